Background: an optimization exercise with open tools, aiming at a short achievable clock period and few clock cycles. Do not read the settings as production practice. At most, simulation tests tie the RTL to the original design; equivalence was not proved. The runs stand in the order in which they began. Some may have run side by side, so a run need not build on the results above it, and the first need not be the original design. Some runs may be left out. An edit can pass the tests and still lose a function that they never use. For runs 1 to 5, only the layout was checked, not whether the RTL still works. Power is estimated from default activity; no workload was simulated.

==> run.sh <==
#!/bin/bash
# synth_recipe.tcl (not shown) runs the flow's synth.tcl, then flattens the netlist and writes it again
# the make line also repeats each setting of config.mk as NAME=value (left out here)
make -C /OpenROAD-flow-scripts/flow DESIGN_CONFIG=/design/flow/config.mk WORK_HOME=/design/flow/orfs CLKGATE_MAP_FILE= SYNTH_SCRIPT=/design/flow/synth_recipe.tcl finish
==> config.mk <==
export PLATFORM = sky130hd
export DESIGN_NAME = tcpu_core
export DESIGN_NICKNAME = tcpu_core
export VERILOG_FILES = /design/flow/design.v
export SDC_FILE = /design/flow/constraint.sdc
export NUM_CORES = 4
export LEC_CHECK = 0
export ABC_CLOCK_PERIOD_IN_PS = 4000
export CAP_MARGIN = 20
export CORE_MARGIN = 2
export CORE_UTILIZATION = 30
export PLACE_DENSITY = 0.45
export SETUP_SLACK_MARGIN = 5
export SLEW_MARGIN = 20
export TNS_END_PERCENT = 100
==> constraint.sdc <==
create_clock -name core_clock -period 10.0 [get_ports {clk}]
set_input_delay 2.0000 -clock core_clock [delete_from_list [all_inputs] [get_ports {clk}]]
set_output_delay 2.0000 -clock core_clock [all_outputs]
set_load 0.01 [all_outputs]
==> design.v <==
module tcpu_core (
    input  wire        clk,
    input  wire        rst,
    output reg         mem_req,
    output reg         mem_we,
    output reg  [15:0] mem_addr,
    output reg  [7:0]  mem_wdata,
    input  wire        mem_gnt,
    input  wire        mem_rvalid,
    input  wire [7:0]  mem_rdata,
    input  wire        ev_post,
    input  wire [2:0]  ev_kind,
    input  wire [15:0] ev_payload,
    output reg         disk_req,
    output reg         disk_drive,
    output reg         disk_write,
    output reg  [15:0] disk_maddr,
    output reg  [15:0] disk_daddr,
    output reg         halted,
    output reg         waiting,
    output reg  [1:0]  halt_cause,
    input  wire [3:0]  dbg_sel,
    output reg  [15:0] dbg_data
);
    localparam [1:0] HC_NONE = 2'd0, HC_HALT = 2'd1, HC_BADOP = 2'd2, HC_BADDST = 2'd3;
    localparam [2:0] D_OP = 3'd0, D_OB = 3'd1, D_IA0 = 3'd2, D_IA1 = 3'd3,
                     D_IB0 = 3'd4, D_IB1 = 3'd5, D_OF0 = 3'd6, D_OF1 = 3'd7;
    localparam [1:0] T_F = 2'd0,    
                     T_X = 2'd1,    
                     T_D = 2'd2;    
    localparam [2:0] LIMIT = 3'd4;  
    reg  [15:0] x [0:7];    
    reg  [15:0] ipr;        
    reg  [2:0]  ev_k;
    reg  [15:0] ev_p;
    reg         rq_f;       
    reg         rq_x;       
    reg  [1:0]  tq [0:7];   
    reg  [3:0]  tcnt;
    reg  [7:0]  iq [0:3];   
    reg  [2:0]  iq_cnt;
    reg  [2:0]  fcred;      
    reg  [15:0] fp;         
    reg         fhold;      
    reg  [2:0]  dst;        
    reg  [15:0] dptr;       
    reg  [15:0] istart;     
    reg  [7:0]  op, ob;
    reg  [15:0] ia, ib, of;
    reg  [1:0]  mu_cnt;     
    reg         mu_we;
    reg  [15:0] mu_addr;
    reg  [15:0] mu_wd;
    reg         ld_busy, ld_word, ld_got, ld_ret;
    reg  [2:0]  ld_dst;
    reg  [7:0]  ld_lo;
    reg         sc_v;       
    reg  [15:0] sc_d;       
    reg  [15:0] sc_nip;
    reg         halting;
    reg         wt;         
    wire [7:0] head = iq[0];
    wire       have = (iq_cnt != 3'd0);
    wire [7:0]  op_m = (dst == D_OP) ? head : op;
    wire [7:0]  ob_m = (dst == D_OB) ? head : ob;
    wire [15:0] ia_m = {(dst == D_IA1) ? head : ia[15:8], (dst == D_IA0) ? head : ia[7:0]};
    wire [15:0] ib_m = {(dst == D_IB1) ? head : ib[15:8], (dst == D_IB0) ? head : ib[7:0]};
    wire [15:0] of_m = {(dst == D_OF1) ? head : of[15:8], (dst == D_OF0) ? head : of[7:0]};
    wire [3:0] cls = op_m[7:4];
    wire [3:0] sub = op_m[3:0];
    reg op_legal;
    always @* begin
        case (head[7:4])
            4'h0:    op_legal = (head[3:0] <= 4'd4);
            4'h1:    op_legal = 1'b1 & ~head[3];
            4'h2:    op_legal = (head[3:0] <= 4'd5);
            4'h3:    op_legal = (head[1:0] != 2'd3);
            4'h4:    op_legal = (head[3:0] <= 4'd5);
            4'h5:    op_legal = (head[3:2] == 2'd0);
            default: op_legal = 1'b0;
        endcase
    end
    wire is_c0    = (cls == 4'h0);
    wire is_alu   = (cls == 4'h1);
    wire is_not   = (op_m == 8'h20);
    wire is_neg   = (op_m == 8'h21);
    wire is_pop   = (op_m == 8'h22);
    wire is_push  = (op_m == 8'h23);
    wire is_jmp   = (op_m == 8'h24);
    wire is_call  = (op_m == 8'h25);
    wire is_mem   = (cls == 4'h3);
    wire is_load  = is_mem & ~op_m[3];
    wire is_store = is_mem &  op_m[3];
    wire is_jcc   = (cls == 4'h4);
    wire is_disk  = (cls == 4'h5);
    wire is_ret   = (op_m == 8'h01);
    wire is_halt  = (op_m == 8'h02);
    wire is_wait  = (op_m == 8'h03);
    wire is_poll  = (op_m == 8'h04);
    wire a_dst = is_alu | is_not | is_neg | is_pop | is_load;
    wire a_src = is_store | is_jcc | is_disk;
    wire b_src = is_alu | is_push | is_jmp | is_call | is_mem | is_jcc | is_disk;
    wire [3:0] ca = ob_m[7:4];
    wire [3:0] cb = ob_m[3:0];
    wire [1:0] la = !a_src ? 2'd0 : (ca == 4'd13) ? 2'd1 : (ca == 4'd14) ? 2'd2 : 2'd0;
    wire [1:0] lb = !b_src ? 2'd0 : (cb == 4'd13) ? 2'd1 : (cb == 4'd14) ? 2'd2 : 2'd0;
    wire [1:0] lo = is_mem ? op_m[1:0] : 2'd0;
    reg       last;
    reg [2:0] dnext;
    always @* begin
        last  = 1'b0;
        dnext = D_OP;
        case (dst)
            D_OP:  begin last = is_c0; dnext = D_OB; end
            D_OB:  begin
                last  = (la == 2'd0) & (lb == 2'd0) & (lo == 2'd0);
                dnext = (la != 2'd0) ? D_IA0 : (lb != 2'd0) ? D_IB0 : D_OF0;
            end
            D_IA0: begin
                last  = (la == 2'd1) & (lb == 2'd0) & (lo == 2'd0);
                dnext = (la == 2'd2) ? D_IA1 : (lb != 2'd0) ? D_IB0 : D_OF0;
            end
            D_IA1: begin
                last  = (lb == 2'd0) & (lo == 2'd0);
                dnext = (lb != 2'd0) ? D_IB0 : D_OF0;
            end
            D_IB0: begin
                last  = (lb == 2'd1) & (lo == 2'd0);
                dnext = (lb == 2'd2) ? D_IB1 : D_OF0;
            end
            D_IB1: begin
                last  = (lo == 2'd0);
                dnext = D_OF0;
            end
            D_OF0: begin
                last  = (lo == 2'd1);
                dnext = D_OF1;
            end
            default: begin
                last  = 1'b1;
                dnext = D_OP;
            end
        endcase
    end
    reg [15:0] va, vb;
    always @* begin
        case (ca)
            4'd0, 4'd1, 4'd2, 4'd3, 4'd4, 4'd5, 4'd6, 4'd7: va = x[ca[2:0]];
            4'd8:  va = 16'h0000;
            4'd9:  va = 16'h0001;
            4'd10: va = 16'h0002;
            4'd11: va = 16'h0003;
            4'd12: va = 16'h0004;
            4'd13: va = ia_m;
            4'd14: va = ia_m;
            default: va = 16'hFFFF;
        endcase
        case (cb)
            4'd0, 4'd1, 4'd2, 4'd3, 4'd4, 4'd5, 4'd6, 4'd7: vb = x[cb[2:0]];
            4'd8:  vb = 16'h0000;
            4'd9:  vb = 16'h0001;
            4'd10: vb = 16'h0002;
            4'd11: vb = 16'h0003;
            4'd12: vb = 16'h0004;
            4'd13: vb = ib_m;
            4'd14: vb = ib_m;
            default: vb = 16'hFFFF;
        endcase
    end
    wire [15:0] xa = x[ca[2:0]];
    wire [15:0] sp = x[7];
    reg [15:0] alu;
    always @* begin
        case (sub[2:0])
            3'd0: alu = xa + vb;
            3'd1: alu = xa - vb;
            3'd2: alu = xa ^ vb;
            3'd3: alu = xa & vb;
            3'd4: alu = xa | vb;
            3'd5: alu = (vb[15:4] != 12'd0) ? 16'h0000 : (xa << vb[3:0]);
            3'd6: alu = (vb[15:4] != 12'd0) ? 16'h0000 : (xa >> vb[3:0]);
            default: begin
                if ($signed(xa) > $signed(vb))      alu = 16'h0001;
                else if ($signed(xa) < $signed(vb)) alu = 16'hFFFF;
                else                                alu = 16'h0000;
            end
        endcase
    end
    wire t_eq = (va == 16'h0000);
    wire t_gt = (va == 16'h0001);
    wire t_lt = (va == 16'hFFFF);
    reg  taken;
    always @* begin
        case (sub[2:0])
            3'd0: taken = t_eq;
            3'd1: taken = ~t_eq;
            3'd2: taken = t_lt;
            3'd3: taken = t_gt;
            3'd4: taken = t_lt | t_eq;
            default: taken = t_gt | t_eq;
        endcase
    end
    wire acc    = mem_req & mem_gnt;
    wire acc_rd = acc & ~mem_we;
    wire rfree  = ~mem_req | mem_gnt;      
    wire [1:0] rtag = tq[0];
    wire resp_f = mem_rvalid & (rtag == T_F);
    wire resp_d = mem_rvalid & (rtag == T_D);
    wire [15:0] nip = dptr + 16'd1;        
    wire is_memop = is_load | is_store | is_push | is_pop | is_call | is_ret;
    wire ex_ok    = ~ld_busy & (~is_memop | (mu_cnt == 2'd0));
    wire dec_run  = have & ~halting & ~wt & ~sc_v;
    wire cons     = dec_run & (~last | ex_ok);
    wire ex       = cons & last;
    wire bad_op   = dec_run & (dst == D_OP) & ~op_legal;
    wire bad_dst  = dec_run & (dst == D_OB) & a_dst & head[7];
    wire cons_ok  = cons & ~bad_op & ~bad_dst;
    wire exe      = ex & ~bad_op & ~bad_dst;
    wire [15:0] sp_p2 = sp + 16'd2;
    wire [15:0] sp_m2 = sp - 16'd2;
    wire [15:0] ea    = (is_store ? va : vb) + of_m;
    wire        d_go   = exe & is_memop;
    wire        d_we   = is_store | is_push | is_call;
    wire        d_word = is_push | is_call | is_pop | is_ret | op_m[2];
    wire [15:0] d_addr = (is_pop | is_ret) ? sp_p2 : (is_push | is_call) ? sp : ea;
    wire [15:0] d_wd   = is_call ? nip : vb;
    wire sc_hit = sc_v & ((sc_d[15:3] == 13'd0) | (sc_d == 16'hFFFF));
    wire        j_go   = exe & (is_jmp | is_call | (is_jcc & taken));
    wire        r_go   = resp_d & ld_ret & (ld_got | ~ld_word);
    wire [15:0] r_tgt  = {mem_rdata, ld_lo};
    wire        flush  = j_go | r_go | sc_hit | (exe & is_ret);
    wire [15:0] f_tgt  = r_go ? r_tgt : sc_hit ? sc_nip : vb;
    wire rd_room = (tcnt <= 4'd5);
    wire [2:0] fcred_c = flush ? 3'd0 : (fcred - {2'd0, cons_ok});
    wire [15:0] fp_c   = flush ? f_tgt : fp;
    wire fhold_c = (exe & is_ret) ? 1'b1 : r_go ? 1'b0 : fhold;
    wire f_ok    = ~fhold_c & ~halting & ~bad_op & ~bad_dst & ~(exe & is_halt) &
                   (fcred_c < LIMIT) & rd_room;
    integer i;
    reg [3:0] tcnt_n;
    reg [1:0] ptag;
    reg [2:0] qn;
    always @(posedge clk) begin
        if (rst) begin
            mem_req    <= 1'b0;
            mem_we     <= 1'b0;
            mem_addr   <= 16'h0000;
            mem_wdata  <= 8'h00;
            rq_f       <= 1'b0;
            rq_x       <= 1'b0;
            tcnt       <= 4'd0;
            iq_cnt     <= 3'd0;
            fcred      <= 3'd0;
            fp         <= 16'h0000;
            fhold      <= 1'b0;
            dst        <= D_OP;
            dptr       <= 16'h0000;
            istart     <= 16'h0000;
            op         <= 8'h00;
            ob         <= 8'h00;
            ia         <= 16'h0000;
            ib         <= 16'h0000;
            of         <= 16'h0000;
            mu_cnt     <= 2'd0;
            mu_we      <= 1'b0;
            mu_addr    <= 16'h0000;
            mu_wd      <= 16'h0000;
            ld_busy    <= 1'b0;
            ld_word    <= 1'b0;
            ld_got     <= 1'b0;
            ld_ret     <= 1'b0;
            ld_dst     <= 3'd0;
            ld_lo      <= 8'h00;
            sc_v       <= 1'b0;
            sc_d       <= 16'h0000;
            sc_nip     <= 16'h0000;
            halting    <= 1'b0;
            wt         <= 1'b0;
            halted     <= 1'b0;
            waiting    <= 1'b0;
            halt_cause <= HC_NONE;
            ipr        <= 16'h0000;
            ev_k       <= 3'd0;
            ev_p       <= 16'h0000;
            disk_req   <= 1'b0;
            disk_drive <= 1'b0;
            disk_write <= 1'b0;
            disk_maddr <= 16'h0000;
            disk_daddr <= 16'h0000;
            for (i = 0; i < 8; i = i + 1) begin
                x[i]  <= 16'h0000;
                tq[i] <= T_F;
            end
            for (i = 0; i < 4; i = i + 1)
                iq[i] <= 8'h00;
        end else begin
            tcnt_n = tcnt;
            if (mem_rvalid) begin
                for (i = 0; i < 7; i = i + 1)
                    tq[i] <= tq[i + 1];
                tcnt_n = tcnt_n - 4'd1;
            end
            if (flush) begin
                for (i = 0; i < 8; i = i + 1)
                    if (tq[i] == T_F) begin
                        if (mem_rvalid) begin
                            if (i > 0) tq[i - 1] <= T_X;
                        end else
                            tq[i] <= T_X;
                    end
            end
            if (acc_rd) begin
                ptag = ~rq_f ? T_D : (rq_x | flush) ? T_X : T_F;
                tq[tcnt_n[2:0]] <= ptag;
                tcnt_n = tcnt_n + 4'd1;
            end
            tcnt <= tcnt_n;
            if (flush) begin
                iq_cnt <= 3'd0;
            end else begin
                qn = iq_cnt;
                if (cons_ok) begin
                    for (i = 0; i < 3; i = i + 1)
                        iq[i] <= iq[i + 1];
                    qn = qn - 3'd1;
                end
                if (resp_f) begin
                    iq[qn[1:0]] <= mem_rdata;
                    qn = qn + 3'd1;
                end
                iq_cnt <= qn;
            end
            if (cons_ok) begin
                dptr <= dptr + 16'd1;
                case (dst)
                    D_OP:  begin op <= head; istart <= dptr; end
                    D_OB:  ob <= head;
                    D_IA0: ia[7:0]  <= head;
                    D_IA1: ia[15:8] <= head;
                    D_IB0: ib[7:0]  <= head;
                    D_IB1: ib[15:8] <= head;
                    D_OF0: of[7:0]  <= head;
                    default: of[15:8] <= head;
                endcase
                dst <= last ? D_OP : dnext;
                if (last) begin
                    ia <= 16'h0000;
                    ib <= 16'h0000;
                    of <= 16'h0000;
                end
            end
            if (flush) begin
                ia   <= 16'h0000;
                ib   <= 16'h0000;
                of   <= 16'h0000;
                dst  <= D_OP;
                dptr <= f_tgt;
            end
            fhold <= fhold_c;
            if (rfree) begin
                if (mu_cnt != 2'd0 && (mu_we || rd_room)) begin
                    mem_req   <= 1'b1;
                    mem_we    <= mu_we;
                    mem_addr  <= mu_addr;
                    mem_wdata <= mu_wd[7:0];
                    rq_f      <= 1'b0;
                    rq_x      <= 1'b0;
                    mu_cnt    <= mu_cnt - 2'd1;
                    mu_addr   <= mu_addr + 16'd1;
                    mu_wd     <= {8'h00, mu_wd[15:8]};
                    fcred     <= fcred_c;
                    fp        <= fp_c;
                end else if (mu_cnt == 2'd0 && d_go && (d_we || rd_room)) begin
                    mem_req   <= 1'b1;
                    mem_we    <= d_we;
                    mem_addr  <= d_addr;
                    mem_wdata <= d_wd[7:0];
                    rq_f      <= 1'b0;
                    rq_x      <= 1'b0;
                    mu_cnt    <= {1'b0, d_word};
                    mu_we     <= d_we;
                    mu_addr   <= d_addr + 16'd1;
                    mu_wd     <= {8'h00, d_wd[15:8]};
                    fcred     <= fcred_c;
                    fp        <= fp_c;
                end else if (mu_cnt == 2'd0 && ~d_go && f_ok) begin
                    mem_req   <= 1'b1;
                    mem_we    <= 1'b0;
                    mem_addr  <= fp_c;
                    mem_wdata <= 8'h00;
                    rq_f      <= 1'b1;
                    rq_x      <= 1'b0;
                    fcred     <= fcred_c + 3'd1;
                    fp        <= fp_c + 16'd1;
                end else begin
                    mem_req   <= 1'b0;
                    mem_we    <= 1'b0;
                    rq_f      <= 1'b0;
                    rq_x      <= 1'b0;
                    fcred     <= fcred_c;
                    fp        <= fp_c;
                    if (d_go) begin
                        mu_cnt  <= d_word ? 2'd2 : 2'd1;
                        mu_we   <= d_we;
                        mu_addr <= d_addr;
                        mu_wd   <= d_wd;
                    end
                end
            end else begin
                if (flush & rq_f) rq_x <= 1'b1;
                fcred <= fcred_c;
                fp    <= fp_c;
                if (d_go) begin
                    mu_cnt  <= d_word ? 2'd2 : 2'd1;
                    mu_we   <= d_we;
                    mu_addr <= d_addr;
                    mu_wd   <= d_wd;
                end
            end
            sc_v   <= exe & is_memop & d_we;
            sc_d   <= d_addr - nip;
            sc_nip <= nip;
            if (d_go & ~d_we) begin
                ld_busy <= 1'b1;
                ld_word <= d_word;
                ld_got  <= 1'b0;
                ld_ret  <= is_ret;
                ld_dst  <= ca[2:0];
            end
            if (resp_d) begin
                if (ld_word & ~ld_got) begin
                    ld_lo  <= mem_rdata;
                    ld_got <= 1'b1;
                end else begin
                    ld_busy <= 1'b0;
                    if (!ld_ret)
                        x[ld_dst] <= ld_word ? {mem_rdata, ld_lo} : {8'h00, mem_rdata};
                end
            end
            disk_req <= exe & is_disk;
            if (exe & is_disk) begin
                disk_drive <= op_m[0];
                disk_write <= op_m[1];
                disk_maddr <= va;
                disk_daddr <= vb;
            end
            if (exe) begin
                ipr <= j_go ? vb : nip;
                if (is_alu)
                    x[ca[2:0]] <= alu;
                else if (is_not)
                    x[ca[2:0]] <= ~xa;
                else if (is_neg)
                    x[ca[2:0]] <= 16'h0000 - xa;
                else if (is_pop | is_ret)
                    x[7] <= sp_p2;
                else if (is_push | is_call)
                    x[7] <= sp_m2;
                else if (is_halt) begin
                    halting    <= 1'b1;
                    halt_cause <= HC_HALT;
                end
            end
            if (r_go)
                ipr <= r_tgt;
            if (bad_op) begin
                halting    <= 1'b1;
                halt_cause <= HC_BADOP;
                ipr        <= dptr;
            end
            if (bad_dst) begin
                halting    <= 1'b1;
                halt_cause <= HC_BADDST;
                ipr        <= istart;
            end
            halted <= halting & (mu_cnt == 2'd0) & ~ld_busy & ~(mem_req & mem_we & ~mem_gnt);
            if (exe & (is_poll | (is_wait & (ev_k != 3'd0)))) begin
                x[0] <= {13'd0, ev_k};
                x[1] <= ev_p;
                ev_k <= 3'd0;
                ev_p <= 16'h0000;
            end
            if (exe & is_wait & (ev_k == 3'd0)) begin
                wt      <= 1'b1;
                waiting <= 1'b1;
            end
            if (wt) begin
                if (ev_k != 3'd0) begin
                    x[0] <= {13'd0, ev_k};
                    x[1] <= ev_p;
                    ev_k <= 3'd0;
                    ev_p <= 16'h0000;
                    wt      <= 1'b0;
                    waiting <= 1'b0;
                end else if (ev_post) begin
                    x[0] <= {13'd0, ev_kind};
                    x[1] <= ev_payload;
                    wt      <= 1'b0;
                    waiting <= 1'b0;
                end
            end
            if (ev_post & ~(wt & (ev_k == 3'd0))) begin
                ev_k <= ev_kind;
                ev_p <= ev_payload;
            end
        end
    end
    always @* begin
        case (dbg_sel)
            4'd0, 4'd1, 4'd2, 4'd3, 4'd4, 4'd5, 4'd6, 4'd7: dbg_data = x[dbg_sel[2:0]];
            4'd8:    dbg_data = ipr;
            default: dbg_data = 16'h0000;
        endcase
    end
endmodule
==> flow_metrics.tcl, run 1 <==
set metrics [dict create \
    grt_remaining_overflow 0 \
    clockRootBuffer "clkbuf_16" \
    intPower_mw 10.0 \
    path_class "register to register" \
    final_nets 4859 \
    area_delta_synth_final_pct 42.8 \
    postSynthRegisterBits 489 \
    synth_edf_count 176 \
    routed_via_density 6.21 \
    max_stage_delay_ns 0.73 \
    rows 125 \
    drt-pass1-iter-count 6 \
    rsz0062_at_grt "yes" \
    hold_start "istart[15]$_SDFFE_PP0P_" \
    worst_pin_slew_ns 1.24 \
    top_register "x" \
    rr_startpoint "dst[2]$_SDFFE_PP0N_" \
    switching_share_pct 51.5 \
    io_buffers 116 \
    clock_latency_ns 0.67 \
    yosysUniqueCellTypes 106 \
    syn_avg_cell_area_um2 8.29 \
    required_ns 10.36 \
    finalSetupViolCount 0 \
    setup_tns_ns 0 \
    synth_fp_nets 4370 \
    synth_area_um2 35100 \
    hpwl_um 129000 \
    largest_reg_flops 128 \
    pwr-share-seq_pct 12.9 \
    drive_gt1_share_pct 32.0 \
    r2r_slack_ns 3.81 \
    p_clk_share_pct 11.7 \
    antenna_cells 0 \
    reg2reg_to "x[6][10]$_DFFE_PP_" \
    cpMaxStageDelayCell "a222oi_1" \
    ys.warnings.count 1 \
    cts-htree-levels 3 \
    reg2reg_depth 25 \
    yosysSeqAreaShare_pct 33.0 \
    period_needed_ns 6.19 \
    start_kind "register" \
    antenna_found_initial 8 \
    io_pins 117 \
    path_max_fanout 8 \
    switchingPower_mw 10.6 \
    cp-end-kind "register" \
    wl_per_cell_um 30.9 \
    final_max_slew_viol_count 0 \
    gp_congestion 0.978 \
    cp_num_buf_inv 5 \
    cts_tree "done" \
    grt_pass1_vias 36200 \
    core_area_um2 116000 \
    vias 39100 \
    relSlewSlack_pct 16.9 \
    grt_pass1_wl_um 272000 \
    crit_family "compound AO/OA/AOI/OAI gates" \
    layout_commonest_cell "nor2_1" \
    peakVddDrop_v 0.000382 \
    min_to "istart[15]$_SDFFE_PP0P_" \
    finalHoldWorstSlack_ns 0.456 \
    maxCapViolCount 0 \
    clk_pin_slew_ns 0.06 \
    skew_ns 0.0474 \
    grt_max_degree 77 \
    power_density_nw_per_um2 412 \
    power_frac_comb_pct 75.4 \
    dieArea_um2 120000 \
    start_util_pct 30.2 \
    cp.arrival_ns 6.55 \
    hold_path_class "register to register" \
    leakage_nw 17.9 \
    clock_sinks 489 \
    largest_registers "x x128, iq x32" \
    drcViolationCount 0 \
    cts_buffers 67 \
    hold_depth 2 \
    cts_hold_repair.buffers 0 \
    chipHeight_um 346 \
    drtIter0Drc 5190 \
    synthFlopType "dfxtp_1" \
    min_period_over_period_pct 61.9 \
    outcome "complete, no violations" \
    fp.dieW_um 346 \
    syn_inst 4231 \
    antenna_left 0 \
    final_cell_mix "nor2_1 (535), buf_4 (399), nand2_1 (348)" \
    synthArstFlopShare_pct 0 \
    track_usage_pct 30.9 \
    wl_um 194000 \
    report.final.hold_viol_count 0 \
    cts_max_path_buffers 3 \
    fmax_ghz 0.162 \
]
-- cells in the mapped netlist, types with 36 or more instances --
cell type	number	share of area (%)
clkbuf_1	252	2.7
and3_1	48	0.86
o221ai_1	46	1.1
edfxtp_1	176	15
mux4_2	64	4.1
o211ai_1	38	0.81
nand2_1	389	4.2
dfxtp_1	313	18
o21ai_0	194	2.8
o22ai_1	155	2.8
xor2_1	47	1.2
mux2i_1	172	4.9
nor4_1	36	0.64
ha_1	99	3.5
nor2_1	570	6.1
nor3_1	79	1.1
a22oi_1	83	1.8
inv_1	140	1.5
a31oi_1	64	1.1
buf_2	58	0.83
a21oi_1	260	3.7
nand3_1	114	1.6
a211oi_1	164	3.5
a221oi_1	36	0.90
xnor2_1	69	1.7
-- power by group through the flow --
stage	sequential, mW	combinational (mW)	clock [mW]
global route	2.69	16.0	2.52
floorplan	2.57	6.25	0
finish	2.67	15.6	2.42
detailed placement	2.69	9.91	0
CTS	2.65	13.5	2.44
global placement	2.69	9.94	0
-- per-layer routing --
layer	part of all wire (%)	track usage (%)	vias to the layer above	wire length, um
met5	0.037	0	-	72
met1	39	39.6	19200	76200
met3	10	8.19	608	20100
met4	7.5	18.5	10	14500
li1	-	-	16900	-
met2	43	46.5	2443	83500
-- worst reg2reg max path, stage by stage, from the launching register on --
cell and delay (ns):
dfxtp_4 0.36, buf_12 0.13, nor3b_4 0.18, buf_6 0.15, buf_12 0.13, mux2_8 0.42, mux4_2 0.45, mux2_4 0.32
o21ai_4 0.24, inv_8 0.08, ha_4 0.18, fa_2 0.35, a21o_1 0.19, a21o_1 0.19, a21oi_2 0.15, o21bai_2 0.08
a21o_1 0.20, a211oi_2 0.24, nor2_1 0.07, nor2_1 0.15, o221ai_1 0.12, a222oi_1 0.73, nand2_1 0.24, o22ai_4 0.25
buf_12 0.18, o22ai_2 0.09
-- repair_timing --
item / CTS / global route
gates resized for setup: 814 / 314
endpoints found under the setup margin: 632 / 461
setup buffers: 328 / 136
gates cloned: 22 / 9
pin swaps: 214 / 176
hold endpoints to repair: 0 / 0
-- cell families (layout without fill, tap and decap cells) --
| family | count (synthesis) | after routing | share of synthesized area [%] |
|---|---|---|---|
| AO/OA/AOI/OAI | 1321 | 1322 | 25.9 |
| XOR/XNOR | 116 | 116 | 2.90 |
| adder cells (fa/ha/maj) | 111 | 111 | 3.99 |
| buffers and inverters | 509 | 1043 | 6.01 |
| flip-flops | 489 | 489 | 33.0 |
| multiplexers | 260 | 267 | 9.85 |
| AND/OR/NAND/NOR | 1425 | 1427 | 18.4 |
-- area by class of cell --
class	count	area, um2
Clock buffer	99	1900
Clock inverter	25	254
Fill cell	11400	66000
Inverter	148	638
Multi-Input combinational cell	3243	25900
Sequential cell	489	11600
Tap cell	1524	1910
Timing Repair Buffer	767	7840
Timing Repair inverter	4	25.0
-- stage by stage --
stage	util (%)	instances	setup slack, ns	power (mW)	instance area (um2)
after CTS	40.7	6154	3.96	18.6	47300
after floorplan	-	4231	4.20	8.82	35500
after global placement	33.0	5678	2.37	12.6	38300
after detailed placement	33.0	5680	2.27	12.6	38300
final	43.1	6299	3.81	20.6	50100
after global routing	43.1	6299	3.74	21.2	50100
-- worst max-delay path by stage --
stage,startpoint,end,slack (ns),depth (start not counted)
after floorplan,dst[1]$_SDFFE_PP0N_,sc_d[14]$_SDFF_PP0_,4.20,31
after global placement,dst[0]$_SDFFE_PP0N_,sc_d[15]$_SDFF_PP0_,2.37,28
after detailed placement,dst[0]$_SDFFE_PP0N_,x[2][7]$_DFFE_PP_,2.27,20
after CTS,dst[2]$_SDFFE_PP0N_,x[6][10]$_DFFE_PP_,3.96,25
after global routing,dst[2]$_SDFFE_PP0N_,x[6][10]$_DFFE_PP_,3.74,25
final,dst[2]$_SDFFE_PP0N_,x[6][10]$_DFFE_PP_,3.81,25
==> run 2, diff against run 1 <==
--- a/config.mk
+++ b/config.mk
@@ -6,10 +6,8 @@
 export NUM_CORES = 4
 export LEC_CHECK = 0
-export ABC_CLOCK_PERIOD_IN_PS = 4000
 export CAP_MARGIN = 20
 export CORE_MARGIN = 2
 export CORE_UTILIZATION = 30
 export PLACE_DENSITY = 0.45
-export SETUP_SLACK_MARGIN = 5
+export SETUP_SLACK_MARGIN = 3
 export SLEW_MARGIN = 20
-export TNS_END_PERCENT = 100
==> run 2 against run 1 <==
- worst setup slack lost 0.73 ns
- clock power shrank 2%
- critical path type unchanged
- combinational power shrank 32%
- cell area shrank 19%
- cell count shrank 7.4%
- highest routed layer is now met4
- synthesized cell count is the same
- largest cell class unchanged
==> flow_metrics.tcl, run 2 <==
set metrics [dict create \
    grt_max_degree 76 \
    worst_pin_slew_ns 1.19 \
    synth_area_um2 35100 \
    startpoint "ob[4]$_SDFFE_PP0N_" \
    yosysUniqueCellTypes 106 \
    yosysTopAreaCellShare_pct 17.9 \
    start_util_pct 30.2 \
    grt_pass1_wl_um 254000 \
    synthFlopType "dfxtp_1" \
    io_buffers 116 \
    multi_input_area_um2 21900 \
    final_cell_mix "nor2_1 (560), nand2_1 (388), dfxtp_1 (312)" \
    core_area_um2 116000 \
    largest_registers "x x128, iq x32" \
    leakage_nw 14.3 \
    routed_via_density 6.22 \
    cp.arrival_ns 7.41 \
    drtIter0Drc 4992 \
    maxCapViolCount 0 \
    report.final.hold_viol_count 0 \
    final_nets 4391 \
    start_kind "register" \
    yosysSeqAreaShare_pct 33.0 \
    cts_hold_repair.buffers 0 \
    crit_end "sc_d[15]$_SDFF_PP0_" \
    rows 125 \
    synthArstFlopShare_pct 0 \
    cts-htree-levels 3 \
    synthTopCellsByArea "dfxtp_1 (18%), edfxtp_1 (15%), nor2_1 (6.1%)" \
    fillers 12200 \
    grt_pass1_vias 33400 \
    drive_gt1_share_pct 12.3 \
    drt-pass1-iter-count 6 \
    finalSetupViolCount 0 \
    fp.dieW_um 346 \
    outcome "complete, no violations" \
    top_register "x" \
    final_max_slew_viol_count 0 \
    hpwl_um 130000 \
    yosys-top-cells-count "nor2_1 (570), nand2_1 (389), dfxtp_1 (313)" \
    r2r_slack_ns 3.09 \
    min_period_over_period_pct 69.1 \
    required_ns 10.50 \
    rsz0062_at_grt "yes" \
    path_max_fanout 44 \
    setup_tns_ns 0 \
    peakVddDrop_v 0.000226 \
    area_delta_synth_final_pct 16.3 \
    hold_path_class "register to register" \
    total_power_mw 15.6 \
    synth_edf_count 176 \
    reg2reg_to "sc_d[15]$_SDFF_PP0_" \
    period_needed_ns 6.91 \
    seqCellArea_um2 11600 \
    syn_avg_cell_area_um2 8.29 \
    finalWorstSetupSlack_ns 3.09 \
    chipHeight_um 346 \
    cp-end-kind "register" \
    cts_tree "done" \
    dieArea_um2 120000 \
    clk_pin_slew_ns 0.06 \
    dp_slack_ns 2.05 \
    gp_congestion 0.991 \
    io_pins 117 \
    power_density_nw_per_um2 382 \
    rr_startpoint "ob[4]$_SDFFE_PP0N_" \
    cts_buffers 66 \
    fmax_ghz 0.145 \
    antenna_left 0 \
    cts_max_path_buffers 3 \
    grt_remaining_overflow 0 \
    clock_sinks 489 \
    antenna_found_initial 4 \
    dp.cells 5682 \
    wl_per_cell_um 31.1 \
    syn_inst 4231 \
    instances_no_fill 5830 \
    clock_latency_ns 0.66 \
    layout_commonest_cell "nor2_1" \
    ys.warnings.count 1 \
    largest_reg_flops 128 \
    clockRootBuffer "clkbuf_16" \
    drcViolationCount 0 \
    yosysTopAreaCell "dfxtp_1" \
    skew_ns 0.0447 \
    path_class "register to register" \
    hold_depth 2 \
    synth.most_common_cell "nor2_1" \
    synth_fp_nets 4370 \
    track_usage_pct 29.0 \
    postSynthRegisterBits 489 \
    reg2reg_depth 17 \
    relSlewSlack_pct 19.3 \
    vias 36200 \
    wl_um 181000 \
]
## run 2: cell count changes in the layout (fill, tap and decap cells not counted), moves of 40 or more
cell     before  now
buf_4       399  180
buf_6       162    6
o22ai_1      85  154
o22ai_2      66    5
o21ai_0     134  188
buf_12       57    4
a21oi_1     205  256
a21oi_2      47    5
ha_1         57   99
nand2_1     348  388
## run 2: power breakdown
group          leakage, nW  internal, mW  switching [mW]  total [mW]
registers             4.39          2.39           0.246        2.64
clock network         1.02          1.33            1.03        2.36
logic                 8.88          3.16            7.40        10.6
total                 14.3          6.89            8.68        15.6
## run 2: critical path, cell delays in order (launching register included)
cell,delay (ns)
dfxtp_2,0.31
buf_4,0.51
nor2b_2,0.31
mux2i_4,0.39
buf_4,0.19
o22ai_1,0.08
o32ai_2,0.83
clkinv_1,0.70
o21ai_0,1.07
mux2_2,0.38
ha_1,0.26
xor2_1,0.17
a21oi_1,0.61
ha_1,0.39
a21oi_1,0.17
xor2_1,0.19
xnor2_1,0.14
nor2_1,0.06
## run 2: layout make-up
cell class                 count  area share (%)
clock inverter                27           0.638
tap                         1524            4.68
inverter                     148            1.36
clock buffer                  93            4.52
antenna                        2          0.0123
timing repair buffer         311            6.75
sequential                   489            28.3
multi-input combinational   3236            53.7
## run 2: logic make-up (layout without fill, tap and decap cells)
| group | after synthesis | count (layout) | share of synthesized area (%) |
|---|---|---|---|
| AND/OR/NAND/NOR | 1425 | 1425 | 18.4 |
| buffers and inverters | 509 | 579 | 6.01 |
| multiplexers | 260 | 263 | 9.85 |
| flip-flops | 489 | 489 | 33.0 |
| AO/OA/AOI/OAI | 1321 | 1321 | 25.9 |
| XOR/XNOR | 116 | 116 | 2.90 |
| other | 0 | 2 | 0 |
| adder cells (fa/ha/maj) | 111 | 111 | 3.99 |
## run 2: through the flow
stage | util (%) | hold slack, ns | area (um2)
floorplan | - | 0.436 | 35100
global placement | 32.8 | 0.441 | 38000
detailed placement | 32.8 | 0.446 | 38100
CTS | 34.8 | 0.455 | 40400
global route | 35.1 | 0.467 | 40800
finish | 35.1 | 0.457 | 40800
## run 2: layer usage
metal | global-route usage (%) | routed length, um | up-vias
met5 | 0 | 0 | -
met2 | 44.3 | 79300 | 2036
met3 | 5.58 | 15900 | 423
met4 | 14.8 | 11000 | 0
li1 | - | - | 15900
met1 | 38.8 | 75100 | 17900
## run 2: worst min path at each step
| stage | from | end | slack [ns] |
|---|---|---|---|
| floorplan | istart[15]$_SDFFE_PP0P_ | istart[15]$_SDFFE_PP0P_ | 0.44 |
| global placement | istart[14]$_SDFFE_PP0P_ | istart[14]$_SDFFE_PP0P_ | 0.44 |
| detailed placement | istart[14]$_SDFFE_PP0P_ | istart[14]$_SDFFE_PP0P_ | 0.45 |
| CTS | istart[14]$_SDFFE_PP0P_ | istart[14]$_SDFFE_PP0P_ | 0.45 |
| global route | istart[13]$_SDFFE_PP0P_ | istart[13]$_SDFFE_PP0P_ | 0.47 |
| finish | mu_wd[9]$_SDFFE_PP0P_ | mu_wd[9]$_SDFFE_PP0P_ | 0.46 |
## run 2: repair_timing
| item | 4_1_cts | 5_1_grt |
|---|---|---|
| gates cloned | 2 | 3 |
| setup buffers | 10 | 11 |
| endpoints found under the setup margin | 283 | 256 |
| pin swaps | 1 | 6 |
| resized for setup | 18 | 49 |
==> run 3, diff against run 2 <==
--- a/design.v
+++ b/design.v
@@ -48,4 +48,12 @@
     reg  [7:0]  op, ob;
     reg  [15:0] ia, ib, of;
+    reg         e_v;
+    reg         e_alu, e_not, e_neg, e_pop, e_push, e_jmp, e_call, e_ld, e_st,
+                e_jcc, e_disk, e_ret, e_halt, e_wait, e_poll;
+    reg  [2:0]  e_sub;      
+    reg  [2:0]  e_ra, e_rb;
+    reg         e_areg, e_breg;
+    reg  [15:0] e_aimm, e_bimm, e_of, e_nip;
+    reg         e_pt;       
     reg  [1:0]  mu_cnt;     
     reg         mu_we;
@@ -56,6 +64,6 @@
     reg  [7:0]  ld_lo;
     reg         sc_v;       
-    reg  [15:0] sc_d;       
-    reg  [15:0] sc_nip;
+    reg  [15:0] sc_w;       
+    reg  [15:0] sc_base;    
     reg         halting;
     reg         wt;         
@@ -68,10 +76,9 @@
     wire [15:0] of_m = {(dst == D_OF1) ? head : of[15:8], (dst == D_OF0) ? head : of[7:0]};
     wire [3:0] cls = op_m[7:4];
-    wire [3:0] sub = op_m[3:0];
     reg op_legal;
     always @* begin
         case (head[7:4])
             4'h0:    op_legal = (head[3:0] <= 4'd4);
-            4'h1:    op_legal = 1'b1 & ~head[3];
+            4'h1:    op_legal = ~head[3];
             4'h2:    op_legal = (head[3:0] <= 4'd5);
             4'h3:    op_legal = (head[1:0] != 2'd3);
@@ -143,34 +150,37 @@
         endcase
     end
-    reg [15:0] va, vb;
+    reg [15:0] aimm, bimm;
     always @* begin
         case (ca)
-            4'd0, 4'd1, 4'd2, 4'd3, 4'd4, 4'd5, 4'd6, 4'd7: va = x[ca[2:0]];
-            4'd8:  va = 16'h0000;
-            4'd9:  va = 16'h0001;
-            4'd10: va = 16'h0002;
-            4'd11: va = 16'h0003;
-            4'd12: va = 16'h0004;
-            4'd13: va = ia_m;
-            4'd14: va = ia_m;
-            default: va = 16'hFFFF;
+            4'd9:  aimm = 16'h0001;
+            4'd10: aimm = 16'h0002;
+            4'd11: aimm = 16'h0003;
+            4'd12: aimm = 16'h0004;
+            4'd13: aimm = ia_m;
+            4'd14: aimm = ia_m;
+            4'd15: aimm = 16'hFFFF;
+            default: aimm = 16'h0000;
         endcase
         case (cb)
-            4'd0, 4'd1, 4'd2, 4'd3, 4'd4, 4'd5, 4'd6, 4'd7: vb = x[cb[2:0]];
-            4'd8:  vb = 16'h0000;
-            4'd9:  vb = 16'h0001;
-            4'd10: vb = 16'h0002;
-            4'd11: vb = 16'h0003;
-            4'd12: vb = 16'h0004;
-            4'd13: vb = ib_m;
-            4'd14: vb = ib_m;
-            default: vb = 16'hFFFF;
+            4'd9:  bimm = 16'h0001;
+            4'd10: bimm = 16'h0002;
+            4'd11: bimm = 16'h0003;
+            4'd12: bimm = 16'h0004;
+            4'd13: bimm = ib_m;
+            4'd14: bimm = ib_m;
+            4'd15: bimm = 16'hFFFF;
+            default: bimm = 16'h0000;
         endcase
     end
-    wire [15:0] xa = x[ca[2:0]];
+    wire [15:0] d_nip = dptr + 16'd1;
+    wire d_pred = cb[3] & (is_jmp | is_call | (is_jcc & (bimm <= dptr)));
+    wire [15:0] xa = x[e_ra];
+    wire [15:0] xb = x[e_rb];
     wire [15:0] sp = x[7];
+    wire [15:0] va = e_areg ? xa : e_aimm;
+    wire [15:0] vb = e_breg ? xb : e_bimm;
     reg [15:0] alu;
     always @* begin
-        case (sub[2:0])
+        case (e_sub)
             3'd0: alu = xa + vb;
             3'd1: alu = xa - vb;
@@ -192,5 +202,5 @@
     reg  taken;
     always @* begin
-        case (sub[2:0])
+        case (e_sub)
             3'd0: taken = t_eq;
             3'd1: taken = ~t_eq;
@@ -201,4 +211,15 @@
         endcase
     end
+    wire e_memop = e_ld | e_st | e_push | e_pop | e_call | e_ret;
+    wire e_go    = e_v & ~ld_busy & (~e_memop | (mu_cnt == 2'd0)) & ~sc_v & ~wt & ~halting;
+    wire exe     = e_go;
+    wire [15:0] sp_p2 = sp + 16'd2;
+    wire [15:0] sp_m2 = sp - 16'd2;
+    wire [15:0] ea    = (e_st ? va : vb) + e_of;
+    wire        d_go   = exe & e_memop;
+    wire        d_we   = e_st | e_push | e_call;
+    wire        d_word = e_push | e_call | e_pop | e_ret | e_sub[2];
+    wire [15:0] d_addr = (e_pop | e_ret) ? sp_p2 : (e_push | e_call) ? sp : ea;
+    wire [15:0] d_wd   = e_call ? e_nip : vb;
     wire acc    = mem_req & mem_gnt;
     wire acc_rd = acc & ~mem_we;
@@ -207,33 +228,28 @@
     wire resp_f = mem_rvalid & (rtag == T_F);
     wire resp_d = mem_rvalid & (rtag == T_D);
-    wire [15:0] nip = dptr + 16'd1;        
-    wire is_memop = is_load | is_store | is_push | is_pop | is_call | is_ret;
-    wire ex_ok    = ~ld_busy & (~is_memop | (mu_cnt == 2'd0));
-    wire dec_run  = have & ~halting & ~wt & ~sc_v;
-    wire cons     = dec_run & (~last | ex_ok);
-    wire ex       = cons & last;
-    wire bad_op   = dec_run & (dst == D_OP) & ~op_legal;
-    wire bad_dst  = dec_run & (dst == D_OB) & a_dst & head[7];
-    wire cons_ok  = cons & ~bad_op & ~bad_dst;
-    wire exe      = ex & ~bad_op & ~bad_dst;
-    wire [15:0] sp_p2 = sp + 16'd2;
-    wire [15:0] sp_m2 = sp - 16'd2;
-    wire [15:0] ea    = (is_store ? va : vb) + of_m;
-    wire        d_go   = exe & is_memop;
-    wire        d_we   = is_store | is_push | is_call;
-    wire        d_word = is_push | is_call | is_pop | is_ret | op_m[2];
-    wire [15:0] d_addr = (is_pop | is_ret) ? sp_p2 : (is_push | is_call) ? sp : ea;
-    wire [15:0] d_wd   = is_call ? nip : vb;
-    wire sc_hit = sc_v & ((sc_d[15:3] == 13'd0) | (sc_d == 16'hFFFF));
-    wire        j_go   = exe & (is_jmp | is_call | (is_jcc & taken));
+    wire [15:0] sc_d   = sc_w + 16'd1 - sc_base;
+    wire        sc_hit = sc_v & (sc_d[15:5] == 11'd0);
+    wire        want   = e_jmp | e_call | (e_jcc & taken);
+    wire        x_red  = exe & (e_jmp | e_call | e_jcc) & (want != e_pt);
     wire        r_go   = resp_d & ld_ret & (ld_got | ~ld_word);
     wire [15:0] r_tgt  = {mem_rdata, ld_lo};
-    wire        flush  = j_go | r_go | sc_hit | (exe & is_ret);
-    wire [15:0] f_tgt  = r_go ? r_tgt : sc_hit ? sc_nip : vb;
+    wire        xflush = x_red | r_go | sc_hit | (exe & e_ret);
+    wire [15:0] x_tgt  = r_go ? r_tgt : sc_hit ? sc_base : want ? vb : e_nip;
+    wire        kill   = xflush | (exe & e_halt);
+    wire ex_free  = ~e_v | e_go;
+    wire dec_run  = have & ~halting & ~kill;
+    wire bad_op   = (dst == D_OP) & ~op_legal;
+    wire bad_dst  = (dst == D_OB) & a_dst & head[7];
+    wire bad_fire = dec_run & (bad_op | bad_dst) & ~e_v & ~sc_v & ~wt;
+    wire cons     = dec_run & ~bad_op & ~bad_dst & (~last | ex_free);
+    wire issue    = cons & last;
+    wire d_red    = issue & d_pred;
+    wire        flush  = xflush | d_red;
+    wire [15:0] f_tgt  = xflush ? x_tgt : bimm;
     wire rd_room = (tcnt <= 4'd5);
-    wire [2:0] fcred_c = flush ? 3'd0 : (fcred - {2'd0, cons_ok});
-    wire [15:0] fp_c   = flush ? f_tgt : fp;
-    wire fhold_c = (exe & is_ret) ? 1'b1 : r_go ? 1'b0 : fhold;
-    wire f_ok    = ~fhold_c & ~halting & ~bad_op & ~bad_dst & ~(exe & is_halt) &
+    wire [2:0]  fcred_c = flush ? 3'd0 : (fcred - {2'd0, cons});
+    wire [15:0] fp_c    = flush ? f_tgt : fp;
+    wire fhold_c = (exe & e_ret) ? 1'b1 : r_go ? 1'b0 : fhold;
+    wire f_ok    = ~fhold_c & ~halting & ~bad_fire & ~(exe & e_halt) &
                    (fcred_c < LIMIT) & rd_room;
     integer i;
@@ -262,4 +278,30 @@
             ib         <= 16'h0000;
             of         <= 16'h0000;
+            e_v        <= 1'b0;
+            e_alu      <= 1'b0;
+            e_not      <= 1'b0;
+            e_neg      <= 1'b0;
+            e_pop      <= 1'b0;
+            e_push     <= 1'b0;
+            e_jmp      <= 1'b0;
+            e_call     <= 1'b0;
+            e_ld       <= 1'b0;
+            e_st       <= 1'b0;
+            e_jcc      <= 1'b0;
+            e_disk     <= 1'b0;
+            e_ret      <= 1'b0;
+            e_halt     <= 1'b0;
+            e_wait     <= 1'b0;
+            e_poll     <= 1'b0;
+            e_sub      <= 3'd0;
+            e_ra       <= 3'd0;
+            e_rb       <= 3'd0;
+            e_areg     <= 1'b0;
+            e_breg     <= 1'b0;
+            e_aimm     <= 16'h0000;
+            e_bimm     <= 16'h0000;
+            e_of       <= 16'h0000;
+            e_nip      <= 16'h0000;
+            e_pt       <= 1'b0;
             mu_cnt     <= 2'd0;
             mu_we      <= 1'b0;
@@ -273,6 +315,6 @@
             ld_lo      <= 8'h00;
             sc_v       <= 1'b0;
-            sc_d       <= 16'h0000;
-            sc_nip     <= 16'h0000;
+            sc_w       <= 16'h0000;
+            sc_base    <= 16'h0000;
             halting    <= 1'b0;
             wt         <= 1'b0;
@@ -320,5 +362,5 @@
             end else begin
                 qn = iq_cnt;
-                if (cons_ok) begin
+                if (cons) begin
                     for (i = 0; i < 3; i = i + 1)
                         iq[i] <= iq[i + 1];
@@ -331,6 +373,6 @@
                 iq_cnt <= qn;
             end
-            if (cons_ok) begin
-                dptr <= dptr + 16'd1;
+            if (cons) begin
+                dptr <= d_nip;
                 case (dst)
                     D_OP:  begin op <= head; istart <= dptr; end
@@ -357,4 +399,35 @@
                 dptr <= f_tgt;
             end
+            if (issue) begin
+                e_v    <= 1'b1;
+                e_alu  <= is_alu;
+                e_not  <= is_not;
+                e_neg  <= is_neg;
+                e_pop  <= is_pop;
+                e_push <= is_push;
+                e_jmp  <= is_jmp;
+                e_call <= is_call;
+                e_ld   <= is_load;
+                e_st   <= is_store;
+                e_jcc  <= is_jcc;
+                e_disk <= is_disk;
+                e_ret  <= is_ret;
+                e_halt <= is_halt;
+                e_wait <= is_wait;
+                e_poll <= is_poll;
+                e_sub  <= op_m[2:0];
+                e_ra   <= ca[2:0];
+                e_rb   <= cb[2:0];
+                e_areg <= ~ca[3];
+                e_breg <= ~cb[3];
+                e_aimm <= aimm;
+                e_bimm <= bimm;
+                e_of   <= of_m;
+                e_nip  <= d_nip;
+                e_pt   <= d_pred;
+            end else if (e_go)
+                e_v <= 1'b0;
+            if (kill)
+                e_v <= 1'b0;
             fhold <= fhold_c;
             if (rfree) begin
@@ -418,13 +491,13 @@
                 end
             end
-            sc_v   <= exe & is_memop & d_we;
-            sc_d   <= d_addr - nip;
-            sc_nip <= nip;
+            sc_v    <= d_go & d_we;
+            sc_w    <= d_addr;
+            sc_base <= e_call ? vb : e_nip;
             if (d_go & ~d_we) begin
                 ld_busy <= 1'b1;
                 ld_word <= d_word;
                 ld_got  <= 1'b0;
-                ld_ret  <= is_ret;
-                ld_dst  <= ca[2:0];
+                ld_ret  <= e_ret;
+                ld_dst  <= e_ra;
             end
             if (resp_d) begin
@@ -438,24 +511,24 @@
                 end
             end
-            disk_req <= exe & is_disk;
-            if (exe & is_disk) begin
-                disk_drive <= op_m[0];
-                disk_write <= op_m[1];
+            disk_req <= exe & e_disk;
+            if (exe & e_disk) begin
+                disk_drive <= e_sub[0];
+                disk_write <= e_sub[1];
                 disk_maddr <= va;
                 disk_daddr <= vb;
             end
             if (exe) begin
-                ipr <= j_go ? vb : nip;
-                if (is_alu)
-                    x[ca[2:0]] <= alu;
-                else if (is_not)
-                    x[ca[2:0]] <= ~xa;
-                else if (is_neg)
-                    x[ca[2:0]] <= 16'h0000 - xa;
-                else if (is_pop | is_ret)
+                ipr <= want ? vb : e_nip;
+                if (e_alu)
+                    x[e_ra] <= alu;
+                else if (e_not)
+                    x[e_ra] <= ~xa;
+                else if (e_neg)
+                    x[e_ra] <= 16'h0000 - xa;
+                else if (e_pop | e_ret)
                     x[7] <= sp_p2;
-                else if (is_push | is_call)
+                else if (e_push | e_call)
                     x[7] <= sp_m2;
-                else if (is_halt) begin
+                else if (e_halt) begin
                     halting    <= 1'b1;
                     halt_cause <= HC_HALT;
@@ -464,16 +537,11 @@
             if (r_go)
                 ipr <= r_tgt;
-            if (bad_op) begin
-                halting    <= 1'b1;
-                halt_cause <= HC_BADOP;
-                ipr        <= dptr;
-            end
-            if (bad_dst) begin
+            if (bad_fire) begin
                 halting    <= 1'b1;
-                halt_cause <= HC_BADDST;
-                ipr        <= istart;
+                halt_cause <= bad_op ? HC_BADOP : HC_BADDST;
+                ipr        <= bad_op ? dptr : istart;
             end
             halted <= halting & (mu_cnt == 2'd0) & ~ld_busy & ~(mem_req & mem_we & ~mem_gnt);
-            if (exe & (is_poll | (is_wait & (ev_k != 3'd0)))) begin
+            if (exe & (e_poll | (e_wait & (ev_k != 3'd0)))) begin
                 x[0] <= {13'd0, ev_k};
                 x[1] <= ev_p;
@@ -481,5 +549,5 @@
                 ev_p <= 16'h0000;
             end
-            if (exe & is_wait & (ev_k == 3'd0)) begin
+            if (exe & e_wait & (ev_k == 3'd0)) begin
                 wt      <= 1'b1;
                 waiting <= 1'b1;
--- a/config.mk
+++ b/config.mk
@@ -6,8 +6,10 @@
 export NUM_CORES = 4
 export LEC_CHECK = 0
+export ABC_CLOCK_PERIOD_IN_PS = 4000
 export CAP_MARGIN = 20
 export CORE_MARGIN = 2
 export CORE_UTILIZATION = 30
 export PLACE_DENSITY = 0.45
-export SETUP_SLACK_MARGIN = 3
+export SETUP_SLACK_MARGIN = 5
 export SLEW_MARGIN = 20
+export TNS_END_PERCENT = 100
==> run 3 against run 2 <==
- synthesized cell count increased by 13%
- clock power increased by 21%
- highest routed layer is now met5
- still clean on timing, DRC and antenna
- cell count increased by 18%
- critical path type is now input pin to output pin
- first-iteration DRC count decreased by 4.6%
- critical endpoint is now dbg_data[5]
- core utilization increased by 5.4 points
- clock skew decreased by 0.0080 ns
- global-route usage decreased by 0.81 points
- total power increased by 16%
==> flow_metrics.tcl, run 3 <==
set metrics [dict create \
    outcome "complete, no violations" \
    drcViolationCount 0 \
    synth_fp_nets 4927 \
    wl_met2_um 86500 \
    grt_max_degree 91 \
    drt-met1-wl_um 84200 \
    grt_pass1_vias 38300 \
    switching_share_pct 50.6 \
    layout_commonest_cell "nor2_1" \
    finalWorstSetupSlack_ns 4.57 \
    relSlewSlack_pct 6.30 \
    cts_hold_repair.buffers 0 \
    drive_gt1_share_pct 26.9 \
    final_max_slew_viol_count 0 \
    p_clk_share_pct 15.8 \
    skew_ns 0.0367 \
    synthFlopType "dfxtp_1" \
    fp.dieW_um 367 \
    report.final.hold_viol_count 0 \
    cp-end-kind "output pin" \
    yosysUniqueCellTypes 115 \
    antenna_left 0 \
    placed_area_um2 42700 \
    yosysSeqAreaShare_pct 34.2 \
    yosys-top-cells-count "nor2_1 (608), nand2_1 (446), dfxtp_1 (411)" \
    cts_max_path_buffers 3 \
    wl_per_cell_um 29.1 \
    largest_registers "x x128, iq x32" \
    dieArea_um2 135000 \
    track_usage_pct 28.2 \
    worst_pin_slew_ns 1.37 \
    synth-xor-area-share_pct 2.05 \
    hold_path_class "register to register" \
    grt_pass1_wl_um 280000 \
    seqCellArea_um2 13500 \
    yosysTopAreaCellShare_pct 20.8 \
    synth.most_common_cell "nor2_1" \
    start_util_pct 30.1 \
    reg2reg_depth 27 \
    min_period_over_period_pct 54.3 \
    routed_via_density 5.96 \
    wl_um 200000 \
    yosysTopAreaCell "dfxtp_1" \
    synthSimpleGateAreaFrac_pct 20.0 \
    synth_compound_gate_area_share_pct 22.3 \
    synth_edf_count 176 \
    cp.arrival_ns 3.43 \
    dp_slack_ns 1.92 \
    vias 41000 \
    r2r_slack_ns 4.63 \
    rsz0062_at_grt "yes" \
    cts_buffers 75 \
    grt_remaining_overflow 0 \
    highest_layer "met5" \
    required_ns 8.00 \
    syn_inst 4761 \
    fillers 13300 \
    top_register "x" \
    largest_reg_flops 128 \
    core_area_um2 131000 \
    rows 133 \
    min_to "istart[4]$_SDFFE_PP0P_" \
    syn_avg_cell_area_um2 8.30 \
    peakVddDrop_v 0.000276 \
    final_cell_mix "nor2_1 (581), nand2_1 (396), dfxtp_1 (395)" \
    path_class "input pin to output pin" \
    chipHeight_um 367 \
    design_area_um2 53100 \
    dp.cells 6380 \
    pwr-share-seq_pct 18.1 \
    multi_input_area_um2 27800 \
    period_needed_ns 5.43 \
    power_density_nw_per_um2 338 \
    cts_tree "done" \
    synthAdderAreaFrac_pct 4.17 \
    reg2reg_to "x[0][3]$_DFFE_PP_" \
    hold_depth 2 \
    io_pins 117 \
    drt-pass1-iter-count 6 \
    drtIter0Drc 4764 \
    area_delta_synth_final_pct 34.4 \
    hold_start "istart[4]$_SDFFE_PP0P_" \
    start_kind "input pin" \
    synth_area_um2 39500 \
    synth_comb_area_leader "compound AO/OA/AOI/OAI gates" \
    clock_latency_ns 0.71 \
    synthMuxAreaShare_pct 11.8 \
    path_max_fanout 8 \
    postSynthRegisterBits 587 \
    hpwl_um 135000 \
    io_buffers 116 \
    gp_congestion 0.990 \
    final_core_util_pct 40.5 \
    leakage_nw 19.5 \
    cts-htree-levels 3 \
    intPower_mw 8.88 \
    maxCapViolCount 0 \
    fmax_ghz 0.184 \
    switchingPower_mw 9.10 \
    clockRootBuffer "clkbuf_16" \
    power_frac_comb_pct 66.1 \
    clock_sinks 587 \
    clk_pin_slew_ns 0.05 \
    setup_tns_ns 0 \
    final_nets 5229 \
    dr_wl_met3_um 18400 \
    antenna_found_initial 11 \
    synthArstFlopShare_pct 0 \
    instances_no_fill 6882 \
    ys.warnings.count 1 \
    finalSetupViolCount 0 \
    synthTopCellsByArea "dfxtp_1 (21%), edfxtp_1 (13%), nor2_1 (5.8%)" \
]
[run 3: cell count changes in the layout (fill, tap and decap cells not counted), moves of 43 or more]
cell     delta
nor3_1     +50
a21oi_2    +43
o21ai_1    +48
a21oi_1    +47
o22ai_1   -118
buf_6      +87
buf_4     +127
o21ai_2    +81
buf_12     +45
dfxtp_1    +83
[run 3: critical path: stages]
cell	delay, ns
buf_16	0.13
buf_16	0.15
mux4_2	0.53
mux2i_4	0.29
o21ai_4	0.14
buf_2	0.16
[run 3: logic make-up (layout without fill, tap and decap cells)]
group,Yosys count,after routing
flops,587,587
mux,344,344
xor+xnor,91,91
simple gates,1709,1716
other cells,0,1
fa+ha+maj,130,130
buf+inv,542,895
compound gates,1358,1363
[run 3: through the flow]
step	power [mW]	hold WS, ns
2_1_floorplan	8.17	0.432
3_3_place_gp	11.6	0.437
3_5_place_dp	11.6	0.443
4_1_cts	16.5	0.451
5_1_grt	18.5	0.468
6_report	18.0	0.451
[run 3: worst max path at each step]
stage,slack [ns],end,start,cells past startpoint
floorplan,4.68,fp[10]$_SDFF_PP0_,mem_rvalid,21
global placement,2.03,fp[14]$_SDFF_PP0_,dst[0]$_SDFFE_PP0N_,20
detailed placement,1.92,fp[14]$_SDFF_PP0_,dst[0]$_SDFFE_PP0N_,20
CTS,4.58,dbg_data[5],dbg_sel[0],6
global route,4.55,x[6][14]$_DFFE_PP_,register,27
finish,4.57,dbg_data[5],dbg_sel[0],6
[run 3: final cells by class]
cell class	count	area share [%]
Tap cell	1755	4.13
Inverter	157	1.16
Antenna cell	1	0.00471
Clock inverter	43	0.907
Clock buffer	97	3.86
Multi-Input combinational cell	3644	52.4
Timing Repair Buffer	598	12.0
Sequential cell	587	25.5
[run 3: per-layer routing]
metal  track usage [%]  up-vias
li1                  -    18200
met3              5.28      431
met4              13.5        4
met1              38.5    20300
met5                 0        -
met2              42.6     2158
[run 3: what timing repair did]
item / CTS / global route
setup buffers: 236 / 85
cloned: 25 / 15
setup endpoints to repair: 647 / 418
pin swaps: 157 / 186
resized for setup: 694 / 420
[run 3: power by group through the flow]
stage	registers [mW]	clock network, mW	logic [mW]
final	3.25	2.85	11.9
after global routing	3.28	2.98	12.3
after floorplan	3.03	0	5.14
after global placement	3.34	0	8.26
after detailed placement	3.33	0	8.24
after CTS	3.23	2.89	10.4
==> run 4, diff against run 3 <==
--- a/design.v
+++ b/design.v
@@ -41,9 +41,10 @@
     reg  [2:0]  iq_cnt;
     reg  [2:0]  fcred;      
-    reg  [15:0] fp;         
+    reg  [15:0] fl;         
+    reg         fl_ex;      
     reg         fhold;      
     reg  [2:0]  dst;        
     reg  [15:0] dptr;       
-    reg  [15:0] istart;     
+    reg  [15:0] cs;         
     reg  [7:0]  op, ob;
     reg  [15:0] ia, ib, of;
@@ -54,16 +55,24 @@
     reg  [2:0]  e_ra, e_rb;
     reg         e_areg, e_breg;
-    reg  [15:0] e_aimm, e_bimm, e_of, e_nip;
+    reg  [15:0] e_aimm, e_bimm, e_nip;
     reg         e_pt;       
+    reg         e_bsreg;    
+    reg  [2:0]  e_bsidx;
+    reg  [15:0] e_bsimm, e_off;
+    reg         e_wck;      
+    reg  [10:0] e_lohi, e_lohi1;   
     reg  [1:0]  mu_cnt;     
     reg         mu_we;
-    reg  [15:0] mu_addr;
+    reg  [15:0] mu_addr;    
+    reg         mu_nx;      
     reg  [15:0] mu_wd;
-    reg         ld_busy, ld_word, ld_got, ld_ret;
-    reg  [2:0]  ld_dst;
+    reg         l0_v, l0_word, l0_got, l0_ret;
+    reg  [2:0]  l0_dst;
+    reg         l1_v, l1_word, l1_ret;
+    reg  [2:0]  l1_dst;
     reg  [7:0]  ld_lo;
     reg         sc_v;       
     reg  [15:0] sc_w;       
-    reg  [15:0] sc_base;    
+    reg         sc_word;    
     reg         halting;
     reg         wt;         
@@ -174,10 +183,72 @@
     end
     wire [15:0] d_nip = dptr + 16'd1;
+    wire        d_bsreg = is_store ? ~ca[3] : is_load ? ~cb[3] : 1'b1;
+    wire [2:0]  d_bsidx = is_store ? ca[2:0] : is_load ? cb[2:0] : 3'd7;
+    wire [15:0] d_bsimm = is_store ? aimm : bimm;
+    wire [15:0] d_off   = is_mem ? of_m : (is_pop | is_ret) ? 16'd2 : 16'd0;
+    wire [15:0] d_lo    = is_store ? (dptr - of_m) : is_call ? (bimm - 16'd1) : dptr;
+    wire [10:0] d_lohi1 = d_lo[15:5] + 11'd1;
     wire d_pred = cb[3] & (is_jmp | is_call | (is_jcc & (bimm <= dptr)));
-    wire [15:0] xa = x[e_ra];
-    wire [15:0] xb = x[e_rb];
+    localparam NC = 32;
+    reg  [NC-1:0] c_v;
+    reg  [15:0] c_tag  [0:NC-1];
+    reg  [7:0]  c_op   [0:NC-1];
+    reg  [7:0]  c_ob   [0:NC-1];
+    reg  [15:0] c_aimm [0:NC-1];
+    reg  [15:0] c_bimm [0:NC-1];
+    reg  [15:0] c_of   [0:NC-1];
+    reg  [15:0] c_nip  [0:NC-1];
+    reg         c_pt   [0:NC-1];
+    reg  [15:0] c_lo   [0:NC-1];
+    wire [4:0]  cidx  = cs[4:0] ^ cs[9:5];      
+    reg         lk_v, lk_hit;
+    reg         lk_alu, lk_not, lk_neg, lk_pop, lk_push, lk_jmp, lk_call, lk_ld, lk_st,
+                lk_jcc, lk_disk, lk_ret, lk_halt, lk_wait, lk_poll;
+    reg  [2:0]  lk_sub, lk_ra, lk_rb;
+    reg         lk_areg, lk_breg, lk_pt;
+    reg  [15:0] lk_aimm, lk_bimm, lk_of, lk_nip;
+    reg         lk_bsreg, lk_wck;
+    reg  [2:0]  lk_bsidx;
+    reg  [15:0] lk_bsimm, lk_off;
+    reg  [10:0] lk_lohi, lk_lohi1;
+    wire [15:0] h_pn = lk_pt ? lk_bimm : lk_nip;
+    wire [15:0] lka;                               
+    wire [4:0]  lidx;
+    wire [7:0]  h_op = c_op[lidx];
+    wire [7:0]  h_ob = c_ob[lidx];
+    wire [3:0] h_cls = h_op[7:4];
+    wire h_alu  = (h_cls == 4'h1);
+    wire h_not  = (h_op == 8'h20);
+    wire h_neg  = (h_op == 8'h21);
+    wire h_pop  = (h_op == 8'h22);
+    wire h_push = (h_op == 8'h23);
+    wire h_jmp  = (h_op == 8'h24);
+    wire h_call = (h_op == 8'h25);
+    wire h_mem  = (h_cls == 4'h3);
+    wire h_ld   = h_mem & ~h_op[3];
+    wire h_st   = h_mem &  h_op[3];
+    wire h_jcc  = (h_cls == 4'h4);
+    wire h_disk = (h_cls == 4'h5);
+    wire h_ret  = (h_op == 8'h01);
+    wire h_halt = (h_op == 8'h02);
+    wire h_wait = (h_op == 8'h03);
+    wire h_poll = (h_op == 8'h04);
+    wire [15:0] h_aimm = c_aimm[lidx];
+    wire [15:0] h_bimm = c_bimm[lidx];
+    wire [15:0] h_lo   = c_lo[lidx];
+    reg  [NC-1:0] sc_ovl;
+    reg  [15:0]   tdiff;
+    integer j;
+    always @* begin
+        for (j = 0; j < NC; j = j + 1) begin
+            tdiff     = sc_w - c_tag[j];
+            sc_ovl[j] = (tdiff <= 16'd7) | (tdiff == 16'hFFFF);
+        end
+    end
+    reg  [15:0] e_va, e_vb, e_xbase;
+    wire [15:0] xa = e_va;
     wire [15:0] sp = x[7];
-    wire [15:0] va = e_areg ? xa : e_aimm;
-    wire [15:0] vb = e_breg ? xb : e_bimm;
+    wire [15:0] va = e_va;
+    wire [15:0] vb = e_vb;
     reg [15:0] alu;
     always @* begin
@@ -211,14 +282,44 @@
         endcase
     end
+    localparam NS = 8;
+    reg  [NS-1:0] s_v;
+    reg  [15:0] s_addr [0:NS-1];    
+    reg  [15:0] s_key  [0:NS-1];    
+    reg  [15:0] s_dat  [0:NS-1];
+    reg  [2:0]  s_ptr;
+    reg  [NS-1:0] s_new;            
+    reg  [NS-1:0] s_ovl;            
+    reg  [NS-1:0] s_m;
+    reg  [15:0]   sdiff;
+    reg  [15:0]   s_data;
+    integer k;
+    always @* begin
+        s_data = 16'h0000;
+        for (k = 0; k < NS; k = k + 1) begin
+            sdiff    = sc_w - s_addr[k];
+            s_ovl[k] = (sdiff == 16'h0000) | (sdiff == 16'h0001) | (sc_word & (sdiff == 16'hFFFF));
+            s_m[k]   = s_v[k] & (s_key[k] == sp);
+            if (s_m[k]) s_data = s_data | s_dat[k];
+        end
+    end
+    wire sb = (e_pop | e_ret) & ~sc_v & (s_m != {NS{1'b0}});
     wire e_memop = e_ld | e_st | e_push | e_pop | e_call | e_ret;
-    wire e_go    = e_v & ~ld_busy & (~e_memop | (mu_cnt == 2'd0)) & ~sc_v & ~wt & ~halting;
+    wire [7:0] pmask = ((l0_v & ~l0_ret) ? (8'd1 << l0_dst) : 8'd0) |
+                       ((l1_v & ~l1_ret) ? (8'd1 << l1_dst) : 8'd0);
+    wire [7:0] tmask = (8'd1 << e_ra) | (e_breg ? (8'd1 << e_rb) : 8'd0) |
+                       ((e_push | e_pop | e_call | e_ret) ? 8'h80 : 8'd0) |
+                       ((e_wait | e_poll) ? 8'h03 : 8'd0);
+    wire ret_pend = (l0_v & l0_ret) | (l1_v & l1_ret);
+    wire ld_full  = l1_v;
+    wire haz      = ((pmask & tmask) != 8'd0) | ret_pend | ((e_ld | e_pop | e_ret) & ld_full);
+    wire e_go    = e_v & ~haz & (~e_memop | (mu_cnt == 2'd0)) & ~wt & ~halting;
     wire exe     = e_go;
     wire [15:0] sp_p2 = sp + 16'd2;
     wire [15:0] sp_m2 = sp - 16'd2;
-    wire [15:0] ea    = (e_st ? va : vb) + e_of;
-    wire        d_go   = exe & e_memop;
+    wire [15:0] xbase = e_xbase;
+    wire        d_go   = exe & e_memop & ~sb;
     wire        d_we   = e_st | e_push | e_call;
     wire        d_word = e_push | e_call | e_pop | e_ret | e_sub[2];
-    wire [15:0] d_addr = (e_pop | e_ret) ? sp_p2 : (e_push | e_call) ? sp : ea;
+    wire [15:0] d_addr = xbase + e_off;
     wire [15:0] d_wd   = e_call ? e_nip : vb;
     wire acc    = mem_req & mem_gnt;
@@ -228,27 +329,83 @@
     wire resp_f = mem_rvalid & (rtag == T_F);
     wire resp_d = mem_rvalid & (rtag == T_D);
-    wire [15:0] sc_d   = sc_w + 16'd1 - sc_base;
-    wire        sc_hit = sc_v & (sc_d[15:5] == 11'd0);
+    wire        sc_now = exe & e_wck & ((xbase[15:5] == e_lohi) | (xbase[15:5] == e_lohi1));
     wire        want   = e_jmp | e_call | (e_jcc & taken);
     wire        x_red  = exe & (e_jmp | e_call | e_jcc) & (want != e_pt);
-    wire        r_go   = resp_d & ld_ret & (ld_got | ~ld_word);
+    wire        l_fin  = resp_d & (l0_got | ~l0_word);
+    wire        r_go   = l_fin & l0_ret;
     wire [15:0] r_tgt  = {mem_rdata, ld_lo};
-    wire        xflush = x_red | r_go | sc_hit | (exe & e_ret);
-    wire [15:0] x_tgt  = r_go ? r_tgt : sc_hit ? sc_base : want ? vb : e_nip;
+    wire        xflush = x_red | r_go | sc_now | (exe & e_ret);
+    wire [15:0] x_tgt  = r_go ? r_tgt : e_ret ? s_data : want ? vb : e_nip;
     wire        kill   = xflush | (exe & e_halt);
+    wire        ex_wr_a = exe & (e_alu | e_not | e_neg | (e_pop & sb));
+    wire [15:0] ex_wval = e_alu ? alu : e_not ? ~xa : e_neg ? (16'h0000 - xa) : s_data;
+    wire        ex_wr_s = exe & (e_pop | e_ret | e_push | e_call);
+    wire [15:0] ex_sval = (e_push | e_call) ? sp_m2 : sp_p2;
+    wire        ev_wx   = exe & (e_poll | (e_wait & (ev_k != 3'd0)));
+    wire        wt_slot = wt & (ev_k != 3'd0);
+    wire        wt_post = wt & (ev_k == 3'd0) & ev_post;
+    wire        ev_w    = ev_wx | wt_slot | wt_post;
+    wire [2:0]  ev_kv   = wt_post ? ev_kind : ev_k;
+    wire [15:0] ev_pv   = wt_post ? ev_payload : ev_p;
+    wire        ld_w    = l_fin & ~l0_ret;
+    wire [15:0] ld_val  = l0_word ? {mem_rdata, ld_lo} : {8'h00, mem_rdata};
+    reg  [15:0] fx [0:7];
+    integer q;
+    always @* begin
+        for (q = 0; q < 8; q = q + 1) begin
+            if (ex_wr_s & (q == 7))
+                fx[q] = ex_sval;
+            else if (ev_w & (q == 0))
+                fx[q] = {13'd0, ev_kv};
+            else if (ev_w & (q == 1))
+                fx[q] = ev_pv;
+            else if (ld_w & (l0_dst == q[2:0]))
+                fx[q] = ld_val;
+            else
+                fx[q] = x[q];
+        end
+    end
     wire ex_free  = ~e_v | e_go;
-    wire dec_run  = have & ~halting & ~kill;
+    wire [15:0] cs_d  = sc_w - cs;
+    wire        cs_ov = sc_v & ((cs_d <= 16'd7) | (cs_d == 16'hFFFF));
+    wire hit_pre  = lk_v & lk_hit & ex_free & ~halting & ~fhold & ~cs_ov;
+    wire hit_ok   = hit_pre & ~kill;
+    wire dec_run  = have & ~halting & ~kill & ~hit_ok;
     wire bad_op   = (dst == D_OP) & ~op_legal;
     wire bad_dst  = (dst == D_OB) & a_dst & head[7];
-    wire bad_fire = dec_run & (bad_op | bad_dst) & ~e_v & ~sc_v & ~wt;
+    wire bad_fire = dec_run & (bad_op | bad_dst) & ~e_v & ~wt;
     wire cons     = dec_run & ~bad_op & ~bad_dst & (~last | ex_free);
     wire issue    = cons & last;
     wire d_red    = issue & d_pred;
-    wire        flush  = xflush | d_red;
-    wire [15:0] f_tgt  = xflush ? x_tgt : bimm;
+    wire        flush  = xflush | d_red | hit_ok;
+    wire dec_pre  = have & ~halting & ~hit_pre;
+    wire iss_pre  = dec_pre & ~bad_op & ~bad_dst & last & ex_free;
+    wire [4:0]  ia_x = h_pn[4:0] ^ h_pn[9:5];
+    wire [4:0]  ic_x = d_nip[4:0] ^ d_nip[9:5];
+    wire [4:0]  ib_x = cidx;
+    wire        hit_a = c_v[ia_x] & (c_tag[ia_x] == h_pn) & ~(sc_v & sc_ovl[ia_x]);
+    wire        hit_c = c_v[ic_x] & (c_tag[ic_x] == d_nip) & ~(sc_v & sc_ovl[ic_x]);
+    wire        hit_b = c_v[ib_x] & (c_tag[ib_x] == cs) & ~(sc_v & sc_ovl[ib_x]);
+    assign lka = hit_pre ? h_pn : iss_pre ? d_nip : cs;
+    assign lidx = hit_pre ? ia_x : iss_pre ? ic_x : ib_x;
+    wire        ld_pre  = hit_pre | iss_pre;
+    wire [2:0]  sel_a   = ~ld_pre ? e_ra : hit_pre ? lk_ra : ca[2:0];
+    wire [2:0]  sel_b   = ~ld_pre ? e_rb : hit_pre ? lk_rb : cb[2:0];
+    wire [2:0]  sel_s   = ~ld_pre ? e_bsidx : hit_pre ? lk_bsidx : d_bsidx;
+    wire        n_areg  = ~ld_pre ? e_areg : hit_pre ? lk_areg : ~ca[3];
+    wire        n_breg  = ~ld_pre ? e_breg : hit_pre ? lk_breg : ~cb[3];
+    wire        n_sreg  = ~ld_pre ? e_bsreg : hit_pre ? lk_bsreg : d_bsreg;
+    wire [15:0] n_aimm  = ~ld_pre ? e_va : hit_pre ? lk_aimm : aimm;
+    wire [15:0] n_bimm  = ~ld_pre ? e_vb : hit_pre ? lk_bimm : bimm;
+    wire [15:0] n_simm  = ~ld_pre ? e_xbase : hit_pre ? lk_bsimm : d_bsimm;
+    wire [15:0] n_va    = ~n_areg ? n_aimm : (ex_wr_a & (e_ra == sel_a)) ? ex_wval : fx[sel_a];
+    wire [15:0] n_vb    = ~n_breg ? n_bimm : (ex_wr_a & (e_ra == sel_b)) ? ex_wval : fx[sel_b];
+    wire [15:0] n_vs    = ~n_sreg ? n_simm : (ex_wr_a & (e_ra == sel_s)) ? ex_wval : fx[sel_s];
+    wire [15:0] f_tgt  = xflush ? x_tgt : hit_ok ? h_pn : bimm;
     wire rd_room = (tcnt <= 4'd5);
     wire [2:0]  fcred_c = flush ? 3'd0 : (fcred - {2'd0, cons});
-    wire [15:0] fp_c    = flush ? f_tgt : fp;
-    wire fhold_c = (exe & e_ret) ? 1'b1 : r_go ? 1'b0 : fhold;
+    wire [15:0] fl_p1   = fl + 16'd1;
+    wire [15:0] fp_c    = flush ? f_tgt : fl_ex ? fl : fl_p1;
+    wire fhold_c = (exe & e_ret & ~sb) ? 1'b1 : r_go ? 1'b0 : fhold;
     wire f_ok    = ~fhold_c & ~halting & ~bad_fire & ~(exe & e_halt) &
                    (fcred_c < LIMIT) & rd_room;
@@ -257,4 +414,6 @@
     reg [1:0] ptag;
     reg [2:0] qn;
+    reg       n0_v, n0_word, n0_ret, n1_v;
+    reg [2:0] n0_dst;
     always @(posedge clk) begin
         if (rst) begin
@@ -268,9 +427,13 @@
             iq_cnt     <= 3'd0;
             fcred      <= 3'd0;
-            fp         <= 16'h0000;
+            fl         <= 16'h0000;
+            fl_ex      <= 1'b1;
             fhold      <= 1'b0;
             dst        <= D_OP;
             dptr       <= 16'h0000;
-            istart     <= 16'h0000;
+            cs         <= 16'h0000;
+            c_v        <= {NC{1'b0}};
+            lk_v       <= 1'b0;
+            lk_hit     <= 1'b0;
             op         <= 8'h00;
             ob         <= 8'h00;
@@ -279,4 +442,7 @@
             of         <= 16'h0000;
             e_v        <= 1'b0;
+            e_va       <= 16'h0000;
+            e_vb       <= 16'h0000;
+            e_xbase    <= 16'h0000;
             e_alu      <= 1'b0;
             e_not      <= 1'b0;
@@ -301,5 +467,4 @@
             e_aimm     <= 16'h0000;
             e_bimm     <= 16'h0000;
-            e_of       <= 16'h0000;
             e_nip      <= 16'h0000;
             e_pt       <= 1'b0;
@@ -307,14 +472,29 @@
             mu_we      <= 1'b0;
             mu_addr    <= 16'h0000;
+            mu_nx      <= 1'b0;
             mu_wd      <= 16'h0000;
-            ld_busy    <= 1'b0;
-            ld_word    <= 1'b0;
-            ld_got     <= 1'b0;
-            ld_ret     <= 1'b0;
-            ld_dst     <= 3'd0;
+            l0_v       <= 1'b0;
+            l0_word    <= 1'b0;
+            l0_got     <= 1'b0;
+            l0_ret     <= 1'b0;
+            l0_dst     <= 3'd0;
+            l1_v       <= 1'b0;
+            l1_word    <= 1'b0;
+            l1_ret     <= 1'b0;
+            l1_dst     <= 3'd0;
             ld_lo      <= 8'h00;
             sc_v       <= 1'b0;
             sc_w       <= 16'h0000;
-            sc_base    <= 16'h0000;
+            sc_word    <= 1'b0;
+            s_v        <= {NS{1'b0}};
+            s_ptr      <= 3'd0;
+            s_new      <= {NS{1'b0}};
+            e_bsreg    <= 1'b0;
+            e_bsidx    <= 3'd0;
+            e_bsimm    <= 16'h0000;
+            e_off      <= 16'h0000;
+            e_wck      <= 1'b0;
+            e_lohi     <= 11'd0;
+            e_lohi1    <= 11'd0;
             halting    <= 1'b0;
             wt         <= 1'b0;
@@ -376,5 +556,5 @@
                 dptr <= d_nip;
                 case (dst)
-                    D_OP:  begin op <= head; istart <= dptr; end
+                    D_OP:  op <= head;
                     D_OB:  ob <= head;
                     D_IA0: ia[7:0]  <= head;
@@ -387,4 +567,5 @@
                 dst <= last ? D_OP : dnext;
                 if (last) begin
+                    cs <= d_nip;
                     ia <= 16'h0000;
                     ib <= 16'h0000;
@@ -398,6 +579,40 @@
                 dst  <= D_OP;
                 dptr <= f_tgt;
+                cs   <= f_tgt;
             end
-            if (issue) begin
+            if (hit_ok) begin
+                e_v    <= 1'b1;
+                e_alu  <= lk_alu;
+                e_not  <= lk_not;
+                e_neg  <= lk_neg;
+                e_pop  <= lk_pop;
+                e_push <= lk_push;
+                e_jmp  <= lk_jmp;
+                e_call <= lk_call;
+                e_ld   <= lk_ld;
+                e_st   <= lk_st;
+                e_jcc  <= lk_jcc;
+                e_disk <= lk_disk;
+                e_ret  <= lk_ret;
+                e_halt <= lk_halt;
+                e_wait <= lk_wait;
+                e_poll <= lk_poll;
+                e_sub  <= lk_sub;
+                e_ra   <= lk_ra;
+                e_rb   <= lk_rb;
+                e_areg <= lk_areg;
+                e_breg <= lk_breg;
+                e_aimm <= lk_aimm;
+                e_bimm <= lk_bimm;
+                e_nip  <= lk_nip;
+                e_pt   <= lk_pt;
+                e_bsreg <= lk_bsreg;
+                e_bsidx <= lk_bsidx;
+                e_bsimm <= lk_bsimm;
+                e_off   <= lk_off;
+                e_wck   <= lk_wck;
+                e_lohi  <= lk_lohi;
+                e_lohi1 <= lk_lohi1;
+            end else if (issue) begin
                 e_v    <= 1'b1;
                 e_alu  <= is_alu;
@@ -423,7 +638,13 @@
                 e_aimm <= aimm;
                 e_bimm <= bimm;
-                e_of   <= of_m;
                 e_nip  <= d_nip;
                 e_pt   <= d_pred;
+                e_bsreg <= d_bsreg;
+                e_bsidx <= d_bsidx;
+                e_bsimm <= d_bsimm;
+                e_off   <= d_off;
+                e_wck   <= is_store | is_push | (is_call & d_pred);
+                e_lohi  <= d_lo[15:5];
+                e_lohi1 <= d_lohi1;
             end else if (e_go)
                 e_v <= 1'b0;
@@ -431,17 +652,68 @@
                 e_v <= 1'b0;
             fhold <= fhold_c;
+            lk_v    <= ~xflush & ~(~hit_pre & iss_pre & d_pred);
+            lk_hit  <= (hit_pre ? hit_a : iss_pre ? hit_c : hit_b) &
+                       ~(iss_pre & (lidx == cidx));
+            lk_alu  <= h_alu;
+            lk_not  <= h_not;
+            lk_neg  <= h_neg;
+            lk_pop  <= h_pop;
+            lk_push <= h_push;
+            lk_jmp  <= h_jmp;
+            lk_call <= h_call;
+            lk_ld   <= h_ld;
+            lk_st   <= h_st;
+            lk_jcc  <= h_jcc;
+            lk_disk <= h_disk;
+            lk_ret  <= h_ret;
+            lk_halt <= h_halt;
+            lk_wait <= h_wait;
+            lk_poll <= h_poll;
+            lk_sub  <= h_op[2:0];
+            lk_ra   <= h_ob[6:4];
+            lk_rb   <= h_ob[2:0];
+            lk_areg <= ~h_ob[7];
+            lk_breg <= ~h_ob[3];
+            lk_aimm <= c_aimm[lidx];
+            lk_bimm <= c_bimm[lidx];
+            lk_of   <= c_of[lidx];
+            lk_nip  <= c_nip[lidx];
+            lk_pt   <= c_pt[lidx];
+            lk_bsreg <= h_st ? ~h_ob[7] : h_ld ? ~h_ob[3] : 1'b1;
+            lk_bsidx <= h_st ? h_ob[6:4] : h_ld ? h_ob[2:0] : 3'd7;
+            lk_bsimm <= h_st ? h_aimm : h_bimm;
+            lk_off   <= h_mem ? c_of[lidx] : (h_pop | h_ret) ? 16'd2 : 16'd0;
+            lk_wck   <= h_st | h_push | (h_call & c_pt[lidx]);
+            lk_lohi  <= h_lo[15:5];
+            lk_lohi1 <= h_lo[15:5] + 11'd1;
+            if (sc_v)
+                for (i = 0; i < NC; i = i + 1)
+                    if (sc_ovl[i]) c_v[i] <= 1'b0;
+            if (iss_pre) begin
+                c_v[cidx]    <= 1'b1;
+                c_tag[cidx]  <= cs;
+                c_op[cidx]   <= op_m;
+                c_ob[cidx]   <= ob_m;
+                c_aimm[cidx] <= aimm;
+                c_bimm[cidx] <= bimm;
+                c_of[cidx]   <= of_m;
+                c_nip[cidx]  <= d_nip;
+                c_pt[cidx]   <= d_pred;
+                c_lo[cidx]   <= d_lo;
+            end
             if (rfree) begin
                 if (mu_cnt != 2'd0 && (mu_we || rd_room)) begin
                     mem_req   <= 1'b1;
                     mem_we    <= mu_we;
-                    mem_addr  <= mu_addr;
+                    mem_addr  <= mu_addr + {15'd0, mu_nx};
                     mem_wdata <= mu_wd[7:0];
                     rq_f      <= 1'b0;
                     rq_x      <= 1'b0;
                     mu_cnt    <= mu_cnt - 2'd1;
-                    mu_addr   <= mu_addr + 16'd1;
+                    mu_nx     <= 1'b1;
                     mu_wd     <= {8'h00, mu_wd[15:8]};
                     fcred     <= fcred_c;
-                    fp        <= fp_c;
+                    fl        <= fp_c;
+                    fl_ex     <= 1'b1;
                 end else if (mu_cnt == 2'd0 && d_go && (d_we || rd_room)) begin
                     mem_req   <= 1'b1;
@@ -453,8 +725,10 @@
                     mu_cnt    <= {1'b0, d_word};
                     mu_we     <= d_we;
-                    mu_addr   <= d_addr + 16'd1;
+                    mu_addr   <= d_addr;
+                    mu_nx     <= 1'b1;
                     mu_wd     <= {8'h00, d_wd[15:8]};
                     fcred     <= fcred_c;
-                    fp        <= fp_c;
+                    fl        <= fp_c;
+                    fl_ex     <= 1'b1;
                 end else if (mu_cnt == 2'd0 && ~d_go && f_ok) begin
                     mem_req   <= 1'b1;
@@ -465,5 +739,6 @@
                     rq_x      <= 1'b0;
                     fcred     <= fcred_c + 3'd1;
-                    fp        <= fp_c + 16'd1;
+                    fl        <= fp_c;
+                    fl_ex     <= 1'b0;
                 end else begin
                     mem_req   <= 1'b0;
@@ -472,9 +747,11 @@
                     rq_x      <= 1'b0;
                     fcred     <= fcred_c;
-                    fp        <= fp_c;
+                    fl        <= fp_c;
+                    fl_ex     <= 1'b1;
                     if (d_go) begin
                         mu_cnt  <= d_word ? 2'd2 : 2'd1;
                         mu_we   <= d_we;
                         mu_addr <= d_addr;
+                        mu_nx   <= 1'b0;
                         mu_wd   <= d_wd;
                     end
@@ -483,9 +760,11 @@
                 if (flush & rq_f) rq_x <= 1'b1;
                 fcred <= fcred_c;
-                fp    <= fp_c;
+                fl    <= fp_c;
+                fl_ex <= 1'b1;
                 if (d_go) begin
                     mu_cnt  <= d_word ? 2'd2 : 2'd1;
                     mu_we   <= d_we;
                     mu_addr <= d_addr;
+                    mu_nx   <= 1'b0;
                     mu_wd   <= d_wd;
                 end
@@ -493,22 +772,46 @@
             sc_v    <= d_go & d_we;
             sc_w    <= d_addr;
-            sc_base <= e_call ? vb : e_nip;
+            sc_word <= d_word;
+            if (sc_v)
+                for (i = 0; i < NS; i = i + 1)
+                    if (s_ovl[i] & ~s_new[i]) s_v[i] <= 1'b0;
+            s_new <= {NS{1'b0}};
+            if (exe & (e_push | e_call)) begin
+                s_v[s_ptr]    <= 1'b1;
+                s_addr[s_ptr] <= sp;
+                s_key[s_ptr]  <= sp_m2;
+                s_dat[s_ptr]  <= d_wd;
+                s_new[s_ptr]  <= 1'b1;
+                s_ptr         <= s_ptr + 3'd1;
+            end
+            if (resp_d & ~l_fin) begin
+                ld_lo  <= mem_rdata;
+                l0_got <= 1'b1;
+            end
+            for (i = 0; i < 8; i = i + 1)
+                x[i] <= (ex_wr_a & (e_ra == i)) ? ex_wval : fx[i];
+            e_va    <= n_va;
+            e_vb    <= n_vb;
+            e_xbase <= n_vs;
+            n0_v = l0_v; n0_word = l0_word; n0_ret = l0_ret; n0_dst = l0_dst;
+            n1_v = l1_v;
+            if (l_fin) begin
+                n0_v = l1_v; n0_word = l1_word; n0_ret = l1_ret; n0_dst = l1_dst;
+                n1_v = 1'b0;
+                l0_got <= 1'b0;
+            end
             if (d_go & ~d_we) begin
-                ld_busy <= 1'b1;
-                ld_word <= d_word;
-                ld_got  <= 1'b0;
-                ld_ret  <= e_ret;
-                ld_dst  <= e_ra;
-            end
-            if (resp_d) begin
-                if (ld_word & ~ld_got) begin
-                    ld_lo  <= mem_rdata;
-                    ld_got <= 1'b1;
+                if (!n0_v) begin
+                    n0_v = 1'b1; n0_word = d_word; n0_ret = e_ret; n0_dst = e_ra;
+                    l0_got <= 1'b0;
                 end else begin
-                    ld_busy <= 1'b0;
-                    if (!ld_ret)
-                        x[ld_dst] <= ld_word ? {mem_rdata, ld_lo} : {8'h00, mem_rdata};
+                    n1_v = 1'b1;
+                    l1_word <= d_word;
+                    l1_ret  <= e_ret;
+                    l1_dst  <= e_ra;
                 end
             end
+            l0_v <= n0_v; l0_word <= n0_word; l0_ret <= n0_ret; l0_dst <= n0_dst;
+            l1_v <= n1_v;
             disk_req <= exe & e_disk;
             if (exe & e_disk) begin
@@ -519,16 +822,6 @@
             end
             if (exe) begin
-                ipr <= want ? vb : e_nip;
-                if (e_alu)
-                    x[e_ra] <= alu;
-                else if (e_not)
-                    x[e_ra] <= ~xa;
-                else if (e_neg)
-                    x[e_ra] <= 16'h0000 - xa;
-                else if (e_pop | e_ret)
-                    x[7] <= sp_p2;
-                else if (e_push | e_call)
-                    x[7] <= sp_m2;
-                else if (e_halt) begin
+                ipr <= e_ret ? s_data : want ? vb : e_nip;
+                if (e_halt) begin
                     halting    <= 1'b1;
                     halt_cause <= HC_HALT;
@@ -540,10 +833,8 @@
                 halting    <= 1'b1;
                 halt_cause <= bad_op ? HC_BADOP : HC_BADDST;
-                ipr        <= bad_op ? dptr : istart;
+                ipr        <= cs;
             end
-            halted <= halting & (mu_cnt == 2'd0) & ~ld_busy & ~(mem_req & mem_we & ~mem_gnt);
+            halted <= halting & (mu_cnt == 2'd0) & ~l0_v & ~(mem_req & mem_we & ~mem_gnt);
             if (exe & (e_poll | (e_wait & (ev_k != 3'd0)))) begin
-                x[0] <= {13'd0, ev_k};
-                x[1] <= ev_p;
                 ev_k <= 3'd0;
                 ev_p <= 16'h0000;
@@ -555,6 +846,4 @@
             if (wt) begin
                 if (ev_k != 3'd0) begin
-                    x[0] <= {13'd0, ev_k};
-                    x[1] <= ev_p;
                     ev_k <= 3'd0;
                     ev_p <= 16'h0000;
@@ -562,6 +851,4 @@
                     waiting <= 1'b0;
                 end else if (ev_post) begin
-                    x[0] <= {13'd0, ev_kind};
-                    x[1] <= ev_payload;
                     wt      <= 1'b0;
                     waiting <= 1'b0;
@@ -574,10 +861,9 @@
         end
     end
+    integer m;
     always @* begin
-        case (dbg_sel)
-            4'd0, 4'd1, 4'd2, 4'd3, 4'd4, 4'd5, 4'd6, 4'd7: dbg_data = x[dbg_sel[2:0]];
-            4'd8:    dbg_data = ipr;
-            default: dbg_data = 16'h0000;
-        endcase
+        dbg_data = ({16{dbg_sel == 4'd8}} & ipr);
+        for (m = 0; m < 8; m = m + 1)
+            dbg_data = dbg_data | ({16{dbg_sel == m[3:0]}} & x[m]);
     end
 endmodule
--- a/config.mk
+++ b/config.mk
@@ -13,3 +13,3 @@
 export SETUP_SLACK_MARGIN = 5
 export SLEW_MARGIN = 20
-export TNS_END_PERCENT = 100
+export TNS_END_PERCENT = 10
==> run 4 against run 3 <==
- still clean on timing, DRC and antenna
- sequential share of layout area grew 19 points
- total power grew to 6.2 times the previous value
- synthesized cell count grew to 4.7 times the previous value
- hold slack gained 0.0012 ns
- area after synthesis grew to 6.1 times the previous value
- core utilization shrank 3.1 points
- global-route usage grew 0.32 points
- via count grew to 4.9 times the previous value
- largest power group unchanged
==> flow_metrics.tcl, run 4 <==
set metrics [dict create \
    outcome "complete, no violations" \
    cp.arrival_ns 6.93 \
    postSynthRegisterBits 4636 \
    clock_latency_ns 1.16 \
    start_kind "register" \
    cts_tree "done" \
    io_buffers 116 \
    cts_max_path_buffers 4 \
    core_area_um2 802000 \
    final_max_slew_viol_count 0 \
    wl_um 1230000 \
    yosys-top-cells-count "edfxtp_1 (4,014), nand2_1 (3,668), nand3_1 (1,927)" \
    grt_util_met3_pct 6.27 \
    cts_hold_repair.buffers 0 \
    power_density_nw_per_um2 372 \
    rows 329 \
    yosysTopAreaCell "edfxtp_1" \
    rsz0062_at_grt "yes" \
    peakVddDrop_v 0.000417 \
    drive_gt1_share_pct 17.9 \
    track_usage_pct 28.5 \
    yosysTopAreaCellShare_pct 50.0 \
    drtIter0Drc 28300 \
    gr-usage-met2_pct 43.1 \
    crit_cells 17 \
    skew_ns 0.138 \
    layout_commonest_cell "edfxtp_1" \
    hold_path_class "register to register" \
    cp-end-kind "register" \
    drt-pass1-iter-count 9 \
    grtUsageMet1_pct 37.2 \
    synth_fp_nets 23100 \
    clk_pin_slew_ns 0.06 \
    io_pins 117 \
    syn_avg_cell_area_um2 10.8 \
    hpwl_um 727000 \
    grt_pass1_vias 186000 \
    dieArea_um2 811000 \
    wl_per_cell_um 35.7 \
    cpMaxStageDelayCell "a2111oi_1" \
    grt_remaining_overflow 0 \
    gp_congestion 1.04 \
    finalHoldWorstSlack_ns 0.452 \
    worst_pin_slew_ns 1.36 \
    finalSetupViolCount 0 \
    period_needed_ns 5.92 \
    synthTopCellsByArea "edfxtp_1 (50%), nand2_1 (5.7%), dfxtp_1 (5.2%)" \
    leakage_nw 111 \
    synthArstFlopShare_pct 0 \
    fp.dieW_um 901 \
    synth.most_common_cell "edfxtp_1" \
    yosysUniqueCellTypes 117 \
    drcViolationCount 0 \
    vias 203000 \
    syn_inst 22200 \
    antenna_left 0 \
    antenna_found_initial 100 \
    fillers 78100 \
    routed_via_density 5.88 \
    synth_area_um2 241000 \
    cp_num_buf_inv 5 \
    path_max_fanout 25 \
    crit_family "compound AO/OA/AOI/OAI gates" \
    ys.warnings.count 3 \
    final_nets 24200 \
    setup_tns_ns 0 \
    area_delta_synth_final_pct 24.3 \
    chipHeight_um 901 \
    final_cell_mix "edfxtp_1 (4,014), nand2_1 (3,599), nand3_1 (1,854)" \
    relSlewSlack_pct 6.50 \
    maxCapViolCount 0 \
    synthFlopType "edfxtp_1" \
    grt_pass1_wl_um 1620000 \
    max_stage_delay_ns 0.93 \
    grt.busiest_layer "met2" \
    start_util_pct 30.1 \
    fmax_ghz 0.169 \
    path_class "register to register" \
    required_ns 11.01 \
    report.final.hold_viol_count 0 \
    synth_edf_count 4014 \
    cts-htree-levels 6 \
    clock_sinks 4636 \
    cts_buffers 544 \
    min_period_over_period_pct 59.2 \
    reg2reg_depth 17 \
    cp_cell_sequence "buf_4 > buf_4 > xnor2_4 > buf_4 > nand3_1 > a2111oi_1 > a31oi_1 > o21ai_0 > a311oi_1 > o21ai_0 > a221oi_2 > buf_4 > xnor2_1 > nor4_2 > buf_4 > nand4_1 > o32ai_2" \
    yosysSeqAreaShare_pct 55.1 \
    grt_max_degree 155 \
    cp_common_cell "buf_4" \
    clockRootBuffer "clkbuf_16" \
    hold_depth 2 \
]
[run 4: changes by cell type after synthesis, sizes merged, moves of 467 or more]
cell and delta:
xnor2 +531, edfxtp +3838, a21oi +471, ha +615, nor2 +759, nand3 +1752, clkbuf +586, inv +835
nand2 +3223, o21ai +467
[run 4: final cells by class]
| type | instances | area, um2 | share of cell area, % |
|---|---|---|---|
| diodes | 48 | 120 | 0.0401 |
| clock buffers | 710 | 14500 | 4.85 |
| clock inverters | 266 | 2830 | 0.943 |
| inverters | 992 | 3830 | 1.28 |
| multi-input cells | 15400 | 107000 | 35.6 |
| flip-flops and latches | 4636 | 133000 | 44.4 |
| well taps | 10600 | 13300 | 4.42 |
| repair buffers | 1861 | 25300 | 8.44 |
| repair inverters | 1 | 8.76 | 0.00292 |
[run 4: cell families after synthesis]
kind of cell,Yosys count,synth area share [%]
muxes,964,6.37
DFF,4636,55.1
buffers and inverters,2283,3.73
and+or+nand+nor,8804,16.5
xor gates and xnor gates,870,3.16
AOI/OAI and AO/OA,3904,10.8
adders and majority gates,786,4.21
[run 4: worst paths after layout]
| path | slack, ns | end | start |
|---|---|---|---|
| worst min-delay path | 0.45 | mu_wd[13]$_SDFFE_PP0P_ | mu_wd[13]$_SDFFE_PP0P_ |
| worst max register to register | 4.08 | lk_hit$_SDFF_PP0_ | cs[3]$_SDFFE_PP0P_ |
| worst min register to register | 0.45 | mu_wd[13]$_SDFFE_PP0P_ | mu_wd[13]$_SDFFE_PP0P_ |
| worst max-delay path | 4.08 | lk_hit$_SDFF_PP0_ | cs[3]$_SDFFE_PP0P_ |
[run 4: per-layer routing]
metal / vias to the layer above / routed length, um
met4: 46 / 99600
li1: 85200 / -
met1: 102000 / 478000
met5: - / 299
met2: 12000 / 526000
met3: 3139 / 125000
[run 4: worst reg2reg max path: stages, from the launching register on]
cell and delay (ns):
dfxtp_4 0.36, buf_4 0.34, buf_4 0.67, xnor2_4 0.34, buf_4 0.53, nand3_1 0.21, a2111oi_1 0.93, a31oi_1 0.16
o21ai_0 0.38, a311oi_1 0.10, o21ai_0 0.19, a221oi_2 0.06, buf_4 0.22, xnor2_1 0.15, nor4_2 0.28, buf_4 0.24
nand4_1 0.27, o32ai_2 0.42
[run 4: per-stage QoR]
stage	total power, mW	cells	instance area, um2	utilization (%)	worst slack [ns]
detailed placement	72.9	32400	258000	32.2	1.41
CTS	105	34100	292000	36.4	4.22
finish	112	34500	300000	37.4	4.08
global route	114	34400	300000	37.4	4.09
global placement	72.8	32400	258000	32.2	1.49
floorplan	52.7	22200	242000	-	3.34
[run 4: repair_timing]
item                       4_1_cts  5_1_grt
setup endpoints to repair     4862     3819
resized for setup             1501      767
gates cloned                   206       83
setup buffers                  489      276
pin swaps                      287      274
[run 4: report_power, final]
group / internal (mW) / switching, mW
sequential: 23.3 / 1.48
combinational: 24.6 / 42.2
clock: 11.2 / 8.83
==> run 5, diff against run 4 <==
--- a/design.v
+++ b/design.v
@@ -369,7 +369,8 @@
     wire [15:0] cs_d  = sc_w - cs;
     wire        cs_ov = sc_v & ((cs_d <= 16'd7) | (cs_d == 16'hFFFF));
-    wire hit_pre  = lk_v & lk_hit & ex_free & ~halting & ~fhold & ~cs_ov;
+    wire hv       = lk_v & lk_hit;
+    wire hit_pre  = hv & ex_free & ~halting & ~fhold & ~cs_ov;
     wire hit_ok   = hit_pre & ~kill;
-    wire dec_run  = have & ~halting & ~kill & ~hit_ok;
+    wire dec_run  = have & ~halting & ~kill & ~hv;
     wire bad_op   = (dst == D_OP) & ~op_legal;
     wire bad_dst  = (dst == D_OB) & a_dst & head[7];
@@ -379,6 +380,7 @@
     wire d_red    = issue & d_pred;
     wire        flush  = xflush | d_red | hit_ok;
-    wire dec_pre  = have & ~halting & ~hit_pre;
-    wire iss_pre  = dec_pre & ~bad_op & ~bad_dst & last & ex_free;
+    wire dec_pre  = have & ~halting & ~hv;
+    wire dec_rdy  = dec_pre & ~bad_op & ~bad_dst & last;
+    wire iss_pre  = dec_rdy & ex_free;
     wire [4:0]  ia_x = h_pn[4:0] ^ h_pn[9:5];
     wire [4:0]  ic_x = d_nip[4:0] ^ d_nip[9:5];
@@ -387,19 +389,25 @@
     wire        hit_c = c_v[ic_x] & (c_tag[ic_x] == d_nip) & ~(sc_v & sc_ovl[ic_x]);
     wire        hit_b = c_v[ib_x] & (c_tag[ib_x] == cs) & ~(sc_v & sc_ovl[ib_x]);
-    assign lka = hit_pre ? h_pn : iss_pre ? d_nip : cs;
-    assign lidx = hit_pre ? ia_x : iss_pre ? ic_x : ib_x;
+    wire        sel_c = ~hv & dec_rdy;
+    assign lka  = hv ? h_pn : sel_c ? d_nip : cs;
+    assign lidx = hv ? ia_x : sel_c ? ic_x : ib_x;
+    wire        lk_hold = ~xflush & ~hit_ok & ~issue & (hv | sel_c);
+    reg  [4:0]  lk_idx;
     wire        ld_pre  = hit_pre | iss_pre;
-    wire [2:0]  sel_a   = ~ld_pre ? e_ra : hit_pre ? lk_ra : ca[2:0];
-    wire [2:0]  sel_b   = ~ld_pre ? e_rb : hit_pre ? lk_rb : cb[2:0];
-    wire [2:0]  sel_s   = ~ld_pre ? e_bsidx : hit_pre ? lk_bsidx : d_bsidx;
-    wire        n_areg  = ~ld_pre ? e_areg : hit_pre ? lk_areg : ~ca[3];
-    wire        n_breg  = ~ld_pre ? e_breg : hit_pre ? lk_breg : ~cb[3];
-    wire        n_sreg  = ~ld_pre ? e_bsreg : hit_pre ? lk_bsreg : d_bsreg;
-    wire [15:0] n_aimm  = ~ld_pre ? e_va : hit_pre ? lk_aimm : aimm;
-    wire [15:0] n_bimm  = ~ld_pre ? e_vb : hit_pre ? lk_bimm : bimm;
-    wire [15:0] n_simm  = ~ld_pre ? e_xbase : hit_pre ? lk_bsimm : d_bsimm;
-    wire [15:0] n_va    = ~n_areg ? n_aimm : (ex_wr_a & (e_ra == sel_a)) ? ex_wval : fx[sel_a];
-    wire [15:0] n_vb    = ~n_breg ? n_bimm : (ex_wr_a & (e_ra == sel_b)) ? ex_wval : fx[sel_b];
-    wire [15:0] n_vs    = ~n_sreg ? n_simm : (ex_wr_a & (e_ra == sel_s)) ? ex_wval : fx[sel_s];
+    wire [2:0]  sel_a   = hv ? lk_ra : ca[2:0];
+    wire [2:0]  sel_b   = hv ? lk_rb : cb[2:0];
+    wire [2:0]  sel_s   = hv ? lk_bsidx : d_bsidx;
+    wire        n_areg  = hv ? lk_areg : ~ca[3];
+    wire        n_breg  = hv ? lk_breg : ~cb[3];
+    wire        n_sreg  = hv ? lk_bsreg : d_bsreg;
+    wire [15:0] n_aimm  = hv ? lk_aimm : aimm;
+    wire [15:0] n_bimm  = hv ? lk_bimm : bimm;
+    wire [15:0] n_simm  = hv ? lk_bsimm : d_bsimm;
+    wire [15:0] n_va    = ~ld_pre ? (e_areg  ? fx[e_ra]    : e_va) :
+                          ~n_areg ? n_aimm : (ex_wr_a & (e_ra == sel_a)) ? ex_wval : fx[sel_a];
+    wire [15:0] n_vb    = ~ld_pre ? (e_breg  ? fx[e_rb]    : e_vb) :
+                          ~n_breg ? n_bimm : (ex_wr_a & (e_ra == sel_b)) ? ex_wval : fx[sel_b];
+    wire [15:0] n_vs    = ~ld_pre ? (e_bsreg ? fx[e_bsidx] : e_xbase) :
+                          ~n_sreg ? n_simm : (ex_wr_a & (e_ra == sel_s)) ? ex_wval : fx[sel_s];
     wire [15:0] f_tgt  = xflush ? x_tgt : hit_ok ? h_pn : bimm;
     wire rd_room = (tcnt <= 4'd5);
@@ -435,4 +443,5 @@
             c_v        <= {NC{1'b0}};
             lk_v       <= 1'b0;
+            lk_idx     <= 5'd0;
             lk_hit     <= 1'b0;
             op         <= 8'h00;
@@ -652,39 +661,42 @@
                 e_v <= 1'b0;
             fhold <= fhold_c;
-            lk_v    <= ~xflush & ~(~hit_pre & iss_pre & d_pred);
-            lk_hit  <= (hit_pre ? hit_a : iss_pre ? hit_c : hit_b) &
-                       ~(iss_pre & (lidx == cidx));
-            lk_alu  <= h_alu;
-            lk_not  <= h_not;
-            lk_neg  <= h_neg;
-            lk_pop  <= h_pop;
-            lk_push <= h_push;
-            lk_jmp  <= h_jmp;
-            lk_call <= h_call;
-            lk_ld   <= h_ld;
-            lk_st   <= h_st;
-            lk_jcc  <= h_jcc;
-            lk_disk <= h_disk;
-            lk_ret  <= h_ret;
-            lk_halt <= h_halt;
-            lk_wait <= h_wait;
-            lk_poll <= h_poll;
-            lk_sub  <= h_op[2:0];
-            lk_ra   <= h_ob[6:4];
-            lk_rb   <= h_ob[2:0];
-            lk_areg <= ~h_ob[7];
-            lk_breg <= ~h_ob[3];
-            lk_aimm <= c_aimm[lidx];
-            lk_bimm <= c_bimm[lidx];
-            lk_of   <= c_of[lidx];
-            lk_nip  <= c_nip[lidx];
-            lk_pt   <= c_pt[lidx];
-            lk_bsreg <= h_st ? ~h_ob[7] : h_ld ? ~h_ob[3] : 1'b1;
-            lk_bsidx <= h_st ? h_ob[6:4] : h_ld ? h_ob[2:0] : 3'd7;
-            lk_bsimm <= h_st ? h_aimm : h_bimm;
-            lk_off   <= h_mem ? c_of[lidx] : (h_pop | h_ret) ? 16'd2 : 16'd0;
-            lk_wck   <= h_st | h_push | (h_call & c_pt[lidx]);
-            lk_lohi  <= h_lo[15:5];
-            lk_lohi1 <= h_lo[15:5] + 11'd1;
+            lk_v    <= ~xflush & (lk_hold ? lk_v : ~(issue & d_pred));
+            lk_hit  <= lk_hold ? (lk_hit & ~(sc_v & sc_ovl[lk_idx])) :
+                       (hv ? hit_a : sel_c ? hit_c : hit_b) & ~(iss_pre & (lidx == cidx));
+            if (!lk_hold) begin
+                lk_idx   <= lidx;
+                lk_alu  <= h_alu;
+                lk_not  <= h_not;
+                lk_neg  <= h_neg;
+                lk_pop  <= h_pop;
+                lk_push <= h_push;
+                lk_jmp  <= h_jmp;
+                lk_call <= h_call;
+                lk_ld   <= h_ld;
+                lk_st   <= h_st;
+                lk_jcc  <= h_jcc;
+                lk_disk <= h_disk;
+                lk_ret  <= h_ret;
+                lk_halt <= h_halt;
+                lk_wait <= h_wait;
+                lk_poll <= h_poll;
+                lk_sub  <= h_op[2:0];
+                lk_ra   <= h_ob[6:4];
+                lk_rb   <= h_ob[2:0];
+                lk_areg <= ~h_ob[7];
+                lk_breg <= ~h_ob[3];
+                lk_aimm <= c_aimm[lidx];
+                lk_bimm <= c_bimm[lidx];
+                lk_of   <= c_of[lidx];
+                lk_nip  <= c_nip[lidx];
+                lk_pt   <= c_pt[lidx];
+                lk_bsreg <= h_st ? ~h_ob[7] : h_ld ? ~h_ob[3] : 1'b1;
+                lk_bsidx <= h_st ? h_ob[6:4] : h_ld ? h_ob[2:0] : 3'd7;
+                lk_bsimm <= h_st ? h_aimm : h_bimm;
+                lk_off   <= h_mem ? c_of[lidx] : (h_pop | h_ret) ? 16'd2 : 16'd0;
+                lk_wck   <= h_st | h_push | (h_call & c_pt[lidx]);
+                lk_lohi  <= h_lo[15:5];
+                lk_lohi1 <= h_lo[15:5] + 11'd1;
+            end
             if (sc_v)
                 for (i = 0; i < NC; i = i + 1)
==> run 5 against run 4 <==
- largest power group unchanged
- critical path type unchanged
- largest cell class unchanged
- cell area shrank 2.7%
- synthesized cell count down 8.6%
- highest routed layer unchanged
- register-to-register slack improved by 0.05 ns
==> flow_metrics.tcl, run 5 <==
set metrics [dict create \
    leakage_nw 102 \
    chipHeight_um 907 \
    area_delta_synth_final_pct 19.3 \
    synthArstFlopShare_pct 0 \
    yosysTopAreaCellShare_pct 49.3 \
    io_buffers 116 \
    clk_pin_slew_ns 0.06 \
    gp_congestion 1.03 \
    yosysTopAreaCell "edfxtp_1" \
    drcViolationCount 0 \
    grt_remaining_overflow 0 \
    core_area_um2 813000 \
    yosysSeqAreaShare_pct 54.4 \
    max_stage_delay_ns 0.86 \
    peakVddDrop_v 0.000476 \
    clockRootBuffer "clkbuf_16" \
    rows 331 \
    cpMaxStageDelayCell "nand2_1" \
    final_core_util_pct 35.9 \
    outcome "complete, no violations" \
    report.final.hold_viol_count 0 \
    routed_via_density 5.96 \
    worst_pin_slew_ns 1.47 \
    fillers 79100 \
    final_max_slew_viol_count 0 \
    yosysUniqueCellTypes 112 \
    track_usage_pct 26.5 \
    path_class "register to register" \
    clock_latency_ns 1.13 \
    dr_wl_met3_um 123000 \
    drive_gt1_share_pct 18.5 \
    power_density_nw_per_um2 313 \
    final_nets 22000 \
    ys.warnings.count 3 \
    period_needed_ns 5.88 \
    cts_tree "done" \
    synth_area_um2 245000 \
    grt_pass1_vias 179000 \
    synthFlopType "edfxtp_1" \
    drt-met1-wl_um 472000 \
    io_pins 117 \
    cts-htree-levels 6 \
    synth_edf_count 4014 \
    layout_commonest_cell "edfxtp_1" \
    grt_max_degree 162 \
    drt-pass1-iter-count 7 \
    cts_max_path_buffers 4 \
    design_area_um2 292000 \
    fp.dieW_um 907 \
    total_power_mw 91.4 \
    syn_inst 20300 \
    placed_area_um2 263000 \
    hpwl_um 735000 \
    yosys-top-cells-count "edfxtp_1 (4,014), nand2_1 (1,947), nor2_1 (1,498)" \
    vias 193000 \
    hold_path_class "register to register" \
    cp.arrival_ns 6.91 \
    antenna_found_initial 127 \
    wl_per_cell_um 35.5 \
    synthTopCellsByArea "edfxtp_1 (49%), mux4_2 (9.5%), dfxtp_1 (5.1%)" \
    cts_hold_repair.buffers 0 \
    synth.most_common_cell "edfxtp_1" \
    highest_layer "met5" \
    postSynthRegisterBits 4641 \
    synth_fp_nets 21200 \
    finalHoldWorstSlack_ns 0.457 \
    min_period_over_period_pct 58.8 \
    setup_tns_ns 0 \
    start_kind "register" \
    skew_ns 0.0788 \
    cp_num_buf_inv 2 \
    fmax_ghz 0.170 \
    drtIter0Drc 28900 \
    cp_cell_sequence "xnor2_2 > buf_4 > nor2_1 > nand2_1 > buf_4 > o22ai_1 > nor3_1 > o21ai_0 > a31oi_1 > o22ai_1 > nor2_1 > nand4_1 > nor4_2 > and4_1 > a32oi_1 > o211ai_1" \
    maxCapViolCount 0 \
    final_cell_mix "edfxtp_1 (4,014), nand2_1 (1,913), nor2_1 (1,417)" \
    relSlewSlack_pct 2.22 \
    multi_input_area_um2 108000 \
    crit_family "simple AND/OR/NAND/NOR gates" \
    wl_met2_um 488000 \
    dieArea_um2 822000 \
    start_util_pct 30.1 \
    cts_buffers 540 \
    clock_sinks 4641 \
    cp-end-kind "register" \
    wl_um 1150000 \
    path_max_fanout 16 \
    grt_pass1_wl_um 1540000 \
    rsz0062_at_grt "yes" \
    antenna_left 0 \
    seqCellArea_um2 133000 \
    syn_avg_cell_area_um2 12.0 \
    required_ns 11.04 \
    finalSetupViolCount 0 \
]
run 5: cell types whose count changed in the layout (fill, tap and decap cells not counted), sizes merged, moves of 105 or more:
cell,delta
and3,-105
mux2i,-116
a21oi,+185
xnor2,-120
nor2,+137
mux4,+590
nand2,-1733
nand3,-1158
buf,-428
run 5: final cells by class:
class	count	share of cell area, %
inverter	1015	1.35
timing repair buffer	1374	5.22
clock inverter	263	0.952
clock buffer	700	4.95
sequential	4641	45.7
tap	10800	4.64
antenna	45	0.0386
multi-input combinational	13600	37.2
timing repair inverter	7	0.0180
run 5: worst paths after layout:
path	start	endpoint	slack [ns]	cells past startpoint
min	disk_maddr[13]$_SDFFE_PP0P_	disk_maddr[13]$_SDFFE_PP0P_	0.46	2
max reg2reg	cs[7]$_SDFFE_PP0P_	lk_hit$_SDFF_PP0_	4.12	16
max	cs[7]$_SDFFE_PP0P_	lk_hit$_SDFF_PP0_	4.12	16
min reg2reg	disk_maddr[13]$_SDFFE_PP0P_	disk_maddr[13]$_SDFFE_PP0P_	0.46	2
run 5: metal layers:
layer | GRT usage (%) | vias up
met4 | 12.7 | 40
met1 | 36.7 | 99200
met3 | 6.26 | 2357
li1 | - | 80300
met5 | 0 | -
met2 | 39.2 | 11300
run 5: kinds of logic (layout without fill, tap and decap cells):
group | after synthesis | count (layout) | synth area share, %
fa+ha+maj | 786 | 786 | 4.16
mux | 1436 | 1437 | 11.2
other cells | 0 | 45 | 0
simple gates | 6070 | 6088 | 11.7
flops | 4641 | 4641 | 54.4
compound gates | 4453 | 4455 | 12.2
xor+xnor | 791 | 793 | 2.87
buf+inv | 2160 | 3359 | 3.43
run 5: report_power, final:
| group | leakage (nW) | internal (mW) | total [mW] | switching [mW] |
|---|---|---|---|---|
| registers | 42.1 | 22.7 | 24.0 | 1.32 |
| clock network | 8.32 | 11.1 | 19.7 | 8.59 |
| logic | 51.8 | 17.0 | 47.7 | 30.7 |
| total | 102 | 50.8 | 91.4 | 40.6 |
run 5: worst register-to-register path: stages, from the launching register on:
cell	delay, ns
dfxtp_2	0.78
xnor2_2	0.18
buf_4	0.49
nor2_1	0.31
nand2_1	0.86
buf_4	0.43
o22ai_1	0.23
nor3_1	0.48
o21ai_0	0.35
a31oi_1	0.25
o22ai_1	0.12
nor2_1	0.13
nand4_1	0.14
nor4_2	0.65
and4_1	0.30
a32oi_1	0.06
o211ai_1	0.10
run 5: through the flow:
step	setup slack [ns]	std cells
6_report	4.12	32400
5_1_grt	4.35	32400
4_1_cts	4.50	32200
3_5_place_dp	1.73	30900
3_3_place_gp	1.15	30900
2_1_floorplan	3.80	20300
run 5: repair_timing:
action / CTS / global route
setup endpoints to repair: 4745 / 2211
setup buffers: 300 / 140
pin swaps: 143 / 91
endpoints found under the hold margin: 0 / 0
gates cloned: 65 / 41
resized for setup: 772 / 416
==> run 6, diff against run 5 <==
--- a/design.v
+++ b/design.v
@@ -46,4 +46,9 @@
     reg  [2:0]  dst;        
     reg  [15:0] dptr;       
+    reg  [15:0] dp1;        
+    reg         dp1_fix;    
+    reg         r_asrc, r_bsrc, r_adst;    
+    reg  [1:0]  r_lo;
+    reg  [2:0]  rem;        
     reg  [15:0] cs;         
     reg  [7:0]  op, ob;
@@ -77,6 +82,10 @@
     reg         halting;
     reg         wt;         
-    wire [7:0] head = iq[0];
-    wire       have = (iq_cnt != 3'd0);
+    wire [1:0] rtag = tq[0];
+    wire resp_f = mem_rvalid & (rtag == T_F);
+    wire resp_d = mem_rvalid & (rtag == T_D);
+    wire       qhave = (iq_cnt != 3'd0);
+    wire [7:0] head  = qhave ? iq[0] : mem_rdata;
+    wire       have  = qhave | resp_f;
     wire [7:0]  op_m = (dst == D_OP) ? head : op;
     wire [7:0]  ob_m = (dst == D_OB) ? head : ob;
@@ -122,37 +131,37 @@
     wire [1:0] lb = !b_src ? 2'd0 : (cb == 4'd13) ? 2'd1 : (cb == 4'd14) ? 2'd2 : 2'd0;
     wire [1:0] lo = is_mem ? op_m[1:0] : 2'd0;
-    reg       last;
+    reg       last_s;
     reg [2:0] dnext;
     always @* begin
-        last  = 1'b0;
+        last_s = 1'b0;
         dnext = D_OP;
         case (dst)
-            D_OP:  begin last = is_c0; dnext = D_OB; end
+            D_OP:  begin last_s = is_c0; dnext = D_OB; end
             D_OB:  begin
-                last  = (la == 2'd0) & (lb == 2'd0) & (lo == 2'd0);
+                last_s = (la == 2'd0) & (lb == 2'd0) & (lo == 2'd0);
                 dnext = (la != 2'd0) ? D_IA0 : (lb != 2'd0) ? D_IB0 : D_OF0;
             end
             D_IA0: begin
-                last  = (la == 2'd1) & (lb == 2'd0) & (lo == 2'd0);
+                last_s = (la == 2'd1) & (lb == 2'd0) & (lo == 2'd0);
                 dnext = (la == 2'd2) ? D_IA1 : (lb != 2'd0) ? D_IB0 : D_OF0;
             end
             D_IA1: begin
-                last  = (lb == 2'd0) & (lo == 2'd0);
+                last_s = (lb == 2'd0) & (lo == 2'd0);
                 dnext = (lb != 2'd0) ? D_IB0 : D_OF0;
             end
             D_IB0: begin
-                last  = (lb == 2'd1) & (lo == 2'd0);
+                last_s = (lb == 2'd1) & (lo == 2'd0);
                 dnext = (lb == 2'd2) ? D_IB1 : D_OF0;
             end
             D_IB1: begin
-                last  = (lo == 2'd0);
+                last_s = (lo == 2'd0);
                 dnext = D_OF0;
             end
             D_OF0: begin
-                last  = (lo == 2'd1);
+                last_s = (lo == 2'd1);
                 dnext = D_OF1;
             end
             default: begin
-                last  = 1'b1;
+                last_s = 1'b1;
                 dnext = D_OP;
             end
@@ -182,5 +191,10 @@
         endcase
     end
-    wire [15:0] d_nip = dptr + 16'd1;
+    wire [15:0] d_nip = dp1;
+    wire h13a = (head[7:4] == 4'd13) | (head[7:4] == 4'd14);
+    wire h13b = (head[3:0] == 4'd13) | (head[3:0] == 4'd14);
+    wire last = (dst == D_OP) ? (head[7:4] == 4'h0) :
+                (dst == D_OB) ? (~(r_asrc & h13a) & ~(r_bsrc & h13b) & (r_lo == 2'd0)) :
+                (rem == 3'd1);
     wire        d_bsreg = is_store ? ~ca[3] : is_load ? ~cb[3] : 1'b1;
     wire [2:0]  d_bsidx = is_store ? ca[2:0] : is_load ? cb[2:0] : 3'd7;
@@ -212,9 +226,13 @@
     reg  [15:0] lk_bsimm, lk_off;
     reg  [10:0] lk_lohi, lk_lohi1;
-    wire [15:0] h_pn = lk_pt ? lk_bimm : lk_nip;
+    reg  [15:0] lk_pn;      
+    reg  [4:0]  lk_pnx;     
+    wire [15:0] h_pn = lk_pn;
     wire [15:0] lka;                               
     wire [4:0]  lidx;
-    wire [7:0]  h_op = c_op[lidx];
-    wire [7:0]  h_ob = c_ob[lidx];
+    wire        sel_c;
+    wire [4:0]  lidx_ab, ic_x;
+    wire [7:0]  h_op = sel_c ? c_op[ic_x] : c_op[lidx_ab];
+    wire [7:0]  h_ob = sel_c ? c_ob[ic_x] : c_ob[lidx_ab];
     wire [3:0] h_cls = h_op[7:4];
     wire h_alu  = (h_cls == 4'h1);
@@ -234,7 +252,10 @@
     wire h_wait = (h_op == 8'h03);
     wire h_poll = (h_op == 8'h04);
-    wire [15:0] h_aimm = c_aimm[lidx];
-    wire [15:0] h_bimm = c_bimm[lidx];
-    wire [15:0] h_lo   = c_lo[lidx];
+    wire [15:0] h_aimm = sel_c ? c_aimm[ic_x] : c_aimm[lidx_ab];
+    wire [15:0] h_bimm = sel_c ? c_bimm[ic_x] : c_bimm[lidx_ab];
+    wire [15:0] h_lo   = sel_c ? c_lo[ic_x]   : c_lo[lidx_ab];
+    wire [15:0] h_of   = sel_c ? c_of[ic_x]   : c_of[lidx_ab];
+    wire [15:0] h_nip  = sel_c ? c_nip[ic_x]  : c_nip[lidx_ab];
+    wire        h_pt   = sel_c ? c_pt[ic_x]   : c_pt[lidx_ab];
     reg  [NC-1:0] sc_ovl;
     reg  [15:0]   tdiff;
@@ -326,7 +347,4 @@
     wire acc_rd = acc & ~mem_we;
     wire rfree  = ~mem_req | mem_gnt;      
-    wire [1:0] rtag = tq[0];
-    wire resp_f = mem_rvalid & (rtag == T_F);
-    wire resp_d = mem_rvalid & (rtag == T_D);
     wire        sc_now = exe & e_wck & ((xbase[15:5] == e_lohi) | (xbase[15:5] == e_lohi1));
     wire        want   = e_jmp | e_call | (e_jcc & taken);
@@ -374,5 +392,5 @@
     wire dec_run  = have & ~halting & ~kill & ~hv;
     wire bad_op   = (dst == D_OP) & ~op_legal;
-    wire bad_dst  = (dst == D_OB) & a_dst & head[7];
+    wire bad_dst  = (dst == D_OB) & r_adst & head[7];
     wire bad_fire = dec_run & (bad_op | bad_dst) & ~e_v & ~wt;
     wire cons     = dec_run & ~bad_op & ~bad_dst & (~last | ex_free);
@@ -383,13 +401,24 @@
     wire dec_rdy  = dec_pre & ~bad_op & ~bad_dst & last;
     wire iss_pre  = dec_rdy & ex_free;
-    wire [4:0]  ia_x = h_pn[4:0] ^ h_pn[9:5];
-    wire [4:0]  ic_x = d_nip[4:0] ^ d_nip[9:5];
+    wire [4:0]  ia_x = lk_pnx;
+    wire [15:0] c_pn = h_pt ? h_bimm : h_nip;
+    assign      ic_x = d_nip[4:0] ^ d_nip[9:5];
     wire [4:0]  ib_x = cidx;
-    wire        hit_a = c_v[ia_x] & (c_tag[ia_x] == h_pn) & ~(sc_v & sc_ovl[ia_x]);
-    wire        hit_c = c_v[ic_x] & (c_tag[ic_x] == d_nip) & ~(sc_v & sc_ovl[ic_x]);
-    wire        hit_b = c_v[ib_x] & (c_tag[ib_x] == cs) & ~(sc_v & sc_ovl[ib_x]);
-    wire        sel_c = ~hv & dec_rdy;
+    reg  [NC-1:0] eq_a, eq_b, eq_c;
+    integer t;
+    always @* begin
+        for (t = 0; t < NC; t = t + 1) begin
+            eq_a[t] = c_v[t] & (c_tag[t] == h_pn)  & ~(sc_v & sc_ovl[t]);
+            eq_b[t] = c_v[t] & (c_tag[t] == cs)    & ~(sc_v & sc_ovl[t]);
+            eq_c[t] = c_v[t] & (c_tag[t] == d_nip) & ~(sc_v & sc_ovl[t]);
+        end
+    end
+    wire        hit_a = eq_a[ia_x];
+    wire        hit_c = eq_c[ic_x];
+    wire        hit_b = eq_b[ib_x];
+    assign      sel_c = ~hv & dec_rdy;
     assign lka  = hv ? h_pn : sel_c ? d_nip : cs;
-    assign lidx = hv ? ia_x : sel_c ? ic_x : ib_x;
+    assign lidx_ab = hv ? ia_x : ib_x;
+    assign lidx    = sel_c ? ic_x : lidx_ab;
     wire        lk_hold = ~xflush & ~hit_ok & ~issue & (hv | sel_c);
     reg  [4:0]  lk_idx;
@@ -440,4 +469,11 @@
             dst        <= D_OP;
             dptr       <= 16'h0000;
+            dp1        <= 16'h0001;
+            dp1_fix    <= 1'b0;
+            r_asrc     <= 1'b0;
+            r_bsrc     <= 1'b0;
+            r_adst     <= 1'b0;
+            r_lo       <= 2'd0;
+            rem        <= 3'd0;
             cs         <= 16'h0000;
             c_v        <= {NC{1'b0}};
@@ -551,10 +587,10 @@
             end else begin
                 qn = iq_cnt;
-                if (cons) begin
+                if (cons & qhave) begin
                     for (i = 0; i < 3; i = i + 1)
                         iq[i] <= iq[i + 1];
                     qn = qn - 3'd1;
                 end
-                if (resp_f) begin
+                if (resp_f & ~(cons & ~qhave)) begin
                     iq[qn[1:0]] <= mem_rdata;
                     qn = qn + 3'd1;
@@ -565,5 +601,11 @@
                 dptr <= d_nip;
                 case (dst)
-                    D_OP:  op <= head;
+                    D_OP:  begin
+                        op     <= head;
+                        r_asrc <= a_src;
+                        r_bsrc <= b_src;
+                        r_adst <= a_dst;
+                        r_lo   <= lo;
+                    end
                     D_OB:  ob <= head;
                     D_IA0: ia[7:0]  <= head;
@@ -575,4 +617,6 @@
                 endcase
                 dst <= last ? D_OP : dnext;
+                dp1 <= dp1 + 16'd1;
+                rem <= (dst == D_OB) ? ({1'b0, la} + {1'b0, lb} + {1'b0, lo}) : (rem - 3'd1);
                 if (last) begin
                     cs <= d_nip;
@@ -588,6 +632,10 @@
                 dst  <= D_OP;
                 dptr <= f_tgt;
+                dp1  <= f_tgt;
                 cs   <= f_tgt;
             end
+            dp1_fix <= flush;
+            if (dp1_fix & ~flush)
+                dp1 <= dp1 + 16'd1;
             if (hit_ok) begin
                 e_v    <= 1'b1;
@@ -666,4 +714,6 @@
             if (!lk_hold) begin
                 lk_idx   <= lidx;
+                lk_pn    <= c_pn;
+                lk_pnx   <= c_pn[4:0] ^ c_pn[9:5];
                 lk_alu  <= h_alu;
                 lk_not  <= h_not;
@@ -686,14 +736,14 @@
                 lk_areg <= ~h_ob[7];
                 lk_breg <= ~h_ob[3];
-                lk_aimm <= c_aimm[lidx];
-                lk_bimm <= c_bimm[lidx];
-                lk_of   <= c_of[lidx];
-                lk_nip  <= c_nip[lidx];
-                lk_pt   <= c_pt[lidx];
+                lk_aimm <= h_aimm;
+                lk_bimm <= h_bimm;
+                lk_of   <= h_of;
+                lk_nip  <= h_nip;
+                lk_pt   <= h_pt;
                 lk_bsreg <= h_st ? ~h_ob[7] : h_ld ? ~h_ob[3] : 1'b1;
                 lk_bsidx <= h_st ? h_ob[6:4] : h_ld ? h_ob[2:0] : 3'd7;
                 lk_bsimm <= h_st ? h_aimm : h_bimm;
-                lk_off   <= h_mem ? c_of[lidx] : (h_pop | h_ret) ? 16'd2 : 16'd0;
-                lk_wck   <= h_st | h_push | (h_call & c_pt[lidx]);
+                lk_off   <= h_mem ? h_of : (h_pop | h_ret) ? 16'd2 : 16'd0;
+                lk_wck   <= h_st | h_push | (h_call & h_pt);
                 lk_lohi  <= h_lo[15:5];
                 lk_lohi1 <= h_lo[15:5] + 11'd1;
==> run 6 against run 5 <==
- register-to-register slack got worse by 0.12 ns
- synthesized cell count rose by 12%
- sequential power is 2% lower
- die area is 13% higher
- still clean on timing, DRC and antenna
- cell count increased by 11%
- cell area grew 12%
- routed wire length is 16% higher
- total power fell by 22%
- worst setup slack worse by 0.12 ns
==> flow_metrics.tcl, run 6 <==
set metrics [dict create \
    outcome "complete, no violations" \
    grt_pass1_vias 209000 \
    gp_congestion 0.981 \
    fillers 88900 \
    syn_inst 22700 \
    r2r_slack_ns 4.01 \
    final_core_util_pct 35.7 \
    ys.warnings.count 3 \
    placed_area_um2 297000 \
    yosys-top-cells-count "edfxtp_1 (4,035), mux4_2 (1,661), nor2_1 (1,534)" \
    antenna_left 0 \
    reg2reg_depth 18 \
    routed_via_density 6.06 \
    instances_no_fill 36100 \
    hold_path_class "register to register" \
    grt.busiest_layer "met2" \
    start_kind "register" \
    hpwl_um 875000 \
    syn_avg_cell_area_um2 12.1 \
    report.final.hold_viol_count 0 \
    path_class "register to register" \
    clk_pin_slew_ns 0.06 \
    clockRootBuffer "clkbuf_16" \
    design_area_um2 327000 \
    synth_area_um2 276000 \
    maxCapViolCount 0 \
    fmax_ghz 0.167 \
    cts_tree "done" \
    power_density_nw_per_um2 219 \
    startpoint "sc_w[5]$_SDFF_PP0_" \
    drtIter0Drc 29200 \
    chipHeight_um 963 \
    cts_hold_repair.buffers 0 \
    dp.cells 34500 \
    final_max_slew_viol_count 0 \
    synth_edf_count 4035 \
    core_area_um2 917000 \
    final_nets 24200 \
    cts_max_path_buffers 4 \
    yosysTopAreaCellShare_pct 43.9 \
    area_delta_synth_final_pct 18.7 \
    grt_pass1_wl_um 1800000 \
    layout_commonest_cell "edfxtp_1" \
    synthFlopType "edfxtp_1" \
    period_needed_ns 5.99 \
    yosysSeqAreaShare_pct 48.7 \
    synth_fp_nets 23500 \
    start_util_pct 30.1 \
    cp.arrival_ns 7.04 \
    rr_startpoint "sc_w[5]$_SDFF_PP0_" \
    drcViolationCount 0 \
    cts_buffers 562 \
    cp-end-kind "register" \
    synthTopCellsByArea "edfxtp_1 (44%), mux4_2 (14%), dfxtp_1 (4.7%)" \
    grtUsageMet1_pct 37.6 \
    final_cell_mix "edfxtp_1 (4,035), mux4_2 (1,661), nor2_1 (1,414)" \
    drt-pass1-iter-count 8 \
    min_period_over_period_pct 59.9 \
    grt_util_met3_pct 5.74 \
    seqCellArea_um2 134000 \
    peakVddDrop_v 0.000207 \
    reg2reg_to "lk_hit$_SDFF_PP0_" \
    gr-usage-met2_pct 42.7 \
    crit_end "lk_hit$_SDFF_PP0_" \
    io_pins 117 \
    rsz0062_at_grt "yes" \
    dieArea_um2 927000 \
    path_max_fanout 8 \
    total_power_mw 71.5 \
    rows 352 \
    skew_ns 0.0882 \
    clock_latency_ns 1.19 \
    grt_remaining_overflow 0 \
    wl_per_cell_um 37.0 \
    yosysTopAreaCell "edfxtp_1" \
    io_buffers 116 \
    relSlewSlack_pct 9.99 \
    required_ns 11.04 \
    finalSetupViolCount 0 \
    track_usage_pct 27.7 \
    drive_gt1_share_pct 21.4 \
    synthArstFlopShare_pct 0 \
    cts-htree-levels 6 \
    wl_um 1340000 \
    antenna_found_initial 118 \
    multi_input_area_um2 138000 \
    worst_pin_slew_ns 1.35 \
    yosysUniqueCellTypes 117 \
    fp.dieW_um 963 \
    clock_sinks 4687 \
    grt_max_degree 126 \
    leakage_nw 113 \
    synth.most_common_cell "edfxtp_1" \
    vias 219000 \
    postSynthRegisterBits 4687 \
]
## run 6: area by class of cell
| cell class | count | area share (%) |
|---|---|---|
| clock inverters | 291 | 0.943 |
| well taps | 12200 | 4.67 |
| multi-input cells | 15600 | 42.1 |
| diodes | 50 | 0.0382 |
| repair buffers | 1545 | 5.30 |
| flip-flops and latches | 4687 | 41.1 |
| repair inverters | 1 | 0.00229 |
| clock buffers | 730 | 4.64 |
| inverters | 1035 | 1.21 |
## run 6: logic make-up (layout without fill, tap and decap cells)
| group | count (synthesis) | in the layout | synth area share, % |
|---|---|---|---|
| simple gates | 5610 | 5625 | 10.0 |
| compound gates | 4774 | 4778 | 11.6 |
| flops | 4687 | 4687 | 48.7 |
| buf+inv | 2481 | 3602 | 3.52 |
| xor+xnor | 2190 | 2190 | 6.96 |
| mux | 2173 | 2173 | 15.5 |
| fa+ha+maj | 798 | 798 | 3.74 |
| other cells | 0 | 50 | 0 |
## run 6: metrics by stage
step	setup TNS, ns	worst slack [ns]	hold WS (ns)
floorplan	0	3.13	0.433
global placement	-0.0317	-0.0317	0.445
detailed placement	0	1.18	0.449
CTS	0	4.22	0.458
global route	0	4.02	0.489
finish	0	4.01	0.457
## run 6: metal layers
layer	up-vias	share of wire, %
li1	89700	-
met1	114000	41
met2	12300	44
met3	2599	9.4
met4	52	5.4
met5	-	0.024
## run 6: power by group
group	switching [mW]	internal [mW]	leakage (nW)	total, mW
clock network	9.03	11.8	8.86	20.8
logic	17.2	10.1	62.0	27.3
registers	1.12	22.4	42.2	23.5
## run 6: worst min path at each step
stage | cells after the start | slack [ns] | startpoint | end
finish | 2 | 0.46 | ob[6]$_SDFFE_PP0N_ | ob[6]$_SDFFE_PP0N_
global route | 2 | 0.49 | op[2]$_SDFFE_PP0N_ | op[2]$_SDFFE_PP0N_
CTS | 2 | 0.46 | ob[6]$_SDFFE_PP0N_ | ob[6]$_SDFFE_PP0N_
detailed placement | 2 | 0.45 | ob[6]$_SDFFE_PP0N_ | ob[6]$_SDFFE_PP0N_
global placement | 2 | 0.45 | ob[0]$_SDFFE_PP0N_ | ob[0]$_SDFFE_PP0N_
floorplan | 1 | 0.43 | of[10]$_SDFFE_PP0P_ | of[10]$_SDFFE_PP0P_
## run 6: critical path, cell delays in order (launching register included)
cell	delay, ns
dfxtp_4	0.50
buf_4	0.30
buf_12	0.20
buf_4	0.22
ha_1	0.25
o21ai_0	0.12
o21bai_1	0.20
o31ai_2	0.15
o41ai_1	0.64
xor2_1	0.20
nor4_1	0.44
nor4bb_1	0.40
a2111oi_0	0.15
nor3_2	0.50
o32ai_1	0.24
a2111oi_4	0.41
a311oi_1	0.14
or4_1	0.53
a22o_1	0.23
## run 6: timing repair
action	in CTS	in global routing
setup buffers	358	93
gates cloned	63	23
resized for setup	902	462
setup endpoints to repair	5188	2277
pin swaps	145	173
Testbench counts for the RTL of run 6, summed over its fixed seeds: cycles 111,854.
==> run 7, diff against run 6 <==
--- a/design.v
+++ b/design.v
@@ -29,5 +29,5 @@
                      T_X = 2'd1,    
                      T_D = 2'd2;    
-    localparam [2:0] LIMIT = 3'd4;  
+    localparam [2:0] LIMIT = 3'd2;  
     reg  [15:0] x [0:7];    
     reg  [15:0] ipr;        
@@ -38,5 +38,5 @@
     reg  [1:0]  tq [0:7];   
     reg  [3:0]  tcnt;
-    reg  [7:0]  iq [0:3];   
+    reg  [7:0]  iq [0:1];   
     reg  [2:0]  iq_cnt;
     reg  [2:0]  fcred;      
@@ -409,14 +409,21 @@
     always @* begin
         for (t = 0; t < NC; t = t + 1) begin
-            eq_a[t] = c_v[t] & (c_tag[t] == h_pn)  & ~(sc_v & sc_ovl[t]);
-            eq_b[t] = c_v[t] & (c_tag[t] == cs)    & ~(sc_v & sc_ovl[t]);
-            eq_c[t] = c_v[t] & (c_tag[t] == d_nip) & ~(sc_v & sc_ovl[t]);
+            eq_a[t] = c_v[t] & (c_tag[t] == h_pn);
+            eq_b[t] = c_v[t] & (c_tag[t] == cs);
+            eq_c[t] = c_v[t] & (c_tag[t] == d_nip);
         end
     end
-    wire        hit_a = eq_a[ia_x];
-    wire        hit_c = eq_c[ic_x];
-    wire        hit_b = eq_b[ib_x];
+    wire [15:0] od_a  = sc_w - h_pn;
+    wire [15:0] od_c  = sc_w - d_nip;
+    wire        ov_a  = sc_v & ((od_a <= 16'd7) | (od_a == 16'hFFFF));
+    wire        ov_c  = sc_v & ((od_c <= 16'd7) | (od_c == 16'hFFFF));
+    wire        hit_a = eq_a[ia_x] & ~ov_a;
+    wire        hit_c = eq_c[ic_x] & ~ov_c;
+    wire        hit_b = eq_b[ib_x] & ~cs_ov;
     assign      sel_c = ~hv & dec_rdy;
     assign lka  = hv ? h_pn : sel_c ? d_nip : cs;
+    reg  [15:0] lk_a;                             
+    wire [15:0] od_k  = sc_w - lk_a;
+    wire        lk_ov = sc_v & ((od_k <= 16'd7) | (od_k == 16'hFFFF));
     assign lidx_ab = hv ? ia_x : ib_x;
     assign lidx    = sel_c ? ic_x : lidx_ab;
@@ -559,6 +566,6 @@
                 tq[i] <= T_F;
             end
-            for (i = 0; i < 4; i = i + 1)
-                iq[i] <= 8'h00;
+            iq[0] <= 8'h00;
+            iq[1] <= 8'h00;
         end else begin
             tcnt_n = tcnt;
@@ -588,10 +595,9 @@
                 qn = iq_cnt;
                 if (cons & qhave) begin
-                    for (i = 0; i < 3; i = i + 1)
-                        iq[i] <= iq[i + 1];
+                    iq[0] <= iq[1];
                     qn = qn - 3'd1;
                 end
                 if (resp_f & ~(cons & ~qhave)) begin
-                    iq[qn[1:0]] <= mem_rdata;
+                    iq[qn[0]] <= mem_rdata;
                     qn = qn + 3'd1;
                 end
@@ -710,8 +716,9 @@
             fhold <= fhold_c;
             lk_v    <= ~xflush & (lk_hold ? lk_v : ~(issue & d_pred));
-            lk_hit  <= lk_hold ? (lk_hit & ~(sc_v & sc_ovl[lk_idx])) :
+            lk_hit  <= lk_hold ? (lk_hit & ~lk_ov) :
                        (hv ? hit_a : sel_c ? hit_c : hit_b) & ~(iss_pre & (lidx == cidx));
             if (!lk_hold) begin
                 lk_idx   <= lidx;
+                lk_a     <= lka;
                 lk_pn    <= c_pn;
                 lk_pnx   <= c_pn[4:0] ^ c_pn[9:5];
@@ -923,9 +930,17 @@
         end
     end
+    reg  [15:0] dx [0:7];
+    reg  [15:0] dip;
+    integer qq;
+    always @(posedge clk) begin
+        for (qq = 0; qq < 8; qq = qq + 1)
+            dx[qq] <= x[qq];
+        dip <= ipr;
+    end
     integer m;
     always @* begin
-        dbg_data = ({16{dbg_sel == 4'd8}} & ipr);
+        dbg_data = ({16{dbg_sel == 4'd8}} & dip);
         for (m = 0; m < 8; m = m + 1)
-            dbg_data = dbg_data | ({16{dbg_sel == m[3:0]}} & x[m]);
+            dbg_data = dbg_data | ({16{dbg_sel == m[3:0]}} & dx[m]);
     end
 endmodule
--- a/config.mk
+++ b/config.mk
@@ -7,8 +7,8 @@
 export LEC_CHECK = 0
 export ABC_CLOCK_PERIOD_IN_PS = 4000
-export CAP_MARGIN = 20
+export CAP_MARGIN = 30
 export CORE_MARGIN = 2
-export CORE_UTILIZATION = 30
-export PLACE_DENSITY = 0.45
+export CORE_UTILIZATION = 35
+export PLACE_DENSITY = 0.5
 export SETUP_SLACK_MARGIN = 5
 export SLEW_MARGIN = 20
==> run 7 against run 6 <==
- critical path type is now input pin to output pin
- clock skew grew 0.0089 ns
- sequential power is essentially flat
- synthesized cell count shrank 3.0%
- total power shrank 7.6%
- clock power is essentially flat
- cell area shrank 2.3%
- fmax grew 9.8%
- still clean on timing, DRC and antenna
==> flow_metrics.tcl, run 7 <==
set metrics [dict create \
    skew_ns 0.0971 \
    path_class "input pin to output pin" \
    finalSetupViolCount 0 \
    cp.arrival_ns 3.46 \
    path_max_fanout 8 \
    synthFlopType "edfxtp_1" \
    synthArstFlopShare_pct 0 \
    track_usage_pct 29.1 \
    period_needed_ns 5.46 \
    dieArea_um2 791000 \
    worst_pin_slew_ns 1.22 \
    cp-end-kind "output pin" \
    chipHeight_um 890 \
    yosys-top-cells-count "edfxtp_1 (4,035), mux4_2 (1,682), xnor2_1 (1,576)" \
    clk_pin_slew_ns 0.06 \
    drtIter0Drc 31500 \
    clock_sinks 4826 \
    synthTopCellsByArea "edfxtp_1 (44%), mux4_2 (14%), dfxtp_1 (5.8%)" \
    hold_path_class "register to register" \
    yosysTopAreaCellShare_pct 44.1 \
    max_stage_delay_ns 0.29 \
    report.final.hold_viol_count 0 \
    cts_buffers 561 \
    wl_um 1200000 \
    synthMuxAreaShare_pct 15.7 \
    final_max_slew_viol_count 0 \
    hpwl_um 759000 \
    rows 325 \
    antenna_found_initial 92 \
    peakVddDrop_v 0.000214 \
    routed_via_density 6.27 \
    yosysUniqueCellTypes 115 \
    outcome "complete, no violations" \
    crit_family "compound AO/OA/AOI/OAI gates" \
    leakage_nw 109 \
    area_delta_synth_final_pct 16.5 \
    required_ns 8.00 \
    syn_inst 22000 \
    maxCapViolCount 0 \
    fmax_ghz 0.183 \
    synth_comb_area_leader "multiplexers" \
    synth.most_common_cell "edfxtp_1" \
    clock_latency_ns 1.16 \
    ys.warnings.count 4 \
    drcViolationCount 0 \
    grt_remaining_overflow 0 \
    grt_pass1_vias 200000 \
    fp.dieW_um 890 \
    cp_common_cell "buf_12" \
    drive_gt1_share_pct 20.0 \
    start_kind "input pin" \
    setup_tns_ns 0 \
    placed_area_um2 292000 \
    layout_commonest_cell "edfxtp_1" \
    io_buffers 116 \
    synthSimpleGateAreaFrac_pct 9.65 \
    grt_max_degree 121 \
    relSlewSlack_pct 18.8 \
    cts-htree-levels 6 \
    min_period_over_period_pct 54.6 \
    cp_cell_sequence "buf_12 > nand2b_4 > nor2_4 > buf_12 > a22o_4 > a221oi_4 > nand3_2 > buf_6" \
    core_area_um2 782000 \
    clockRootBuffer "clkbuf_16" \
    cts_max_path_buffers 4 \
    io_pins 117 \
    cp_num_buf_inv 3 \
    gp_congestion 1.00 \
    final_nets 23500 \
    synth_fp_nets 22900 \
    synth_area_um2 275000 \
    synth_compound_gate_area_share_pct 9.60 \
    synth_edf_count 4035 \
    cts_tree "done" \
    cts_hold_repair.buffers 0 \
    final_cell_mix "edfxtp_1 (4,035), mux4_2 (1,682), xnor2_1 (1,568)" \
    design_area_um2 320000 \
    start_util_pct 35.1 \
    power_density_nw_per_um2 207 \
    synthAdderAreaFrac_pct 3.96 \
    yosysSeqAreaShare_pct 49.9 \
    postSynthRegisterBits 4826 \
    grt_pass1_wl_um 1630000 \
    cpMaxStageDelayCell "a22o_4" \
    wl_per_cell_um 35.8 \
    syn_avg_cell_area_um2 12.5 \
    synth-xor-area-share_pct 7.59 \
    yosysTopAreaCell "edfxtp_1" \
    rsz0062_at_grt "yes" \
    antenna_left 0 \
    vias 211000 \
    drt-pass1-iter-count 10 \
    finalHoldWorstSlack_ns 0.330 \
]
==> run 7: changes by cell type after synthesis, sizes merged, moves of 94 or more <==
| cell | delta |
|---|---|
| xnor2 | +432 |
| clkbuf | -250 |
| xor2 | -243 |
| a21oi | -215 |
| o21ai | -210 |
| nand2 | +205 |
| buf | +148 |
| dfxtp | +139 |
| nor2 | -136 |
| o21a | -94 |
==> run 7: cell type report <==
| cell class | instances | area, um2 |
|---|---|---|
| Antenna cell | 32 | 80.1 |
| Inverter | 1048 | 4010 |
| Tap cell | 10500 | 13100 |
| Clock buffer | 698 | 14900 |
| Clock inverter | 317 | 3280 |
| Multi-Input combinational cell | 14800 | 132000 |
| Timing Repair Buffer | 1366 | 15100 |
| Fill cell | 72900 | 463000 |
| Sequential cell | 4826 | 137000 |
| Timing Repair inverter | 2 | 17.5 |
==> run 7: worst paths after layout <==
path                        startpoint                  to  slack [ns]  cells after the start
setup / recovery            dbg_sel[3]         dbg_data[7]        4.54                      8
hold / removal      x[1][9]$_SDFF_PP0_    dx[1][9]$_DFF_P_        0.33                      0
setup reg to reg  iq_cnt[0]$_SDFF_PP0_  tq[4][1]$_DFFE_PP_        4.64                     30
hold reg to reg     x[1][9]$_SDFF_PP0_    dx[1][9]$_DFF_P_        0.33                      0
==> run 7: cells by family (layout without fill, tap and decap cells) <==
kind of cell	Yosys count	count (layout)
mux	2203	2203
other cells	0	32
compound gates	3906	3907
fa+ha+maj	841	841
buf+inv	2392	3431
simple gates	5486	5492
flops	4826	4826
xor+xnor	2379	2379
==> run 7: what timing repair did <==
action,4_1_cts,5_1_grt
setup buffers,248,93
resized for setup,728,357
gates cloned,44,18
endpoints found under the setup margin,5405,2391
pin swaps,195,82
==> run 7: where the power goes <==
group / switching (mW) / internal, mW / total (mW) / leakage (nW)
clock network: 8.95 / 11.8 / 20.7 / 8.85
registers: 0.844 / 22.6 / 23.5 / 41.2
logic: 13.7 / 8.19 / 21.9 / 59.2
==> run 7: routing by layer <==
| metal | global-route usage, % | vias to the layer above | part of all wire (%) |
|---|---|---|---|
| met5 | 0 | - | 0.025 |
| li1 | - | 86200 | - |
| met1 | 39.4 | 108000 | 39 |
| met2 | 43.8 | 13500 | 43 |
| met3 | 6.88 | 2822 | 11 |
| met4 | 14.3 | 44 | 6.1 |
==> run 7: stage by stage <==
step           power [mW]  std cells  worst slack (ns)  util (%)
2_1_floorplan        36.1      22000              3.10         -
3_3_place_gp         43.4      32000             0.711      37.3
3_5_place_dp         43.5      32100             0.703      37.4
4_1_cts              65.3      33400              4.56      40.5
5_1_grt              67.9      33500              4.47      40.9
6_report             66.1      33600              4.54      40.9
Testbench counts for the RTL of run 7, summed over its fixed seeds: cycles 111,873.
==> run 8, diff against run 7 <==
--- a/design.v
+++ b/design.v
@@ -395,4 +395,5 @@
     wire bad_fire = dec_run & (bad_op | bad_dst) & ~e_v & ~wt;
     wire cons     = dec_run & ~bad_op & ~bad_dst & (~last | ex_free);
+    wire cons_nk  = have & ~halting & ~hv & ~bad_op & ~bad_dst & (~last | ex_free);
     wire issue    = cons & last;
     wire d_red    = issue & d_pred;
@@ -448,5 +449,5 @@
     wire [15:0] f_tgt  = xflush ? x_tgt : hit_ok ? h_pn : bimm;
     wire rd_room = (tcnt <= 4'd5);
-    wire [2:0]  fcred_c = flush ? 3'd0 : (fcred - {2'd0, cons});
+    wire [2:0]  fcred_c = flush ? 3'd0 : (fcred - {2'd0, cons_nk});
     wire [15:0] fl_p1   = fl + 16'd1;
     wire [15:0] fp_c    = flush ? f_tgt : fl_ex ? fl : fl_p1;
@@ -594,9 +595,9 @@
             end else begin
                 qn = iq_cnt;
-                if (cons & qhave) begin
+                if (cons_nk & qhave) begin
                     iq[0] <= iq[1];
                     qn = qn - 3'd1;
                 end
-                if (resp_f & ~(cons & ~qhave)) begin
+                if (resp_f & ~(cons_nk & ~qhave)) begin
                     iq[qn[0]] <= mem_rdata;
                     qn = qn + 3'd1;
@@ -604,5 +605,5 @@
                 iq_cnt <= qn;
             end
-            if (cons) begin
+            if (cons_nk) begin
                 dptr <= d_nip;
                 case (dst)
==> run 8 against run 7 <==
- cell area about the same
- critical path depth down 1
- count of clock-buffer cells in the layout up 20
- clock power about the same
- largest power group is now combinational cells
==> flow_metrics.tcl, run 8 <==
set metrics [dict create \
    outcome "complete, no violations" \
    worst_pin_slew_ns 1.25 \
    synth_area_um2 278000 \
    drtIter0Drc 31600 \
    start_kind "input pin" \
    path_class "input pin to output pin" \
    clock_sinks 4826 \
    track_usage_pct 29.8 \
    gp_congestion 0.998 \
    syn_inst 22300 \
    ys.warnings.count 4 \
    design_area_um2 320000 \
    report.final.hold_viol_count 0 \
    placed_area_um2 296000 \
    cts_buffers 562 \
    antenna_left 0 \
    wl_per_cell_um 36.7 \
    wl_um 1240000 \
    final_max_slew_viol_count 0 \
    cp.arrival_ns 3.79 \
    synth_edf_count 4035 \
    yosysSeqAreaShare_pct 49.3 \
    io_buffers 116 \
    cp-end-kind "output pin" \
    area_delta_synth_final_pct 15.0 \
    postSynthRegisterBits 4826 \
    yosysUniqueCellTypes 128 \
    cts_hold_repair.buffers 0 \
    final_cell_mix "edfxtp_1 (4,035), mux4_2 (1,638), xnor2_1 (1,449)" \
    routed_via_density 6.33 \
    final_nets 23700 \
    grt_pass1_vias 202000 \
    period_needed_ns 5.79 \
    grt_max_degree 149 \
    yosysTopAreaCell "edfxtp_1" \
    cts-htree-levels 6 \
    skew_ns 0.0652 \
    hold_path_class "register to register" \
    total_power_mw 82.5 \
    fillers 74300 \
    min_period_over_period_pct 57.9 \
    syn_avg_cell_area_um2 12.5 \
    start_util_pct 35.1 \
    rows 327 \
    grt_remaining_overflow 0 \
    core_area_um2 792000 \
    peakVddDrop_v 0.000413 \
    maxCapViolCount 0 \
    cts_tree "done" \
    synthArstFlopShare_pct 0 \
    rsz0062_at_grt "yes" \
    final_core_util_pct 40.3 \
    synthFlopType "edfxtp_1" \
    cts_max_path_buffers 4 \
    power_density_nw_per_um2 258 \
    synthTopCellsByArea "edfxtp_1 (44%), mux4_2 (13%), dfxtp_1 (5.7%)" \
    finalSetupViolCount 0 \
    clock_latency_ns 1.14 \
    finalHoldWorstSlack_ns 0.320 \
    setup_tns_ns 0 \
    layout_commonest_cell "edfxtp_1" \
    grt_pass1_wl_um 1690000 \
    dieArea_um2 801000 \
    relSlewSlack_pct 16.8 \
    hpwl_um 795000 \
    synth_fp_nets 23200 \
    dp_slack_ns 1.42 \
    drt-pass1-iter-count 7 \
    path_max_fanout 6 \
    yosysTopAreaCellShare_pct 43.6 \
    yosys-top-cells-count "edfxtp_1 (4,035), mux4_2 (1,638), xnor2_1 (1,461)" \
    vias 214000 \
    clk_pin_slew_ns 0.08 \
    leakage_nw 108 \
    fmax_ghz 0.173 \
    chipHeight_um 895 \
    synth.most_common_cell "edfxtp_1" \
    hold_depth 0 \
    dp.cells 32500 \
    finalWorstSetupSlack_ns 4.21 \
    io_pins 117 \
    fp.dieW_um 895 \
    instances_no_fill 33900 \
    clockRootBuffer "clkbuf_16" \
    drcViolationCount 0 \
    reg2reg_depth 14 \
    antenna_found_initial 109 \
    required_ns 8.00 \
    drive_gt1_share_pct 18.8 \
]
-- run 8: cell count changes after synthesis, moves of 77 or more --
cell and change:
nand2_1 -125, a21oi_1 +157, xnor2_1 -115, clkbuf_1 -77, nor2_1 -165, o21ai_0 +122
-- run 8: what timing repair did --
action / 4_1_cts / 5_1_grt
setup buffers: 200 / 50
resized for setup: 431 / 162
endpoints found under the setup margin: 5027 / 3479
cloned: 29 / 4
pin swaps: 87 / 32
-- run 8: worst paths after layout --
path | start | end | slack (ns)
hold reg to reg | x[2][12]$_SDFF_PP0_ | dx[2][12]$_DFF_P_ | 0.32
hold / removal | x[2][12]$_SDFF_PP0_ | dx[2][12]$_DFF_P_ | 0.32
setup reg to reg | dp1[5]$_SDFFE_PP0P_ | lk_hit$_SDFF_PP0_ | 4.69
setup / recovery | dbg_sel[2] | dbg_data[6] | 4.21
-- run 8: report_power, final --
part | total [mW] | switching, mW | internal [mW]
Combinational | 37.1 | 24.2 | 12.9
Clock | 20.8 | 8.90 | 11.9
Sequential | 24.6 | 1.19 | 23.4
-- run 8: cell families (layout without fill, tap and decap cells) --
logic type	after synthesis	after routing	synth area share (%)
AND/OR/NAND/NOR	5442	5445	9.73
flip-flops	4826	4826	49.3
AO/OA/AOI/OAI	4272	4274	10.3
buffers and inverters	2366	3336	3.65
XOR/XNOR	2316	2316	7.31
multiplexers	2255	2255	15.8
adder cells (fa/ha/maj)	846	846	3.93
other	0	43	0
-- run 8: routing by layer --
layer	vias to the layer above	routed length [um]	track usage, %	share of wire, %
li1	87600	-	-	-
met1	110000	502000	41.3	40
met2	13800	541000	44.8	44
met3	2494	134000	6.74	11
met4	30	66400	13.2	5.3
met5	-	242	0	0.019
-- run 8: cell type report --
cell class / count / area, um2 / area share, %
repair inverters: 3 / 25.0 / 0.00783
flip-flops and latches: 4826 / 137000 / 42.9
multi-input cells: 15100 / 133000 / 41.7
repair buffers: 1294 / 13600 / 4.25
clock buffers: 718 / 15200 / 4.75
inverters: 1034 / 3950 / 1.24
clock inverters: 287 / 3030 / 0.948
well taps: 10500 / 13200 / 4.12
diodes: 43 / 108 / 0.0337
-- run 8: critical path, stage by stage --
cell and delay, ns:
buf_12 0.12, nand2b_4 0.10, nor2_4 0.06, buf_12 0.13, a222oi_1 0.85, nand3_1 0.29, buf_2 0.23
Testbench counts for the RTL of run 8, summed over its fixed seeds: cycles 111,873.

static timing again, ports no longer ideal:
How much do the figures lean on ideal ports? The routed layouts below were timed once more, with nothing changed but the port constraints.
Step 1, drivers: a clkbuf_16 drives clk and a buf_2 each remaining input, both assumed.
Step 2 times the ports against the registers' clock, not the clock port: input delays grow and output delays shrink by t, the midpoint of the rising clock arrivals with the driver on.
a / b / c = no drivers / after step 1 / after step 2; a / b = the first two.
run | t, ns | setup slack, ns | worst hold slack (ns) | worst register clock-pin slew, ns | pins driven straight from the clock port
run 1 | 0.723 | 3.812 / 3.812 / 3.812 | 0.456 / 0.456 / 0.456 | 0.07 / 0.07 | 1
run 2 | 0.712 | 3.086 / 3.086 / 2.682 | 0.457 / 0.457 / 0.457 | 0.07 / 0.07 | 1
run 3 | 0.763 | 4.573 / 4.478 / 4.204 | 0.451 / 0.451 / 0.451 | 0.07 / 0.07 | 1
run 4 | 1.232 | 4.076 / 3.977 / 3.135 | 0.452 / 0.452 / 0.452 | 0.07 / 0.07 | 1
run 5 | 1.236 | 4.122 / 4.122 / 3.541 | 0.457 / 0.457 / 0.457 | 0.08 / 0.08 | 1
run 6 | 1.284 | 4.006 / 4.006 / 3.173 | 0.457 / 0.457 / 0.457 | 0.07 / 0.07 | 1
run 7 | 1.250 | 4.544 / 4.471 / 3.366 | 0.330 / 0.330 / 0.330 | 0.07 / 0.07 | 1
run 8 | 1.241 | 4.211 / 4.143 / 3.507 | 0.320 / 0.320 / 0.320 | 0.08 / 0.08 | 1
After both steps every run listed still meets setup and hold. The setup slack of run 7, which loses most, moves by -0.073 ns with the drivers and by -1.178 ns with both steps.
